From an optimization exercise on the open Yosys and OpenROAD flow, aimed at small area; shortcuts taken in it are not production practice.
Where RTL was checked, it was by simulation tests only, not by an equivalence proof against the original.
Runs are listed by start time; runs that overlapped did not see each other's results, and the first one shown may already differ from the original design.
Not every run is shown, and edits may drop behaviour that the tests do not exercise.
Function not checked in runs 8 to 15 and 20: the RTL went through the layout flow alone.
Power and IR drop assume default switching activity.

[flow/design.v]
module mcar_timer (
    input  wire        clk,
    input  wire        rst,         
    input  wire [39:0] cmd,
    input  wire        cmd_valid,
    input  wire        tick,        
    input  wire [7:0]  flag0,       
    input  wire [7:0]  flag1,       
    output wire        busy,
    output reg  [7:0]  result,
    output reg  [7:0]  fault,
    output reg  [5:0]  pin_dir,
    output reg  [5:0]  pin_out,
    output reg  [7:0]  cb_out,
    output reg         cb_strobe
);
    localparam [7:0] OP_CFGNM = 8'h01, OP_DELAY = 8'h02, OP_SETCB = 8'h03,
                     OP_MINIT = 8'h04, OP_CHDIR = 8'h05, OP_SETDC = 8'h06,
                     OP_ROT   = 8'h07, OP_STOP  = 8'h08, OP_UPDSF = 8'h09;
    localparam [7:0] RC_OK = 8'd0, RC_INVALID = 8'd1, RC_RANGE = 8'd2, RC_ABORTED = 8'd3;
    localparam [5:0] PWM_MASK    = 6'b100100;
    localparam [5:0] EN_MASK0    = 6'b000011;
    localparam [5:0] EN_MASK1    = 6'b011000;
    localparam [5:0] FWD_PATTERN = 6'b001001;
    localparam [2:0] CS_STOP = 3'd0, CS_1024 = 3'd5;
    localparam [1:0] S_TEST = 2'd0, S_ON = 2'd1, S_LOW = 2'd2, S_OFF = 2'd3;
    localparam [31:0] MAX_MS    = 32'd2147450;    
    localparam [31:0] TICK16_MS = 32'd125;        
    localparam [31:0] P16       = 32'd4096;       
    reg [2:0]  t_cs;           
    reg [7:0]  t_cnt;          
    reg        t_toie;         
    reg        t_tov;          
    reg        ovf_pend;       
    reg [15:0] ovf_needed;
    reg [15:0] isr_cnt;
    reg [1:0]  tref, mref;
    reg [7:0]  cb;
    reg        mstop;
    reg        dpoll_act;
    reg [15:0] poll_cnt;
    reg        setdc_act;
    reg [6:0]  setdc_pct;
    reg [1:0]  setdc_ph;
    reg        rot_act;
    wire stack_empty = !dpoll_act && !setdc_act && !rot_act;
    assign busy = !stack_empty || (fault != 8'd0);
    wire [7:0] tflag = (tref == 2'd1) ? flag0 : flag1;
    wire [7:0] mflag = (mref == 2'd1) ? flag0 : flag1;
    wire       tflag_up = (tflag != 8'd0);
    wire       mflag_up = (mflag != 8'd0);
    wire [7:0]  op  = cmd[39:32];
    wire [31:0] arg = cmd[31:0];
    reg cmd_reserved;
    always @(*) begin
        case (op)
            OP_CFGNM: cmd_reserved = (arg[31:10] != 22'd0) || (arg[9:8] == 2'd3);
            OP_DELAY: cmd_reserved = 1'b0;
            OP_SETCB: cmd_reserved = (arg[31:8] != 24'd0);
            OP_MINIT: cmd_reserved = (arg[31:2] != 30'd0) || (arg[1:0] == 2'd3);
            OP_CHDIR: cmd_reserved = (arg[31:1] != 31'd0);
            OP_SETDC: cmd_reserved = (arg[31:8] != 24'd0);
            OP_ROT, OP_STOP, OP_UPDSF:
                      cmd_reserved = (arg != 32'd0);
            default:  cmd_reserved = 1'b1;
        endcase
    end
    wire [6:0] on_ms  = setdc_pct / 7'd10;
    wire [6:0] off_ms = 7'd10 - on_ms;
    wire [31:0] plan_ms = stack_empty ? arg :
                          (setdc_ph == S_ON) ? {25'd0, on_ms} : {25'd0, off_ms};
    wire        plan_oor = (plan_ms > MAX_MS);
    wire [31:0] w16 = plan_ms * TICK16_MS;
    wire [31:0] raw_short = (P16 - w16 + 32'd15) / 32'd16;
    wire [31:0] n_long    = (w16 + P16 - 32'd1) / P16;
    wire [31:0] rem_long  = w16 - P16 * (n_long - 32'd1);
    wire [31:0] raw_long  = 32'd256 - (32'd2 * rem_long + 32'd16) / 32'd32;
    reg  [15:0] plan_n;
    reg  [31:0] plan_raw;
    always @(*) begin
        if (w16 < P16) begin
            plan_n   = 16'd1;
            plan_raw = raw_short;
        end else if (w16 == P16) begin
            plan_n   = 16'd1;
            plan_raw = 32'd0;
        end else begin
            plan_n   = n_long[15:0];
            plan_raw = raw_long;
        end
    end
    wire [7:0] plan_p = (plan_raw > 32'd255) ? 8'd255 : plan_raw[7:0];
    reg [2:0]  n_cs;
    reg [7:0]  n_cnt;
    reg        n_toie, n_tov, n_pend;
    reg [15:0] n_ovf_needed, n_isr_cnt;
    reg [1:0]  n_tref, n_mref;
    reg [7:0]  n_cb;
    reg        n_mstop;
    reg [7:0]  n_result, n_fault;
    reg [5:0]  n_pin_dir, n_pin_out;
    reg [7:0]  n_cb_out;
    reg        n_cb_strobe;
    reg        n_dpoll_act, n_setdc_act, n_rot_act;
    reg [15:0] n_poll_cnt;
    reg [6:0]  n_setdc_pct;
    reg [1:0]  n_setdc_ph;
    reg [15:0] cnt_inc;
    reg        raise_fault;
    task do_call_delay(input host_caller);
        begin
            if (plan_oor) begin
                if (host_caller) n_result = RC_RANGE;
            end else if (tref == 2'd0) begin
                raise_fault = 1'b1;
            end else if (tflag_up) begin
                if (host_caller) n_result = RC_ABORTED;
            end else begin
                n_ovf_needed = plan_n;
                n_cnt        = plan_p;
                n_cs         = CS_1024;
                n_dpoll_act  = 1'b1;
                n_poll_cnt   = 16'd0;
            end
        end
    endtask
    always @(*) begin
        n_cs         = t_cs;
        n_cnt        = t_cnt;
        n_toie       = t_toie;
        n_tov        = t_tov;
        n_pend       = ovf_pend;
        n_ovf_needed = ovf_needed;
        n_isr_cnt    = isr_cnt;
        n_tref       = tref;
        n_mref       = mref;
        n_cb         = cb;
        n_mstop      = mstop;
        n_result     = result;
        n_fault      = fault;
        n_pin_dir    = pin_dir;
        n_pin_out    = pin_out;
        n_cb_out     = 8'd0;
        n_cb_strobe  = 1'b0;
        n_dpoll_act  = dpoll_act;
        n_poll_cnt   = poll_cnt;
        n_setdc_act  = setdc_act;
        n_setdc_pct  = setdc_pct;
        n_setdc_ph   = setdc_ph;
        n_rot_act    = rot_act;
        cnt_inc      = 16'd0;
        raise_fault  = 1'b0;
        if (fault != 8'd0) begin
        end else if (ovf_pend) begin
            if (tref == 2'd0) begin
                raise_fault = 1'b1;
            end else begin
                n_pend  = 1'b0;
                cnt_inc = isr_cnt + 16'd1;
                if (cnt_inc >= ovf_needed || tflag_up) begin
                    n_isr_cnt = 16'd0;
                    n_cs      = CS_STOP;
                    if (cb == 8'd1) begin
                        n_mstop = 1'b1;
                    end else if (cb != 8'd0) begin
                        n_cb_out    = cb;
                        n_cb_strobe = 1'b1;
                    end
                end else begin
                    n_isr_cnt = cnt_inc;
                end
            end
        end else begin
            if (stack_empty) begin
                if (cmd_valid) begin
                    if (cmd_reserved) begin
                        n_result = RC_INVALID;
                    end else begin
                        case (op)
                            OP_CFGNM: begin
                                if (arg[7:0] > 8'd1) begin
                                    n_result = RC_INVALID;
                                end else begin
                                    n_toie   = arg[0];
                                    n_tref   = arg[9:8];
                                    n_result = RC_OK;
                                end
                            end
                            OP_DELAY: begin
                                do_call_delay(1'b1);
                            end
                            OP_SETCB: begin
                                if (arg[7:0] == 8'd0) begin
                                    n_result = RC_INVALID;
                                end else begin
                                    n_cb     = arg[7:0];
                                    n_result = RC_OK;
                                end
                            end
                            OP_MINIT: begin
                                n_pin_dir = 6'b111111;
                                n_pin_out = (pin_out & PWM_MASK) | FWD_PATTERN;
                                n_mref    = arg[1:0];
                                n_cb      = 8'd1;
                                n_result  = RC_OK;
                            end
                            OP_CHDIR: begin
                                n_pin_out = pin_out ^ (arg[0] ? EN_MASK1 : EN_MASK0);
                                n_result  = RC_OK;
                            end
                            OP_SETDC: begin
                                if (arg[7:0] > 8'd100) begin
                                    n_result = RC_RANGE;
                                end else begin
                                    n_setdc_act = 1'b1;
                                    n_setdc_pct = arg[6:0];
                                    n_setdc_ph  = S_TEST;
                                end
                            end
                            OP_ROT: begin
                                if (mref == 2'd0) begin
                                    raise_fault = 1'b1;
                                end else if (mflag_up) begin
                                    n_result = RC_ABORTED;
                                end else begin
                                    n_pin_out   = pin_out ^ EN_MASK0;
                                    n_rot_act   = 1'b1;
                                    n_setdc_act = 1'b1;
                                    n_setdc_pct = 7'd50;
                                    n_setdc_ph  = S_TEST;
                                end
                            end
                            OP_STOP: begin
                                n_pin_out = pin_out & ~PWM_MASK;
                                n_mstop   = 1'b0;
                                n_result  = RC_OK;
                            end
                            OP_UPDSF: begin
                                n_mstop  = 1'b1;
                                n_result = RC_OK;
                            end
                            default: ;
                        endcase
                    end
                end
            end else if (dpoll_act) begin
                if (t_tov) begin
                    if (tref == 2'd0) begin
                        raise_fault = 1'b1;
                    end else begin
                        n_tov   = 1'b0;
                        cnt_inc = poll_cnt + 16'd1;
                        if (cnt_inc >= ovf_needed || tflag_up) begin
                            n_cs        = CS_STOP;
                            n_dpoll_act = 1'b0;
                            if (!setdc_act && !rot_act) n_result = RC_OK;
                        end else begin
                            n_poll_cnt = cnt_inc;
                        end
                    end
                end
            end else if (setdc_act) begin
                case (setdc_ph)
                    S_TEST: begin
                        if (mref == 2'd0) begin
                            raise_fault = 1'b1;
                        end else if (!mstop && !mflag_up) begin
                            n_pin_out  = pin_out | PWM_MASK;
                            n_setdc_ph = S_ON;
                        end else begin
                            n_mstop     = 1'b0;
                            n_setdc_act = 1'b0;
                            if (!rot_act) n_result = RC_OK;
                        end
                    end
                    S_ON: begin
                        n_setdc_ph = S_LOW;
                        do_call_delay(1'b0);
                    end
                    S_LOW: begin
                        n_pin_out  = pin_out & ~PWM_MASK;
                        n_setdc_ph = S_OFF;
                    end
                    default: begin  
                        n_setdc_ph = S_TEST;
                        do_call_delay(1'b0);
                    end
                endcase
            end else begin
                n_pin_out = pin_out ^ EN_MASK0;
                n_rot_act = 1'b0;
                n_result  = RC_OK;
            end
            if (!raise_fault && tick && n_cs != CS_STOP) begin
                if (n_cnt == 8'd255) begin
                    n_tov = 1'b1;
                    if (n_toie) n_pend = 1'b1;
                end
                n_cnt = n_cnt + 8'd1;
            end
        end
        if (raise_fault) begin
            n_cs         = t_cs;
            n_cnt        = t_cnt;
            n_toie       = t_toie;
            n_tov        = t_tov;
            n_pend       = ovf_pend;
            n_ovf_needed = ovf_needed;
            n_isr_cnt    = isr_cnt;
            n_tref       = tref;
            n_mref       = mref;
            n_cb         = cb;
            n_mstop      = mstop;
            n_result     = result;
            n_pin_dir    = pin_dir;
            n_pin_out    = pin_out;
            n_cb_out     = 8'd0;
            n_cb_strobe  = 1'b0;
            n_dpoll_act  = dpoll_act;
            n_poll_cnt   = poll_cnt;
            n_setdc_act  = setdc_act;
            n_setdc_pct  = setdc_pct;
            n_setdc_ph   = setdc_ph;
            n_rot_act    = rot_act;
            n_fault      = 8'd1;       
        end
    end
    always @(posedge clk) begin
        if (rst) begin
            t_cs       <= CS_STOP;
            t_cnt      <= 8'd0;
            t_toie     <= 1'b0;
            t_tov      <= 1'b0;
            ovf_pend   <= 1'b0;
            ovf_needed <= 16'd0;
            isr_cnt    <= 16'd0;
            tref       <= 2'd0;
            mref       <= 2'd0;
            cb         <= 8'd0;
            mstop      <= 1'b0;
            result     <= 8'd0;
            fault      <= 8'd0;
            pin_dir    <= 6'd0;
            pin_out    <= 6'd0;
            cb_out     <= 8'd0;
            cb_strobe  <= 1'b0;
            dpoll_act  <= 1'b0;
            poll_cnt   <= 16'd0;
            setdc_act  <= 1'b0;
            setdc_pct  <= 7'd0;
            setdc_ph   <= S_TEST;
            rot_act    <= 1'b0;
        end else begin
            t_cs       <= n_cs;
            t_cnt      <= n_cnt;
            t_toie     <= n_toie;
            t_tov      <= n_tov;
            ovf_pend   <= n_pend;
            ovf_needed <= n_ovf_needed;
            isr_cnt    <= n_isr_cnt;
            tref       <= n_tref;
            mref       <= n_mref;
            cb         <= n_cb;
            mstop      <= n_mstop;
            result     <= n_result;
            fault      <= n_fault;
            pin_dir    <= n_pin_dir;
            pin_out    <= n_pin_out;
            cb_out     <= n_cb_out;
            cb_strobe  <= n_cb_strobe;
            dpoll_act  <= n_dpoll_act;
            poll_cnt   <= n_poll_cnt;
            setdc_act  <= n_setdc_act;
            setdc_pct  <= n_setdc_pct;
            setdc_ph   <= n_setdc_ph;
            rot_act    <= n_rot_act;
        end
    end
endmodule
[flow/run.sh]
#!/bin/bash
# synth_recipe.tcl (not shown) runs the flow's synth.tcl, then flattens the netlist and writes it again
# the make line also repeats each setting of config.mk as NAME=value (left out here)
make -C /OpenROAD-flow-scripts/flow DESIGN_CONFIG=/design/flow/config.mk WORK_HOME=/design/flow/orfs CLKGATE_MAP_FILE= SYNTH_SCRIPT=/design/flow/synth_recipe.tcl finish
[flow/config.mk]
export PLATFORM = sky130hd
export DESIGN_NAME = mcar_timer
export DESIGN_NICKNAME = mcar_timer
export VERILOG_FILES = /design/flow/design.v
export SDC_FILE = /design/flow/constraint.sdc
export NUM_CORES = 4
export LEC_CHECK = 0
export CAP_MARGIN = 20
export CORE_MARGIN = 2
export CORE_UTILIZATION = 40
export SLEW_MARGIN = 20
[flow/constraint.sdc]
create_clock -name core_clock -period 14.0 [get_ports {clk}]
set_input_delay 2.8000 -clock core_clock [delete_from_list [all_inputs] [get_ports {clk}]]
set_output_delay 2.8000 -clock core_clock [all_outputs]
set_load 0.01 [all_outputs]
==> flow_summary.ini, run 1 <==
[status]
status = timing/DRC/antenna clean

[sta]
slew_viol_final = 0
hold_slack_ns = 0.431
finalCriticalPeriod_ns = 13.50
clock_skew_ns = 0.00762
setup_viol = 0
tightest_slew_ns = 1.03
fmax_mhz = 74.1
relSlewSlack = 0.312
period_share = 0.964
hold_violations = 0

[synthesis]
synth_warnings = 1
synth_edf_count = 0
ys_seq_elements = 104
synthArstFlopShare = 0
synthFlopType = dfxtp_1
post_synth_num_cell_types = 98
synthesis.instances = 2045
postSynthAreaPerCell_um2 = 7.77
synth.cell_area_um2 = 15900
ys_seq_area_frac = 0.131

[clock_network]
cts_max_level = 3
tritoncts = done
clkLatencyLatePin_ns = 0.35
cts_root_buf = clkbuf_16
cts_hold_buf = 0
cts-buffers-inserted = 9
clockBufferDepth = 2
clk_pin_slew_worst_paths_ns = 0.07
cts.sinks = 104

[placement]
port_buffers = 84
post-dp-hpwl_mm = 37.1
dpl_cell_area_um2 = 17400
dp.cells = 2614
gp_congestion = 0.954

[setup_path]
cp_max_fo = 9
cp-end-kind = flip-flop
crit_type = in -> reg
cp_slowest_cell = fa_1
critical_path_required_ns = 14.28
start_kind = input port
cpPeakStageDelay_ns = 0.56
cp.arrival_ns = 13.78

[finish]
num_antenna_cells = 0
layout_common_cells = 187 x nor2_1, 157 x inv_1, 151 x nand2_1, 141 x ha_1, 139 x a21oi_1
utilization = 0.457
final_nets = 2417
fillers = 3939
instances_no_fill = 2631
layout-drive-gt1-share = 0.0771
finish.instance_area_um2 = 17800
final_common_cell = nor2_1
area_growth_syn_to_layout_pct = 12.1

[route]
routedWlPerCell_um = 17.4
first_pass_iters = 5
drc = 0
routed_wl_mm = 45.8
drtIter0Drc = 1118
antenna_left = 0
via_per_inst = 5.76
vias = 15143

[die]
fp.coreArea_um2 = 38900
row_count = 72
io_pins = 98
die_x_um = 203
start_util = 0.408
dieArea_um2 = 41300
die_height_um = 203

[global_route]
track_usage = 0.221
grt_pass1_vias = 14548
grt_max_degree = 95
grt_pass1_wl_mm = 75.6
antenna_found_initial = 0
overflow = 0

[run]
maxCapViolations = 0

[min_path]
min_path_type = reg -> reg
==> state kept, by name (all words and copies together) (netlist names), 3 cells and up <==
name,count
cb,8
cb_out,8
isr_cnt,16
ovf_needed,16
pin_out,5
poll_cnt,16
setdc_pct,6
t_cnt,8
t_cs,3
==> cell families after synthesis <==
kind of cell,share of synthesized area
fa+ha+maj,0.245
buf+inv,0.0701
xor+xnor,0.0711
mux,0.0126
other cells,0.000236
simple gates,0.241
flops,0.131
compound gates,0.229
==> through the flow <==
stage,TNS [ns],worst slack [ns]
CTS,0,0.169
global route,-0.0952,-0.0841
floorplan,0,0.692
detailed placement,-0.178,-0.178
global placement,0,0.00106
finish,0,0.500
==> layout make-up <==
| type | instances | area (um2) | share of cell area |
|---|---|---|---|
| Multi-Input combinational cell | 1681 | 12900 | 0.723 |
| Tap cell | 518 | 648 | 0.0364 |
| Sequential cell | 104 | 2080 | 0.117 |
| Timing Repair Buffer | 147 | 1310 | 0.0735 |
| Inverter | 166 | 623 | 0.0350 |
| Clock buffer | 11 | 243 | 0.0136 |
| Clock inverter | 4 | 28.8 | 0.00162 |
==> worst paths after layout <==
kind,from,to,slack [ns],cells past startpoint
setup / recovery,cmd[5],t_tov$_SDFFE_PP0P_,0.50,43
hold / removal,t_cs[1]$_SDFFE_PP0P_,t_cs[1]$_SDFFE_PP0P_,0.43,2
setup reg to reg,setdc_pct[6]$_SDFFE_PP0P_,t_tov$_SDFFE_PP0P_,1.53,52
hold reg to reg,t_cs[1]$_SDFFE_PP0P_,t_cs[1]$_SDFFE_PP0P_,0.43,2
==> Yosys cell counts (39+ instances only) <==
master	number	area share
fa_1	104	0.13
a211oi_1	45	0.021
nor2_1	189	0.045
xnor2_1	83	0.046
ha_1	144	0.11
nand2_1	152	0.036
xor2_1	39	0.022
o21ai_0	83	0.026
nor3_1	49	0.015
dfxtp_1	104	0.13
clkbuf_1	65	0.015
a21oi_1	141	0.044
inv_1	160	0.038
nand3_1	66	0.021
==> per-layer routing <==
metal / GRT usage / wire [um] / up-vias
li1: - / - / 7454
met1: 0.301 / 21300 / 7300
met2: 0.388 / 22100 / 349
met3: 0.0133 / 1820 / 40
met4: 0.0386 / 575 / 0
met5: 0 / 0 / -
==> critical path, delay by kind of cell <==
family,cells,cell delay [ns]
AO/OA/AOI/OAI,16,3.22
buffers and inverters,5,0.96
XOR/XNOR,2,0.67
adder cells (fa/ha/maj),9,3.49
AND/OR/NAND/NOR,11,2.62
==> what timing repair did <==
item / 4_1_cts / 5_1_grt
gates resized for setup: 0 / 27
endpoints found under the setup margin: 0 / 9
setup buffers: 0 / 2
Power of run 1 is not shown: default switching activity piles up to over one toggle a cycle in this logic, so the estimate is an artifact.
==> run 2: changes to the inputs <==
==> flow/design.v (replaced) <==
module mcar_timer (
    input  wire        clk,
    input  wire        rst,         
    input  wire [39:0] cmd,
    input  wire        cmd_valid,
    input  wire        tick,        
    input  wire [7:0]  flag0,       
    input  wire [7:0]  flag1,       
    output wire        busy,
    output wire [7:0]  result,
    output wire [7:0]  fault,
    output wire [5:0]  pin_dir,
    output wire [5:0]  pin_out,
    output wire [7:0]  cb_out,
    output reg         cb_strobe
);
    localparam [7:0] OP_CFGNM = 8'h01, OP_DELAY = 8'h02, OP_SETCB = 8'h03,
                     OP_MINIT = 8'h04, OP_CHDIR = 8'h05, OP_SETDC = 8'h06,
                     OP_ROT   = 8'h07, OP_STOP  = 8'h08, OP_UPDSF = 8'h09;
    localparam [1:0] S_TEST = 2'd0, S_ON = 2'd1, S_LOW = 2'd2, S_OFF = 2'd3;
    reg        t_run;          
    reg [7:0]  t_k;            
    reg        t_toie;
    reg        t_tov;
    reg        ovf_pend;
    reg [15:0] need1;          
    reg [15:0] isr_cnt;
    reg [15:0] poll_left;      
    reg [1:0]  tref, mref;
    reg [7:0]  cb;
    reg        mstop;
    reg [1:0]  res;
    reg        flt;
    reg        pdir;
    reg        ena0, ena1, pwm;
    reg        dpoll_act;
    reg        setdc_act;
    reg [3:0]  on_ms;
    reg [1:0]  setdc_ph;
    reg        rot_act;
    wire stack_empty = !dpoll_act && !setdc_act && !rot_act;
    assign busy    = !stack_empty || flt;
    assign result  = {6'd0, res};
    assign fault   = {7'd0, flt};
    assign pin_dir = {6{pdir}};
    assign pin_out = {pwm, ena1 ^ pdir, ena1, pwm, ena0 ^ pdir, ena0};
    assign cb_out  = cb_strobe ? cb : 8'd0;
    wire f0_up = |flag0;
    wire f1_up = |flag1;
    wire tflag_up = tref[0] ? f0_up : f1_up;
    wire mflag_up = mref[0] ? f0_up : f1_up;
    wire [7:0]  op  = cmd[39:32];
    wire [31:0] arg = cmd[31:0];
    reg cmd_reserved;
    always @(*) begin
        case (op)
            OP_CFGNM: cmd_reserved = (arg[31:10] != 22'd0) || (arg[9:8] == 2'd3);
            OP_DELAY: cmd_reserved = 1'b0;
            OP_SETCB: cmd_reserved = (arg[31:8] != 24'd0);
            OP_MINIT: cmd_reserved = (arg[31:2] != 30'd0) || (arg[1:0] == 2'd3);
            OP_CHDIR: cmd_reserved = (arg[31:1] != 31'd0);
            OP_SETDC: cmd_reserved = (arg[31:8] != 24'd0);
            OP_ROT, OP_STOP, OP_UPDSF:
                      cmd_reserved = (arg != 32'd0);
            default:  cmd_reserved = 1'b1;
        endcase
    end
    wire [3:0] pct_div10 = arg[6:0] / 7'd10;
    wire [3:0]  off_ms  = 4'd10 - on_ms;
    wire [3:0]  sm_ms   = (setdc_ph == S_ON) ? on_ms : off_ms;
    wire [21:0] m       = stack_empty ? arg[21:0] : {18'd0, sm_ms};
    wire        plan_oor = (arg > 32'd2147450);
    wire [28:0] s     = {m, 7'd0} + {7'd0, m} + ~{5'd0, m, 2'd0};
    wire        m_zero = s[28];
    wire [15:0] plan_n1 = m_zero ? 16'd0 : s[27:12];
    wire        short = (plan_n1 == 16'd0);
    wire [11:0] qx = s[11:0] - (short ? 12'd15 : 12'd7);
    wire        q_zero = m_zero || (!short && s[11:3] == 9'd0 && s[2:0] != 3'd7);
    wire [7:0]  plan_q = q_zero ? 8'd0 : qx[11:4];
    reg        n_run, n_toie, n_tov, n_pend, n_mstop, n_flt, n_pdir;
    reg        n_ena0, n_ena1, n_pwm, n_strobe;
    reg [7:0]  n_k, n_cb;
    reg [15:0] n_need1, n_isr_cnt, n_poll_left;
    reg [1:0]  n_tref, n_mref, n_res, n_ph;
    reg [3:0]  n_on;
    reg        n_dpoll, n_setdc, n_rot;
    reg        raise_fault, start;
    always @(*) begin
        n_run       = t_run;
        n_k         = t_k;
        n_toie      = t_toie;
        n_tov       = t_tov;
        n_pend      = ovf_pend;
        n_need1     = need1;
        n_isr_cnt   = isr_cnt;
        n_poll_left = poll_left;
        n_tref      = tref;
        n_mref      = mref;
        n_cb        = cb;
        n_mstop     = mstop;
        n_res       = res;
        n_flt       = flt;
        n_pdir      = pdir;
        n_ena0      = ena0;
        n_ena1      = ena1;
        n_pwm       = pwm;
        n_strobe    = 1'b0;
        n_dpoll     = dpoll_act;
        n_setdc     = setdc_act;
        n_on        = on_ms;
        n_ph        = setdc_ph;
        n_rot       = rot_act;
        raise_fault = 1'b0;
        start       = 1'b0;
        if (flt) begin
        end else if (ovf_pend) begin
            n_pend = 1'b0;
            if (isr_cnt >= need1 || tflag_up) begin
                n_isr_cnt = 16'd0;
                n_run     = 1'b0;
                if (cb == 8'd1)
                    n_mstop = 1'b1;
                else if (cb != 8'd0)
                    n_strobe = 1'b1;
            end else begin
                n_isr_cnt = isr_cnt + 16'd1;
            end
        end else begin
            if (stack_empty) begin
                if (cmd_valid) begin
                    if (cmd_reserved) begin
                        n_res = 2'd1;
                    end else begin
                        case (op)
                            OP_CFGNM: begin
                                if (arg[7:1] != 7'd0) begin
                                    n_res = 2'd1;
                                end else begin
                                    n_toie = arg[0];
                                    n_tref = arg[9:8];
                                    n_res  = 2'd0;
                                end
                            end
                            OP_DELAY: begin
                                if (plan_oor)
                                    n_res = 2'd2;
                                else if (tref == 2'd0)
                                    raise_fault = 1'b1;
                                else if (tflag_up)
                                    n_res = 2'd3;
                                else
                                    start = 1'b1;
                            end
                            OP_SETCB: begin
                                if (arg[7:0] == 8'd0) begin
                                    n_res = 2'd1;
                                end else begin
                                    n_cb  = arg[7:0];
                                    n_res = 2'd0;
                                end
                            end
                            OP_MINIT: begin
                                n_pdir = 1'b1;
                                n_ena0 = 1'b1;
                                n_ena1 = 1'b1;
                                n_mref = arg[1:0];
                                n_cb   = 8'd1;
                                n_res  = 2'd0;
                            end
                            OP_CHDIR: begin
                                if (arg[0]) n_ena1 = !ena1;
                                else        n_ena0 = !ena0;
                                n_res = 2'd0;
                            end
                            OP_SETDC: begin
                                if (arg[7:0] > 8'd100) begin
                                    n_res = 2'd2;
                                end else begin
                                    n_setdc = 1'b1;
                                    n_on    = pct_div10;
                                    n_ph    = S_TEST;
                                end
                            end
                            OP_ROT: begin
                                if (mref == 2'd0) begin
                                    raise_fault = 1'b1;
                                end else if (mflag_up) begin
                                    n_res = 2'd3;
                                end else begin
                                    n_ena0  = !ena0;
                                    n_rot   = 1'b1;
                                    n_setdc = 1'b1;
                                    n_on    = 4'd5;
                                    n_ph    = S_TEST;
                                end
                            end
                            OP_STOP: begin
                                n_pwm   = 1'b0;
                                n_mstop = 1'b0;
                                n_res   = 2'd0;
                            end
                            OP_UPDSF: begin
                                n_mstop = 1'b1;
                                n_res   = 2'd0;
                            end
                            default: ;
                        endcase
                    end
                end
            end else if (dpoll_act) begin
                if (t_tov) begin
                    n_tov = 1'b0;
                    if (poll_left == 16'd0 || tflag_up) begin
                        n_run   = 1'b0;
                        n_dpoll = 1'b0;
                        if (!setdc_act && !rot_act) n_res = 2'd0;
                    end else begin
                        n_poll_left = poll_left - 16'd1;
                    end
                end
            end else if (setdc_act) begin
                case (setdc_ph)
                    S_TEST: begin
                        if (mref == 2'd0) begin
                            raise_fault = 1'b1;
                        end else if (!mstop && !mflag_up) begin
                            n_pwm = 1'b1;
                            n_ph  = S_ON;
                        end else begin
                            n_mstop = 1'b0;
                            n_setdc = 1'b0;
                            if (!rot_act) n_res = 2'd0;
                        end
                    end
                    S_LOW: begin
                        n_pwm = 1'b0;
                        n_ph  = S_OFF;
                    end
                    default: begin  
                        if (tref == 2'd0) begin
                            raise_fault = 1'b1;
                        end else begin
                            n_ph = setdc_ph + 2'd1;
                            if (!tflag_up) start = 1'b1;
                        end
                    end
                endcase
            end else begin
                n_ena0 = !ena0;
                n_rot  = 1'b0;
                n_res  = 2'd0;
            end
            if (start) begin
                n_need1     = plan_n1;
                n_poll_left = plan_n1;
                n_k         = plan_q;
                n_run       = 1'b1;
                n_dpoll     = 1'b1;
            end
            if (!raise_fault && tick && n_run) begin
                if (n_k == 8'd0) begin
                    n_tov = 1'b1;
                    if (t_toie) n_pend = 1'b1;
                end
                n_k = n_k - 8'd1;
            end
        end
        if (raise_fault) n_flt = 1'b1;
    end
    always @(posedge clk) begin
        if (rst) begin
            t_run     <= 1'b0;
            t_toie    <= 1'b0;
            t_tov     <= 1'b0;
            ovf_pend  <= 1'b0;
            isr_cnt   <= 16'd0;
            tref      <= 2'd0;
            mref      <= 2'd0;
            cb        <= 8'd0;
            mstop     <= 1'b0;
            res       <= 2'd0;
            flt       <= 1'b0;
            pdir      <= 1'b0;
            ena0      <= 1'b0;
            ena1      <= 1'b0;
            pwm       <= 1'b0;
            cb_strobe <= 1'b0;
            dpoll_act <= 1'b0;
            setdc_act <= 1'b0;
            rot_act   <= 1'b0;
        end else begin
            t_run     <= n_run;
            t_toie    <= n_toie;
            t_tov     <= n_tov;
            ovf_pend  <= n_pend;
            isr_cnt   <= n_isr_cnt;
            tref      <= n_tref;
            mref      <= n_mref;
            cb        <= n_cb;
            mstop     <= n_mstop;
            res       <= n_res;
            flt       <= n_flt;
            pdir      <= n_pdir;
            ena0      <= n_ena0;
            ena1      <= n_ena1;
            pwm       <= n_pwm;
            cb_strobe <= n_strobe;
            dpoll_act <= n_dpoll;
            setdc_act <= n_setdc;
            rot_act   <= n_rot;
        end
    end
    always @(posedge clk) begin
        t_k       <= n_k;
        need1     <= n_need1;
        poll_left <= n_poll_left;
        on_ms     <= n_on;
        setdc_ph  <= n_ph;
    end
endmodule
==> run 2 against run 1 <==
Compared with the run above: die area fell by 45%; synthesized area fell by 45%; first-iteration DRC count fell by 45%; final cell count decreased by 45%; core utilization increased by 1.1 points; routed wire length down 48%; critical endpoint is now t_k[6]$_DFFE_PP_.
==> flow_summary.ini, run 2 <==
[status]
status = timing/DRC/antenna clean

[synthesis]
yosysTopAreaCellShare = 0.160
synthArstFlopShare = 0
synth_area_leader_cell = edfxtp_1
yosys-top-cells-count = 120 x nor2_1, 115 x nand2_1, 81 x inv_1, 79 x a21oi_1, 62 x o21ai_0
postSynthAreaPerCell_um2 = 7.82
synth.cell_area_um2 = 8660
post_synth_num_cell_types = 82
synthTopCellsByArea = edfxtp_1 16%, dfxtp_1 10%, ha_1 8.7%
yosysMostFrequentCell = nor2_1
synth_edf_count = 46
ys_seq_area_frac = 0.261
ys_seq_elements = 90
synthesis.instances = 1108
synth_warnings = 1
synthFlopType = edfxtp_1

[global_route]
antenna_found_initial = 0
overflow = 0
track_usage = 0.215
grt_pass1_vias = 7525
grt_pass1_wl_mm = 39.0
grt_max_degree = 44

[setup_path]
cpPeakStageDelay_ns = 0.74
start_kind = input port
critical_path_required_ns = 14.22
cp_max_fo = 11
cp.arrival_ns = 9.72
cp-end-kind = flip-flop
rr_worst_depth = 24
crit_type = in -> reg
cp_slowest_cell = clkdlybuf4s50_1
crit_chain = clkdlybuf4s50_1 -> or4b_2 -> nand2_1 -> inv_1 -> ha_1 -> fa_1 -> a211oi_4 -> nor3_1 -> o21ai_1 -> nand2_1 -> o31a_1 -> a2111o_1 -> nor4bb_1 -> a21oi_1 -> ha_1 -> a41o_1 -> or2_2 -> and2_1 -> o31a_1 -> ha_1 -> and3_1 -> and3_1 -> o32a_1 -> nand2_1

[route]
antenna_left = 0
vias = 8145
routedWlPerCell_um = 16.6
routed_wl_mm = 23.8
via_per_inst = 5.67
drc = 0
drtIter0Drc = 610
first_pass_iters = 5

[finish]
fillers = 2120
layout_common_cells = 120 x nor2_1, 115 x nand2_1, 84 x clkdlybuf4s50_1, 81 x inv_1, 79 x a21oi_1
layout-drive-gt1-share = 0.0413
area_growth_syn_to_layout_pct = 14.5
top_regs = isr_cnt (16), need1 (16), poll_left (16)
finish.instance_area_um2 = 9920
final_nets = 1293
num_antenna_cells = 0
final_common_cell = nor2_1

[sta]
clock_skew_ns = 0.0105
tns_ns = 0
fmax_mhz = 105
period_share = 0.679
slew_viol_final = 0
finalCriticalPeriod_ns = 9.50
setup_viol = 0
rsz0062_at_grt = false
tightest_slew_ns = 0.869
hold_violations = 0
relSlewSlack = 0.417

[min_path]
min_path_type = reg -> reg
hold_depth = 2

[die]
io_pins = 98
row_count = 53
die_x_um = 151
start_util = 0.409
fp.coreArea_um2 = 21200
dieArea_um2 = 22800
die_height_um = 151

[clock_network]
clkLatencyLatePin_ns = 0.35
cts_max_level = 3
cts_root_buf = clkbuf_16
cts.sinks = 90
tritoncts = done
cts-buffers-inserted = 9
clk_pin_slew_worst_paths_ns = 0.07
clockBufferDepth = 2
cts.repair.resized = 0
cts_setup_buffers = 0
cts_hold_buf = 0

[placement]
gp_congestion = 0.895
post-dp-hpwl_mm = 19.1
dpl_cell_area_um2 = 9610
port_buffers = 84

[pwr]
power_density_nw_per_um2 = 84.2
switching_share = 0.377
power_frac_comb = 0.375
switching_power_mw = 0.315
p_clk_frac = 0.291
power_leakage_nw = 4.07
ir_drop_v = 0.0000535
intPower_mw = 0.520
p_seq_frac = 0.335

[run]
maxCapViolations = 0
## run 2: cell count changes after synthesis, sizes merged, moves of 25 or more
cell and change:
a21oi -61, edfxtp +46, clkbuf -33, nand2 -37, dfxtp -60, ha -84
nor4 -25, nor2 -70, nand3 -29, xnor2 -52, inv -84, o21ai -27
a211oi -33, fa -88
## run 2: path summary, 6_finish.rpt
| path | startpoint | endpoint | slack, ns |
|---|---|---|---|
| setup / recovery | cmd[0] | t_k[6]$_DFFE_PP_ | 4.50 |
| hold reg to reg | res[0]$_SDFFE_PP0P_ | res[0]$_SDFFE_PP0P_ | 0.46 |
| hold / removal | res[0]$_SDFFE_PP0P_ | res[0]$_SDFFE_PP0P_ | 0.46 |
| setup reg to reg | setdc_act$_SDFFE_PP0P_ | t_k[6]$_DFFE_PP_ | 6.41 |
## run 2: worst max-delay path: cells and delay by family
| family | cells | cell delay, ns |
|---|---|---|
| buffers and inverters | 2 | 0.84 |
| AOI/OAI and AO/OA | 8 | 2.37 |
| and+or+nand+nor | 10 | 2.32 |
| adders and majority gates | 4 | 1.37 |
## run 2: metrics by stage
stage                     instances  hold slack [ns]  worst slack (ns)  power [mW]  utilization
after floorplan                1120            0.435              5.32       0.506            -
after global placement         1421            0.447              4.43       0.592        0.454
after detailed placement       1421            0.458              4.23       0.593        0.454
after CTS                      1437            0.468              4.56       0.835        0.469
after global routing           1437            0.483              4.05       0.881        0.469
final                          1437            0.464              4.50       0.835        0.469
## run 2: final cells by class
type	count	area [um2]	share of cell area
multi-input cells	884	5810	0.586
flip-flops and latches	90	2260	0.228
repair buffers	91	893	0.0901
well taps	275	344	0.0347
inverters	81	304	0.0307
clock buffers	9	225	0.0227
clock inverters	7	72.6	0.00732
## run 2: power by group through the flow
stage / Clock, mW / Sequential [mW] / Combinational, mW
5_1_grt: 0.256 / 0.279 / 0.345
2_1_floorplan: 0 / 0.285 / 0.221
6_report: 0.243 / 0.279 / 0.313
3_3_place_gp: 0 / 0.285 / 0.307
3_5_place_dp: 0 / 0.285 / 0.307
4_1_cts: 0.247 / 0.279 / 0.309
## run 2: routing by layer
layer  up-vias  global-route usage  share of wire
li1       4049                   -              -
met1      3792               0.303           0.47
met2       270               0.341           0.45
met3        34              0.0392          0.068
met4         0              0.0537          0.016
met5         -                   0              0
## run 2: cells by family after synthesis
| logic type | count (synthesis) | share of synthesized area |
|---|---|---|
| flip-flops | 90 | 0.261 |
| other | 1 | 0.000433 |
| AND/OR/NAND/NOR | 445 | 0.253 |
| multiplexers | 10 | 0.0116 |
| XOR/XNOR | 61 | 0.0617 |
| adder cells (fa/ha/maj) | 76 | 0.124 |
| buffers and inverters | 146 | 0.0740 |
| AO/OA/AOI/OAI | 279 | 0.215 |
==> run 3: changes to the inputs <==
--- a/flow/design.v
+++ b/flow/design.v
@@ -67,14 +67,45 @@
     end
-    wire [3:0] pct_div10 = arg[6:0] / 7'd10;
-    wire [3:0]  off_ms  = 4'd10 - on_ms;
+    reg [3:0] pct_div10;
+    always @(*) begin
+        if      (arg[6:0] < 7'd10) pct_div10 = 4'd0;
+        else if (arg[6:0] < 7'd20) pct_div10 = 4'd1;
+        else if (arg[6:0] < 7'd30) pct_div10 = 4'd2;
+        else if (arg[6:0] < 7'd40) pct_div10 = 4'd3;
+        else if (arg[6:0] < 7'd50) pct_div10 = 4'd4;
+        else if (arg[6:0] < 7'd60) pct_div10 = 4'd5;
+        else if (arg[6:0] < 7'd70) pct_div10 = 4'd6;
+        else if (arg[6:0] < 7'd80) pct_div10 = 4'd7;
+        else if (arg[6:0] < 7'd90) pct_div10 = 4'd8;
+        else if (arg[6:0] < 7'd100) pct_div10 = 4'd9;
+        else                        pct_div10 = 4'd10;
+    end
+    wire pct_oor, plan_oor;
+    mt_gtk #(.W(8),  .K(8'd100))        u_pct_oor (.a(arg[7:0]), .gt(pct_oor));
+    mt_gtk #(.W(32), .K(32'd2147450))   u_ms_oor  (.a(arg),      .gt(plan_oor));
+    wire [3:0]  off_ms;
+    mt_add #(4) u_off (.a(4'd10), .b(~on_ms), .ci(1'b1), .s(off_ms));
     wire [3:0]  sm_ms   = (setdc_ph == S_ON) ? on_ms : off_ms;
     wire [21:0] m       = stack_empty ? arg[21:0] : {18'd0, sm_ms};
-    wire        plan_oor = (arg > 32'd2147450);
-    wire [28:0] s     = {m, 7'd0} + {7'd0, m} + ~{5'd0, m, 2'd0};
-    wire        m_zero = s[28];
+    wire [28:0] px = {m, 7'd0};
+    wire [28:0] py = {7'd0, m};
+    wire [28:0] pz = ~{5'd0, m, 2'd0};
+    wire [28:0] cs_s = px ^ py ^ pz;
+    wire [28:0] cs_c = (px & py) | (px & pz) | (py & pz);
+    wire [28:0] s;
+    mt_add #(29) u_mul (.a(cs_s), .b({cs_c[27:0], 1'b0}), .ci(1'b0), .s(s));
+    wire        m_zero  = s[28];
     wire [15:0] plan_n1 = m_zero ? 16'd0 : s[27:12];
-    wire        short = (plan_n1 == 16'd0);
-    wire [11:0] qx = s[11:0] - (short ? 12'd15 : 12'd7);
-    wire        q_zero = m_zero || (!short && s[11:3] == 9'd0 && s[2:0] != 3'd7);
-    wire [7:0]  plan_q = q_zero ? 8'd0 : qx[11:4];
+    wire        short   = (s[27:12] == 16'd0);
+    wire        lo_n7   = (s[2:0] != 3'd7);
+    wire [8:0]  qx;
+    mt_add #(9) u_q (.a(s[11:3]), .b(~{7'd0, short & lo_n7, short ^ lo_n7}), .ci(1'b1), .s(qx));
+    wire        q_zero  = m_zero || (!short && s[11:3] == 9'd0 && lo_n7);
+    wire [7:0]  plan_q  = q_zero ? 8'd0 : qx[8:1];
+    wire [15:0] isr_inc;
+    wire        isr_done_cnt;
+    mt_inc #(16) u_isr_inc (.a(isr_cnt), .s(isr_inc));
+    mt_ge  #(16) u_isr_ge  (.a(isr_cnt), .b(need1), .ge(isr_done_cnt));
+    wire [15:0] poll_dec;
+    wire        poll_zero;
+    mt_dec #(16) u_poll (.a(poll_left), .d(poll_dec), .z(poll_zero));
     reg        n_run, n_toie, n_tov, n_pend, n_mstop, n_flt, n_pdir;
@@ -87,2 +118,6 @@
     reg        raise_fault, start;
+    reg  [7:0] k_mux;
+    wire [7:0] k_dec;
+    wire       k_zero;
+    mt_dec #(8) u_k (.a(k_mux), .d(k_dec), .z(k_zero));
     always @(*) begin
@@ -114,2 +149,3 @@
         start       = 1'b0;
+        k_mux       = t_k;
         if (flt) begin
@@ -117,3 +153,3 @@
             n_pend = 1'b0;
-            if (isr_cnt >= need1 || tflag_up) begin
+            if (isr_done_cnt || tflag_up) begin
                 n_isr_cnt = 16'd0;
@@ -125,3 +161,3 @@
             end else begin
-                n_isr_cnt = isr_cnt + 16'd1;
+                n_isr_cnt = isr_inc;
             end
@@ -175,3 +211,3 @@
                             OP_SETDC: begin
-                                if (arg[7:0] > 8'd100) begin
+                                if (pct_oor) begin
                                     n_res = 2'd2;
@@ -212,3 +248,3 @@
                     n_tov = 1'b0;
-                    if (poll_left == 16'd0 || tflag_up) begin
+                    if (poll_zero || tflag_up) begin
                         n_run   = 1'b0;
@@ -217,3 +253,3 @@
                     end else begin
-                        n_poll_left = poll_left - 16'd1;
+                        n_poll_left = poll_dec;
                     end
@@ -259,4 +295,5 @@
             end
+            k_mux = n_k;
             if (!raise_fault && tick && n_run) begin
-                if (n_k == 8'd0) begin
+                if (k_zero) begin
                     n_tov = 1'b1;
@@ -264,3 +301,3 @@
                 end
-                n_k = n_k - 8'd1;
+                n_k = k_dec;
             end
@@ -320 +357,70 @@
 endmodule
+module mt_add #(parameter W = 8) (
+    input  wire [W-1:0] a,
+    input  wire [W-1:0] b,
+    input  wire         ci,
+    output wire [W-1:0] s
+);
+    wire [W:0] c;
+    assign c[0] = ci;
+    genvar i;
+    generate for (i = 0; i < W; i = i + 1) begin : g
+        assign s[i]   = a[i] ^ b[i] ^ c[i];
+        assign c[i+1] = (a[i] & b[i]) | (c[i] & (a[i] ^ b[i]));
+    end endgenerate
+endmodule
+module mt_dec #(parameter W = 8) (
+    input  wire [W-1:0] a,
+    output wire [W-1:0] d,
+    output wire         z
+);
+    wire [W:0] b;
+    assign b[0] = 1'b1;
+    genvar i;
+    generate for (i = 0; i < W; i = i + 1) begin : g
+        assign d[i]   = a[i] ^ b[i];
+        assign b[i+1] = b[i] & ~a[i];
+    end endgenerate
+    assign z = b[W];
+endmodule
+module mt_inc #(parameter W = 8) (
+    input  wire [W-1:0] a,
+    output wire [W-1:0] s
+);
+    wire [W:0] c;
+    assign c[0] = 1'b1;
+    genvar i;
+    generate for (i = 0; i < W; i = i + 1) begin : g
+        assign s[i]   = a[i] ^ c[i];
+        assign c[i+1] = c[i] & a[i];
+    end endgenerate
+endmodule
+module mt_ge #(parameter W = 8) (
+    input  wire [W-1:0] a,
+    input  wire [W-1:0] b,
+    output wire         ge
+);
+    wire [W:0] c;
+    assign c[0] = 1'b1;
+    genvar i;
+    generate for (i = 0; i < W; i = i + 1) begin : g
+        assign c[i+1] = (a[i] & ~b[i]) | (c[i] & (a[i] | ~b[i]));
+    end endgenerate
+    assign ge = c[W];
+endmodule
+module mt_gtk #(parameter W = 8, parameter [W-1:0] K = 0) (
+    input  wire [W-1:0] a,
+    output wire         gt
+);
+    wire [W:0] g;
+    assign g[0] = 1'b0;
+    genvar i;
+    generate for (i = 0; i < W; i = i + 1) begin : b
+        if (K[i]) begin : one
+            assign g[i+1] = a[i] & g[i];
+        end else begin : zero
+            assign g[i+1] = a[i] | g[i];
+        end
+    end endgenerate
+    assign gt = g[W];
+endmodule
==> run 3 against run 2 <==
Compared with the run above: clock skew grew 0.0017 ns; critical endpoint is now ovf_pend$_SDFFE_PP0N_; sequential share of layout area increased by 1.6 points; now fails the layout checks on setup timing; sequential power is essentially flat; global-route usage shrank 0.60 points; register-to-register slack worse by 6.3 ns; synthesized cell count fell by 28%; largest cell class unchanged; combinational power down 34%; critical path type unchanged; via count fell by 23%; synthesized area fell by 14%.
==> flow_summary.ini, run 3 <==
[status]
status = complete, but fails checks
violations = setup timing

[finish]
num_antenna_cells = 0
layout_common_cells = 80 x clkdlybuf4s50_1, 73 x inv_1, 64 x nor2_1, 47 x nand2_1, 46 x edfxtp_1
area_growth_syn_to_layout_pct = 24.2
finish.instance_area_um2 = 9270
layout-drive-gt1-share = 0.178
top_regs = isr_cnt (16), need1 (16), poll_left (16)
utilization = 0.511
final_nets = 1044
final_common_cell = clkdlybuf4s50_1

[synthesis]
synthFlopType = edfxtp_1
synth_area_leader_cell = edfxtp_1
synth_edf_count = 46
yosys-top-cells-count = 80 x inv_1, 71 x nor2_1, 55 x ha_1, 47 x nand2_1, 46 x edfxtp_1
synth_warnings = 1
postSynthAreaPerCell_um2 = 9.36
yosysMostFrequentCell = inv_1
post_synth_num_cell_types = 81
yosysTopAreaCellShare = 0.185
synthArstFlopShare = 0
ys_seq_area_frac = 0.303
synthesis.instances = 798
ys_seq_elements = 90
synthTopCellsByArea = edfxtp_1 18%, dfxtp_1 12%, fa_1 11%
synth.cell_area_um2 = 7470

[pwr]
switching_power_mw = 0.226
switching_share = 0.308
power_frac_comb = 0.283
power_density_nw_per_um2 = 79.3
intPower_mw = 0.509
p_clk_frac = 0.338
power_leakage_nw = 3.61
p_seq_frac = 0.380
ir_drop_v = 0.0000654

[clock_network]
cts_hold_buf = 0
clockBufferDepth = 2
cts.sinks = 90
tritoncts = done
clkLatencyLatePin_ns = 0.35
cts_root_buf = clkbuf_16
cts_max_level = 3
clk_pin_slew_worst_paths_ns = 0.07
cts-buffers-inserted = 9

[sta]
fmax_mhz = 65.3
finalCriticalPeriod_ns = 15.32
tightest_slew_ns = 1.02
finalWorstSetupSlack_ns = -1.32
clock_skew_ns = 0.0122
rsz0062_at_grt = true
period_share = 1.09
tns_ns = -8.39
hold_violations = 0
slew_viol_final = 0
relSlewSlack = 0.320
setup_viol = 10

[setup_path]
cp-end-kind = flip-flop
cp_common_cell = fa_2
crit_type = in -> reg
crit_start = cmd[1]
cp_slowest_cell = fa_1
critical_path_required_ns = 14.25
cpPeakStageDelay_ns = 0.46
start_kind = input port
worstReg2RegStart = on_ms[0]$_SDFFCE_PP1P_
cp_max_fo = 3
cp.arrival_ns = 15.57

[die]
dieArea_um2 = 19800
die_x_um = 141
fp.coreArea_um2 = 18100
io_pins = 98
die_height_um = 141
start_util = 0.411
row_count = 49

[route]
drc = 0
drtIter0Drc = 494
vias = 6296
routedWlPerCell_um = 17.9
via_per_inst = 5.62
routed_wl_mm = 20.0
first_pass_iters = 7
antenna_left = 0

[min_path]
min_path_type = reg -> reg
hp-start = res[1]$_SDFFE_PP0P_

[global_route]
track_usage = 0.209
grt_pass1_wl_mm = 32.8
grt_max_degree = 35
antenna_found_initial = 0
grt_pass1_vias = 6228
overflow = 0

[placement]
port_buffers = 84
post-dp-hpwl_mm = 15.9
gp_congestion = 0.936
dpl_cell_area_um2 = 8840

[run]
maxCapViolations = 0
==> run 3: changes by cell type after synthesis, sizes merged, moves of 15 or more <==
cell    previous run  this run
o211ai            16         0
a21oi             80        45
nand2            115        47
fa                16        42
and3              23         4
xnor2             31         3
mux2i             10        32
nor2             120        71
nand3             38        18
xor2              30         4
o21ai             65        23
a32o               1        16
==> run 3: final cells by class <==
type | count | area (um2)
multi-input combinational | 578 | 4960
sequential | 90 | 2260
tap | 229 | 287
clock inverter | 5 | 45.0
timing repair buffer | 127 | 1160
fill | 1618 | 8880
clock buffer | 11 | 253
inverter | 81 | 304
==> run 3: path summary, 6_finish.rpt <==
| path | cells after the start | endpoint | slack, ns |
|---|---|---|---|
| setup / recovery | 53 | ovf_pend$_SDFFE_PP0N_ | -1.32 |
| hold / removal | 2 | res[1]$_SDFFE_PP0P_ | 0.48 |
| setup reg to reg | 56 | ovf_pend$_SDFFE_PP0N_ | 0.11 |
| hold reg to reg | 2 | res[1]$_SDFFE_PP0P_ | 0.48 |
==> run 3: cells by family (layout without fill, tap and decap cells) <==
logic type                 Yosys count  count (layout)  share of synthesized area
and+or+nand+nor                    279             279                      0.205
DFF                                 90              90                      0.303
xor gates and xnor gates             7               7                    0.00821
other                                1              13                   0.000502
adders and majority gates           99              99                      0.207
AOI/OAI and AO/OA                  146             146                      0.142
buffers and inverters              142             224                     0.0873
muxes                               34              34                     0.0464
==> run 3: stage by stage <==
stage          instances  setup slack [ns]  total power [mW]  hold slack, ns
3_5_place_dp        1100             -2.22             0.480           0.466
4_1_cts             1121             -1.43             0.739           0.479
5_1_grt             1121             -1.69             0.774           0.506
6_report            1121             -1.32             0.735           0.478
2_1_floorplan        810             -1.47             0.412           0.448
3_3_place_gp        1100             -2.04             0.474           0.459
==> run 3: repair_timing <==
item                       CTS  global route
pin swaps                   10             3
setup endpoints to repair   10            10
setup buffers                5             0
resized for setup           32             6
==> run 3: per-layer routing <==
layer  vias to the layer above  track usage  routed length (um)
li1                       2982            -                   -
met1                      3119        0.301                9480
met2                       179        0.333                9320
met3                        16       0.0265                 979
met4                         0       0.0558                 235
met5                         -            0                   0
==> run 3: critical path, delay by kind of cell <==
kind	cells	cell delay, ns
adders and majority gates	36	10.63
muxes	1	0.08
AOI/OAI and AO/OA	2	0.37
buffers and inverters	8	0.52
and+or+nand+nor	6	1.13
==> run 3: power by group through the flow <==
stage	registers [mW]	clock network, mW	logic, mW
floorplan	0.285	0	0.126
global placement	0.285	0	0.189
detailed placement	0.285	0	0.194
CTS	0.279	0.251	0.208
global route	0.279	0.262	0.233
finish	0.279	0.248	0.208
==> run 4: changes to the inputs <==
--- a/flow/design.v
+++ b/flow/design.v
@@ -95,5 +95,5 @@
     mt_add #(29) u_mul (.a(cs_s), .b({cs_c[27:0], 1'b0}), .ci(1'b0), .s(s));
-    wire        m_zero  = s[28];
+    wire        m_zero  = (m == 22'd0);
+    wire        short   = (m[21:6] == 16'd0) && (!m[5] || m[4:0] == 5'd0);
     wire [15:0] plan_n1 = m_zero ? 16'd0 : s[27:12];
-    wire        short   = (s[27:12] == 16'd0);
     wire        lo_n7   = (s[2:0] != 3'd7);
@@ -105,3 +105,3 @@
     wire        isr_done_cnt;
-    mt_inc #(16) u_isr_inc (.a(isr_cnt), .s(isr_inc));
+    mt_inc #(16) u_isr_inc (.a(isr_cnt), .s(isr_inc), .co());
     mt_ge  #(16) u_isr_ge  (.a(isr_cnt), .b(need1), .ge(isr_done_cnt));
@@ -109,3 +109,3 @@
     wire        poll_zero;
-    mt_dec #(16) u_poll (.a(poll_left), .d(poll_dec), .z(poll_zero));
+    mt_inc #(16) u_poll (.a(poll_left), .s(poll_dec), .co(poll_zero));
     reg        n_run, n_toie, n_tov, n_pend, n_mstop, n_flt, n_pdir;
@@ -121,3 +121,3 @@
     wire       k_zero;
-    mt_dec #(8) u_k (.a(k_mux), .d(k_dec), .z(k_zero));
+    mt_inc #(8) u_k (.a(k_mux), .s(k_dec), .co(k_zero));
     always @(*) begin
@@ -290,4 +290,4 @@
                 n_need1     = plan_n1;
-                n_poll_left = plan_n1;
-                n_k         = plan_q;
+                n_poll_left = ~plan_n1;
+                n_k         = ~plan_q;
                 n_run       = 1'b1;
@@ -387,3 +387,4 @@
     input  wire [W-1:0] a,
-    output wire [W-1:0] s
+    output wire [W-1:0] s,
+    output wire         co
 );
@@ -396,2 +397,3 @@
     end endgenerate
+    assign co = c[W];
 endmodule
==> run 4 against run 3 <==
Compared with the run above: the run now finishes clean; setup slack better by 1.7 ns; total power is 5.8% lower; critical path type unchanged; sequential share of layout area is 2.1 points higher; clock skew hardly changed; final cell count is 3.5% lower; clock power hardly changed; critical path depth is 17 lower; core utilization is 1.9 points lower; global-route usage is 0.34 points higher; synthesized area is 4.3% lower; count of clock-buffer cells in the layout is 2 lower.
==> flow_summary.ini, run 4 <==
[clock_network]
cts-buffers-inserted = 9
cts.sinks = 90
tritoncts = done
clkLatencyLatePin_ns = 0.36
clockBufferDepth = 2
clk_pin_slew_worst_paths_ns = 0.07
cts_max_level = 3
cts_hold_buf = 0
cts_root_buf = clkbuf_16

[setup_path]
critical_path_required_ns = 14.09
r2r_setup_slack_ns = 2.30
cp-end-kind = flip-flop
rr_worst_depth = 36
cp_max_fo = 2
cp.arrival_ns = 13.72
cpPeakStageDelay_ns = 0.45
cp_common_cell = fa_2
cp_slowest_cell = clkdlybuf4s50_1
crit_end = poll_left[15]$_DFFE_PP_
start_kind = input port
worstReg2RegStart = dpoll_act$_SDFFE_PP0P_
reg2reg_to = poll_left[15]$_DFFE_PP_
crit_type = in -> reg
crit_start = cmd[1]

[pwr]
total_power_mw = 0.693
power_density_nw_per_um2 = 81.1
power_leakage_nw = 3.28
ir_drop_v = 0.0000562

[die]
fp.coreArea_um2 = 17400
die_height_um = 138
io_pins = 98
dieArea_um2 = 18900
start_util = 0.412
die_x_um = 138
row_count = 48

[route]
routedWlPerCell_um = 17.8
vias = 5919
drc = 0
routed_wl_mm = 19.3
first_pass_iters = 4
via_per_inst = 5.47
drtIter0Drc = 375
antenna_left = 0

[synthesis]
yosysMostFrequentCell = inv_1
ys_seq_area_frac = 0.317
synthesis.instances = 779
synthTopCellsByArea = edfxtp_1 19%, dfxtp_1 12%, fa_1 11%
synth_area_leader_cell = edfxtp_1
synth_edf_count = 46
yosys-top-cells-count = 71 x inv_1, 69 x nor2_1, 56 x ha_1, 55 x nand2_1, 46 x edfxtp_1
yosysTopAreaCellShare = 0.193
synth_warnings = 1
synthFlopType = edfxtp_1
ys_seq_elements = 90
synthArstFlopShare = 0
postSynthAreaPerCell_um2 = 9.17
synth.cell_area_um2 = 7140
post_synth_num_cell_types = 64

[global_route]
track_usage = 0.212
antenna_found_initial = 0
grt_pass1_wl_mm = 30.6
grt_pass1_vias = 5770
grt_max_degree = 44
overflow = 0

[sta]
period_share = 0.974
finalWorstSetupSlack_ns = 0.367
fmax_mhz = 73.4
finalCriticalPeriod_ns = 13.63
relSlewSlack = 0.258
setup_viol = 0
rsz0062_at_grt = false
tightest_slew_ns = 1.10
hold_violations = 0
clock_skew_ns = 0.0120
slew_viol_final = 0

[finish]
final_common_cell = clkdlybuf4s50_1
final_nets = 1009
area_growth_syn_to_layout_pct = 19.5
multiInputGateArea_um2 = 4410
num_antenna_cells = 0
layout_common_cells = 84 x clkdlybuf4s50_1, 71 x inv_1, 68 x nor2_1, 56 x ha_1, 55 x nand2_1
seq_area_um2 = 2260
fillers = 1595
top_regs = isr_cnt (16), need1 (16), poll_left (16)
layout-drive-gt1-share = 0.0817

[placement]
gp_congestion = 0.881
post-place-ws_ns = -0.749
port_buffers = 84
post-dp-hpwl_mm = 15.5

[min_path]
hp-start = res[1]$_SDFFE_PP0P_
min_path_type = reg -> reg

[status]
status = timing/DRC/antenna clean

[run]
maxCapViolations = 0
[run 4: cell count changes in the layout (fill, tap and decap cells not counted), moves of 12 or more]
cell,previous run,this run
buf_4,43,23
a22o_1,0,15
ha_1,41,56
a32o_1,16,2
ha_4,13,0
o21ai_0,18,30
[run 4: worst max-delay path, delay by kind of cell]
kind                     cells  cell delay, ns
XOR/XNOR                     1            0.14
adder cells (fa/ha/maj)     25            9.17
AND/OR/NAND/NOR              2            0.60
buffers and inverters        6            0.83
AO/OA/AOI/OAI                2            0.17
[run 4: logic make-up after synthesis]
logic type,Yosys count,share of synthesized area
adders and majority gates,101,0.219
other,1,0.000525
AOI/OAI and AO/OA,159,0.150
and+or+nand+nor,274,0.197
xor gates and xnor gates,9,0.0110
buffers and inverters,128,0.0820
muxes,17,0.0238
DFF,90,0.317
[run 4: cell type report]
| cell class | count | area share |
|---|---|---|
| Multi-Input combinational cell | 573 | 0.516 |
| Sequential cell | 90 | 0.265 |
| Tap cell | 225 | 0.0330 |
| Clock inverter | 7 | 0.00953 |
| Timing Repair Buffer | 107 | 0.119 |
| Inverter | 71 | 0.0312 |
| Clock buffer | 9 | 0.0264 |
[run 4: how the worst min path moves through the flow]
stage	endpoint	slack [ns]	cells past startpoint
2_1_floorplan	cb[6]$_SDFFE_PP0P_	0.44	2
3_3_place_gp	res[1]$_SDFFE_PP0P_	0.46	2
3_5_place_dp	res[1]$_SDFFE_PP0P_	0.46	2
4_1_cts	res[1]$_SDFFE_PP0P_	0.47	2
5_1_grt	res[0]$_SDFFE_PP0P_	0.50	2
6_report	res[1]$_SDFFE_PP0P_	0.47	2
[run 4: timing repair]
item | in CTS | in global routing
endpoints found under the setup margin | 5 | 5
resized for setup | 7 | 7
setup buffers | 1 | 0
pin swaps | 0 | 2
[run 4: per-stage QoR]
stage                     hold slack [ns]  utilization  instances  setup TNS [ns]  cell area [um2]
final                               0.468        0.492       1082               0             8540
after global routing                0.499        0.492       1082               0             8540
after CTS                           0.471        0.491       1082               0             8520
after detailed placement            0.458        0.472       1065           -3.42             8190
after global placement              0.457        0.472       1065           -2.50             8190
after floorplan                     0.439            -        791               0             7210
[run 4: power breakdown]
part | switching, mW | leakage (nW) | internal [mW] | total [mW]
clock | 0.121 | 0.150 | 0.127 | 0.248
sequential | 0.000109 | 0.717 | 0.281 | 0.281
combinational | 0.0906 | 2.41 | 0.0736 | 0.164
[run 4: routing by layer]
metal	GRT usage	share of wire	vias to the layer above
met5	0	0	-
met1	0.311	0.48	2846
met3	0.0316	0.053	21
met4	0.0659	0.016	0
li1	-	-	2887
met2	0.322	0.45	165
==> run 5: changes to the inputs <==
==> flow/flow/run.sh (new file) <==
#!/bin/bash
# Standard ORFS layout (standard.sh, standard synthesis unchanged) with two
# changes: the port buffers use the smallest buffer cell, and CTS inserts no dummy loads.
set -euo pipefail
export BUFFER_PORTS_ARGS="-buffer_cell sky130_fd_sc_hd__buf_1"
export CTS_ARGS="-sink_clustering_enable -repair_clock_nets -dont_use_dummy_load"
bash standard.sh finish > standard_flow.log 2>&1
==> flow/standard.sh (new file) <==
#!/bin/bash
# synth_recipe.tcl (not shown) runs the flow's synth.tcl, then flattens the netlist and writes it again
# the make line also repeats each setting of config.mk as NAME=value (left out here)
make -C /OpenROAD-flow-scripts/flow DESIGN_CONFIG=/design/flow/config.mk WORK_HOME=/design/flow/orfs CLKGATE_MAP_FILE= SYNTH_SCRIPT=/design/flow/synth_recipe.tcl "${@:-finish}"
--- a/flow/config.mk
+++ b/flow/config.mk
@@ -10,2 +10,3 @@
 export CORE_UTILIZATION = 40
+export CTS_BUF_LIST = sky130_fd_sc_hd__clkbuf_4 sky130_fd_sc_hd__clkbuf_8
 export SLEW_MARGIN = 20
removed: flow/run.sh
==> run 5 against run 4 <==
Compared with the run above: hold slack better by 0.0028 ns; fmax is 0.24% higher; non-clock buffer count is 1 lower; critical endpoint unchanged; highest routed layer unchanged.
==> flow_summary.ini, run 5 <==
[sta]
tns_ns = 0
period_share = 0.971
relSlewSlack = 0.330
slew_viol_final = 0
finalWorstSetupSlack_ns = 0.400
finalCriticalPeriod_ns = 13.60
tightest_slew_ns = 0.996
hold_violations = 0
fmax_mhz = 73.5
clock_skew_ns = 0.0215
setup_viol = 0
rsz0062_at_grt = false

[synthesis]
yosysTopAreaCellShare = 0.193
synth_warnings = 1
synth_area_leader_cell = edfxtp_1
yosysMostFrequentCell = inv_1
post_synth_num_cell_types = 64
synthTopCellsByArea = edfxtp_1 19%, dfxtp_1 12%, fa_1 11%
synthFlopType = edfxtp_1
synthesis.instances = 779
postSynthAreaPerCell_um2 = 9.17
synthArstFlopShare = 0
synth.cell_area_um2 = 7140
yosys-top-cells-count = 71 x inv_1, 69 x nor2_1, 56 x ha_1, 55 x nand2_1, 46 x edfxtp_1
synth_edf_count = 46
ys_seq_elements = 90
ys_seq_area_frac = 0.317

[setup_path]
r2r_setup_slack_ns = 1.88
cp_max_fo = 2
cp.arrival_ns = 13.67
reg2reg_to = poll_left[15]$_DFFE_PP_
worstReg2RegStart = dpoll_act$_SDFFE_PP0P_
rr_worst_depth = 35
cp-end-kind = flip-flop
critical_path_required_ns = 14.07
crit_type = in -> reg
cpPeakStageDelay_ns = 0.48
cp_common_cell = fa_1
crit_end = poll_left[15]$_DFFE_PP_
cp_slowest_cell = fa_1
crit_start = cmd[1]
start_kind = input port

[pwr]
switching_share = 0.286
power_density_nw_per_um2 = 80.5
switching_power_mw = 0.182
ir_drop_v = 0.0000530
p_seq_frac = 0.441
intPower_mw = 0.455
power_leakage_nw = 3.02
power_frac_comb = 0.234
p_clk_frac = 0.325

[clock_network]
tritoncts = done
clkLatencyLatePin_ns = 0.35
cts-buffers-inserted = 9
cts_max_level = 3
clockBufferDepth = 2
cts.sinks = 90
clk_pin_slew_worst_paths_ns = 0.05
cts_root_buf = clkbuf_16

[route]
vias = 5862
antenna_left = 0
routed_wl_mm = 17.7
drtIter0Drc = 533
drc = 0
via_per_inst = 5.46
first_pass_iters = 5
routedWlPerCell_um = 16.5

[finish]
final_nets = 1008
num_antenna_cells = 0
final_common_cell = buf_1
instances_no_fill = 1074
layout_common_cells = 84 x buf_1, 71 x inv_1, 68 x nor2_1, 56 x ha_1, 55 x nand2_1
area_growth_syn_to_layout_pct = 10.6
layout-drive-gt1-share = 0.0648
utilization = 0.455
top_regs = isr_cnt (16), need1 (16), poll_left (16)

[placement]
post-dp-hpwl_mm = 13.9
post-place-ws_ns = -0.340
port_buffers = 84
gp_congestion = 0.902
dp.cells = 1064

[die]
start_util = 0.412
die_height_um = 138
io_pins = 98
row_count = 48
die_x_um = 138
fp.coreArea_um2 = 17400
dieArea_um2 = 18900

[min_path]
min_path_type = reg -> reg

[global_route]
track_usage = 0.194
antenna_found_initial = 0
overflow = 0
grt_max_degree = 44
grt_pass1_wl_mm = 28.1
grt_pass1_vias = 5290

[status]
status = timing/DRC/antenna clean

[run]
maxCapViolations = 0
==> run 5: worst min-delay path by stage <==
stage                          endpoint  cells after the start  slack, ns                start
floorplan            cb[6]$_SDFFE_PP0P_                      2       0.44   cb[6]$_SDFFE_PP0P_
global placement    res[1]$_SDFFE_PP0P_                      2       0.46  res[1]$_SDFFE_PP0P_
detailed placement  res[0]$_SDFFE_PP0P_                      2       0.46  res[0]$_SDFFE_PP0P_
CTS                 res[0]$_SDFFE_PP0P_                      2       0.47  res[0]$_SDFFE_PP0P_
global route         cb[7]$_SDFFE_PP0P_                      2       0.49   cb[7]$_SDFFE_PP0P_
finish              res[0]$_SDFFE_PP0P_                      2       0.47  res[0]$_SDFFE_PP0P_
==> run 5: cells by family after synthesis <==
kind of cell / Yosys count / share of synthesized area
AND/OR/NAND/NOR: 274 / 0.197
AO/OA/AOI/OAI: 159 / 0.150
buffers and inverters: 128 / 0.0820
adder cells (fa/ha/maj): 101 / 0.219
flip-flops: 90 / 0.317
multiplexers: 17 / 0.0238
XOR/XNOR: 9 / 0.0110
other: 1 / 0.000525
==> run 5: power groups by stage <==
stage | clock [mW] | sequential, mW | combinational [mW]
floorplan | 0 | 0.287 | 0.0984
global placement | 0 | 0.287 | 0.145
detailed placement | 0 | 0.287 | 0.146
CTS | 0.209 | 0.281 | 0.147
global route | 0.218 | 0.281 | 0.168
finish | 0.207 | 0.281 | 0.149
==> run 5: cell type report <==
cell class	instances	area [um2]
fill	1712	9450
tap	225	282
timing repair buffer	106	480
multi-input combinational	573	4390
inverter	71	267
clock buffer	9	225
sequential	90	2260
==> run 5: stage by stage <==
step                      hold slack, ns  cell area [um2]  power (mW)
final                              0.470             7910       0.637
after global routing               0.495             7910       0.667
after CTS                          0.471             7880       0.637
after detailed placement           0.462             7650       0.432
after global placement             0.457             7650       0.432
after floorplan                    0.439             7210       0.385
==> run 5: layer usage <==
| layer | vias to the layer above | part of all wire | GRT usage |
|---|---|---|---|
| met5 | - | 0 | 0 |
| met3 | 22 | 0.069 | 0.0430 |
| li1 | 2882 | - | - |
| met1 | 2784 | 0.49 | 0.300 |
| met4 | 0 | 0.015 | 0.0538 |
| met2 | 174 | 0.42 | 0.267 |
==> run 5: worst max-delay path, delay by kind of cell <==
kind	cells	cell delay (ns)
and+or+nand+nor	2	0.54
adders and majority gates	25	9.54
AOI/OAI and AO/OA	2	0.17
xor gates and xnor gates	1	0.13
buffers and inverters	6	0.46
==> run 5: repair_timing <==
item                       CTS  global route
gates resized for setup      0             7
setup buffers                0             1
setup endpoints to repair    0             5
hold buffers                 0             0
==> run 6: changes to the inputs <==
--- a/flow/config.mk
+++ b/flow/config.mk
@@ -10,3 +10,2 @@
 export CORE_UTILIZATION = 40
-export CTS_BUF_LIST = sky130_fd_sc_hd__clkbuf_4 sky130_fd_sc_hd__clkbuf_8
 export SLEW_MARGIN = 20
==> run 6 against run 5 <==
Compared with the run above: via count did not move; sequential share of layout area did not move; critical endpoint unchanged; non-clock buffer count did not move; final cell count did not move; critical path type unchanged.
==> flow_summary.ini, run 6 <==
[status]
status = timing/DRC/antenna clean

[die]
start_util = 0.412
row_count = 48
io_pins = 98
die_x_um = 138
die_height_um = 138
fp.coreArea_um2 = 17400
dieArea_um2 = 18900

[setup_path]
cp.arrival_ns = 13.67
critPathTopFamily = adder cells
worstReg2RegStart = dpoll_act$_SDFFE_PP0P_
r2r_setup_slack_ns = 1.88
cp_max_fo = 2
reg2reg_to = poll_left[15]$_DFFE_PP_
crit_type = in -> reg
rr_worst_depth = 35
path_buf_inv = 6
cp-end-kind = flip-flop
cp_slowest_cell = fa_1
cp_common_cell = fa_1
cpPeakStageDelay_ns = 0.48
critical_path_required_ns = 14.07
start_kind = input port

[synthesis]
synth_area_leader_cell = edfxtp_1
ys_seq_area_frac = 0.317
yosysTopAreaCellShare = 0.193
synthArstFlopShare = 0
synthFlopType = edfxtp_1
postSynthAreaPerCell_um2 = 9.17
synthTopCellsByArea = edfxtp_1 19%, dfxtp_1 12%, fa_1 11%
ys_seq_elements = 90
synth_warnings = 1
synth_mux_area_frac = 0.0238
yosysMostFrequentCell = inv_1
synth_comb_area_leader = adder cells
post_synth_num_cell_types = 64
synth_xor_area_frac = 0.0110
yosys-top-cells-count = 71 x inv_1, 69 x nor2_1, 56 x ha_1, 55 x nand2_1, 46 x edfxtp_1
synth_edf_count = 46
synth_compound_area_frac = 0.150
synthSimpleGateAreaFrac = 0.197
synth.cell_area_um2 = 7140
synthAdderAreaFrac = 0.219
synthesis.instances = 779

[sta]
fmax_mhz = 73.5
period_share = 0.971
setup_viol = 0
clock_skew_ns = 0.0215
relSlewSlack = 0.330
finalCriticalPeriod_ns = 13.60
slew_viol_final = 0
rsz0062_at_grt = false
hold_violations = 0
tightest_slew_ns = 0.996
finalWorstSetupSlack_ns = 0.400

[route]
via_per_inst = 5.46
routed_wl_mm = 17.7
vias = 5862
drtIter0Drc = 533
routedWlPerCell_um = 16.5
antenna_left = 0
first_pass_iters = 5
drc = 0

[min_path]
hold_end = res[0]$_SDFFE_PP0P_
min_path_type = reg -> reg
hp-start = res[0]$_SDFFE_PP0P_
hold_depth = 2

[global_route]
grt_pass1_wl_mm = 28.1
track_usage = 0.194
grt_max_degree = 44
antenna_found_initial = 0
overflow = 0
grt_pass1_vias = 5290

[finish]
layout-drive-gt1-share = 0.0648
instances_no_fill = 1074
top_regs = isr_cnt (16), need1 (16), poll_left (16)
area_growth_syn_to_layout_pct = 10.6
final_common_cell = buf_1
layout_common_cells = 84 x buf_1, 71 x inv_1, 68 x nor2_1, 56 x ha_1, 55 x nand2_1
num_antenna_cells = 0
final_nets = 1008

[clock_network]
cts_max_level = 3
cts.sinks = 90
cts_root_buf = clkbuf_16
clkLatencyLatePin_ns = 0.35
clockBufferDepth = 2
cts-buffers-inserted = 9
tritoncts = done
clk_pin_slew_worst_paths_ns = 0.05

[run]
maxCapViolations = 0

[pwr]
power_leakage_nw = 3.02
power_density_nw_per_um2 = 80.5
ir_drop_v = 0.0000530

[placement]
post-dp-hpwl_mm = 13.9
port_buffers = 84
post-place-ws_ns = -0.340
dp.cells = 1064
gp_congestion = 0.902
## run 6: what timing repair did
item                                    in CTS  in global routing
setup buffers                                0                  1
hold buffers                                 0                  0
endpoints found under the setup margin       0                  5
gates resized for setup                      0                  7
## run 6: power breakdown
part	switching, mW	total, mW	internal [mW]
Clock	0.0937	0.207	0.113
Combinational	0.0883	0.149	0.0604
Sequential	0.000100	0.281	0.281
Total	0.182	0.637	0.455
## run 6: worst max-delay path by stage
stage	startpoint	end	slack (ns)	cells after the start
2_1_floorplan	cmd[1]	poll_left[15]$_DFFE_PP_	0.02	36
3_3_place_gp	cmd[1]	poll_left[15]$_DFFE_PP_	-0.25	36
3_5_place_dp	cmd[1]	poll_left[15]$_DFFE_PP_	-0.34	36
4_1_cts	cmd[1]	poll_left[15]$_DFFE_PP_	0.01	36
5_1_grt	cmd[1]	poll_left[15]$_DFFE_PP_	0.05	36
6_report	cmd[1]	poll_left[15]$_DFFE_PP_	0.40	36
## run 6: final cells by class
cell class | count | area, um2
flip-flops and latches | 90 | 2260
clock buffers | 9 | 225
multi-input cells | 573 | 4390
well taps | 225 | 282
inverters | 71 | 267
fillers | 1712 | 9450
repair buffers | 106 | 480
## run 6: stage by stage
step	hold slack [ns]	util	setup TNS (ns)	total power [mW]	area, um2
3_5_place_dp	0.462	0.441	-1.11	0.432	7650
4_1_cts	0.471	0.454	0	0.637	7880
2_1_floorplan	0.439	-	0	0.385	7210
3_3_place_gp	0.457	0.441	-0.724	0.432	7650
6_report	0.470	0.455	0	0.637	7910
5_1_grt	0.495	0.455	0	0.667	7910
## run 6: tightest hold or removal path, cell delays in order, from the launching register on
cell and delay, ns:
dfxtp_1 0.31, nand2b_1 0.06, a21oi_1 0.05
## run 6: layer usage
| metal | vias to the layer above | track usage | share of wire |
|---|---|---|---|
| met4 | 0 | 0.0538 | 0.015 |
| met5 | - | 0 | 0 |
| met1 | 2784 | 0.300 | 0.49 |
| met3 | 22 | 0.0430 | 0.069 |
| met2 | 174 | 0.267 | 0.42 |
| li1 | 2882 | - | - |
## run 6: logic make-up (layout without fill, tap and decap cells)
kind of cell,after synthesis,after routing
mux,17,17
xor+xnor,9,9
flops,90,90
compound gates,159,159
fa+ha+maj,101,101
simple gates,274,274
other cells,1,13
buf+inv,128,186
==> run 7: changes to the inputs <==
==> flow/flow/run.sh (replaced) <==
#!/bin/bash
# Standard ORFS layout (standard.sh, standard synthesis unchanged) with two
# changes: the port buffers use the smallest buffer cell, and CTS builds a small tree
# (one sink cluster, clkbuf_8, no dummy loads).
set -euo pipefail
export BUFFER_PORTS_ARGS="-buffer_cell sky130_fd_sc_hd__buf_1"
export CTS_ARGS="-sink_clustering_enable -repair_clock_nets -dont_use_dummy_load -sink_clustering_size 100 -sink_clustering_max_diameter 500 -buf_list sky130_fd_sc_hd__clkbuf_8"
bash standard.sh finish > standard_flow.log 2>&1
==> run 7 against run 6 <==
Compared with the run above: clock skew grew 0.010 ns; first-iteration DRC count grew 0.56%; core utilization shrank 0.60 points; still clean on timing, DRC and antenna; critical path type unchanged; combinational power is essentially flat; hold slack gained 0.0017 ns; setup slack lost 0.026 ns; total power shrank 10%; final area shrank 1.3%; count of clock-buffer cells in the layout is the same; non-clock buffer count is the same; largest cell class unchanged; routed wire length shrank 0.37%.
==> flow_summary.ini, run 7 <==
[pwr]
power_leakage_nw = 2.98
ir_drop_v = 0.0000331
power_density_nw_per_um2 = 73.3

[setup_path]
cp-end-kind = flip-flop
cp_slowest_cell = fa_1
start_kind = input port
cp_max_fo = 2
cp.arrival_ns = 13.72
cpPeakStageDelay_ns = 0.47
critical_path_required_ns = 14.10
crit_type = in -> reg
cp_common_cell = fa_1

[finish]
num_antenna_cells = 0
layout_common_cells = 84 x buf_1, 71 x inv_1, 68 x nor2_1, 56 x ha_1, 55 x nand2_1
top_regs = isr_cnt (16), need1 (16), poll_left (16)
fillers = 1722
layout-drive-gt1-share = 0.0636
final_common_cell = buf_1
utilization = 0.449
final_nets = 1008
area_growth_syn_to_layout_pct = 9.19

[synthesis]
postSynthAreaPerCell_um2 = 9.17
ys_seq_elements = 90
yosysTopAreaCellShare = 0.193
synth_warnings = 1
synth_area_leader_cell = edfxtp_1
synth_edf_count = 46
ys_seq_area_frac = 0.317
synthTopCellsByArea = edfxtp_1 19%, dfxtp_1 12%, fa_1 11%
yosysMostFrequentCell = inv_1
synthesis.instances = 779
synth.cell_area_um2 = 7140
synthFlopType = edfxtp_1
post_synth_num_cell_types = 64
synthArstFlopShare = 0
yosys-top-cells-count = 71 x inv_1, 69 x nor2_1, 56 x ha_1, 55 x nand2_1, 46 x edfxtp_1

[die]
io_pins = 98
start_util = 0.412
die_x_um = 138
dieArea_um2 = 18900
fp.coreArea_um2 = 17400
die_height_um = 138
row_count = 48

[route]
first_pass_iters = 5
routedWlPerCell_um = 16.4
drc = 0
vias = 5866
antenna_left = 0
via_per_inst = 5.46
drtIter0Drc = 536
routed_wl_mm = 17.7

[clock_network]
tritoncts = done
clk_pin_slew_worst_paths_ns = 0.07
clockBufferDepth = 2
cts-buffers-inserted = 9
cts_max_level = 3
clkLatencyLatePin_ns = 0.39
cts.sinks = 90
cts_root_buf = clkbuf_8
cts_hold_buf = 0

[sta]
setup_viol = 0
tightest_slew_ns = 0.993
hold_violations = 0
relSlewSlack = 0.332
clock_skew_ns = 0.0316
slew_viol_final = 0
fmax_mhz = 73.4
finalCriticalPeriod_ns = 13.63
hold_slack_ns = 0.472
period_share = 0.973
rsz0062_at_grt = false

[run]
maxCapViolations = 0

[min_path]
min_path_type = reg -> reg

[global_route]
track_usage = 0.194
grt_pass1_vias = 5297
grt_pass1_wl_mm = 28.2
grt_max_degree = 44
overflow = 0
antenna_found_initial = 0

[placement]
post-dp-hpwl_mm = 13.9
gp_congestion = 0.902
port_buffers = 84

[status]
status = timing/DRC/antenna clean
[run 7: cell count changes in the layout (fill, tap and decap cells not counted)]
cell	before	now
clkbuf_16	9	0
fa_2	12	11
fa_1	29	30
clkbuf_8	0	9
[run 7: area by class of cell]
cell class              instances  area, um2  area share
clock buffers                   9        124      0.0159
repair buffers                106        480      0.0616
well taps                     225        282      0.0361
multi-input cells             573       4390       0.562
flip-flops and latches         90       2260       0.290
inverters                      71        267      0.0342
[run 7: metrics by stage]
| step | cells | worst slack (ns) | instance area (um2) | TNS, ns | power [mW] |
|---|---|---|---|---|---|
| after global routing | 1074 | 0.0276 | 7800 | 0 | 0.605 |
| after CTS | 1073 | 0.0484 | 7780 | 0 | 0.574 |
| after detailed placement | 1064 | -0.340 | 7650 | -1.11 | 0.432 |
| final | 1074 | 0.374 | 7800 | 0 | 0.572 |
| after global placement | 1064 | -0.248 | 7650 | -0.724 | 0.432 |
| after floorplan | 791 | 0.0197 | 7210 | 0 | 0.385 |
[run 7: final timing paths]
kind                           from                       to  slack [ns]  cells after the start
max                          cmd[1]  poll_left[15]$_DFFE_PP_        0.37                     36
min             res[0]$_SDFFE_PP0P_      res[0]$_SDFFE_PP0P_        0.47                      2
max reg2reg  dpoll_act$_SDFFE_PP0P_  poll_left[15]$_DFFE_PP_        1.84                     35
min reg2reg     res[0]$_SDFFE_PP0P_      res[0]$_SDFFE_PP0P_        0.47                      2
[run 7: power breakdown]
group | internal (mW) | leakage [nW] | total (mW) | switching [mW]
Combinational | 0.0600 | 2.19 | 0.148 | 0.0876
Clock | 0.0577 | 0.0647 | 0.143 | 0.0855
Sequential | 0.281 | 0.717 | 0.281 | 0.0000994
[run 7: what timing repair did]
item,4_1_cts,5_1_grt
endpoints found under the setup margin,0,5
gates resized for setup,0,6
setup buffers,0,1
[run 7: worst max-delay path: cells and delay by family]
| family | cells | cell delay [ns] |
|---|---|---|
| adders and majority gates | 25 | 9.59 |
| and+or+nand+nor | 2 | 0.54 |
| buffers and inverters | 6 | 0.46 |
| AOI/OAI and AO/OA | 2 | 0.18 |
| xor gates and xnor gates | 1 | 0.13 |
[run 7: kinds of logic after synthesis]
| family | count (synthesis) | share of synthesized area |
|---|---|---|
| AND/OR/NAND/NOR | 274 | 0.197 |
| AO/OA/AOI/OAI | 159 | 0.150 |
| buffers and inverters | 128 | 0.0820 |
| adder cells (fa/ha/maj) | 101 | 0.219 |
| flip-flops | 90 | 0.317 |
| multiplexers | 17 | 0.0238 |
| XOR/XNOR | 9 | 0.0110 |
| other | 1 | 0.000525 |
[run 7: routing by layer]
metal,share of wire,GRT usage,routed length (um),vias up
met5,0,0,0,-
met4,0.011,0.0424,201,0
met3,0.074,0.0467,1310,17
met2,0.42,0.267,7440,172
met1,0.49,0.303,8690,2794
li1,-,-,-,2883
==> run 8: changes to the inputs <==
--- a/flow/design.v
+++ b/flow/design.v
@@ -87,3 +87,3 @@
     wire [3:0]  sm_ms   = (setdc_ph == S_ON) ? on_ms : off_ms;
-    wire [21:0] m       = stack_empty ? arg[21:0] : {18'd0, sm_ms};
+    wire [21:0] m       = {arg[21:12], stack_empty ? arg[11:0] : {8'd0, sm_ms}};
     wire [28:0] px = {m, 7'd0};
@@ -95,5 +95,7 @@
     mt_add #(29) u_mul (.a(cs_s), .b({cs_c[27:0], 1'b0}), .ci(1'b0), .s(s));
-    wire        m_zero  = (m == 22'd0);
-    wire        short   = (m[21:6] == 16'd0) && (!m[5] || m[4:0] == 5'd0);
-    wire [15:0] plan_n1 = m_zero ? 16'd0 : s[27:12];
+    wire        lo_zero = (m[11:0] == 12'd0);
+    wire        m_zero  = lo_zero && (!stack_empty || m[21:12] == 10'd0);
+    wire        short   = !stack_empty ||
+                          ((m[21:6] == 16'd0) && (!m[5] || m[4:0] == 5'd0));
+    wire [15:0] plan_n1 = (m_zero || !stack_empty) ? 16'd0 : s[27:12];
     wire        lo_n7   = (s[2:0] != 3'd7);
@@ -105,3 +107,3 @@
     wire        isr_done_cnt;
-    mt_inc #(16) u_isr_inc (.a(isr_cnt), .s(isr_inc), .co());
+    mt_inc #(16) u_isr_inc (.a(isr_cnt), .ci(1'b1), .s(isr_inc), .co());
     mt_ge  #(16) u_isr_ge  (.a(isr_cnt), .b(need1), .ge(isr_done_cnt));
@@ -109,3 +111,3 @@
     wire        poll_zero;
-    mt_inc #(16) u_poll (.a(poll_left), .s(poll_dec), .co(poll_zero));
+    mt_inc #(16) u_poll (.a(poll_left), .ci(1'b1), .s(poll_dec), .co(poll_zero));
     reg        n_run, n_toie, n_tov, n_pend, n_mstop, n_flt, n_pdir;
@@ -119,5 +121,6 @@
     reg  [7:0] k_mux;
+    reg        k_tick;
     wire [7:0] k_dec;
-    wire       k_zero;
-    mt_inc #(8) u_k (.a(k_mux), .s(k_dec), .co(k_zero));
+    wire       k_ovf;
+    mt_inc #(8) u_k (.a(k_mux), .ci(k_tick), .s(k_dec), .co(k_ovf));
     always @(*) begin
@@ -150,2 +153,3 @@
         k_mux       = t_k;
+        k_tick      = 1'b0;
         if (flt) begin
@@ -296,9 +300,8 @@
             k_mux = n_k;
-            if (!raise_fault && tick && n_run) begin
-                if (k_zero) begin
-                    n_tov = 1'b1;
-                    if (t_toie) n_pend = 1'b1;
-                end
-                n_k = k_dec;
+            k_tick = !raise_fault && tick && n_run;
+            if (k_ovf) begin
+                n_tov = 1'b1;
+                if (t_toie) n_pend = 1'b1;
             end
+            n_k = k_dec;
         end
@@ -387,2 +390,3 @@
     input  wire [W-1:0] a,
+    input  wire         ci,
     output wire [W-1:0] s,
@@ -391,3 +395,3 @@
     wire [W:0] c;
-    assign c[0] = 1'b1;
+    assign c[0] = ci;
     genvar i;
==> run 8 against run 7 <==
Compared with the run above: core utilization is 0.78 points lower; clock power about the same; count of clock-buffer cells in the layout stayed put; still clean on timing, DRC and antenna; register-to-register slack gained 0.02 ns; sequential cell count unchanged.
==> flow_summary.ini, run 8 <==
[sta]
period_share = 0.969
fmax_mhz = 73.7
tns_ns = 0
relSlewSlack = 0.338
clock_skew_ns = 0.0365
tightest_slew_ns = 0.984
setup_viol = 0
finalCriticalPeriod_ns = 13.56
rsz0062_at_grt = false
hold_violations = 0
slew_viol_final = 0

[finish]
finish.instance_area_um2 = 7610
layout-drive-gt1-share = 0.0578
num_antenna_cells = 0
area_growth_syn_to_layout_pct = 8.49
utilization = 0.442
final_common_cell = buf_1
final_nets = 993
fillers = 1725
top_regs = isr_cnt (16), need1 (16), poll_left (16)
layout_common_cells = 84 x buf_1, 80 x inv_1, 65 x nor2_1, 59 x ha_1, 55 x nand2_1

[route]
first_pass_iters = 5
routed_wl_mm = 17.1
drtIter0Drc = 297
vias = 5572
antenna_left = 0
routedWlPerCell_um = 16.2
via_per_inst = 5.28
drc = 0

[die]
io_pins = 98
fp.coreArea_um2 = 17200
die_height_um = 136
row_count = 48
start_util = 0.407
die_x_um = 136
dieArea_um2 = 18600

[pwr]
ir_drop_v = 0.0000349
total_power_mw = 0.558
power_density_nw_per_um2 = 73.2
power_leakage_nw = 2.91

[setup_path]
cp_max_fo = 2
r2r_setup_slack_ns = 1.86
cp.arrival_ns = 13.66
worstReg2RegStart = dpoll_act$_SDFFE_PP0P_
crit_type = in -> reg
start_kind = input port
critical_path_required_ns = 14.10
reg2reg_to = poll_left[15]$_DFFE_PP_
cp-end-kind = flip-flop
cp_common_cell = fa_1
rr_worst_depth = 39
cpPeakStageDelay_ns = 0.46
cp_slowest_cell = fa_1

[min_path]
hold_depth = 2
hp-start = cb[1]$_SDFFE_PP0P_
min_path_type = reg -> reg
hold_end = cb[1]$_SDFFE_PP0P_

[global_route]
grt_max_degree = 37
grt_pass1_wl_mm = 27.3
overflow = 0
grt_pass1_vias = 5248
track_usage = 0.190
antenna_found_initial = 0

[synthesis]
synth_warnings = 1
synth.cell_area_um2 = 7020
yosysMostFrequentCell = inv_1
yosys-top-cells-count = 80 x inv_1, 65 x nor2_1, 59 x ha_1, 55 x nand2_1, 51 x a21oi_1
synth_area_leader_cell = edfxtp_1
ys_seq_area_frac = 0.322
ys_seq_elements = 90
synthesis.instances = 765
post_synth_num_cell_types = 68
postSynthAreaPerCell_um2 = 9.17
synth_edf_count = 46
synthTopCellsByArea = edfxtp_1 20%, dfxtp_1 13%, fa_1 12%
synthArstFlopShare = 0
yosysTopAreaCellShare = 0.197
synthFlopType = edfxtp_1

[clock_network]
clkLatencyLatePin_ns = 0.39
clk_pin_slew_worst_paths_ns = 0.07
tritoncts = done
cts-buffers-inserted = 9
cts_setup_buffers = 0
cts_root_buf = clkbuf_8
clockBufferDepth = 2
cts.sinks = 90
cts_max_level = 3
cts_hold_buf = 0

[placement]
gp_congestion = 0.882
post-dp-hpwl_mm = 13.4
port_buffers = 84
dpl_cell_area_um2 = 7480

[run]
maxCapViolations = 0

[status]
status = timing/DRC/antenna clean
run 8: cell count changes after synthesis, sizes merged, moves of 5 or more:
cell,change
a21oi,+15
a22o,-14
inv,+10
nor3,-9
and2,-8
nor2b,+6
o21ai,+6
o22ai,-6
a2111oi,+5
mux2i,-5
nand3,-5
run 8: repair_timing:
action | CTS | global route
endpoints found under the hold margin | 0 | 0
setup endpoints to repair | 0 | 4
resized for setup | 0 | 4
run 8: layer usage:
metal,vias up,routed length (um),share of wire,GRT usage
li1,2775,-,-,-
met1,2665,8310,0.49,0.275
met2,115,7820,0.46,0.297
met3,17,763,0.045,0.0309
met4,0,199,0.012,0.0463
met5,-,0,0,0
run 8: cell type report:
class,instances,area (um2),area share
multi-input combinational,549,4190,0.551
sequential,90,2260,0.297
timing repair buffer,101,443,0.0582
inverter,82,308,0.0404
tap,225,282,0.0370
clock buffer,9,124,0.0163
run 8: report_power, final:
group	internal (mW)	leakage (nW)	switching (mW)	total (mW)
Combinational	0.0534	2.13	0.0782	0.132
Sequential	0.281	0.716	0.000115	0.281
Clock	0.0578	0.0647	0.0874	0.145
Total	0.392	2.91	0.166	0.558
run 8: kinds of logic (layout without fill, tap and decap cells):
logic type,Yosys count,in the layout,synth area share
compound gates,157,157,0.148
flops,90,90,0.322
mux,12,12,0.0171
fa+ha+maj,101,101,0.224
other cells,1,13,0.000534
xor+xnor,5,5,0.00624
simple gates,261,261,0.195
buf+inv,138,192,0.0877
run 8: worst max-delay path by stage:
stage | startpoint | slack (ns) | endpoint | depth (start not counted)
after detailed placement | cmd[0] | -0.13 | poll_left[15]$_DFFE_PP_ | 40
after CTS | cmd[0] | 0.23 | poll_left[15]$_DFFE_PP_ | 40
final | cmd[0] | 0.44 | poll_left[15]$_DFFE_PP_ | 40
after global routing | cmd[0] | 0.002 | poll_left[15]$_DFFE_PP_ | 40
after global placement | cmd[0] | -0.04 | poll_left[15]$_DFFE_PP_ | 40
after floorplan | cmd[0] | 0.17 | poll_left[15]$_DFFE_PP_ | 40
run 8: critical path: cells and delay by family:
kind / cells / cell delay (ns)
AOI/OAI and AO/OA: 2 / 0.21
xor gates and xnor gates: 1 / 0.13
adders and majority gates: 26 / 9.64
buffers and inverters: 9 / 0.60
and+or+nand+nor: 2 / 0.26
run 8: metrics by stage:
stage | setup WS (ns) | cells | hold slack (ns)
CTS | 0.231 | 1056 | 0.465
detailed placement | -0.126 | 1047 | 0.455
global placement | -0.0401 | 1047 | 0.456
global route | 0.00204 | 1056 | 0.499
floorplan | 0.167 | 777 | 0.435
finish | 0.438 | 1056 | 0.463
==> run 9: changes to the inputs <==
==> flow/flow/run.sh (replaced) <==
#!/bin/bash
# Standard ORFS layout (standard.sh, standard synthesis unchanged) with these
# changes: the port buffers use the smallest buffer cell, CTS builds a small tree
# (clkbuf_8, no dummy loads), and after global routing the resizer downsizes cells
# on paths with positive slack (RECOVER_POWER).
set -euo pipefail
export BUFFER_PORTS_ARGS="-buffer_cell sky130_fd_sc_hd__buf_1"
export CTS_ARGS="-sink_clustering_enable -repair_clock_nets -dont_use_dummy_load -sink_clustering_size 100 -sink_clustering_max_diameter 500 -buf_list sky130_fd_sc_hd__clkbuf_8"
export RECOVER_POWER=100
bash standard.sh finish > standard_flow.log 2>&1
==> run 9 against run 8 <==
Compared with the run above: still clean; total power about the same; core utilization down 0.44 points; first-iteration DRC count down 3.7%; synthesized area unchanged; largest cell class unchanged; largest power group unchanged.
==> flow_summary.ini, run 9 <==
[sta]
period_share = 0.968
rsz0062_at_grt = false
clock_skew_ns = 0.0362
tightest_slew_ns = 1.13
finalWorstSetupSlack_ns = 0.445
hold_slack_ns = 0.464
fmax_mhz = 73.8
setup_viol = 0
slew_viol_final = 0
finalCriticalPeriod_ns = 13.55
relSlewSlack = 0.228
hold_violations = 0

[synthesis]
synth_compound_area_frac = 0.148
yosysTopAreaCellShare = 0.197
synthArstFlopShare = 0
synth_warnings = 1
synth_mux_area_frac = 0.0171
synthesis.instances = 765
synth.cell_area_um2 = 7020
synthTopCellsByArea = edfxtp_1 20%, dfxtp_1 13%, fa_1 12%
yosysMostFrequentCell = inv_1
ys_seq_area_frac = 0.322
synth_edf_count = 46
synthSimpleGateAreaFrac = 0.195
synthAdderAreaFrac = 0.224
synth_xor_area_frac = 0.00624
synth_comb_area_leader = adder cells
yosys-top-cells-count = 80 x inv_1, 65 x nor2_1, 59 x ha_1, 55 x nand2_1, 51 x a21oi_1
synthFlopType = edfxtp_1
synth_area_leader_cell = edfxtp_1
post_synth_num_cell_types = 68
ys_seq_elements = 90
postSynthAreaPerCell_um2 = 9.17

[global_route]
antenna_found_initial = 0
track_usage = 0.190
overflow = 0
top_usage_layer = met2
met2_usage = 0.297
gr-usage-met3 = 0.0309
grt_pass1_wl_mm = 27.3
grt_max_degree = 37
grt_pass1_vias = 5248
grt.met1_usage = 0.275

[clock_network]
cts_max_level = 3
cts-buffers-inserted = 9
cts_setup_buffers = 0
cts.sinks = 90
cts_hold_buf = 0
cts_root_buf = clkbuf_8
clockBufferDepth = 2
clk_pin_slew_worst_paths_ns = 0.07
tritoncts = done
cts.repair.resized = 0
clkLatencyLatePin_ns = 0.40

[min_path]
min_path_type = reg -> reg
hold_depth = 2
hp-start = cb[1]$_SDFFE_PP0P_
hold_end = cb[1]$_SDFFE_PP0P_

[route]
antenna_left = 0
routed_wl_mm = 17.1
drtIter0Drc = 286
routedWlPerCell_um = 16.2
via_per_inst = 5.26
drc = 0
vias = 5551
first_pass_iters = 5

[setup_path]
cp.arrival_ns = 13.66
cp_common_cell = fa_1
crit_type = in -> reg
reg2reg_to = poll_left[15]$_DFFE_PP_
start_kind = input port
critical_path_required_ns = 14.10
cp-end-kind = flip-flop
worstReg2RegStart = setdc_act$_SDFFE_PP0P_
cp_max_fo = 2
cp_slowest_cell = fa_1
rr_worst_depth = 39
r2r_setup_slack_ns = 1.87
cpPeakStageDelay_ns = 0.46

[placement]
port_buffers = 84
post-dp-hpwl_mm = 13.4
post-place-ws_ns = -0.126
dp.cells = 1047
gp_congestion = 0.882

[finish]
final_common_cell = buf_1
utilization = 0.437
num_antenna_cells = 0
final_nets = 993
layout_common_cells = 83 x buf_1, 81 x inv_1, 66 x nor2_1, 59 x ha_1, 55 x nand2_1
instances_no_fill = 1056
layout-drive-gt1-share = 0.0421
area_growth_syn_to_layout_pct = 7.42
top_regs = isr_cnt (16), need1 (16), poll_left (16)

[pwr]
power_leakage_nw = 2.87
ir_drop_v = 0.0000355
power_density_nw_per_um2 = 73.9

[die]
die_x_um = 136
io_pins = 98
row_count = 48
start_util = 0.407
dieArea_um2 = 18600
fp.coreArea_um2 = 17200
die_height_um = 136

[status]
status = timing/DRC/antenna clean

[run]
maxCapViolations = 0
[run 9: changes by cell type in the layout (fill, tap and decap cells not counted), sizes merged]
cell / change
clkbuf: +5
buf: -5
[run 9: how the worst max path moves through the flow]
stage                 from                       to  depth (start not counted)
finish              cmd[0]  poll_left[15]$_DFFE_PP_                         40
detailed placement  cmd[0]  poll_left[15]$_DFFE_PP_                         40
floorplan           cmd[0]  poll_left[15]$_DFFE_PP_                         40
global route        cmd[0]  poll_left[15]$_DFFE_PP_                         40
global placement    cmd[0]  poll_left[15]$_DFFE_PP_                         40
CTS                 cmd[0]  poll_left[15]$_DFFE_PP_                         40
[run 9: where the power goes]
part / leakage [nW] / switching, mW / total [mW] / internal (mW)
registers: 0.716 / 0.000116 / 0.281 / 0.281
clock network: 0.0647 / 0.0887 / 0.147 / 0.0578
logic: 2.09 / 0.0780 / 0.130 / 0.0517
[run 9: cell type report]
cell class | count | area (um2)
fill | 1736 | 9700
multi-input combinational | 549 | 4130
sequential | 90 | 2260
timing repair buffer | 101 | 428
inverter | 82 | 308
tap | 225 | 282
clock buffer | 9 | 124
[run 9: logic make-up (layout without fill, tap and decap cells)]
logic type | after synthesis | count (layout)
flops | 90 | 90
simple gates | 261 | 261
compound gates | 157 | 157
buf+inv | 138 | 192
other cells | 1 | 13
fa+ha+maj | 101 | 101
xor+xnor | 5 | 5
mux | 12 | 12
[run 9: layer usage]
layer,vias to the layer above,part of all wire
li1,2770,-
met1,2631,0.48
met2,132,0.45
met3,18,0.051
met4,0,0.011
met5,-,0
[run 9: per-stage QoR]
stage	TNS, ns	power [mW]	cell area (um2)
floorplan	0	0.376	7060
global placement	-0.0401	0.417	7480
detailed placement	-0.262	0.418	7480
CTS	0	0.564	7600
global route	0	0.592	7540
finish	0	0.557	7540
[run 9: worst max-delay path: cells and delay by family]
kind	cells	cell delay [ns]
fa+ha+maj	26	9.63
buf+inv	9	0.60
simple gates	2	0.26
compound gates	2	0.21
xor+xnor	1	0.13
==> run 10: changes to the inputs <==
--- a/flow/design.v
+++ b/flow/design.v
@@ -105,9 +105,13 @@
     wire [7:0]  plan_q  = q_zero ? 8'd0 : qx[8:1];
-    wire [15:0] isr_inc;
+    wire        isr_step = !flt && ovf_pend;
     wire        isr_done_cnt;
-    mt_inc #(16) u_isr_inc (.a(isr_cnt), .ci(1'b1), .s(isr_inc), .co());
     mt_ge  #(16) u_isr_ge  (.a(isr_cnt), .b(need1), .ge(isr_done_cnt));
+    wire        isr_done  = isr_done_cnt || tflag_up;
+    wire        isr_clear = isr_step && isr_done;
+    wire [15:0] isr_inc;
+    mt_inc #(16) u_isr_inc (.a(isr_cnt), .ci(isr_step && !isr_done), .s(isr_inc), .co());
+    wire        poll_step = !flt && !ovf_pend && dpoll_act && t_tov;
     wire [15:0] poll_dec;
     wire        poll_zero;
-    mt_inc #(16) u_poll (.a(poll_left), .ci(1'b1), .s(poll_dec), .co(poll_zero));
+    mt_inc #(16) u_poll (.a(poll_left), .ci(poll_step), .s(poll_dec), .co(poll_zero));
     reg        n_run, n_toie, n_tov, n_pend, n_mstop, n_flt, n_pdir;
@@ -127,3 +131,2 @@
         n_run       = t_run;
-        n_k         = t_k;
         n_toie      = t_toie;
@@ -132,4 +135,3 @@
         n_need1     = need1;
-        n_isr_cnt   = isr_cnt;
-        n_poll_left = poll_left;
+        n_poll_left = poll_dec;
         n_tref      = tref;
@@ -157,4 +159,3 @@
             n_pend = 1'b0;
-            if (isr_done_cnt || tflag_up) begin
-                n_isr_cnt = 16'd0;
+            if (isr_done) begin
                 n_run     = 1'b0;
@@ -164,4 +165,2 @@
                     n_strobe = 1'b1;
-            end else begin
-                n_isr_cnt = isr_inc;
             end
@@ -256,4 +255,2 @@
                         if (!setdc_act && !rot_act) n_res = 2'd0;
-                    end else begin
-                        n_poll_left = poll_dec;
                     end
@@ -295,3 +292,3 @@
                 n_poll_left = ~plan_n1;
-                n_k         = ~plan_q;
+                k_mux       = ~plan_q;
                 n_run       = 1'b1;
@@ -299,3 +296,2 @@
             end
-            k_mux = n_k;
             k_tick = !raise_fault && tick && n_run;
@@ -305,5 +301,5 @@
             end
-            n_k = k_dec;
         end
         if (raise_fault) n_flt = 1'b1;
+        n_k = k_dec;
     end
@@ -335,3 +331,3 @@
             ovf_pend  <= n_pend;
-            isr_cnt   <= n_isr_cnt;
+            isr_cnt   <= isr_clear ? 16'd0 : isr_inc;
             tref      <= n_tref;
--- a/flow/config.mk
+++ b/flow/config.mk
@@ -9,3 +9,4 @@
 export CORE_MARGIN = 2
-export CORE_UTILIZATION = 40
+export CORE_UTILIZATION = 65
+export PLACE_DENSITY = 0.75
 export SLEW_MARGIN = 20
==> run 10 against run 9 <==
Compared with the run above: now fails the layout checks on capacitance limit, slew limit; critical path depth decreased by 5; highest routed layer unchanged; fmax decreased by 0.55%; core utilization increased by 27 points; final cell count decreased by 12%; final area decreased by 3.7%; largest cell class unchanged; non-clock buffer count unchanged; hold slack improved by 0.0051 ns; total power decreased by 0.87%; sequential power decreased by 4%; register-to-register slack got worse by 0.33 ns; via count increased by 2.5%; synthesized cell count decreased by 4.1%.
==> flow_summary.ini, run 10 <==
[clock_network]
cts-buffers-inserted = 9
clkLatencyLatePin_ns = 0.37
cts_hold_buf = 0
cts_root_buf = clkbuf_8
clockBufferDepth = 2
clk_pin_slew_worst_paths_ns = 0.07
tritoncts = done
cts_max_level = 3
cts.sinks = 90

[setup_path]
r2r_setup_slack_ns = 1.54
cpPeakStageDelay_ns = 0.47
worst-path-stages = 35
path_buf_inv = 5
crit_start = cmd[2]
cp-end-kind = flip-flop
start_kind = input port
reg2reg_to = need1[15]$_DFFE_PP_
critPathTopFamily = adder cells
cp_max_fo = 2
critical_path_required_ns = 14.10
crit_end = need1[15]$_DFFE_PP_
cp.arrival_ns = 13.73
rr_worst_depth = 34
cp_common_cell = fa_1
cp_slowest_cell = fa_1
worstReg2RegStart = dpoll_act$_SDFFE_PP0P_
crit_type = in -> reg

[synthesis]
synth_area_leader_cell = dfxtp_1
synth_edf_count = 22
synthTopCellsByArea = dfxtp_1 20%, fa_1 12%, ha_1 11%
synthArstFlopShare = 0
yosysMostFrequentCell = dfxtp_1
synth_warnings = 1
ys_seq_area_frac = 0.298
synth.cell_area_um2 = 6790
synthFlopType = dfxtp_1
postSynthAreaPerCell_um2 = 9.25
post_synth_num_cell_types = 73
yosys-top-cells-count = 68 x dfxtp_1, 66 x inv_1, 61 x ha_1, 55 x nor2_1, 41 x fa_1
yosysTopAreaCellShare = 0.200
synthesis.instances = 734
ys_seq_elements = 90

[finish]
layout_common_cells = 84 x buf_1, 68 x dfxtp_1, 66 x inv_1, 61 x ha_1, 55 x nor2_1
final_nets = 961
final_common_cell = buf_1
top_regs = isr_cnt (16), need1 (16), poll_left (16)
instances_no_fill = 933
area_growth_syn_to_layout_pct = 6.93
num_antenna_cells = 0
layout-drive-gt1-share = 0.0627
utilization = 0.710

[sta]
finalCriticalPeriod_ns = 13.63
setup_viol = 0
relSlewSlack = -0.166
tightest_slew_ns = 1.71
clock_skew_ns = 0.0266
fmax_mhz = 73.4
rsz0062_at_grt = false
finalWorstSetupSlack_ns = 0.370
period_share = 0.974
hold_slack_ns = 0.469
slew_viol_final = 5
hold_violations = 0

[route]
drc = 0
routedWlPerCell_um = 17.5
via_per_inst = 6.10
first_pass_iters = 5
drtIter0Drc = 421
antenna_left = 0
routed_wl_mm = 16.4
vias = 5688

[run]
maxCapViolations = 1

[die]
fp.coreArea_um2 = 10200
dieArea_um2 = 11300
die_height_um = 106
start_util = 0.664
row_count = 37
io_pins = 98
die_x_um = 106

[pwr]
total_power_mw = 0.552
ir_drop_v = 0.0000434
power_leakage_nw = 3.14
power_density_nw_per_um2 = 76.1

[placement]
post-place-ws_ns = -0.460
post-dp-hpwl_mm = 12.8
gp_congestion = 0.941
dp.cells = 924
port_buffers = 84

[global_route]
overflow = 0
antenna_found_initial = 1
grt_pass1_vias = 5664
grt_pass1_wl_mm = 27.2
track_usage = 0.306
grt_max_degree = 59

[status]
status = complete, but fails checks
violations = capacitance limit, slew limit

[min_path]
min_path_type = reg -> reg
==> run 10: cell types whose count changed in the layout (fill, tap and decap cells not counted), sizes merged, moves of 16 or more <==
cell	before	now
a21oi	51	34
a31oi	7	23
dfxtp	44	68
edfxtp	46	22
nand2	55	36
o21ai	36	19
==> run 10: cell type report <==
cell class | instances | area [um2]
Clock buffer | 9 | 124
Fill cell | 835 | 2970
Inverter | 66 | 248
Multi-Input combinational cell | 531 | 4260
Sequential cell | 90 | 2020
Tap cell | 136 | 170
Timing Repair Buffer | 101 | 439
==> run 10: what timing repair did <==
action / 4_1_cts / 5_1_grt
setup buffers: 0 / 0
pin swaps: 1 / 1
gates resized for setup: 3 / 7
setup endpoints to repair: 2 / 4
==> run 10: stage by stage <==
step,setup TNS (ns),cell area (um2)
floorplan,0,6840
CTS,0,7270
detailed placement,-1.38,7130
finish,0,7260
global route,0,7260
global placement,-0.733,7130
==> run 10: worst min-delay path by stage <==
| stage | from | cells after the start | slack [ns] | end |
|---|---|---|---|---|
| after floorplan | cb[6]$_SDFFE_PP0P_ | 2 | 0.43 | cb[6]$_SDFFE_PP0P_ |
| after global placement | cb[6]$_SDFFE_PP0P_ | 2 | 0.45 | cb[6]$_SDFFE_PP0P_ |
| after detailed placement | cb[1]$_SDFFE_PP0P_ | 2 | 0.46 | cb[1]$_SDFFE_PP0P_ |
| after CTS | cb[1]$_SDFFE_PP0P_ | 2 | 0.47 | cb[1]$_SDFFE_PP0P_ |
| after global routing | cb[4]$_SDFFE_PP0P_ | 2 | 0.50 | cb[4]$_SDFFE_PP0P_ |
| final | cb[1]$_SDFFE_PP0P_ | 2 | 0.47 | cb[1]$_SDFFE_PP0P_ |
==> run 10: cells by family (layout without fill, tap and decap cells) <==
kind of cell,count (synthesis),in the layout,share of synthesized area
xor+xnor,6,6,0.00774
buf+inv,125,176,0.0835
other cells,1,13,0.000552
flops,90,90,0.298
compound gates,146,146,0.152
fa+ha+maj,107,107,0.241
simple gates,248,248,0.202
mux,11,11,0.0164
==> run 10: where the power goes <==
group / switching (mW) / internal, mW
Sequential: 0.000131 / 0.271
Clock: 0.0830 / 0.0577
Combinational: 0.0783 / 0.0619
==> run 10: per-layer routing <==
layer	global-route usage	vias up	wire, um
met1	0.410	2695	7220
li1	-	2711	-
met4	0.120	0	369
met3	0.0619	29	1190
met2	0.490	253	7600
met5	0	-	0
==> run 10: worst min-delay path: stages (launching register included) <==
cell	delay [ns]
dfxtp_1	0.32
nand2_1	0.06
a21oi_1	0.05
==> run 11: changes to the inputs <==
--- a/flow/config.mk
+++ b/flow/config.mk
@@ -9,4 +9,3 @@
 export CORE_MARGIN = 2
-export CORE_UTILIZATION = 65
-export PLACE_DENSITY = 0.75
+export CORE_UTILIZATION = 40
 export SLEW_MARGIN = 20
==> run 11 against run 10 <==
Compared with the run above: routed wire length rose by 1.7%; combinational power fell by 3%; non-clock buffer count increased by 2; still fails the layout checks on capacitance limit, slew limit; first-iteration DRC count is 14% lower; fmax rose by 0.40%; count of clock-buffer cells in the layout did not move; critical endpoint unchanged; critical path depth did not move; synthesized area is the same; synthesized cell count is the same.
==> flow_summary.ini, run 11 <==
[clock_network]
cts_setup_buffers = 0
clkLatencyLatePin_ns = 0.39
cts_root_buf = clkbuf_8
cts-buffers-inserted = 9
cts_max_level = 3
clk_pin_slew_worst_paths_ns = 0.08
cts.sinks = 90
cts.repair.resized = 0
clockBufferDepth = 2
cts_hold_buf = 0
tritoncts = done

[route]
vias = 5535
drtIter0Drc = 361
first_pass_iters = 5
antenna_left = 0
routed_wl_mm = 16.7
routedWlPerCell_um = 16.3
via_per_inst = 5.43
drc = 0

[pwr]
power_density_nw_per_um2 = 75.1
ir_drop_v = 0.0000434
p_clk_frac = 0.266
power_frac_comb = 0.245
intPower_mw = 0.389
switching_power_mw = 0.166
total_power_mw = 0.555
power_leakage_nw = 3.15
switching_share = 0.299
p_seq_frac = 0.489

[setup_path]
critical_path_required_ns = 14.13
cp_slowest_cell = fa_1
cp_max_fo = 2
start_kind = input port
cpPeakStageDelay_ns = 0.47
crit_type = in -> reg
cp.arrival_ns = 13.70
cp-end-kind = flip-flop
cp_common_cell = fa_1

[global_route]
grt_pass1_vias = 5218
grt_max_degree = 59
overflow = 0
antenna_found_initial = 0
grt_pass1_wl_mm = 27.2
track_usage = 0.192

[synthesis]
synth_area_leader_cell = dfxtp_1
synthTopCellsByArea = dfxtp_1 20%, fa_1 12%, ha_1 11%
synth_warnings = 1
yosysMostFrequentCell = dfxtp_1
yosysTopAreaCellShare = 0.200
synth_edf_count = 22
synth_xor_area_frac = 0.00774
ys_seq_area_frac = 0.298
synthSimpleGateAreaFrac = 0.202
synth_compound_area_frac = 0.152
yosys-top-cells-count = 68 x dfxtp_1, 66 x inv_1, 61 x ha_1, 55 x nor2_1, 41 x fa_1
synthAdderAreaFrac = 0.241
synth_mux_area_frac = 0.0164
synthArstFlopShare = 0
synth.cell_area_um2 = 6790
synth_comb_area_leader = adder cells
synthFlopType = dfxtp_1
synthesis.instances = 734
ys_seq_elements = 90
postSynthAreaPerCell_um2 = 9.25
post_synth_num_cell_types = 73

[die]
die_x_um = 134
die_height_um = 134
io_pins = 98
start_util = 0.409
row_count = 47
fp.coreArea_um2 = 16600
dieArea_um2 = 18000

[finish]
num_antenna_cells = 0
layout-drive-gt1-share = 0.0651
seq_area_um2 = 2020
final_nets = 963
multiInputGateArea_um2 = 4260
fillers = 1647
final_common_cell = buf_1
area_growth_syn_to_layout_pct = 8.72
layout_common_cells = 83 x buf_1, 68 x dfxtp_1, 66 x inv_1, 61 x ha_1, 55 x nor2_1
utilization = 0.445
top_regs = isr_cnt (16), need1 (16), poll_left (16)

[sta]
clock_skew_ns = 0.0342
finalCriticalPeriod_ns = 13.58
fmax_mhz = 73.7
finalWorstSetupSlack_ns = 0.424
rsz0062_at_grt = false
setup_viol = 0
hold_violations = 0
period_share = 0.970
tightest_slew_ns = 1.56
relSlewSlack = -0.0701
slew_viol_final = 5

[placement]
port_buffers = 84
post-place-ws_ns = -0.314
gp_congestion = 0.899
post-dp-hpwl_mm = 12.9

[status]
violations = capacitance limit, slew limit
status = complete, but fails checks

[min_path]
min_path_type = reg -> reg

[run]
maxCapViolations = 1
==> run 11: path summary, 6_finish.rpt <==
check | slack [ns] | endpoint | cells past startpoint | startpoint
setup / recovery | 0.42 | need1[15]$_DFFE_PP_ | 35 | cmd[2]
hold / removal | 0.46 | cb[6]$_SDFFE_PP0P_ | 2 | cb[6]$_SDFFE_PP0P_
setup reg to reg | 2.04 | need1[15]$_DFFE_PP_ | 34 | dpoll_act$_SDFFE_PP0P_
hold reg to reg | 0.46 | cb[6]$_SDFFE_PP0P_ | 2 | cb[6]$_SDFFE_PP0P_
==> run 11: area by class of cell <==
cell class / instances / area share
Clock buffer: 9 / 0.0168
Inverter: 66 / 0.0336
Multi-Input combinational cell: 531 / 0.577
Sequential cell: 90 / 0.274
Timing Repair Buffer: 103 / 0.0615
Tap cell: 220 / 0.0373
==> run 11: layer usage <==
metal / wire, um / track usage / share of wire
met1: 8120 / 0.279 / 0.49
met2: 7400 / 0.293 / 0.44
met3: 844 / 0.0317 / 0.051
met4: 287 / 0.0585 / 0.017
met5: 0 / 0 / 0
==> run 11: worst max-delay path, delay by kind of cell <==
family | cells | cell delay, ns
adders and majority gates | 26 | 9.90
and+or+nand+nor | 2 | 0.39
buffers and inverters | 5 | 0.35
xor gates and xnor gates | 1 | 0.15
AOI/OAI and AO/OA | 1 | 0.10
==> run 11: metrics by stage <==
step | TNS (ns) | hold WS (ns) | std cells | cell area, um2
after floorplan | 0 | 0.435 | 746 | 6840
after global placement | -0.653 | 0.448 | 1010 | 7250
after detailed placement | -0.857 | 0.452 | 1010 | 7250
after CTS | 0 | 0.463 | 1019 | 7380
after global routing | 0 | 0.486 | 1019 | 7380
final | 0 | 0.460 | 1019 | 7380
==> run 11: cells by family after synthesis <==
family                   count (synthesis)
buffers and inverters                  125
adder cells (fa/ha/maj)                107
other                                    1
multiplexers                            11
flip-flops                              90
AND/OR/NAND/NOR                        248
XOR/XNOR                                 6
AO/OA/AOI/OAI                          146
==> run 11: power by group through the flow <==
stage	combinational, mW	clock, mW	sequential (mW)
global route	0.158	0.161	0.271
finish	0.136	0.147	0.271
floorplan	0.0944	0	0.277
detailed placement	0.133	0	0.277
global placement	0.133	0	0.277
CTS	0.135	0.151	0.271
==> run 12: changes to the inputs <==
==> flow/flow/run.sh (replaced) <==
#!/bin/bash
# Standard ORFS layout (standard.sh, standard synthesis unchanged) with two
# changes: the port buffers use the smallest buffer cell, and CTS builds a small tree
# (one sink cluster, clkbuf_8, no dummy loads).
set -euo pipefail
export BUFFER_PORTS_ARGS="-buffer_cell sky130_fd_sc_hd__buf_1"
export CTS_ARGS="-sink_clustering_enable -repair_clock_nets -dont_use_dummy_load -sink_clustering_size 100 -sink_clustering_max_diameter 500 -buf_list sky130_fd_sc_hd__clkbuf_8"
bash standard.sh finish > standard_flow.log 2>&1
--- a/flow/config.mk
+++ b/flow/config.mk
@@ -10,2 +10,3 @@
 export CORE_UTILIZATION = 40
+export GPL_TIMING_DRIVEN = 0
 export SLEW_MARGIN = 20
==> run 12 against run 11 <==
Compared with the run above: the run now finishes clean; clock power hardly changed; core utilization is 1.6 points higher; synthesized cell count stayed put; sequential share of layout area is 0.93 points lower; clock skew is 0.011 ns higher; fmax hardly changed; via count is 2.5% higher; register-to-register slack worse by 0.29 ns; critical path type unchanged; critical endpoint unchanged; largest power group unchanged.
==> flow_summary.ini, run 12 <==
[synthesis]
synthesis.instances = 734
synth.cell_area_um2 = 6790
synth_area_leader_cell = dfxtp_1
post_synth_num_cell_types = 73
yosys-top-cells-count = 68 x dfxtp_1, 66 x inv_1, 61 x ha_1, 55 x nor2_1, 41 x fa_1
yosysTopAreaCellShare = 0.200
synth_warnings = 1
synthArstFlopShare = 0
postSynthAreaPerCell_um2 = 9.25
ys_seq_area_frac = 0.298
synth_edf_count = 22
yosysMostFrequentCell = dfxtp_1
synthFlopType = dfxtp_1
synthTopCellsByArea = dfxtp_1 20%, fa_1 12%, ha_1 11%
ys_seq_elements = 90

[placement]
post-place-ws_ns = -0.856
post-dp-hpwl_mm = 13.9
port_buffers = 83
dp.cells = 1049
gp_congestion = 0.900

[setup_path]
critical_path_required_ns = 14.13
cp.arrival_ns = 13.71
crit_type = in -> reg
path_buf_inv = 6
start_kind = input port
cp-end-kind = flip-flop
critPathTopFamily = adder cells
cpPeakStageDelay_ns = 0.46
cp_common_cell = fa_2
cp_max_fo = 10
cp_slowest_cell = fa_1

[route]
routedWlPerCell_um = 16.5
drtIter0Drc = 323
antenna_left = 0
first_pass_iters = 4
vias = 5675
routed_wl_mm = 17.5
drc = 0
via_per_inst = 5.36

[sta]
fmax_mhz = 73.7
hold_violations = 0
period_share = 0.970
tightest_slew_ns = 1.02
tns_ns = 0
rsz0062_at_grt = false
finalWorstSetupSlack_ns = 0.425
finalCriticalPeriod_ns = 13.58
clock_skew_ns = 0.0455
relSlewSlack = 0.316
setup_viol = 0
slew_viol_final = 0

[clock_network]
clockBufferDepth = 2
cts_hold_buf = 0
cts_root_buf = clkbuf_8
clkLatencyLatePin_ns = 0.40
cts_max_level = 3
cts.sinks = 90
cts-buffers-inserted = 9
tritoncts = done
clk_pin_slew_worst_paths_ns = 0.08

[global_route]
antenna_found_initial = 0
overflow = 0
track_usage = 0.201
grt_pass1_wl_mm = 28.3
grt_max_degree = 26
grt_pass1_vias = 5380

[die]
die_x_um = 134
fp.coreArea_um2 = 16600
io_pins = 98
die_height_um = 134
dieArea_um2 = 18000
start_util = 0.409
row_count = 47

[finish]
layout_common_cells = 84 x buf_1, 68 x dfxtp_1, 65 x inv_1, 61 x ha_1, 55 x nor2_1
fillers = 1697
final_common_cell = buf_1
layout-drive-gt1-share = 0.0955
instances_no_fill = 1058
area_growth_syn_to_layout_pct = 12.5
num_antenna_cells = 0
top_regs = isr_cnt (16), need1 (16), poll_left (16)
final_nets = 1002

[min_path]
min_path_type = reg -> reg

[status]
status = timing/DRC/antenna clean

[pwr]
total_power_mw = 0.564
ir_drop_v = 0.0000393
power_leakage_nw = 3.29
power_density_nw_per_um2 = 73.8

[run]
maxCapViolations = 0
[run 12: power by group]
part | total, mW | leakage [nW] | internal, mW | switching [mW]
clock | 0.149 | 0.0647 | 0.0579 | 0.0908
sequential | 0.271 | 0.750 | 0.271 | 0.000162
combinational | 0.144 | 2.47 | 0.0645 | 0.0797
total | 0.564 | 3.29 | 0.394 | 0.171
[run 12: kinds of logic after synthesis]
| family | synth area share |
|---|---|
| DFF | 0.298 |
| other | 0.000552 |
| xor gates and xnor gates | 0.00774 |
| muxes | 0.0164 |
| AOI/OAI and AO/OA | 0.152 |
| and+or+nand+nor | 0.202 |
| buffers and inverters | 0.0835 |
| adders and majority gates | 0.241 |
[run 12: metal layers]
| metal | global-route usage | wire length (um) | vias up |
|---|---|---|---|
| li1 | - | - | 2795 |
| met1 | 0.280 | 8210 | 2700 |
| met2 | 0.317 | 8010 | 158 |
| met3 | 0.0393 | 1020 | 22 |
| met4 | 0.0567 | 263 | 0 |
| met5 | 0 | 0 | - |
[run 12: worst paths after layout]
kind                                       endpoint  cells past startpoint                 start  slack, ns
worst min-delay path             cb[2]$_SDFFE_PP0P_                      2    cb[2]$_SDFFE_PP0P_       0.47
worst min register to register   cb[2]$_SDFFE_PP0P_                      2    cb[2]$_SDFFE_PP0P_       0.47
worst max register to register  need1[15]$_DFFE_PP_                     36  rot_act$_SDFFE_PP0P_       1.75
worst max-delay path            need1[15]$_DFFE_PP_                     36                cmd[2]       0.42
[run 12: worst min-delay path, cell delays in order (launching register included)]
cell and delay (ns):
dfxtp_1 0.32, nand2_1 0.05, a21oi_1 0.05
[run 12: layout make-up]
type	instances	area, um2	share of cell area
sequential	90	2020	0.265
buffer	59	329	0.0431
multi-input combinational	531	4330	0.567
tap	220	275	0.0360
timing repair buffer	83	312	0.0408
inverter	66	248	0.0324
clock buffer	9	124	0.0162
[run 12: timing repair]
| action | 4_1_cts | 5_1_grt |
|---|---|---|
| pin swaps | 0 | 2 |
| setup buffers | 0 | 0 |
| gates resized for setup | 15 | 10 |
| setup endpoints to repair | 4 | 4 |
[run 12: metrics by stage]
step,instance area [um2],hold WS [ns],utilization
2_1_floorplan,6840,0.435,-
3_3_place_gp,7430,0.456,0.448
3_5_place_dp,7430,0.462,0.448
4_1_cts,7610,0.471,0.459
5_1_grt,7640,0.497,0.461
6_report,7640,0.466,0.461
==> run 13: changes to the inputs <==
--- a/flow/config.mk
+++ b/flow/config.mk
@@ -9,3 +9,3 @@
 export CORE_MARGIN = 2
-export CORE_UTILIZATION = 40
+export CORE_UTILIZATION = 60
 export GPL_TIMING_DRIVEN = 0
==> run 13 against run 12 <==
Compared with the run above: still clean on timing, DRC and antenna; fmax is essentially flat; first-iteration DRC count grew 37%; non-clock buffer count grew 1; die area shrank 32%; sequential power is essentially flat; critical path type unchanged; critical endpoint unchanged; largest power group unchanged; highest routed layer unchanged.
==> flow_summary.ini, run 13 <==
[die]
row_count = 38
die_x_um = 110
start_util = 0.621
dieArea_um2 = 12200
die_height_um = 110
io_pins = 98
fp.coreArea_um2 = 10900

[placement]
post-place-ws_ns = -0.987
gp_congestion = 0.932
port_buffers = 83
dp.cells = 969
dpl_cell_area_um2 = 7330
post-dp-hpwl_mm = 14.0

[sta]
rsz0062_at_grt = false
fmax_mhz = 73.7
relSlewSlack = 0.448
period_share = 0.969
setup_viol = 0
slew_viol_final = 0
clock_skew_ns = 0.0287
finalCriticalPeriod_ns = 13.57
hold_violations = 0
finalWorstSetupSlack_ns = 0.433
tightest_slew_ns = 0.827

[global_route]
overflow = 0
grt_pass1_vias = 5563
track_usage = 0.300
grt_max_degree = 26
antenna_found_initial = 0
grt_pass1_wl_mm = 27.6

[pwr]
total_power_mw = 0.565
ir_drop_v = 0.0000562
power_density_nw_per_um2 = 74.7
power_leakage_nw = 3.30

[route]
routedWlPerCell_um = 17.8
via_per_inst = 6.06
drtIter0Drc = 444
drc = 0
routed_wl_mm = 17.4
antenna_left = 0
first_pass_iters = 5
vias = 5937

[synthesis]
synth_edf_count = 22
synth_area_leader_cell = dfxtp_1
yosysTopAreaCellShare = 0.200
yosysMostFrequentCell = dfxtp_1
synth_warnings = 1
synthesis.instances = 734
synthArstFlopShare = 0
synthTopCellsByArea = dfxtp_1 20%, fa_1 12%, ha_1 11%
ys_seq_area_frac = 0.298
synth.cell_area_um2 = 6790
postSynthAreaPerCell_um2 = 9.25
ys_seq_elements = 90
post_synth_num_cell_types = 73
yosys-top-cells-count = 68 x dfxtp_1, 66 x inv_1, 61 x ha_1, 55 x nor2_1, 41 x fa_1
synthFlopType = dfxtp_1

[setup_path]
cp_slowest_cell = fa_1
critical_path_required_ns = 14.16
crit_type = in -> reg
start_kind = input port
cp_common_cell = fa_2
cp.arrival_ns = 13.72
cpPeakStageDelay_ns = 0.43
cp_max_fo = 10
cp-end-kind = flip-flop

[finish]
layout_common_cells = 84 x buf_1, 68 x dfxtp_1, 65 x inv_1, 61 x ha_1, 55 x nor2_1
finish.instance_area_um2 = 7560
final_nets = 1003
top_regs = isr_cnt (16), need1 (16), poll_left (16)
final_common_cell = buf_1
layout-drive-gt1-share = 0.0989
num_antenna_cells = 0
area_growth_syn_to_layout_pct = 11.3
utilization = 0.691
instances_no_fill = 979

[clock_network]
cts-buffers-inserted = 9
cts.sinks = 90
cts_root_buf = clkbuf_8
clockBufferDepth = 2
clk_pin_slew_worst_paths_ns = 0.10
cts_max_level = 3
tritoncts = done
clkLatencyLatePin_ns = 0.39

[run]
maxCapViolations = 0

[status]
status = timing/DRC/antenna clean

[min_path]
min_path_type = reg -> reg
## run 13: cell counts after synthesis
Identical to the previous run, type by type.
## run 13: stage by stage
step | TNS [ns] | hold slack (ns)
after floorplan | 0 | 0.435
after global placement | -4.14 | 0.449
after detailed placement | -5.10 | 0.459
after CTS | 0 | 0.471
after global routing | 0 | 0.493
final | 0 | 0.466
## run 13: worst paths after layout
check                                     startpoint  slack [ns]                   to  depth (start not counted)
worst max-delay path                          cmd[2]        0.43  need1[15]$_DFFE_PP_                         36
worst min-delay path              cb[7]$_SDFFE_PP0P_        0.47   cb[7]$_SDFFE_PP0P_                          2
worst max register to register  rot_act$_SDFFE_PP0P_        1.74  need1[15]$_DFFE_PP_                         36
worst min register to register    cb[7]$_SDFFE_PP0P_        0.47   cb[7]$_SDFFE_PP0P_                          2
## run 13: cell families (layout without fill, tap and decap cells)
kind of cell | after synthesis | count (layout) | synth area share
simple gates | 248 | 248 | 0.202
compound gates | 146 | 146 | 0.152
buf+inv | 125 | 218 | 0.0835
fa+ha+maj | 107 | 107 | 0.241
flops | 90 | 90 | 0.298
mux | 11 | 11 | 0.0164
xor+xnor | 6 | 6 | 0.00774
other cells | 1 | 13 | 0.000552
## run 13: per-layer routing
metal	vias to the layer above	part of all wire	GRT usage
li1	2796	-	-
met1	2827	0.44	0.408
met2	266	0.45	0.467
met3	48	0.086	0.0723
met4	0	0.025	0.109
met5	-	0	0
## run 13: layout make-up
cell class / instances / area, um2
timing repair buffer: 84 / 317
tap: 140 / 175
inverter: 66 / 248
multi-input combinational: 531 / 4340
clock buffer: 9 / 124
fill: 914 / 3380
buffer: 59 / 332
sequential: 90 / 2020
## run 13: repair_timing
item | in CTS | in global routing
pin swaps | 1 | 2
resized for setup | 18 | 10
endpoints found under the hold margin | 0 | 0
setup buffers | 0 | 0
endpoints found under the setup margin | 5 | 4
hold buffers | 0 | 0
## run 13: critical path: cells and delay by family
family          cells  cell delay (ns)
simple gates        2             0.41
fa+ha+maj          26             9.68
compound gates      1             0.09
buf+inv             6             0.54
xor+xnor            1             0.18
## run 13: report_power, final
part	internal, mW	switching (mW)
sequential	0.271	0.000144
combinational	0.0678	0.0855
clock	0.0576	0.0823
==> run 14: changes to the inputs <==
==> flow/flow/run.sh (replaced) <==
#!/bin/bash
# Standard ORFS layout (standard.sh, standard synthesis unchanged) with these
# changes: the port buffers use the smallest buffer cell, CTS builds a small tree
# (clkbuf_8, no dummy loads), and after global routing the resizer downsizes cells
# on paths with positive slack (RECOVER_POWER), then repairs slew and capacitance again.
set -euo pipefail
HERE="$(cd "$(dirname "${BASH_SOURCE[0]}")" && pwd)"
export BUFFER_PORTS_ARGS="-buffer_cell sky130_fd_sc_hd__buf_1"
export CTS_ARGS="-sink_clustering_enable -repair_clock_nets -dont_use_dummy_load -sink_clustering_size 100 -sink_clustering_max_diameter 500 -buf_list sky130_fd_sc_hd__clkbuf_8"
export RECOVER_POWER=100
export POST_GLOBAL_ROUTE_TCL="$HERE/post_grt.tcl"
bash standard.sh finish > standard_flow.log 2>&1
==> flow/flow/post_grt.tcl (new file) <==
# After power recovery: repair max slew and capacitance again, then legalize and
# reroute the nets that changed.
global_route -start_incremental
repair_design -slew_margin 20 -cap_margin 20
detailed_placement
global_route -end_incremental
estimate_parasitics -global_routing
--- a/flow/config.mk
+++ b/flow/config.mk
@@ -9,4 +9,3 @@
 export CORE_MARGIN = 2
-export CORE_UTILIZATION = 60
-export GPL_TIMING_DRIVEN = 0
+export CORE_UTILIZATION = 40
 export SLEW_MARGIN = 20
==> run 14 against run 13 <==
Compared with the run above: final cell count is 4.2% higher; core utilization fell by 25 points; die area increased by 48%; highest routed layer unchanged.
==> flow_summary.ini, run 14 <==
[setup_path]
cp_max_fo = 2
start_kind = input port
r2r_setup_slack_ns = 2.05
cp_slowest_cell = fa_1
crit_type = in -> reg
crit_end = need1[15]$_DFFE_PP_
cp.arrival_ns = 13.71
reg2reg_to = need1[15]$_DFFE_PP_
cp-end-kind = flip-flop
rr_worst_depth = 34
cp_common_cell = fa_1
cpPeakStageDelay_ns = 0.47
critical_path_required_ns = 14.13
worstReg2RegStart = dpoll_act$_SDFFE_PP0P_
crit_start = cmd[2]

[placement]
post-place-ws_ns = -0.314
gp_congestion = 0.899
post-dp-hpwl_mm = 12.9
dpl_cell_area_um2 = 7250
port_buffers = 84

[synthesis]
yosysTopAreaCellShare = 0.200
ys_seq_elements = 90
synthesis.instances = 734
synthArstFlopShare = 0
postSynthAreaPerCell_um2 = 9.25
synth_warnings = 1
post_synth_num_cell_types = 73
synth.cell_area_um2 = 6790
synthFlopType = dfxtp_1
ys_seq_area_frac = 0.298
synth_edf_count = 22
synth_area_leader_cell = dfxtp_1
synthTopCellsByArea = dfxtp_1 20%, fa_1 12%, ha_1 11%
yosys-top-cells-count = 68 x dfxtp_1, 66 x inv_1, 61 x ha_1, 55 x nor2_1, 41 x fa_1
yosysMostFrequentCell = dfxtp_1

[die]
row_count = 47
die_x_um = 134
start_util = 0.409
fp.coreArea_um2 = 16600
dieArea_um2 = 18000
io_pins = 98
die_height_um = 134

[route]
vias = 5512
routed_wl_mm = 16.6
first_pass_iters = 6
antenna_left = 0
via_per_inst = 5.40
drc = 0
routedWlPerCell_um = 16.3
drtIter0Drc = 376

[clock_network]
cts-buffers-inserted = 9
cts_setup_buffers = 0
clkLatencyLatePin_ns = 0.39
cts.repair.resized = 0
clockBufferDepth = 2
cts_max_level = 3
cts_hold_buf = 0
clk_pin_slew_worst_paths_ns = 0.08
cts.sinks = 90
tritoncts = done
cts_root_buf = clkbuf_8

[sta]
hold_slack_ns = 0.461
fmax_mhz = 73.6
finalCriticalPeriod_ns = 13.58
tightest_slew_ns = 0.933
tns_ns = 0
relSlewSlack = 0.371
setup_viol = 0
period_share = 0.970
hold_violations = 0
slew_viol_final = 0
clock_skew_ns = 0.0353
finalWorstSetupSlack_ns = 0.419

[global_route]
overflow = 0
grt_pass1_vias = 5218
grt_pass1_wl_mm = 27.2
antenna_found_initial = 0
grt_max_degree = 59
track_usage = 0.192

[min_path]
min_path_type = reg -> reg

[finish]
layout_common_cells = 83 x buf_1, 68 x dfxtp_1, 66 x inv_1, 61 x ha_1, 55 x nor2_1
utilization = 0.446
area_growth_syn_to_layout_pct = 8.92
layout-drive-gt1-share = 0.0675
final_common_cell = buf_1
final_nets = 964
num_antenna_cells = 0
top_regs = isr_cnt (16), need1 (16), poll_left (16)
finish.instance_area_um2 = 7400
fillers = 1646

[pwr]
power_density_nw_per_um2 = 74.9
ir_drop_v = 0.0000434
power_leakage_nw = 3.16

[run]
maxCapViolations = 0

[status]
status = timing/DRC/antenna clean
==> run 14: through the flow <==
step | total power, mW | cells
floorplan | 0.372 | 746
global placement | 0.410 | 1010
detailed placement | 0.410 | 1010
CTS | 0.558 | 1019
finish | 0.554 | 1020
==> run 14: kinds of logic (layout without fill, tap and decap cells) <==
group | Yosys count | after routing | synth area share
xor+xnor | 6 | 6 | 0.00774
other cells | 1 | 13 | 0.000552
mux | 11 | 11 | 0.0164
fa+ha+maj | 107 | 107 | 0.241
compound gates | 146 | 146 | 0.152
simple gates | 248 | 248 | 0.202
flops | 90 | 90 | 0.298
buf+inv | 125 | 179 | 0.0835
==> run 14: worst min-delay path by stage <==
stage                             from                  to  slack [ns]  cells after the start
finish              cb[6]$_SDFFE_PP0P_  cb[6]$_SDFFE_PP0P_        0.46                      2
CTS                 cb[6]$_SDFFE_PP0P_  cb[6]$_SDFFE_PP0P_        0.46                      2
detailed placement  cb[6]$_SDFFE_PP0P_  cb[6]$_SDFFE_PP0P_        0.45                      2
global placement    cb[6]$_SDFFE_PP0P_  cb[6]$_SDFFE_PP0P_        0.45                      2
floorplan           cb[6]$_SDFFE_PP0P_  cb[6]$_SDFFE_PP0P_        0.43                      2
==> run 14: area by class of cell <==
class / instances / area, um2 / share of cell area
inverters: 66 / 248 / 0.0335
multi-input cells: 531 / 4270 / 0.577
flip-flops and latches: 90 / 2020 / 0.273
repair buffers: 104 / 462 / 0.0624
well taps: 220 / 275 / 0.0372
clock buffers: 9 / 124 / 0.0167
==> run 14: layer usage <==
metal / up-vias / global-route usage / part of all wire
li1: 2724 / - / -
met1: 2607 / 0.279 / 0.48
met2: 156 / 0.293 / 0.45
met3: 25 / 0.0317 / 0.062
met4: 0 / 0.0585 / 0.018
met5: - / 0 / 0
==> run 14: worst max-delay path: cells and delay by family <==
kind / cells / cell delay (ns)
buffers and inverters: 5 / 0.35
AO/OA/AOI/OAI: 1 / 0.10
AND/OR/NAND/NOR: 2 / 0.39
adder cells (fa/ha/maj): 26 / 9.91
XOR/XNOR: 1 / 0.15
==> run 14: report_power, final <==
part | switching [mW] | internal (mW)
logic | 0.0761 | 0.0598
clock network | 0.0890 | 0.0578
registers | 0.000115 | 0.271
total | 0.165 | 0.389
==> run 15: changes to the inputs <==
==> flow/flow/run.sh (replaced) <==
#!/bin/bash
# Standard ORFS layout (standard.sh, standard synthesis unchanged) with two
# changes: the port buffers use the smallest buffer cell, and CTS builds a small tree
# (one sink cluster, clkbuf_8, no dummy loads).
set -euo pipefail
export BUFFER_PORTS_ARGS="-buffer_cell sky130_fd_sc_hd__buf_1"
export CTS_ARGS="-sink_clustering_enable -repair_clock_nets -dont_use_dummy_load -sink_clustering_size 100 -sink_clustering_max_diameter 500 -buf_list sky130_fd_sc_hd__clkbuf_8"
bash standard.sh finish > standard_flow.log 2>&1
removed: flow/flow/post_grt.tcl
==> run 15 against run 14 <==
Compared with the run above: clock power barely moved; highest routed layer unchanged; non-clock buffer count is 1 lower; fmax about the same.
==> flow_summary.ini, run 15 <==
[setup_path]
start_kind = input port
cp-end-kind = flip-flop
critical_path_required_ns = 14.13
crit_type = in -> reg
cpPeakStageDelay_ns = 0.47
cp_max_fo = 2
cp.arrival_ns = 13.71
cp_common_cell = fa_1
cp_slowest_cell = fa_1

[synthesis]
synthFlopType = dfxtp_1
synth.cell_area_um2 = 6790
ys_seq_area_frac = 0.298
synthTopCellsByArea = dfxtp_1 20%, fa_1 12%, ha_1 11%
ys_seq_elements = 90
synth_xor_area_frac = 0.00774
yosysTopAreaCellShare = 0.200
synth_edf_count = 22
postSynthAreaPerCell_um2 = 9.25
yosysMostFrequentCell = dfxtp_1
synth_compound_area_frac = 0.152
yosys-top-cells-count = 68 x dfxtp_1, 66 x inv_1, 61 x ha_1, 55 x nor2_1, 41 x fa_1
synthArstFlopShare = 0
synth_comb_area_leader = adder cells
synthesis.instances = 734
synthSimpleGateAreaFrac = 0.202
synth_area_leader_cell = dfxtp_1
post_synth_num_cell_types = 73
synthAdderAreaFrac = 0.241
synth_mux_area_frac = 0.0164
synth_warnings = 1

[sta]
clock_skew_ns = 0.0353
slew_viol_final = 0
relSlewSlack = 0.450
period_share = 0.970
fmax_mhz = 73.6
setup_viol = 0
hold_violations = 0
rsz0062_at_grt = false
hold_slack_ns = 0.463
tightest_slew_ns = 0.822
finalCriticalPeriod_ns = 13.58

[route]
drc = 0
antenna_left = 0
routedWlPerCell_um = 16.3
via_per_inst = 5.41
routed_wl_mm = 16.6
first_pass_iters = 5
drtIter0Drc = 383
vias = 5514

[die]
io_pins = 98
fp.coreArea_um2 = 16600
die_x_um = 134
die_height_um = 134
dieArea_um2 = 18000
start_util = 0.409
row_count = 47

[clock_network]
cts.repair.resized = 0
cts.sinks = 90
clkLatencyLatePin_ns = 0.39
cts_setup_buffers = 0
cts-buffers-inserted = 9
cts_max_level = 3
tritoncts = done
clk_pin_slew_worst_paths_ns = 0.08
cts_root_buf = clkbuf_8
cts_hold_buf = 0
clockBufferDepth = 2

[pwr]
power_leakage_nw = 3.17
ir_drop_v = 0.0000434
total_power_mw = 0.555
switching_share = 0.298
power_density_nw_per_um2 = 74.9
p_seq_frac = 0.489
intPower_mw = 0.390
power_frac_comb = 0.247
switching_power_mw = 0.165
p_clk_frac = 0.264

[run]
maxCapViolations = 0

[finish]
layout-drive-gt1-share = 0.0713
fillers = 1641
num_antenna_cells = 0
finish.instance_area_um2 = 7410
layout_common_cells = 84 x buf_1, 68 x dfxtp_1, 66 x inv_1, 61 x ha_1, 55 x nor2_1
final_nets = 963
utilization = 0.447
instances_no_fill = 1019
area_growth_syn_to_layout_pct = 9.07
top_regs = isr_cnt (16), need1 (16), poll_left (16)
final_common_cell = buf_1

[placement]
port_buffers = 84
post-dp-hpwl_mm = 12.9
dp.cells = 1010
dpl_cell_area_um2 = 7250
gp_congestion = 0.899

[status]
status = timing/DRC/antenna clean

[global_route]
grt_pass1_wl_mm = 27.2
track_usage = 0.192
grt_pass1_vias = 5218
overflow = 0
antenna_found_initial = 0
grt_max_degree = 59

[min_path]
min_path_type = reg -> reg
## run 15: cell counts after synthesis
No cell type changed its count.
## run 15: area by class of cell
cell class              instances  area, um2  area share
clock buffers                   9        124      0.0167
inverters                      66        248      0.0335
multi-input cells             531       4280       0.578
flip-flops and latches         90       2020       0.273
well taps                     220        275      0.0372
repair buffers                103        458      0.0618
## run 15: logic make-up after synthesis
logic type | after synthesis
adder cells (fa/ha/maj) | 107
multiplexers | 11
AO/OA/AOI/OAI | 146
XOR/XNOR | 6
AND/OR/NAND/NOR | 248
flip-flops | 90
buffers and inverters | 125
other | 1
## run 15: per-stage QoR
step	worst slack, ns	setup TNS (ns)
2_1_floorplan	0.00847	0
6_report	0.418	0
3_5_place_dp	-0.314	-0.857
4_1_cts	0.0615	0
3_3_place_gp	-0.269	-0.653
5_1_grt	0.0293	0
## run 15: path summary, 6_finish.rpt
| path | cells after the start | endpoint | startpoint | slack, ns |
|---|---|---|---|---|
| worst min register to register | 2 | cb[6]$_SDFFE_PP0P_ | cb[6]$_SDFFE_PP0P_ | 0.46 |
| worst max register to register | 34 | need1[15]$_DFFE_PP_ | dpoll_act$_SDFFE_PP0P_ | 2.03 |
| worst max-delay path | 35 | need1[15]$_DFFE_PP_ | cmd[2] | 0.42 |
| worst min-delay path | 2 | cb[6]$_SDFFE_PP0P_ | cb[6]$_SDFFE_PP0P_ | 0.46 |
## run 15: metal layers
layer	global-route usage	part of all wire	vias to the layer above
met4	0.0585	0.016	0
met1	0.279	0.48	2624
met2	0.293	0.45	149
met3	0.0317	0.053	21
met5	0	0	-
li1	-	-	2720
## run 15: critical path, delay by kind of cell
kind / cells / cell delay, ns
AO/OA/AOI/OAI: 1 / 0.07
adder cells (fa/ha/maj): 26 / 9.90
buffers and inverters: 5 / 0.35
XOR/XNOR: 1 / 0.15
AND/OR/NAND/NOR: 2 / 0.43
## run 15: power by group through the flow
stage               registers [mW]  logic (mW)  clock network [mW]
CTS                          0.271       0.135               0.151
global route                 0.271       0.158               0.161
finish                       0.271       0.137               0.147
detailed placement           0.277       0.133                   0
floorplan                    0.277      0.0944                   0
global placement             0.277       0.133                   0
==> run 16: changes to the inputs <==
--- a/flow/design.v
+++ b/flow/design.v
@@ -119,3 +119,3 @@
     reg [7:0]  n_k, n_cb;
-    reg [15:0] n_need1, n_isr_cnt, n_poll_left;
+    reg [15:0] n_need1, n_poll_left;
     reg [1:0]  n_tref, n_mref, n_res, n_ph;
@@ -370,16 +370,2 @@
 endmodule
-module mt_dec #(parameter W = 8) (
-    input  wire [W-1:0] a,
-    output wire [W-1:0] d,
-    output wire         z
-);
-    wire [W:0] b;
-    assign b[0] = 1'b1;
-    genvar i;
-    generate for (i = 0; i < W; i = i + 1) begin : g
-        assign d[i]   = a[i] ^ b[i];
-        assign b[i+1] = b[i] & ~a[i];
-    end endgenerate
-    assign z = b[W];
-endmodule
 module mt_inc #(parameter W = 8) (
==> run 16 against run 15 <==
Compared with the run above: final area unchanged; register-to-register slack about the same; first-iteration DRC count unchanged.
==> flow_summary.ini, run 16 <==
[sta]
tns_ns = 0
finalCriticalPeriod_ns = 13.58
setup_viol = 0
rsz0062_at_grt = false
slew_viol_final = 0
hold_slack_ns = 0.463
tightest_slew_ns = 0.822
period_share = 0.970
clock_skew_ns = 0.0353
fmax_mhz = 73.6
relSlewSlack = 0.450
hold_violations = 0

[synthesis]
synthesis.instances = 734
synthFlopType = dfxtp_1
synthTopCellsByArea = dfxtp_1 20%, fa_1 12%, ha_1 11%
postSynthAreaPerCell_um2 = 9.25
synth.cell_area_um2 = 6790
synth_area_leader_cell = dfxtp_1
synthArstFlopShare = 0
post_synth_num_cell_types = 73
synth_compound_area_frac = 0.152
yosys-top-cells-count = 68 x dfxtp_1, 66 x inv_1, 61 x ha_1, 55 x nor2_1, 41 x fa_1
synthAdderAreaFrac = 0.241
synth_mux_area_frac = 0.0164
synth_comb_area_leader = adder cells
synth_edf_count = 22
synth_warnings = 1
synth_xor_area_frac = 0.00774
yosysMostFrequentCell = dfxtp_1
yosysTopAreaCellShare = 0.200
ys_seq_elements = 90
ys_seq_area_frac = 0.298
synthSimpleGateAreaFrac = 0.202

[status]
status = timing/DRC/antenna clean

[route]
routed_wl_mm = 16.6
vias = 5514
drtIter0Drc = 383
antenna_left = 0
routedWlPerCell_um = 16.3
via_per_inst = 5.41
drc = 0
first_pass_iters = 5

[global_route]
grt_max_degree = 59
grt_pass1_wl_mm = 27.2
track_usage = 0.192
grt_pass1_vias = 5218
overflow = 0
antenna_found_initial = 0

[die]
fp.coreArea_um2 = 16600
io_pins = 98
dieArea_um2 = 18000
die_height_um = 134
die_x_um = 134
row_count = 47
start_util = 0.409

[finish]
area_growth_syn_to_layout_pct = 9.07
final_common_cell = buf_1
fillers = 1641
num_antenna_cells = 0
layout_common_cells = 84 x buf_1, 68 x dfxtp_1, 66 x inv_1, 61 x ha_1, 55 x nor2_1
final_nets = 963
top_regs = isr_cnt (16), need1 (16), poll_left (16)
layout-drive-gt1-share = 0.0713

[setup_path]
start_kind = input port
cp_common_cell = fa_1
cp-end-kind = flip-flop
rr_worst_depth = 34
critical_path_required_ns = 14.13
cp_slowest_cell = fa_1
cp_max_fo = 2
crit_type = in -> reg
cpPeakStageDelay_ns = 0.47
cp.arrival_ns = 13.71

[pwr]
power_density_nw_per_um2 = 74.9
switching_share = 0.298
total_power_mw = 0.555
intPower_mw = 0.390
p_clk_frac = 0.264
power_leakage_nw = 3.17
p_seq_frac = 0.489
power_frac_comb = 0.247
ir_drop_v = 0.0000434
switching_power_mw = 0.165

[clock_network]
cts_setup_buffers = 0
clk_pin_slew_worst_paths_ns = 0.08
cts_max_level = 3
clockBufferDepth = 2
cts_root_buf = clkbuf_8
cts.repair.resized = 0
tritoncts = done
clkLatencyLatePin_ns = 0.39
cts-buffers-inserted = 9
cts_hold_buf = 0
cts.sinks = 90

[min_path]
min_path_type = reg -> reg
hold_depth = 2

[run]
maxCapViolations = 0

[placement]
gp_congestion = 0.899
post-dp-hpwl_mm = 12.9
port_buffers = 84
==> run 16: cell counts after synthesis <==
No cell type changed its count.
==> run 16: cell families after synthesis <==
family / count (synthesis)
AOI/OAI and AO/OA: 146
xor gates and xnor gates: 6
adders and majority gates: 107
buffers and inverters: 125
DFF: 90
muxes: 11
other: 1
and+or+nand+nor: 248
==> run 16: worst paths after layout <==
kind	start	to	slack, ns
hold reg to reg	cb[6]$_SDFFE_PP0P_	cb[6]$_SDFFE_PP0P_	0.46
setup reg to reg	dpoll_act$_SDFFE_PP0P_	need1[15]$_DFFE_PP_	2.03
setup / recovery	cmd[2]	need1[15]$_DFFE_PP_	0.42
hold / removal	cb[6]$_SDFFE_PP0P_	cb[6]$_SDFFE_PP0P_	0.46
==> run 16: per-layer routing <==
metal,vias to the layer above,track usage,routed length (um)
met3,21,0.0317,883
met4,0,0.0585,272
met1,2624,0.279,8010
met2,149,0.293,7430
li1,2720,-,-
met5,-,0,0
==> run 16: worst max-delay path, delay by kind of cell <==
| kind | cells | cell delay [ns] |
|---|---|---|
| adders and majority gates | 26 | 9.90 |
| and+or+nand+nor | 2 | 0.43 |
| buffers and inverters | 5 | 0.35 |
| AOI/OAI and AO/OA | 1 | 0.07 |
| xor gates and xnor gates | 1 | 0.15 |
==> run 16: power by group through the flow <==
stage                     Combinational (mW)  Sequential [mW]  Clock, mW
after floorplan                       0.0944            0.277          0
after global placement                 0.133            0.277          0
after detailed placement               0.133            0.277          0
after CTS                              0.135            0.271      0.151
after global routing                   0.158            0.271      0.161
final                                  0.137            0.271      0.147
==> run 16: per-stage QoR <==
stage | setup WS [ns] | utilization | instance area (um2) | instances
after floorplan | 0.00847 | - | 6840 | 746
after global placement | -0.269 | 0.437 | 7250 | 1010
after detailed placement | -0.314 | 0.437 | 7250 | 1010
after CTS | 0.0615 | 0.445 | 7380 | 1019
after global routing | 0.0293 | 0.447 | 7410 | 1019
final | 0.418 | 0.447 | 7410 | 1019
==> run 16: layout make-up <==
cell class,count,area (um2),area share
clock buffers,9,124,0.0167
inverters,66,248,0.0335
multi-input cells,531,4280,0.578
flip-flops and latches,90,2020,0.273
well taps,220,275,0.0372
repair buffers,103,458,0.0618
==> run 17: changes to the inputs <==
--- a/flow/design.v
+++ b/flow/design.v
@@ -69,13 +69,132 @@
     always @(*) begin
-        if      (arg[6:0] < 7'd10) pct_div10 = 4'd0;
-        else if (arg[6:0] < 7'd20) pct_div10 = 4'd1;
-        else if (arg[6:0] < 7'd30) pct_div10 = 4'd2;
-        else if (arg[6:0] < 7'd40) pct_div10 = 4'd3;
-        else if (arg[6:0] < 7'd50) pct_div10 = 4'd4;
-        else if (arg[6:0] < 7'd60) pct_div10 = 4'd5;
-        else if (arg[6:0] < 7'd70) pct_div10 = 4'd6;
-        else if (arg[6:0] < 7'd80) pct_div10 = 4'd7;
-        else if (arg[6:0] < 7'd90) pct_div10 = 4'd8;
-        else if (arg[6:0] < 7'd100) pct_div10 = 4'd9;
-        else                        pct_div10 = 4'd10;
+        case (arg[6:0])
+            7'd0: pct_div10 = 4'd0;
+            7'd1: pct_div10 = 4'd0;
+            7'd2: pct_div10 = 4'd0;
+            7'd3: pct_div10 = 4'd0;
+            7'd4: pct_div10 = 4'd0;
+            7'd5: pct_div10 = 4'd0;
+            7'd6: pct_div10 = 4'd0;
+            7'd7: pct_div10 = 4'd0;
+            7'd8: pct_div10 = 4'd0;
+            7'd9: pct_div10 = 4'd0;
+            7'd10: pct_div10 = 4'd1;
+            7'd11: pct_div10 = 4'd1;
+            7'd12: pct_div10 = 4'd1;
+            7'd13: pct_div10 = 4'd1;
+            7'd14: pct_div10 = 4'd1;
+            7'd15: pct_div10 = 4'd1;
+            7'd16: pct_div10 = 4'd1;
+            7'd17: pct_div10 = 4'd1;
+            7'd18: pct_div10 = 4'd1;
+            7'd19: pct_div10 = 4'd1;
+            7'd20: pct_div10 = 4'd2;
+            7'd21: pct_div10 = 4'd2;
+            7'd22: pct_div10 = 4'd2;
+            7'd23: pct_div10 = 4'd2;
+            7'd24: pct_div10 = 4'd2;
+            7'd25: pct_div10 = 4'd2;
+            7'd26: pct_div10 = 4'd2;
+            7'd27: pct_div10 = 4'd2;
+            7'd28: pct_div10 = 4'd2;
+            7'd29: pct_div10 = 4'd2;
+            7'd30: pct_div10 = 4'd3;
+            7'd31: pct_div10 = 4'd3;
+            7'd32: pct_div10 = 4'd3;
+            7'd33: pct_div10 = 4'd3;
+            7'd34: pct_div10 = 4'd3;
+            7'd35: pct_div10 = 4'd3;
+            7'd36: pct_div10 = 4'd3;
+            7'd37: pct_div10 = 4'd3;
+            7'd38: pct_div10 = 4'd3;
+            7'd39: pct_div10 = 4'd3;
+            7'd40: pct_div10 = 4'd4;
+            7'd41: pct_div10 = 4'd4;
+            7'd42: pct_div10 = 4'd4;
+            7'd43: pct_div10 = 4'd4;
+            7'd44: pct_div10 = 4'd4;
+            7'd45: pct_div10 = 4'd4;
+            7'd46: pct_div10 = 4'd4;
+            7'd47: pct_div10 = 4'd4;
+            7'd48: pct_div10 = 4'd4;
+            7'd49: pct_div10 = 4'd4;
+            7'd50: pct_div10 = 4'd5;
+            7'd51: pct_div10 = 4'd5;
+            7'd52: pct_div10 = 4'd5;
+            7'd53: pct_div10 = 4'd5;
+            7'd54: pct_div10 = 4'd5;
+            7'd55: pct_div10 = 4'd5;
+            7'd56: pct_div10 = 4'd5;
+            7'd57: pct_div10 = 4'd5;
+            7'd58: pct_div10 = 4'd5;
+            7'd59: pct_div10 = 4'd5;
+            7'd60: pct_div10 = 4'd6;
+            7'd61: pct_div10 = 4'd6;
+            7'd62: pct_div10 = 4'd6;
+            7'd63: pct_div10 = 4'd6;
+            7'd64: pct_div10 = 4'd6;
+            7'd65: pct_div10 = 4'd6;
+            7'd66: pct_div10 = 4'd6;
+            7'd67: pct_div10 = 4'd6;
+            7'd68: pct_div10 = 4'd6;
+            7'd69: pct_div10 = 4'd6;
+            7'd70: pct_div10 = 4'd7;
+            7'd71: pct_div10 = 4'd7;
+            7'd72: pct_div10 = 4'd7;
+            7'd73: pct_div10 = 4'd7;
+            7'd74: pct_div10 = 4'd7;
+            7'd75: pct_div10 = 4'd7;
+            7'd76: pct_div10 = 4'd7;
+            7'd77: pct_div10 = 4'd7;
+            7'd78: pct_div10 = 4'd7;
+            7'd79: pct_div10 = 4'd7;
+            7'd80: pct_div10 = 4'd8;
+            7'd81: pct_div10 = 4'd8;
+            7'd82: pct_div10 = 4'd8;
+            7'd83: pct_div10 = 4'd8;
+            7'd84: pct_div10 = 4'd8;
+            7'd85: pct_div10 = 4'd8;
+            7'd86: pct_div10 = 4'd8;
+            7'd87: pct_div10 = 4'd8;
+            7'd88: pct_div10 = 4'd8;
+            7'd89: pct_div10 = 4'd8;
+            7'd90: pct_div10 = 4'd9;
+            7'd91: pct_div10 = 4'd9;
+            7'd92: pct_div10 = 4'd9;
+            7'd93: pct_div10 = 4'd9;
+            7'd94: pct_div10 = 4'd9;
+            7'd95: pct_div10 = 4'd9;
+            7'd96: pct_div10 = 4'd9;
+            7'd97: pct_div10 = 4'd9;
+            7'd98: pct_div10 = 4'd9;
+            7'd99: pct_div10 = 4'd9;
+            7'd100: pct_div10 = 4'd10;
+            7'd101: pct_div10 = 4'd10;
+            7'd102: pct_div10 = 4'd10;
+            7'd103: pct_div10 = 4'd10;
+            7'd104: pct_div10 = 4'd9;
+            7'd105: pct_div10 = 4'd9;
+            7'd106: pct_div10 = 4'd9;
+            7'd107: pct_div10 = 4'd9;
+            7'd108: pct_div10 = 4'd10;
+            7'd109: pct_div10 = 4'd10;
+            7'd110: pct_div10 = 4'd10;
+            7'd111: pct_div10 = 4'd10;
+            7'd112: pct_div10 = 4'd9;
+            7'd113: pct_div10 = 4'd9;
+            7'd114: pct_div10 = 4'd9;
+            7'd115: pct_div10 = 4'd9;
+            7'd116: pct_div10 = 4'd10;
+            7'd117: pct_div10 = 4'd10;
+            7'd118: pct_div10 = 4'd10;
+            7'd119: pct_div10 = 4'd10;
+            7'd120: pct_div10 = 4'd9;
+            7'd121: pct_div10 = 4'd9;
+            7'd122: pct_div10 = 4'd9;
+            7'd123: pct_div10 = 4'd9;
+            7'd124: pct_div10 = 4'd10;
+            7'd125: pct_div10 = 4'd10;
+            7'd126: pct_div10 = 4'd10;
+            7'd127: pct_div10 = 4'd10;
+        endcase
     end
==> run 17 against run 16 <==
Compared with the run above: still clean on timing, DRC and antenna; combinational power fell by 5%; synthesized cell count fell by 0.82%; sequential power barely moved; highest routed layer unchanged.
==> flow_summary.ini, run 17 <==
[finish]
final_nets = 955
layout-drive-gt1-share = 0.0619
num_antenna_cells = 0
top_regs = isr_cnt (16), need1 (16), poll_left (16)
fillers = 1685
area_growth_syn_to_layout_pct = 7.74
multiInputGateArea_um2 = 4270
final_common_cell = buf_1
finish.instance_area_um2 = 7300
seq_area_um2 = 2020
layout_common_cells = 84 x buf_1, 68 x dfxtp_1, 61 x ha_1, 60 x inv_1, 56 x nand2_1

[die]
die_height_um = 134
dieArea_um2 = 18000
fp.coreArea_um2 = 16600
row_count = 47
start_util = 0.409
die_x_um = 134
io_pins = 98

[sta]
clock_skew_ns = 0.0268
fmax_mhz = 73.5
tns_ns = 0
setup_viol = 0
relSlewSlack = 0.398
period_share = 0.972
finalCriticalPeriod_ns = 13.61
hold_violations = 0
slew_viol_final = 0
tightest_slew_ns = 0.880
rsz0062_at_grt = false

[global_route]
gr-usage-met3 = 0.0355
overflow = 0
top_usage_layer = met2
grt_max_degree = 36
track_usage = 0.187
grt_pass1_wl_mm = 26.5
grt_pass1_vias = 5228
antenna_found_initial = 0
grt.met1_usage = 0.261
met2_usage = 0.291

[route]
via_per_inst = 5.33
drc = 0
first_pass_iters = 5
routedWlPerCell_um = 16.0
vias = 5390
routed_wl_mm = 16.2
antenna_left = 0
drtIter0Drc = 345

[clock_network]
clk_pin_slew_worst_paths_ns = 0.10
cts-buffers-inserted = 9
cts_setup_buffers = 0
cts_max_level = 3
clkLatencyLatePin_ns = 0.38
tritoncts = done
cts.sinks = 90
clockBufferDepth = 2
cts_root_buf = clkbuf_8
cts.repair.resized = 0
cts_hold_buf = 0

[synthesis]
yosysTopAreaCellShare = 0.201
synthesis.instances = 728
synth.cell_area_um2 = 6780
synth_area_leader_cell = dfxtp_1
synthArstFlopShare = 0
postSynthAreaPerCell_um2 = 9.31
post_synth_num_cell_types = 78
synthFlopType = dfxtp_1
synthTopCellsByArea = dfxtp_1 20%, fa_1 12%, ha_1 11%
yosysMostFrequentCell = dfxtp_1
synth_edf_count = 22
ys_seq_elements = 90
synth_warnings = 1
yosys-top-cells-count = 68 x dfxtp_1, 61 x ha_1, 60 x inv_1, 56 x nand2_1, 47 x and2_1
ys_seq_area_frac = 0.298

[pwr]
power_density_nw_per_um2 = 74.8
ir_drop_v = 0.0000415
power_leakage_nw = 2.95

[setup_path]
cp.arrival_ns = 13.73
cp-end-kind = flip-flop
rr_worst_depth = 34
critical_path_required_ns = 14.12
r2r_setup_slack_ns = 2.14
worstReg2RegStart = dpoll_act$_SDFFE_PP0P_
reg2reg_to = need1[15]$_DFFE_PP_
crit_start = cmd[1]
cp_common_cell = fa_1
cp_slowest_cell = or4_1
crit_type = in -> reg
start_kind = input port
cpPeakStageDelay_ns = 0.58
cp_max_fo = 3
crit_end = need1[15]$_DFFE_PP_

[placement]
port_buffers = 84
dpl_cell_area_um2 = 7160
gp_congestion = 0.886
post-dp-hpwl_mm = 12.9

[run]
maxCapViolations = 0

[status]
status = timing/DRC/antenna clean

[min_path]
min_path_type = reg -> reg
==> run 17: cell count changes after synthesis, moves of 8 or more <==
cell / before / now
o21ai_2: 1 / 10
nor2_1: 55 / 41
o22a_1: 0 / 8
o32a_1: 8 / 0
clkbuf_1: 28 / 17
a31oi_1: 23 / 5
nand2_1: 36 / 56
and3_1: 19 / 4
and2_1: 29 / 47
==> run 17: area by class of cell <==
cell class | instances | area share
timing repair buffer | 92 | 0.0514
sequential | 90 | 0.277
clock buffer | 9 | 0.0170
multi-input combinational | 539 | 0.585
inverter | 61 | 0.0315
tap | 220 | 0.0377
==> run 17: cells by family after synthesis <==
logic type	count (synthesis)	synth area share
buf+inv	111	0.0801
mux	9	0.0138
xor+xnor	6	0.00776
fa+ha+maj	106	0.240
other cells	1	0.000553
compound gates	142	0.149
simple gates	263	0.211
flops	90	0.298
==> run 17: worst min path at each step <==
stage	cells after the start	slack (ns)	startpoint	to
3_3_place_gp	2	0.47	res[1]$_SDFFE_PP0P_	res[1]$_SDFFE_PP0P_
5_1_grt	2	0.48	t_toie$_SDFFE_PP0P_	ovf_pend$_SDFFE_PP0N_
3_5_place_dp	2	0.47	res[1]$_SDFFE_PP0P_	res[1]$_SDFFE_PP0P_
2_1_floorplan	2	0.45	cb[7]$_SDFFE_PP0P_	cb[7]$_SDFFE_PP0P_
4_1_cts	2	0.46	t_toie$_SDFFE_PP0P_	ovf_pend$_SDFFE_PP0N_
6_report	2	0.45	t_toie$_SDFFE_PP0P_	ovf_pend$_SDFFE_PP0N_
==> run 17: stage by stage <==
step,setup slack [ns],power (mW),hold slack (ns),cells,util
floorplan,0.671,0.369,0.448,740,-
global placement,0.120,0.407,0.465,1002,0.432
detailed placement,0.0769,0.409,0.470,1002,0.432
CTS,0.451,0.553,0.462,1011,0.439
global route,0.0783,0.580,0.477,1011,0.440
finish,0.387,0.546,0.454,1011,0.440
==> run 17: critical path: cells and delay by family <==
family	cells	cell delay, ns
fa+ha+maj	25	9.37
simple gates	2	0.74
buf+inv	6	0.52
compound gates	1	0.15
xor+xnor	1	0.13
==> run 17: report_power, final <==
part	total [mW]	internal [mW]	switching, mW
logic	0.130	0.0525	0.0778
clock network	0.145	0.0578	0.0871
registers	0.271	0.271	0.000128
total	0.546	0.381	0.165
==> run 17: routing by layer <==
metal	up-vias	wire length (um)
met1	2575	7750
met5	-	0
met2	138	7240
met4	0	286
li1	2658	-
met3	19	883
==> run 18: changes to the inputs <==
--- a/flow/flow/run.sh
+++ b/flow/flow/run.sh
@@ -3,5 +3,6 @@
 # changes: the port buffers use the smallest buffer cell, and CTS builds a small tree
-# (one sink cluster, clkbuf_8, no dummy loads).
+# (one sink cluster, clkbuf_8, no dummy loads); the constant outputs share one tie cell.
 set -euo pipefail
 export BUFFER_PORTS_ARGS="-buffer_cell sky130_fd_sc_hd__buf_1"
+export SKIP_REPAIR_TIE_FANOUT=1
 export CTS_ARGS="-sink_clustering_enable -repair_clock_nets -dont_use_dummy_load -sink_clustering_size 100 -sink_clustering_max_diameter 500 -buf_list sky130_fd_sc_hd__clkbuf_8"
==> run 18 against run 17 <==
Compared with the run above: register-to-register slack got worse by 0.03 ns; critical path type unchanged; largest cell class unchanged; non-clock buffer count grew 1; setup slack got worse by 0.017 ns; highest routed layer unchanged; synthesized area is the same; total power down 0.43%; sequential power is essentially flat; fmax decreased by 0.12%; critical endpoint unchanged.
==> flow_summary.ini, run 18 <==
[sta]
relSlewSlack = 0.349
fmax_mhz = 73.4
tightest_slew_ns = 0.977
clock_skew_ns = 0.0300
setup_viol = 0
finalCriticalPeriod_ns = 13.63
tns_ns = 0
hold_violations = 0
rsz0062_at_grt = false
slew_viol_final = 0
period_share = 0.974

[clock_network]
clkLatencyLatePin_ns = 0.38
cts-buffers-inserted = 9
clk_pin_slew_worst_paths_ns = 0.08
tritoncts = done
clockBufferDepth = 2
cts.sinks = 90
cts.repair.resized = 0
cts_hold_buf = 0
cts_max_level = 3
cts_root_buf = clkbuf_8

[die]
row_count = 47
die_height_um = 134
dieArea_um2 = 18000
io_pins = 98
fp.coreArea_um2 = 16600
start_util = 0.409
die_x_um = 134

[route]
via_per_inst = 5.40
routedWlPerCell_um = 16.2
drtIter0Drc = 334
routed_wl_mm = 16.2
antenna_left = 0
first_pass_iters = 6
vias = 5403
drc = 0

[pwr]
switching_power_mw = 0.163
switching_share = 0.299
p_clk_frac = 0.262
power_frac_comb = 0.239
power_leakage_nw = 2.91
power_density_nw_per_um2 = 74.9
intPower_mw = 0.381
ir_drop_v = 0.0000461
p_seq_frac = 0.499

[synthesis]
synth_edf_count = 22
synth_comb_area_leader = adder cells
yosysMostFrequentCell = dfxtp_1
synth_area_leader_cell = dfxtp_1
yosys-top-cells-count = 68 x dfxtp_1, 61 x ha_1, 60 x inv_1, 56 x nand2_1, 47 x and2_1
ys_seq_area_frac = 0.298
synthFlopType = dfxtp_1
synth.cell_area_um2 = 6780
post_synth_num_cell_types = 78
yosysTopAreaCellShare = 0.201
synth_xor_area_frac = 0.00775
synthesis.instances = 728
postSynthAreaPerCell_um2 = 9.31
synth_mux_area_frac = 0.0138
synth_compound_area_frac = 0.149
synth_warnings = 1
synthAdderAreaFrac = 0.240
synthSimpleGateAreaFrac = 0.211
ys_seq_elements = 90
synthTopCellsByArea = dfxtp_1 20%, fa_1 12%, ha_1 11%
synthArstFlopShare = 0

[setup_path]
cp_common_cell = fa_1
cp-end-kind = flip-flop
critical_path_required_ns = 14.11
r2r_setup_slack_ns = 2.11
start_kind = input port
cp_max_fo = 3
cp.arrival_ns = 13.74
path_buf_inv = 6
worstReg2RegStart = setdc_act$_SDFFE_PP0P_
crit_type = in -> reg
cp_slowest_cell = or4_1
rr_worst_depth = 34
cpPeakStageDelay_ns = 0.58
critPathTopFamily = adder cells
reg2reg_to = need1[15]$_DFFE_PP_

[global_route]
track_usage = 0.187
grt_pass1_wl_mm = 26.6
antenna_found_initial = 0
grt_max_degree = 36
overflow = 0
grt_pass1_vias = 5210

[placement]
post-dp-hpwl_mm = 12.9
port_buffers = 84
dpl_cell_area_um2 = 7120
gp_congestion = 0.902

[finish]
finish.instance_area_um2 = 7260
num_antenna_cells = 0
layout_common_cells = 84 x buf_1, 68 x dfxtp_1, 61 x ha_1, 60 x inv_1, 56 x nand2_1
top_regs = isr_cnt (16), need1 (16), poll_left (16)
area_growth_syn_to_layout_pct = 7.13
final_nets = 944
final_common_cell = buf_1
layout-drive-gt1-share = 0.0628

[min_path]
hold_end = res[0]$_SDFFE_PP0P_
min_path_type = reg -> reg
hp-start = res[0]$_SDFFE_PP0P_
hold_depth = 2

[run]
maxCapViolations = 0

[status]
status = timing/DRC/antenna clean
run 18: cell counts after synthesis:
Identical to the previous run, type by type.
run 18: logic make-up (layout without fill, tap and decap cells):
kind of cell / Yosys count / after routing
buffers and inverters: 111 / 163
xor gates and xnor gates: 6 / 6
muxes: 9 / 9
adders and majority gates: 106 / 106
AOI/OAI and AO/OA: 142 / 142
and+or+nand+nor: 263 / 263
other: 1 / 1
DFF: 90 / 90
run 18: timing repair:
action                                  in CTS  in global routing
endpoints found under the setup margin       0                  1
hold endpoints to repair                     0                  0
setup buffers                                0                  1
run 18: cell type report:
type / instances / area (um2)
Clock buffer: 9 / 124
Fill cell: 1685 / 9320
Inverter: 61 / 230
Multi-Input combinational cell: 527 / 4230
Sequential cell: 90 / 2020
Tap cell: 220 / 275
Timing Repair Buffer: 93 / 383
run 18: power by group through the flow:
stage / Clock [mW] / Sequential [mW] / Combinational, mW
final: 0.143 / 0.271 / 0.130
after detailed placement: 0 / 0.277 / 0.131
after floorplan: 0 / 0.277 / 0.0910
after CTS: 0.148 / 0.271 / 0.131
after global placement: 0 / 0.277 / 0.129
after global routing: 0.159 / 0.271 / 0.150
run 18: worst reg2reg max path, delay by kind of cell (launching register included):
family	cells	cell delay, ns
flip-flops	1	0.59
XOR/XNOR	1	0.13
adder cells (fa/ha/maj)	26	9.67
multiplexers	1	0.37
AND/OR/NAND/NOR	2	0.65
buffers and inverters	4	0.25
run 18: per-layer routing:
layer	wire, um	GRT usage
met1	7710	0.266
met2	7230	0.288
met3	934	0.0321
met4	316	0.0643
met5	0	0
run 18: worst max path at each step:
stage / from / to / slack (ns) / cells after the start
2_1_floorplan: cmd[1] / need1[15]$_DFFE_PP_ / 0.67 / 34
3_3_place_gp: cmd[1] / need1[15]$_DFFE_PP_ / 0.13 / 35
3_5_place_dp: cmd[1] / need1[15]$_DFFE_PP_ / 0.01 / 35
4_1_cts: cmd[1] / need1[15]$_DFFE_PP_ / 0.36 / 35
5_1_grt: cmd[1] / need1[15]$_DFFE_PP_ / 0.01 / 35
6_report: cmd[1] / need1[15]$_DFFE_PP_ / 0.37 / 35
run 18: metrics by stage:
stage / total power [mW] / std cells / utilization / hold WS [ns] / worst slack [ns]
floorplan: 0.369 / 728 / - / 0.448 / 0.671
finish: 0.544 / 1000 / 0.438 / 0.476 / 0.370
CTS: 0.550 / 999 / 0.437 / 0.480 / 0.364
detailed placement: 0.408 / 990 / 0.429 / 0.462 / 0.0143
global route: 0.580 / 1000 / 0.438 / 0.499 / 0.00966
global placement: 0.406 / 990 / 0.429 / 0.472 / 0.130
==> run 19: changes to the inputs <==
==> flow/flow/run.sh (replaced) <==
#!/bin/bash
# Standard ORFS layout (standard.sh, standard synthesis unchanged) with these
# changes: the port buffers use the smallest buffer cell; the constant outputs share
# one tie cell; CTS builds a small tree (clkbuf_8, no dummy loads); after global routing
# the resizer downsizes cells on paths with positive slack (RECOVER_POWER), then
# repairs slew and capacitance again (post_grt.tcl).
set -euo pipefail
HERE="$(cd "$(dirname "${BASH_SOURCE[0]}")" && pwd)"
export BUFFER_PORTS_ARGS="-buffer_cell sky130_fd_sc_hd__buf_1"
export SKIP_REPAIR_TIE_FANOUT=1
export CTS_ARGS="-sink_clustering_enable -repair_clock_nets -dont_use_dummy_load -sink_clustering_size 100 -sink_clustering_max_diameter 500 -buf_list sky130_fd_sc_hd__clkbuf_8"
export RECOVER_POWER=100
export POST_GLOBAL_ROUTE_TCL="$HERE/post_grt.tcl"
bash standard.sh finish > standard_flow.log 2>&1
==> flow/flow/post_grt.tcl (new file) <==
# After power recovery: repair max slew and capacitance again, then legalize and
# reroute the nets that changed.
global_route -start_incremental
repair_design -slew_margin 20 -cap_margin 20
detailed_placement
global_route -end_incremental
estimate_parasitics -global_routing
==> run 19 against run 18 <==
Compared with the run above: non-clock buffer count grew 2; sequential cell count stayed put; global-route usage stayed put; critical path type unchanged.
==> flow_summary.ini, run 19 <==
[synthesis]
synth_xor_area_frac = 0.00775
synthSimpleGateAreaFrac = 0.211
synth_edf_count = 22
synth.cell_area_um2 = 6780
ys_seq_area_frac = 0.298
synth_compound_area_frac = 0.149
synthFlopType = dfxtp_1
synth_area_leader_cell = dfxtp_1
synthArstFlopShare = 0
yosysMostFrequentCell = dfxtp_1
synth_warnings = 1
synthTopCellsByArea = dfxtp_1 20%, fa_1 12%, ha_1 11%
yosysTopAreaCellShare = 0.201
synth_comb_area_leader = adder cells
ys_seq_elements = 90
yosys-top-cells-count = 68 x dfxtp_1, 61 x ha_1, 60 x inv_1, 56 x nand2_1, 47 x and2_1
synthesis.instances = 728
postSynthAreaPerCell_um2 = 9.31
synth_mux_area_frac = 0.0138
synthAdderAreaFrac = 0.240
post_synth_num_cell_types = 78

[pwr]
ir_drop_v = 0.0000454
power_leakage_nw = 2.89
power_density_nw_per_um2 = 75.0

[sta]
clock_skew_ns = 0.0295
finalWorstSetupSlack_ns = 0.373
fmax_mhz = 73.4
period_share = 0.973
relSlewSlack = 0.313
setup_viol = 0
finalCriticalPeriod_ns = 13.63
tightest_slew_ns = 1.03
hold_violations = 0
tns_ns = 0
slew_viol_final = 0

[global_route]
grt_pass1_wl_mm = 26.6
overflow = 0
track_usage = 0.187
antenna_found_initial = 0
grt_max_degree = 36
grt_pass1_vias = 5210

[setup_path]
crit_end = need1[15]$_DFFE_PP_
cp-end-kind = flip-flop
rr_worst_depth = 36
crit_type = in -> reg
crit_start = cmd[1]
cpPeakStageDelay_ns = 0.57
reg2reg_to = need1[15]$_DFFE_PP_
cp.arrival_ns = 13.74
cp_max_fo = 3
r2r_setup_slack_ns = 1.58
start_kind = input port
critical_path_required_ns = 14.11
cp_common_cell = fa_1
cp_slowest_cell = or4_1
worstReg2RegStart = setdc_act$_SDFFE_PP0P_

[finish]
layout-drive-gt1-share = 0.0563
final_nets = 946
top_regs = isr_cnt (16), need1 (16), poll_left (16)
final_common_cell = buf_1
layout_common_cells = 83 x buf_1, 68 x dfxtp_1, 61 x ha_1, 60 x inv_1, 56 x nand2_1
area_growth_syn_to_layout_pct = 6.70
num_antenna_cells = 0

[route]
via_per_inst = 5.37
vias = 5383
routedWlPerCell_um = 16.2
drc = 0
antenna_left = 0
routed_wl_mm = 16.2
first_pass_iters = 5
drtIter0Drc = 363

[placement]
post-place-ws_ns = 0.0143
port_buffers = 84
gp_congestion = 0.902
post-dp-hpwl_mm = 12.9

[clock_network]
cts.sinks = 90
clkLatencyLatePin_ns = 0.38
cts_setup_buffers = 0
cts_hold_buf = 0
clockBufferDepth = 2
cts.repair.resized = 0
cts-buffers-inserted = 9
tritoncts = done
cts_max_level = 3
clk_pin_slew_worst_paths_ns = 0.08
cts_root_buf = clkbuf_8

[min_path]
min_path_type = reg -> reg

[die]
dieArea_um2 = 18000
start_util = 0.409
io_pins = 98
fp.coreArea_um2 = 16600
die_x_um = 134
die_height_um = 134
row_count = 47

[run]
maxCapViolations = 0

[status]
status = timing/DRC/antenna clean
-- run 19: logic make-up after synthesis --
kind of cell / after synthesis
other: 1
flip-flops: 90
multiplexers: 9
adder cells (fa/ha/maj): 106
XOR/XNOR: 6
buffers and inverters: 111
AND/OR/NAND/NOR: 263
AO/OA/AOI/OAI: 142
-- run 19: critical path: cells and delay by family --
| family | cells | cell delay (ns) |
|---|---|---|
| buf+inv | 6 | 0.51 |
| xor+xnor | 1 | 0.13 |
| compound gates | 1 | 0.15 |
| fa+ha+maj | 25 | 9.43 |
| simple gates | 2 | 0.73 |
-- run 19: stage by stage --
stage               utilization  hold slack, ns  area [um2]  instances  power (mW)
finish                    0.436           0.476        7230       1002       0.542
CTS                       0.437           0.480        7240        999       0.550
detailed placement        0.429           0.462        7120        990       0.408
global placement          0.429           0.472        7120        990       0.406
floorplan                     -           0.448        6780        728       0.369
-- run 19: power by group --
| group | internal (mW) | switching, mW |
|---|---|---|
| sequential | 0.271 | 0.000115 |
| clock | 0.0577 | 0.0852 |
| combinational | 0.0509 | 0.0771 |
| total | 0.380 | 0.162 |
-- run 19: layout make-up --
type | count | area [um2]
fillers | 1687 | 9350
multi-input cells | 527 | 4180
flip-flops and latches | 90 | 2020
repair buffers | 95 | 402
well taps | 220 | 275
inverters | 61 | 230
clock buffers | 9 | 124
-- run 19: metal layers --
layer  global-route usage  share of wire
met1                0.266           0.47
met2                0.288           0.45
met4               0.0643          0.019
met3               0.0321          0.063
met5                    0              0
-- run 19: how the worst min path moves through the flow --
stage / from / cells past startpoint / end / slack (ns)
6_report: res[0]$_SDFFE_PP0P_ / 2 / res[0]$_SDFFE_PP0P_ / 0.48
4_1_cts: res[0]$_SDFFE_PP0P_ / 2 / res[0]$_SDFFE_PP0P_ / 0.48
3_5_place_dp: res[0]$_SDFFE_PP0P_ / 2 / res[0]$_SDFFE_PP0P_ / 0.46
3_3_place_gp: cb[4]$_SDFFE_PP0P_ / 2 / cb[4]$_SDFFE_PP0P_ / 0.47
2_1_floorplan: cb[7]$_SDFFE_PP0P_ / 2 / cb[7]$_SDFFE_PP0P_ / 0.45
==> run 20: changes to the inputs <==
--- a/flow/design.v
+++ b/flow/design.v
@@ -253,4 +253,4 @@
         n_pend      = ovf_pend;
-        n_need1     = need1;
-        n_poll_left = poll_dec;
+        n_need1     = dpoll_act ? need1 : plan_n1;
+        n_poll_left = dpoll_act ? poll_dec : ~plan_n1;
         n_tref      = tref;
@@ -273,3 +273,3 @@
         start       = 1'b0;
-        k_mux       = t_k;
+        k_mux       = dpoll_act ? t_k : ~plan_q;
         k_tick      = 1'b0;
@@ -409,5 +409,2 @@
             if (start) begin
-                n_need1     = plan_n1;
-                n_poll_left = ~plan_n1;
-                k_mux       = ~plan_q;
                 n_run       = 1'b1;
==> run 20 against run 19 <==
Compared with the run above: non-clock buffer count up 3; sequential cell count did not move; fmax grew 2.5%; still clean; sequential share of layout area about the same; die area down 0.56%; largest cell class unchanged.
==> flow_summary.ini, run 20 <==
[setup_path]
cp_max_fo = 2
cpPeakStageDelay_ns = 0.42
worstReg2RegStart = setdc_act$_SDFFE_PP0P_
cp.arrival_ns = 13.54
start_kind = input port
cp_slowest_cell = fa_1
crit_type = in -> reg
cp_common_cell = fa_1
cp-end-kind = flip-flop
crit_start = cmd[2]
critical_path_required_ns = 14.25

[die]
start_util = 0.408
die_height_um = 134
fp.coreArea_um2 = 16500
die_x_um = 134
io_pins = 98
row_count = 47
dieArea_um2 = 17900

[route]
vias = 5312
routedWlPerCell_um = 16.5
routed_wl_mm = 16.6
first_pass_iters = 4
drc = 0
via_per_inst = 5.30
drtIter0Drc = 338
antenna_left = 0

[global_route]
track_usage = 0.194
grt_pass1_vias = 5068
overflow = 0
grt_pass1_wl_mm = 27.0
antenna_found_initial = 0
grt_max_degree = 32

[sta]
clock_skew_ns = 0.0296
finalCriticalPeriod_ns = 13.29
setup_viol = 0
relSlewSlack = 0.192
tightest_slew_ns = 1.20
hold_violations = 0
tns_ns = 0
finalWorstSetupSlack_ns = 0.711
slew_viol_final = 0
fmax_mhz = 75.3
period_share = 0.949

[finish]
instances_no_fill = 1002
multiInputGateArea_um2 = 4130
seq_area_um2 = 2020
finish.instance_area_um2 = 7240
utilization = 0.438
fillers = 1673
num_antenna_cells = 0
layout_common_cells = 83 x buf_1, 76 x inv_1, 68 x dfxtp_1, 61 x ha_1, 51 x nor2_1
layout-drive-gt1-share = 0.0499
top_regs = isr_cnt (16), need1 (16), poll_left (16)
final_nets = 946
final_common_cell = buf_1
area_growth_syn_to_layout_pct = 7.41

[clock_network]
clockBufferDepth = 2
cts_max_level = 3
cts.repair.resized = 0
cts_setup_buffers = 0
cts.sinks = 90
cts_root_buf = clkbuf_8
clk_pin_slew_worst_paths_ns = 0.10
tritoncts = done
clkLatencyLatePin_ns = 0.39
cts_hold_buf = 0
cts-buffers-inserted = 9

[synthesis]
synth_edf_count = 22
synthTopCellsByArea = dfxtp_1 20%, fa_1 12%, ha_1 11%
ys_seq_area_frac = 0.300
synth.cell_area_um2 = 6740
synthesis.instances = 727
synth_warnings = 1
yosysTopAreaCellShare = 0.202
synthFlopType = dfxtp_1
post_synth_num_cell_types = 78
synth_area_leader_cell = dfxtp_1
synthArstFlopShare = 0
yosys-top-cells-count = 76 x inv_1, 68 x dfxtp_1, 61 x ha_1, 51 x nor2_1, 46 x a21oi_1
yosysMostFrequentCell = inv_1
ys_seq_elements = 90
postSynthAreaPerCell_um2 = 9.27

[status]
status = timing/DRC/antenna clean

[min_path]
hp-start = res[1]$_SDFFE_PP0P_
min_path_type = reg -> reg

[pwr]
ir_drop_v = 0.0000477
power_density_nw_per_um2 = 91.5
power_leakage_nw = 2.93

[placement]
port_buffers = 84
dp.cells = 991
post-dp-hpwl_mm = 12.9
post-place-ws_ns = 0.453
dpl_cell_area_um2 = 7130
gp_congestion = 0.888

[run]
maxCapViolations = 0
## run 20: cell count changes after synthesis, moves of 8 or more
| cell | before | now |
|---|---|---|
| a21oi_1 | 32 | 46 |
| inv_1 | 60 | 76 |
| nand2_1 | 56 | 33 |
| nand3_1 | 20 | 12 |
| nor2_1 | 41 | 51 |
| o21ai_0 | 24 | 8 |
| o21ai_2 | 10 | 0 |
## run 20: cells by family after synthesis
family | synth area share
simple gates | 0.214
other cells | 0.000557
compound gates | 0.131
xor+xnor | 0.00780
mux | 0.0197
flops | 0.300
fa+ha+maj | 0.241
buf+inv | 0.0862
## run 20: area by class of cell
type,count,area share
clock buffer,9,0.0171
inverter,76,0.0394
multi-input combinational,509,0.570
sequential,90,0.279
tap,220,0.0380
timing repair buffer,98,0.0560
## run 20: worst paths after layout
check / endpoint / slack [ns] / cells after the start
worst max-delay path: poll_left[14]$_DFF_P_ / 0.71 / 34
worst max register to register: poll_left[14]$_DFF_P_ / 1.75 / 34
worst min register to register: res[1]$_SDFFE_PP0P_ / 0.48 / 2
worst min-delay path: res[1]$_SDFFE_PP0P_ / 0.48 / 2
## run 20: report_power, final
| part | total [mW] | internal (mW) | switching (mW) |
|---|---|---|---|
| combinational | 0.177 | 0.0778 | 0.0995 |
| sequential | 0.339 | 0.321 | 0.0179 |
| clock | 0.145 | 0.0577 | 0.0875 |
| total | 0.662 | 0.457 | 0.205 |
## run 20: routing by layer
| metal | GRT usage | vias to the layer above | wire length (um) |
|---|---|---|---|
| li1 | - | 2655 | - |
| met1 | 0.264 | 2515 | 7660 |
| met2 | 0.320 | 124 | 7960 |
| met3 | 0.0329 | 18 | 678 |
| met4 | 0.0561 | 0 | 257 |
| met5 | 0 | - | 0 |
## run 20: stage by stage
stage                     total power, mW  hold WS, ns
after floorplan                     0.472        0.449
after global placement              0.522        0.469
after detailed placement            0.526        0.474
after CTS                           0.673        0.489
final                               0.662        0.481
## run 20: critical path: cells and delay by family
| family | cells | cell delay, ns |
|---|---|---|
| AOI/OAI and AO/OA | 2 | 0.19 |
| adders and majority gates | 26 | 9.80 |
| buffers and inverters | 4 | 0.32 |
| and+or+nand+nor | 2 | 0.44 |
==> run 21: changes to the inputs <==
--- a/flow/design.v
+++ b/flow/design.v
@@ -253,4 +253,4 @@
         n_pend      = ovf_pend;
-        n_need1     = dpoll_act ? need1 : plan_n1;
-        n_poll_left = dpoll_act ? poll_dec : ~plan_n1;
+        n_need1     = need1;
+        n_poll_left = poll_dec;
         n_tref      = tref;
@@ -273,3 +273,3 @@
         start       = 1'b0;
-        k_mux       = dpoll_act ? t_k : ~plan_q;
+        k_mux       = t_k;
         k_tick      = 1'b0;
@@ -409,2 +409,5 @@
             if (start) begin
+                n_need1     = plan_n1;
+                n_poll_left = ~plan_n1;
+                k_mux       = ~plan_q;
                 n_run       = 1'b1;
--- a/flow/flow/run.sh
+++ b/flow/flow/run.sh
@@ -5,3 +5,3 @@
 # the resizer downsizes cells on paths with positive slack (RECOVER_POWER), then
-# repairs slew and capacitance again (post_grt.tcl).
+# repairs slew and capacitance again (post_grt.tcl); timing-driven placement keeps none of its trial buffers.
 set -euo pipefail
@@ -12,2 +12,3 @@
 export RECOVER_POWER=100
+export GPL_KEEP_OVERFLOW=0
 export POST_GLOBAL_ROUTE_TCL="$HERE/post_grt.tcl"
==> run 21 against run 20 <==
Compared with the run above: still clean; final cell count decreased by 0.70%; register-to-register slack improved by 0.39 ns; setup slack got worse by 0.29 ns; count of clock-buffer cells in the layout unchanged; critical path depth increased by 1; sequential cell count unchanged; clock power about the same; critical path type unchanged; critical endpoint is now need1[15]$_DFFE_PP_; largest power group unchanged; highest routed layer unchanged.
==> flow_summary.ini, run 21 <==
[clock_network]
cts_max_level = 3
cts-buffers-inserted = 9
clk_pin_slew_worst_paths_ns = 0.08
clockBufferDepth = 2
cts.repair.resized = 0
cts.sinks = 90
cts_root_buf = clkbuf_8
cts_setup_buffers = 0
clkLatencyLatePin_ns = 0.37
cts_hold_buf = 0
tritoncts = done

[sta]
slew_viol_final = 0
period_share = 0.970
relSlewSlack = 0.345
finalCriticalPeriod_ns = 13.58
hold_slack_ns = 0.476
hold_violations = 0
tightest_slew_ns = 0.958
tns_ns = 0
clock_skew_ns = 0.0220
setup_viol = 0
fmax_mhz = 73.6

[setup_path]
start_kind = input port
cpPeakStageDelay_ns = 0.55
path_buf_inv = 6
worst-path-stages = 35
critPathTopFamily = adder cells
cp.arrival_ns = 13.70
cp_max_fo = 8
cp-end-kind = flip-flop
rr_worst_depth = 34
critical_path_required_ns = 14.12
cp_common_cell = fa_1
crit_type = in -> reg
cp_slowest_cell = or4_1

[finish]
area_growth_syn_to_layout_pct = 5.71
seq_area_um2 = 2020
final_nets = 939
final_common_cell = buf_1
instances_no_fill = 995
fillers = 1704
num_antenna_cells = 0
multiInputGateArea_um2 = 4160
top_regs = isr_cnt (16), need1 (16), poll_left (16)
layout_common_cells = 79 x buf_1, 68 x dfxtp_1, 61 x ha_1, 60 x inv_1, 56 x nand2_1
layout-drive-gt1-share = 0.0452

[synthesis]
synth_edf_count = 22
post_synth_num_cell_types = 78
ys_seq_area_frac = 0.298
synthesis.instances = 728
ys_seq_elements = 90
yosys-top-cells-count = 68 x dfxtp_1, 61 x ha_1, 60 x inv_1, 56 x nand2_1, 47 x and2_1
synth_area_leader_cell = dfxtp_1
synthTopCellsByArea = dfxtp_1 20%, fa_1 12%, ha_1 11%
synth.cell_area_um2 = 6780
yosysTopAreaCellShare = 0.201
synthFlopType = dfxtp_1
yosysMostFrequentCell = dfxtp_1
postSynthAreaPerCell_um2 = 9.31
synthArstFlopShare = 0
synth_warnings = 1

[placement]
post-dp-hpwl_mm = 12.8
port_buffers = 84
dp.cells = 984
gp_congestion = 0.874

[route]
routedWlPerCell_um = 16.1
drc = 0
first_pass_iters = 5
vias = 5284
via_per_inst = 5.31
drtIter0Drc = 425
antenna_left = 0
routed_wl_mm = 16.0

[die]
fp.coreArea_um2 = 16600
die_x_um = 134
start_util = 0.409
die_height_um = 134
row_count = 47
dieArea_um2 = 18000
io_pins = 98

[global_route]
grt_pass1_wl_mm = 26.3
antenna_found_initial = 0
grt_pass1_vias = 5095
grt_max_degree = 36
track_usage = 0.186
overflow = 0

[min_path]
hold_depth = 2
min_path_type = reg -> reg

[pwr]
power_density_nw_per_um2 = 75.5
power_leakage_nw = 2.86
ir_drop_v = 0.0000414

[run]
maxCapViolations = 0

[status]
status = timing/DRC/antenna clean
## run 21: final timing paths
kind	start	endpoint	slack, ns
worst max-delay path	cmd[1]	need1[15]$_DFFE_PP_	0.42
worst min-delay path	cb[7]$_SDFFE_PP0P_	cb[7]$_SDFFE_PP0P_	0.48
worst max register to register	setdc_act$_SDFFE_PP0P_	need1[15]$_DFFE_PP_	2.14
worst min register to register	cb[7]$_SDFFE_PP0P_	cb[7]$_SDFFE_PP0P_	0.48
## run 21: logic make-up (layout without fill, tap and decap cells)
group                    after synthesis  in the layout  share of synthesized area
buffers and inverters                111            158                     0.0801
multiplexers                           9              9                     0.0138
AO/OA/AOI/OAI                        142            142                      0.149
flip-flops                            90             90                      0.298
AND/OR/NAND/NOR                      263            263                      0.211
XOR/XNOR                               6              6                    0.00776
other                                  1              1                   0.000553
adder cells (fa/ha/maj)              106            106                      0.240
## run 21: cell type report
| cell class | instances | area share |
|---|---|---|
| inverter | 61 | 0.0321 |
| sequential | 90 | 0.282 |
| tap | 220 | 0.0384 |
| multi-input combinational | 527 | 0.581 |
| timing repair buffer | 88 | 0.0486 |
| clock buffer | 9 | 0.0173 |
## run 21: stage by stage
stage / power, mW / area (um2) / setup WS, ns / utilization
floorplan: 0.369 / 6780 / 0.671 / -
global placement: 0.407 / 7050 / 0.0724 / 0.425
detailed placement: 0.409 / 7080 / 0.00562 / 0.427
CTS: 0.553 / 7200 / 0.385 / 0.434
finish: 0.541 / 7160 / 0.416 / 0.432
## run 21: layer usage
metal,global-route usage,up-vias,wire length (um)
met1,0.280,2470,7910
met3,0.0382,33,909
met2,0.261,145,6750
li1,-,2636,-
met5,0,-,0
met4,0.0708,0,424
## run 21: report_power, final
| part | switching, mW | leakage (nW) | internal (mW) | total [mW] |
|---|---|---|---|---|
| registers | 0.000122 | 0.746 | 0.271 | 0.271 |
| logic | 0.0767 | 2.04 | 0.0502 | 0.127 |
| clock network | 0.0848 | 0.0647 | 0.0577 | 0.142 |
## run 21: worst register-to-register path: cells and delay by family (launching register included)
family                   cells  cell delay (ns)
multiplexers                 1             0.35
flip-flops                   1             0.62
adder cells (fa/ha/maj)     26             9.61
buffers and inverters        4             0.25
XOR/XNOR                     1             0.13
AND/OR/NAND/NOR              2             0.66
==> run 22: changes to the inputs <==
--- a/flow/config.mk
+++ b/flow/config.mk
@@ -9,3 +9,4 @@
 export CORE_MARGIN = 2
-export CORE_UTILIZATION = 40
+export CORE_UTILIZATION = 60
+export PLACE_DENSITY = 0.8
 export SLEW_MARGIN = 20
==> run 22 against run 21 <==
Compared with the run above: setup slack worse by 0.00055 ns; still clean; clock power hardly changed; critical endpoint unchanged; global-route usage increased by 9.3 points; first-iteration DRC count rose by 3.8%; critical path depth unchanged; sequential cell count unchanged; final cell count is 8.1% lower; non-clock buffer count fell by 1.
==> flow_summary.ini, run 22 <==
[route]
drc = 0
first_pass_iters = 5
routed_wl_mm = 15.9
routedWlPerCell_um = 17.4
vias = 5433
via_per_inst = 5.94
drtIter0Drc = 441
antenna_left = 0

[pwr]
power_frac_comb = 0.241
intPower_mw = 0.381
p_seq_frac = 0.500
power_leakage_nw = 2.85
ir_drop_v = 0.0000381
power_density_nw_per_um2 = 77.0
switching_share = 0.300
p_clk_frac = 0.259
switching_power_mw = 0.163

[sta]
tns_ns = 0
relSlewSlack = 0.338
slew_viol_final = 0
setup_viol = 0
fmax_mhz = 73.6
hold_violations = 0
finalCriticalPeriod_ns = 13.58
hold_slack_ns = 0.481
period_share = 0.970
tightest_slew_ns = 0.993
clock_skew_ns = 0.0280

[finish]
layout-drive-gt1-share = 0.0465
final_common_cell = buf_1
utilization = 0.645
layout_common_cells = 81 x buf_1, 68 x dfxtp_1, 61 x ha_1, 60 x inv_1, 56 x nand2_1
area_growth_syn_to_layout_pct = 4.10
num_antenna_cells = 0
top_regs = isr_cnt (16), need1 (16), poll_left (16)
fillers = 971
finish.instance_area_um2 = 7050
final_nets = 938

[synthesis]
synthesis.instances = 728
synthArstFlopShare = 0
synth_area_leader_cell = dfxtp_1
synth_warnings = 1
synthFlopType = dfxtp_1
postSynthAreaPerCell_um2 = 9.31
synth_edf_count = 22
ys_seq_area_frac = 0.298
synth.cell_area_um2 = 6780
synthTopCellsByArea = dfxtp_1 20%, fa_1 12%, ha_1 11%
post_synth_num_cell_types = 78
yosysMostFrequentCell = dfxtp_1
yosys-top-cells-count = 68 x dfxtp_1, 61 x ha_1, 60 x inv_1, 56 x nand2_1, 47 x and2_1
yosysTopAreaCellShare = 0.201
ys_seq_elements = 90

[clock_network]
cts_root_buf = clkbuf_8
clockBufferDepth = 2
clkLatencyLatePin_ns = 0.37
cts_max_level = 3
cts_hold_buf = 0
cts-buffers-inserted = 9
tritoncts = done
cts_setup_buffers = 0
cts.repair.resized = 0
cts.sinks = 90
clk_pin_slew_worst_paths_ns = 0.08

[setup_path]
start_kind = input port
crit_type = in -> reg
cpPeakStageDelay_ns = 0.55
cp_common_cell = fa_1
cp_max_fo = 8
critical_path_required_ns = 14.10
cp-end-kind = flip-flop
rr_worst_depth = 34
cp_slowest_cell = or4_1
cp.arrival_ns = 13.68

[die]
fp.coreArea_um2 = 10900
dieArea_um2 = 12200
start_util = 0.620
io_pins = 98
die_height_um = 110
die_x_um = 110
row_count = 38

[global_route]
grt_pass1_vias = 5155
antenna_found_initial = 0
overflow = 0
grt_max_degree = 36
grt_pass1_wl_mm = 25.8
track_usage = 0.279

[placement]
gp_congestion = 0.969
post-dp-hpwl_mm = 12.9
dpl_cell_area_um2 = 6970
port_buffers = 84

[min_path]
hold_depth = 2
min_path_type = reg -> reg

[run]
maxCapViolations = 0

[status]
status = timing/DRC/antenna clean
## run 22: final timing paths
path | start | slack (ns) | endpoint
worst min register to register | res[1]$_SDFFE_PP0P_ | 0.48 | res[1]$_SDFFE_PP0P_
worst max-delay path | cmd[1] | 0.42 | need1[15]$_DFFE_PP_
worst max register to register | setdc_act$_SDFFE_PP0P_ | 2.06 | need1[15]$_DFFE_PP_
worst min-delay path | res[1]$_SDFFE_PP0P_ | 0.48 | res[1]$_SDFFE_PP0P_
## run 22: cells by family (layout without fill, tap and decap cells)
family,after synthesis,count (layout),synth area share
xor gates and xnor gates,6,6,0.00776
and+or+nand+nor,263,263,0.211
buffers and inverters,111,157,0.0801
adders and majority gates,106,106,0.240
DFF,90,90,0.298
AOI/OAI and AO/OA,142,142,0.149
other,1,1,0.000553
muxes,9,9,0.0138
## run 22: cell type report
type | count | area (um2) | area share
clock buffers | 9 | 124 | 0.0176
inverters | 61 | 230 | 0.0326
multi-input cells | 527 | 4170 | 0.591
flip-flops and latches | 90 | 2020 | 0.287
well taps | 140 | 175 | 0.0248
repair buffers | 87 | 337 | 0.0477
## run 22: critical path: cells and delay by family
family	cells	cell delay [ns]
AND/OR/NAND/NOR	2	0.71
adder cells (fa/ha/maj)	25	9.35
buffers and inverters	6	0.58
AO/OA/AOI/OAI	1	0.13
XOR/XNOR	1	0.13
## run 22: metal layers
layer / global-route usage / part of all wire / wire length [um] / vias to the layer above
met2: 0.406 / 0.44 / 7020 / 186
met3: 0.0629 / 0.074 / 1180 / 26
met5: 0 / 0 / 0 / -
met1: 0.412 / 0.46 / 7360 / 2581
met4: 0.0902 / 0.022 / 342 / 0
li1: - / - / - / 2640
## run 22: power groups by stage
stage | clock network (mW) | registers [mW] | logic (mW)
after CTS | 0.144 | 0.271 | 0.134
final | 0.141 | 0.271 | 0.131
after global placement | 0 | 0.277 | 0.128
after floorplan | 0 | 0.277 | 0.0910
after detailed placement | 0 | 0.277 | 0.133
## run 22: metrics by stage
step / total power, mW / instances / worst slack [ns]
floorplan: 0.369 / 728 / 0.671
global placement: 0.405 / 902 / 0.157
detailed placement: 0.410 / 903 / -0.00444
CTS: 0.549 / 912 / 0.358
finish: 0.543 / 914 / 0.416
==> run 23: changes to the inputs <==
--- a/flow/flow/run.sh
+++ b/flow/flow/run.sh
@@ -10,3 +10,3 @@
 export SKIP_REPAIR_TIE_FANOUT=1
-export CTS_ARGS="-sink_clustering_enable -repair_clock_nets -dont_use_dummy_load -sink_clustering_size 100 -sink_clustering_max_diameter 500 -buf_list sky130_fd_sc_hd__clkbuf_8"
+export CTS_ARGS="-sink_clustering_enable -repair_clock_nets -dont_use_dummy_load -sink_clustering_size 6 -sink_clustering_max_diameter 30 -balance_levels -root_buf sky130_fd_sc_hd__clkbuf_8 -buf_list sky130_fd_sc_hd__clkbuf_4"
 export RECOVER_POWER=100
==> run 23 against run 22 <==
Compared with the run above: clock skew stayed put; fmax is the same; count of clock-buffer cells in the layout stayed put; synthesized cell count stayed put.
==> flow_summary.ini, run 23 <==
[status]
status = timing/DRC/antenna clean

[global_route]
grt_max_degree = 36
track_usage = 0.279
grt_pass1_vias = 5155
grt_pass1_wl_mm = 25.8
overflow = 0
antenna_found_initial = 0

[sta]
finalCriticalPeriod_ns = 13.58
period_share = 0.970
fmax_mhz = 73.6
finalWorstSetupSlack_ns = 0.416
hold_violations = 0
slew_viol_final = 0
setup_viol = 0
clock_skew_ns = 0.0280
tightest_slew_ns = 0.993
relSlewSlack = 0.338

[die]
row_count = 38
fp.coreArea_um2 = 10900
start_util = 0.620
die_height_um = 110
die_x_um = 110
dieArea_um2 = 12200
io_pins = 98

[clock_network]
cts-buffers-inserted = 9
cts_root_buf = clkbuf_8
cts.sinks = 90
cts_setup_buffers = 0
cts_hold_buf = 0
cts.repair.resized = 0
clk_pin_slew_worst_paths_ns = 0.08
clkLatencyLatePin_ns = 0.37
cts_max_level = 3
tritoncts = done
clockBufferDepth = 2

[pwr]
ir_drop_v = 0.0000381
p_clk_frac = 0.259
power_frac_comb = 0.241
intPower_mw = 0.381
switching_share = 0.300
power_leakage_nw = 2.85
switching_power_mw = 0.163
power_density_nw_per_um2 = 77.0
p_seq_frac = 0.500

[setup_path]
crit_type = in -> reg
rr_worst_depth = 34
cp_slowest_cell = or4_1
critPathTopFamily = adder cells
critical_path_required_ns = 14.10
reg2reg_to = need1[15]$_DFFE_PP_
cp.arrival_ns = 13.68
cpPeakStageDelay_ns = 0.55
start_kind = input port
path_buf_inv = 6
cp-end-kind = flip-flop
cp_max_fo = 8
r2r_setup_slack_ns = 2.06
cp_common_cell = fa_1
worstReg2RegStart = setdc_act$_SDFFE_PP0P_

[min_path]
hold_end = res[1]$_SDFFE_PP0P_
hp-start = res[1]$_SDFFE_PP0P_
hold_depth = 2
min_path_type = reg -> reg

[synthesis]
synthArstFlopShare = 0
synthFlopType = dfxtp_1
synthesis.instances = 728
synth_edf_count = 22
synth.cell_area_um2 = 6780
yosysTopAreaCellShare = 0.201
yosysMostFrequentCell = dfxtp_1
synth_warnings = 1
post_synth_num_cell_types = 78
synth_area_leader_cell = dfxtp_1
postSynthAreaPerCell_um2 = 9.31
yosys-top-cells-count = 68 x dfxtp_1, 61 x ha_1, 60 x inv_1, 56 x nand2_1, 47 x and2_1
synthTopCellsByArea = dfxtp_1 20%, fa_1 12%, ha_1 11%
ys_seq_elements = 90
ys_seq_area_frac = 0.298

[placement]
dp.cells = 903
port_buffers = 84
post-dp-hpwl_mm = 12.9
post-place-ws_ns = -0.00444
gp_congestion = 0.969

[finish]
instances_no_fill = 914
layout-drive-gt1-share = 0.0465
top_regs = isr_cnt (16), need1 (16), poll_left (16)
layout_common_cells = 81 x buf_1, 68 x dfxtp_1, 61 x ha_1, 60 x inv_1, 56 x nand2_1
utilization = 0.645
final_common_cell = buf_1
area_growth_syn_to_layout_pct = 4.10
final_nets = 938
num_antenna_cells = 0

[route]
drtIter0Drc = 441
vias = 5433
via_per_inst = 5.94
routed_wl_mm = 15.9
routedWlPerCell_um = 17.4
antenna_left = 0
first_pass_iters = 5
drc = 0

[run]
maxCapViolations = 0
[run 23: cell counts after synthesis]
No cell type changed its count.
[run 23: worst min-delay path, delay by kind of cell (launching register included)]
kind,cells,cell delay (ns)
mux,1,0.06
simple gates,1,0.06
flops,1,0.32
[run 23: power by group through the flow]
stage	Combinational (mW)	Clock [mW]	Sequential (mW)
2_1_floorplan	0.0910	0	0.277
3_3_place_gp	0.128	0	0.277
3_5_place_dp	0.133	0	0.277
4_1_cts	0.134	0.144	0.271
6_report	0.131	0.141	0.271
[run 23: metrics by stage]
step | total power [mW] | hold slack (ns) | TNS, ns | instance area, um2
2_1_floorplan | 0.369 | 0.448 | 0 | 6780
3_3_place_gp | 0.405 | 0.464 | 0 | 6950
3_5_place_dp | 0.410 | 0.471 | -0.00444 | 6970
4_1_cts | 0.549 | 0.483 | 0 | 7100
6_report | 0.543 | 0.481 | 0 | 7050
[run 23: cell families after synthesis]
kind of cell             Yosys count  synth area share
AND/OR/NAND/NOR                  263             0.211
other                              1          0.000553
buffers and inverters            111            0.0801
flip-flops                        90             0.298
multiplexers                       9            0.0138
adder cells (fa/ha/maj)          106             0.240
AO/OA/AOI/OAI                    142             0.149
XOR/XNOR                           6           0.00776
[run 23: layout make-up]
class / count / area [um2]
clock buffers: 9 / 124
fillers: 971 / 3880
inverters: 61 / 230
multi-input cells: 527 / 4170
flip-flops and latches: 90 / 2020
well taps: 140 / 175
repair buffers: 87 / 337
[run 23: worst max path at each step]
stage	start	to	slack, ns	cells past startpoint
2_1_floorplan	cmd[1]	need1[15]$_DFFE_PP_	0.67	34
3_3_place_gp	cmd[1]	need1[15]$_DFFE_PP_	0.16	35
3_5_place_dp	cmd[1]	need1[15]$_DFFE_PP_	-0.004	35
4_1_cts	cmd[1]	need1[15]$_DFFE_PP_	0.36	35
6_report	cmd[1]	need1[15]$_DFFE_PP_	0.42	35
[run 23: metal layers]
layer	wire (um)	up-vias	GRT usage
met5	0	-	0
met4	342	0	0.0902
met3	1180	26	0.0629
met2	7020	186	0.406
met1	7360	2581	0.412
li1	-	2640	-

[re-timing with driven ports]
How much do the figures lean on ideal ports? The routed layouts below were timed once more, with nothing changed but the port constraints. Step 1 assumes that a clkbuf_16 drives the clock port and a buf_2 every other input. Step 2 times the ports against the registers' clock, not the clock port: input delays grow and output delays shrink by t, the midpoint of the rising clock arrivals with the driver on. a / b / c = no drivers / after step 1 / after step 2; a / b = the first two.
run	shift t [ns]	setup WS [ns]	hold slack, ns
run 1	0.391	0.500 / 0.521 / 0.130	0.431 / 0.431 / 0.431
run 2	0.390	4.496 / 4.519 / 4.129	0.464 / 0.464 / 0.464
run 3	0.392	-1.318 / -1.307 / -1.699	0.478 / 0.478 / 0.478
run 4	0.396	0.367 / 0.385 / -0.011	0.468 / 0.468 / 0.468
run 5	0.386	0.400 / 0.420 / 0.034	0.470 / 0.470 / 0.470
run 6	0.386	0.400 / 0.420 / 0.034	0.470 / 0.470 / 0.470
run 7	0.406	0.374 / 0.387 / -0.019	0.472 / 0.472 / 0.472
run 8	0.410	0.438 / 0.453 / 0.043	0.463 / 0.463 / 0.463
run 9	0.414	0.445 / 0.460 / 0.046	0.464 / 0.464 / 0.464
run 10	0.395	0.370 / 0.387 / -0.008	0.469 / 0.469 / 0.469
run 11	0.408	0.424 / 0.440 / 0.032	0.460 / 0.460 / 0.460
run 12	0.412	0.425 / 0.442 / 0.030	0.466 / 0.466 / 0.466
run 13	0.407	0.433 / 0.448 / 0.041	0.466 / 0.466 / 0.466
run 14	0.406	0.419 / 0.437 / 0.030	0.461 / 0.461 / 0.461
run 15	0.407	0.418 / 0.436 / 0.028	0.463 / 0.463 / 0.463
run 16	0.407	0.418 / 0.436 / 0.028	0.463 / 0.463 / 0.463
run 17	0.409	0.387 / 0.403 / -0.007	0.454 / 0.454 / 0.454
run 18	0.408	0.370 / 0.386 / -0.022	0.476 / 0.476 / 0.476
run 19	0.404	0.373 / 0.388 / -0.016	0.476 / 0.476 / 0.476
run 20	0.411	0.711 / 0.729 / 0.318	0.481 / 0.481 / 0.481
run 21	0.396	0.416 / 0.432 / 0.036	0.476 / 0.476 / 0.476
run 22	0.393	0.416 / 0.425 / 0.032	0.481 / 0.481 / 0.481
run 23	0.393	0.416 / 0.425 / 0.032	0.481 / 0.481 / 0.481
For run 9, which loses most, drivers alone change the setup slack by +0.015 ns; drivers and shift together by -0.399 ns.
